This design comes from an exercise in tuning for small area and few clock cycles on the open sky130 flow, not from production work.
Where RTL was checked, it was by simulation tests only, not by an equivalence proof against the original.
The runs stand in the order in which they began. Some may have run side by side, so a run need not build on the results above it, and the first need not be the original design.
Some runs may be left out. An edit can pass the tests and still lose a function that they never use.
No functional check of the RTL was part of runs 4 to 6.
No activity file was given, so power comes from the tool's default toggle rates.

`flow/design.v`:
```
module fdcw_dissect (
    input  wire         clk,
    input  wire         rst,
    input  wire         in_valid,
    output wire         in_ready,
    input  wire [7:0]   in_data,
    input  wire         in_last,
    input  wire         in_t,
    output reg          out_valid,
    input  wire         out_ready,
    output wire [7:0]   st,
    output wire         eth_valid,
    output wire         ip4_valid,
    output wire [2:0]   xpt,
    output wire [1:0]   txt_tag,
    output wire [7:0]   pay_off,
    output wire [47:0]  eth_dst,
    output wire [47:0]  eth_src,
    output wire [15:0]  ethertype,
    output wire [3:0]   ip_version,
    output wire [5:0]   ip_hlen,
    output wire [7:0]   ip_ttl,
    output wire [7:0]   ip_proto,
    output wire [31:0]  ip_src,
    output wire [31:0]  ip_dst,
    output wire [119:0] ip_src_str,
    output wire [3:0]   ip_src_len,
    output wire [119:0] ip_dst_str,
    output wire [3:0]   ip_dst_len,
    output wire [15:0]  sport,
    output wire [15:0]  dport,
    output wire [31:0]  tcp_seq,
    output wire [31:0]  tcp_ack,
    output wire [5:0]   tcp_flags,
    output wire [15:0]  udp_size,
    output wire [7:0]   icmp_type,
    output wire [7:0]   icmp_code,
    output wire [15:0]  icmp_csum
);
    localparam [2:0] XPT_NONE = 3'd0, XPT_ICMP = 3'd1, XPT_TCP = 3'd2,
                     XPT_UDP = 3'd3, XPT_UNKNOWN = 3'd4;
    localparam [1:0] TXT_NONE = 2'd0, TXT_TEXT = 2'd1, TXT_BINARY = 2'd2;
    reg  [10:0] pos;             
    reg  [10:0] flen;            
    reg         t_bit;
    reg  [7:0]  eb [0:13];       
    reg  [7:0]  ib [0:19];       
    reg  [7:0]  xb [0:13];       
    reg  [5:0]  hl_r;            
    assign in_ready = !out_valid;
    wire take = in_valid && in_ready;
    wire [5:0]  hl_cur  = (pos == 11'd14) ? {in_data[3:0], 2'b00} : hl_r;
    wire [10:0] xstart  = 11'd14 + {5'd0, hl_cur};
    wire        in_xpt  = (pos >= xstart);
    wire [10:0] rel     = pos - xstart;     
    wire [5:0]  tcp_off = {xb[12][7:4], 2'b00};
    integer i;
    always @(posedge clk) begin
        if (rst) begin
            pos       <= 11'd0;
            out_valid <= 1'b0;
        end else begin
            if (out_valid && out_ready)
                out_valid <= 1'b0;
            if (take) begin
                for (i = 0; i < 14; i = i + 1)
                    if (pos == i) eb[i] <= in_data;
                for (i = 0; i < 20; i = i + 1)
                    if (pos == 14 + i) ib[i] <= in_data;
                if (pos == 11'd14)
                    hl_r <= {in_data[3:0], 2'b00};
                for (i = 0; i < 14; i = i + 1)
                    if (in_xpt && rel == i) xb[i] <= in_data;
                if (in_last) begin
                    flen      <= pos + 11'd1;
                    t_bit     <= in_t;
                    pos       <= 11'd0;
                    out_valid <= 1'b1;
                end else begin
                    pos <= pos + 11'd1;
                end
            end
        end
    end
    wire [4:0] u_start;
    wire [4:0] u_ok;
    assign u_start[0] = take && in_xpt && (rel == 11'd0);
    assign u_start[1] = take && in_xpt && (rel == 11'd4);
    assign u_start[2] = take && in_xpt && (rel == 11'd8);
    assign u_start[3] = take && in_xpt && (rel == 11'd12);
    assign u_start[4] = take && in_xpt && (rel >= 11'd16) && (rel == {5'd0, tcp_off});
    genvar g;
    generate
        for (g = 0; g < 5; g = g + 1) begin : u
            fdcw_utf8_check chk (
                .clk   (clk),
                .rst   (rst),
                .clear (out_valid && out_ready),
                .start (u_start[g]),
                .feed  (take),
                .data  (in_data),
                .ok    (u_ok[g])
            );
        end
    endgenerate
    wire        is_ip4 = (eb[12] == 8'h08) && (eb[13] == 8'h00);
    wire [10:0] n1     = flen - 11'd14;
    wire [10:0] n2     = n1 - {5'd0, hl_r};
    wire [7:0]  proto  = ib[9];
    reg [2:0] err;
    reg [2:0] elayer;
    reg       eth_ok, ip_ok;
    reg [2:0] xpt_r;
    reg [1:0] txt_r;
    reg [7:0] poff;
    reg       tcp_clamp;
    always @(*) begin
        err    = 3'd0;
        elayer = 3'd0;
        eth_ok = 1'b0;
        ip_ok  = 1'b0;
        xpt_r  = XPT_NONE;
        txt_r  = TXT_NONE;
        poff   = 8'd14;
        tcp_clamp = ({5'd0, tcp_off} > n2);
        if (flen < 11'd14) begin
            err = 3'd1; elayer = 3'd1;
        end else begin
            eth_ok = 1'b1;
            if (is_ip4) begin
                if (n1 < 11'd20 || n1 < {5'd0, hl_r}) begin
                    err = 3'd1; elayer = 3'd2;
                end else begin
                    ip_ok = 1'b1;
                    poff  = 8'd14 + {2'd0, hl_r};
                    case (proto)
                        8'd1: begin
                            if (n2 < 11'd4) begin
                                err = 3'd1; elayer = 3'd3;
                            end else begin
                                xpt_r = XPT_ICMP;
                                poff  = 8'd18 + {2'd0, hl_r};
                                if (t_bit) txt_r = u_ok[1] ? TXT_TEXT : TXT_BINARY;
                            end
                        end
                        8'd6: begin
                            if (n2 < 11'd14) begin
                                err = 3'd1; elayer = 3'd3;
                            end else begin
                                xpt_r = XPT_TCP;
                                if (tcp_clamp) begin
                                    poff = flen[7:0];
                                    if (t_bit) txt_r = TXT_TEXT;
                                end else begin
                                    poff = 8'd14 + {2'd0, hl_r} + {2'd0, tcp_off};
                                    if (t_bit) begin
                                        case (xb[12][7:4])
                                            4'd0: txt_r = u_ok[0] ? TXT_TEXT : TXT_BINARY;
                                            4'd1: txt_r = u_ok[1] ? TXT_TEXT : TXT_BINARY;
                                            4'd2: txt_r = u_ok[2] ? TXT_TEXT : TXT_BINARY;
                                            4'd3: txt_r = u_ok[3] ? TXT_TEXT : TXT_BINARY;
                                            default: txt_r = u_ok[4] ? TXT_TEXT : TXT_BINARY;
                                        endcase
                                    end
                                end
                            end
                        end
                        8'd17: begin
                            if (n2 < 11'd8) begin
                                err = 3'd1; elayer = 3'd3;
                            end else begin
                                xpt_r = XPT_UDP;
                                poff  = 8'd22 + {2'd0, hl_r};
                                if (t_bit) txt_r = u_ok[2] ? TXT_TEXT : TXT_BINARY;
                            end
                        end
                        default: xpt_r = XPT_UNKNOWN;
                    endcase
                end
            end
        end
    end
    assign st        = {2'b00, elayer, err};
    assign eth_valid = eth_ok;
    assign ip4_valid = ip_ok;
    assign xpt       = xpt_r;
    assign txt_tag   = txt_r;
    assign pay_off   = poff;
    assign eth_dst   = {eb[0], eb[1], eb[2], eb[3], eb[4], eb[5]};
    assign eth_src   = {eb[6], eb[7], eb[8], eb[9], eb[10], eb[11]};
    assign ethertype = {eb[12], eb[13]};
    assign ip_version = ib[0][7:4];
    assign ip_hlen    = hl_r;
    assign ip_ttl     = ib[8];
    assign ip_proto   = ib[9];
    assign ip_src     = {ib[12], ib[13], ib[14], ib[15]};
    assign ip_dst     = {ib[16], ib[17], ib[18], ib[19]};
    fdcw_dotted src_fmt (.a(ip_src), .str(ip_src_str), .len(ip_src_len));
    fdcw_dotted dst_fmt (.a(ip_dst), .str(ip_dst_str), .len(ip_dst_len));
    assign sport     = {xb[0], xb[1]};
    assign dport     = {xb[2], xb[3]};
    assign tcp_seq   = {xb[4], xb[5], xb[6], xb[7]};
    assign tcp_ack   = {xb[8], xb[9], xb[10], xb[11]};
    assign tcp_flags = xb[13][5:0];
    assign udp_size  = {xb[6], xb[7]};
    assign icmp_type = xb[0];
    assign icmp_code = xb[1];
    assign icmp_csum = {xb[2], xb[3]};
endmodule
module fdcw_utf8_check (
    input  wire       clk,
    input  wire       rst,
    input  wire       clear,
    input  wire       start,
    input  wire       feed,
    input  wire [7:0] data,
    output wire       ok
);
    localparam [2:0] LO_80 = 3'd0,    
                     LO_A0 = 3'd1,    
                     HI_9F = 3'd2,    
                     LO_90 = 3'd3,    
                     HI_8F = 3'd4;    
    reg       active;
    reg       bad;
    reg [1:0] need;       
    reg [2:0] cls;        
    wire run = start || active;
    reg       nbad;
    reg [1:0] nneed;
    reg [2:0] ncls;
    always @(*) begin
        nbad  = bad;
        nneed = need;
        ncls  = LO_80;
        if (need != 2'd0) begin
            case (cls)
                LO_A0:   nbad = bad | !(data >= 8'hA0 && data <= 8'hBF);
                HI_9F:   nbad = bad | !(data >= 8'h80 && data <= 8'h9F);
                LO_90:   nbad = bad | !(data >= 8'h90 && data <= 8'hBF);
                HI_8F:   nbad = bad | !(data >= 8'h80 && data <= 8'h8F);
                default: nbad = bad | !(data >= 8'h80 && data <= 8'hBF);
            endcase
            nneed = need - 2'd1;
        end else if (data <= 8'h7F) begin
            nneed = 2'd0;
        end else if (data >= 8'hC2 && data <= 8'hDF) begin
            nneed = 2'd1;
        end else if (data == 8'hE0) begin
            nneed = 2'd2; ncls = LO_A0;
        end else if (data == 8'hED) begin
            nneed = 2'd2; ncls = HI_9F;
        end else if (data >= 8'hE1 && data <= 8'hEF) begin
            nneed = 2'd2;
        end else if (data == 8'hF0) begin
            nneed = 2'd3; ncls = LO_90;
        end else if (data == 8'hF4) begin
            nneed = 2'd3; ncls = HI_8F;
        end else if (data >= 8'hF1 && data <= 8'hF3) begin
            nneed = 2'd3;
        end else begin
            nbad = 1'b1;
        end
    end
    always @(posedge clk) begin
        if (rst || clear) begin
            active <= 1'b0;
            bad    <= 1'b0;
            need   <= 2'd0;
            cls    <= LO_80;
        end else if (feed && run) begin
            active <= 1'b1;
            bad    <= nbad;
            need   <= nneed;
            cls    <= ncls;
        end
    end
    assign ok = !bad && (need == 2'd0);
endmodule
module fdcw_dotted (
    input  wire [31:0]  a,
    output reg  [119:0] str,
    output reg  [3:0]   len
);
    integer k;
    reg [7:0] oct;
    reg [7:0] d2, d1, d0;
    always @(*) begin
        str = 120'd0;
        len = 4'd0;
        for (k = 3; k >= 0; k = k - 1) begin
            oct = a[8*k +: 8];
            d2  = oct / 8'd100;
            d1  = (oct / 8'd10) % 8'd10;
            d0  = oct % 8'd10;
            if (oct >= 8'd100) begin
                str[8*len +: 8] = 8'h30 + d2;
                len = len + 4'd1;
            end
            if (oct >= 8'd10) begin
                str[8*len +: 8] = 8'h30 + d1;
                len = len + 4'd1;
            end
            str[8*len +: 8] = 8'h30 + d0;
            len = len + 4'd1;
            if (k != 0) begin
                str[8*len +: 8] = 8'h2E;
                len = len + 4'd1;
            end
        end
    end
endmodule
```
`flow/run.sh`:
```
#!/bin/bash
# synth_recipe.tcl (not shown) runs the flow's synth.tcl, then flattens the netlist and writes it again
# the make line also repeats each setting of config.mk as NAME=value (left out here)
make -C /OpenROAD-flow-scripts/flow DESIGN_CONFIG=/design/flow/config.mk WORK_HOME=/design/flow/orfs CLKGATE_MAP_FILE= SYNTH_SCRIPT=/design/flow/synth_recipe.tcl finish
```
`flow/config.mk`:
```
export PLATFORM = sky130hd
export DESIGN_NAME = fdcw_dissect
export DESIGN_NICKNAME = fdcw_dissect
export VERILOG_FILES = /design/flow/design.v
export SDC_FILE = /design/flow/constraint.sdc
export NUM_CORES = 4
export LEC_CHECK = 0
export CAP_MARGIN = 20
export CORE_MARGIN = 2
export CORE_UTILIZATION = 40
export SLEW_MARGIN = 20
```
`flow/constraint.sdc`:
```
create_clock -name core_clock -period 14.0 [get_ports {clk}]
set_input_delay 2.8000 -clock core_clock [delete_from_list [all_inputs] [get_ports {clk}]]
set_output_delay 2.8000 -clock core_clock [all_outputs]
set_load 0.01 [all_outputs]
```
==> results of run 1 <==
## cell families (layout without fill, tap and decap cells)
logic type | count (synthesis) | in the layout
other | 2 | 18
XOR/XNOR | 170 | 170
flip-flops | 367 | 367
multiplexers | 85 | 85
AND/OR/NAND/NOR | 2829 | 2829
AO/OA/AOI/OAI | 2447 | 2447
adder cells (fa/ha/maj) | 199 | 199
buffers and inverters | 712 | 1171
## stage by stage
step           cell area, sq um  setup WS, ns
2_1_floorplan             49000          2.45
3_3_place_gp              57000         0.637
3_5_place_dp              57000         0.478
4_1_cts                   58400         0.217
5_1_grt                   58500      -0.00603
6_report                  58500         0.425
## how the worst min path moves through the flow
stage / to / slack, ns / depth (start not counted)
after floorplan: u[1].chk.active$_SDFFE_PP0P_ / 0.42 / 2
after global placement: u[1].chk.active$_SDFFE_PP0P_ / 0.43 / 2
after detailed placement: u[1].chk.active$_SDFFE_PP0P_ / 0.44 / 2
after CTS: u[1].chk.bad$_SDFFE_PP0P_ / 0.47 / 1
after global routing: u[1].chk.bad$_SDFFE_PP0P_ / 0.49 / 1
final: u[1].chk.bad$_SDFFE_PP0P_ / 0.47 / 1
## routing by layer
metal,wire (um),share of wire [%],up-vias
met5,25,0.0082,-
met4,29200,9.6,4
met3,32700,11,1282
met2,134000,44,4867
met1,108000,36,29900
li1,-,-,26800
## final cells by class
cell class / count / share of cell area (%)
Multi-Input combinational cell: 5745 / 61.1
Sequential cell: 367 / 18.0
Timing Repair Buffer: 853 / 13.6
Tap cell: 1625 / 3.48
Clock buffer: 51 / 1.87
Inverter: 242 / 1.55
Clock inverter: 25 / 0.340
Antenna cell: 3 / 0.0128
## cell usage in the layout, fill, tap and decap left out, drive strengths merged, types with 73 or more instances in the layout
| cell type | synthesis | layout |
|---|---|---|
| nor2 | 736 | 736 |
| o221ai | 73 | 73 |
| a31oi | 124 | 124 |
| o211ai | 121 | 121 |
| buf | 112 | 225 |
| and3 | 74 | 74 |
| or3 | 74 | 74 |
| nand3 | 288 | 288 |
| ha | 192 | 192 |
| nand2b | 112 | 112 |
| nor3 | 232 | 232 |
| nand2 | 780 | 780 |
| xnor2 | 116 | 116 |
| clkdlybuf4s50 | 0 | 625 |
| o21ai | 477 | 477 |
| inv | 235 | 240 |
| and2 | 96 | 96 |
| a211oi | 101 | 101 |
| a22oi | 114 | 114 |
| edfxtp | 320 | 320 |
| a21oi | 523 | 523 |
| o22ai | 185 | 185 |
## worst max-delay path: cells and delay by family, from the launching register on
kind / cells / cell delay (ns)
fa+ha+maj: 5 / 1.79
buf+inv: 6 / 1.34
flops: 1 / 0.70
xor+xnor: 3 / 1.00
compound gates: 10 / 3.08
simple gates: 8 / 2.21
## flip-flops by register name, indices dropped and copies added, names as in the netlist
register / flops
eb: 112
xb: 106
ib: 84
u.chk.cls: 15
flen: 11
pos: 11
u.chk.need: 10
hl_r: 6
u.chk.active: 5
u.chk.bad: 5
out_valid: 1
t_bit: 1
## what timing repair did
action / CTS / global route
resized for setup: 3 / 13
setup buffers: 0 / 3
endpoints found under the setup margin: 3 / 102
hold endpoints to repair: 0 / 0
==> flow_metrics.py, run 1 <==
metrics = {
    "status": {
        "status": "no timing/DRC/antenna violations",
    },
    "worst_setup_path": {
        "cp.required_ns": 11.20,
        "cp-startpoint": "ib[12][5]$_DFFE_PP_",
        "start_kind": "flop",
        "crit_end": "ip_src_str[11]",
        "path_max_fanout": 28,
        "cp_common_cell": "ha_1",
        "cp_slowest_cell": "edfxtp_1",
        "crit_type": "flop to output port",
        "cp_slowest_stage_delay_ns": 0.70,
        "rrSetupSlack_ns": 7.20,
        "cp.arrival_ns": 10.78,
        "r2r_cells": 19,
        "cp-end-kind": "output port",
        "r2r_start": "pos[2]$_SDFFE_PP0P_",
        "r2r_end": "u[2].chk.need[1]$_SDFFE_PP0P_",
    },
    "sta": {
        "setup_violations": 0,
        "period_share_pct": 97.0,
        "slew_violations": 0,
        "setup_tns_ns": 0,
        "slew_headroom_pct": 12.9,
        "fin_skew_ns": 0.0608,
        "tightest_slew_ns": 1.30,
        "hold_viol_final": 0,
        "fin_crit_ns": 13.58,
        "max_freq_ghz": 0.0737,
        "hold_ws_ns": 0.470,
    },
    "min_path": {
        "worstHoldStart": "u[1].chk.bad$_SDFFE_PP0P_",
        "hold_path.class": "flop to flop",
    },
    "route": {
        "drt-pass1-iter-count": 11,
        "vias_per_cell": 7.05,
        "wl_per_cell_um": 34.1,
        "wl_mm": 304,
        "drc": 0,
        "dr_total_vias": 62900,
        "drt_iter0_markers": 9657,
        "ant_nets": 0,
    },
    "logic_synthesis": {
        "yosys_warnings": 6,
        "postSynthCellCount": 6811,
        "synth_comb_area_leader": "compound AO/OA/AOI/OAI gates",
        "yosysTopAreaCellShare_pct": 19.6,
        "synth_edf_count": 320,
        "synthDistinctLibCells": 125,
        "synth.area.top_cells": "edfxtp_1, nand2_1, nor2_1",
        "syn_area_sq_um": 48900,
        "yosys_register_bits": 367,
        "muxShareOfSynthArea_pct": 1.85,
        "synthSimpleGateAreaFrac_pct": 28.2,
        "synth-compound-area-share_pct": 33.8,
        "syn_avg_cell_area_sq_um": 7.18,
        "synth_common_cells": "nand2_1, nor2_1, a21oi_1, o21ai_0, clkbuf_1",
        "yosys.cell_count.top_type": "nand2_1",
        "synthXorXnorAreaFrac_pct": 3.46,
        "synth_fa_ha_area_share_pct": 5.12,
        "synth_flop_cell": "edfxtp_1",
        "async_reset_ff_share_pct": 0,
        "ys_seq_area_share_pct": 21.6,
        "yosysTopAreaCell": "edfxtp_1",
    },
    "clock_tree": {
        "numCtsBuffers": 41,
        "clkLatencyLatePin_ns": 0.65,
        "clk_pin_slew_ns": 0.06,
        "cts_tree": "done",
        "clock-root-buffer": "clkbuf_16",
        "htree_levels": 2,
        "clockBufferDepth": 3,
        "cts_num_sinks": 367,
        "ctsHoldBuffers": 0,
    },
    "grt": {
        "overflow": 0,
        "top_usage_layer": "met2",
        "grt_pass1_wl_mm": 426,
        "met2_usage_pct": 73.0,
        "use_met3_pct": 10.4,
        "met1_usage_pct": 53.9,
        "grt_pass1_vias": 58000,
        "grtUsageTotal_pct": 46.0,
        "grt_max_degree": 51,
        "antenna_found_initial": 5,
    },
    "floorplanning": {
        "die_w_um": 354,
        "dieArea_sq_um": 125000,
        "initial_core_util_pct": 40.2,
        "die_h_um": 354,
        "core_area_sq_um": 122000,
        "rows": 128,
        "ios": 639,
    },
    "placed_design": {
        "place_congestion": 1.12,
        "hpwl_mm": 238,
        "io_buffers": 633,
        "dp.cells": 8827,
    },
    "layout": {
        "drive_gt1_share_pct": 6.98,
        "nets": 7459,
        "post-route-util_pct": 48.1,
        "fill_cells": 12000,
        "area_growth_pct": 19.5,
        "seq_area_sq_um": 10600,
        "multi_input_area_sq_um": 35700,
        "instances_no_fill": 8911,
    },
    "flow_run": {
        "drv_cap": 0,
    },
}
Testbench counts, summed over its fixed seeds: cycles 191,884.
Power of run 1 is not shown: the default activity estimate is doubtful for this run.
==> run 2: changes to the inputs <==
==> flow/design.v (replaced) <==
module fdcw_dissect (
    input  wire         clk,
    input  wire         rst,
    input  wire         in_valid,
    output wire         in_ready,
    input  wire [7:0]   in_data,
    input  wire         in_last,
    input  wire         in_t,
    output reg          out_valid,
    input  wire         out_ready,
    output wire [7:0]   st,
    output wire         eth_valid,
    output wire         ip4_valid,
    output wire [2:0]   xpt,
    output wire [1:0]   txt_tag,
    output wire [7:0]   pay_off,
    output wire [47:0]  eth_dst,
    output wire [47:0]  eth_src,
    output wire [15:0]  ethertype,
    output wire [3:0]   ip_version,
    output wire [5:0]   ip_hlen,
    output wire [7:0]   ip_ttl,
    output wire [7:0]   ip_proto,
    output wire [31:0]  ip_src,
    output wire [31:0]  ip_dst,
    output wire [119:0] ip_src_str,
    output wire [3:0]   ip_src_len,
    output wire [119:0] ip_dst_str,
    output wire [3:0]   ip_dst_len,
    output wire [15:0]  sport,
    output wire [15:0]  dport,
    output wire [31:0]  tcp_seq,
    output wire [31:0]  tcp_ack,
    output wire [5:0]   tcp_flags,
    output wire [15:0]  udp_size,
    output wire [7:0]   icmp_type,
    output wire [7:0]   icmp_code,
    output wire [15:0]  icmp_csum
);
    localparam [2:0] XPT_NONE = 3'd0, XPT_ICMP = 3'd1, XPT_TCP = 3'd2,
                     XPT_UDP = 3'd3, XPT_UNKNOWN = 3'd4;
    localparam [1:0] TXT_NONE = 2'd0, TXT_TEXT = 2'd1, TXT_BINARY = 2'd2;
    reg  [7:0]  pos;
    reg         t_bit;
    reg  [111:0] eth_sr;         
    reg  [7:0]  ip_vh;           
    reg  [79:0] ip_sr;           
    reg  [31:0] x0_sr;           
    reg  [31:0] x1_sr;           
    reg  [31:0] x2_sr;           
    reg  [3:0]  doff_r;          
    reg  [5:0]  tflg_r;          
    assign in_ready = !out_valid || out_ready;
    wire take = in_valid && in_ready;
    wire body = take && !out_valid;      
    wire [3:0]  hl_c = (pos == 8'd14 && !out_valid) ? in_data[3:0] : ip_vh[3:0];
    wire [8:0]  rel  = {1'b0, pos} - {3'd0, hl_c, 2'b10} - 9'd12;   
    wire        rneg = rel[8];
    always @(posedge clk) begin
        if (rst) begin
            pos       <= 8'd0;
            out_valid <= 1'b0;
        end else begin
            if (take) begin
                if (out_valid)
                    pos <= 8'd1;
                else if (pos != 8'hFF)
                    pos <= pos + 8'd1;
                out_valid <= in_last;
            end else if (out_valid && out_ready) begin
                pos       <= 8'd0;
                out_valid <= 1'b0;
            end
        end
    end
    always @(posedge clk) begin
        if (take) begin
            t_bit <= in_t;
            if (out_valid || pos < 8'd14)
                eth_sr <= {eth_sr[103:0], in_data};
        end
        if (body) begin
            if (pos == 8'd14)
                ip_vh <= in_data;
            if (pos == 8'd22 || pos == 8'd23 || (pos >= 8'd26 && pos <= 8'd33))
                ip_sr <= {ip_sr[71:0], in_data};
            if (rel[8:2] == 7'd0) x0_sr <= {x0_sr[23:0], in_data};
            if (rel[8:2] == 7'd1) x1_sr <= {x1_sr[23:0], in_data};
            if (rel[8:2] == 7'd2) x2_sr <= {x2_sr[23:0], in_data};
            if (rel == 9'd12) doff_r <= in_data[7:4];
            if (rel == 9'd13) tflg_r <= in_data[5:0];
        end
    end
    wire restart0 = (rel == 9'd12 && in_data[7:4] == 4'd3) ||
                    (rel[8:6] == 3'd0 && rel[5:2] == doff_r && rel[1:0] == 2'd0 &&
                     doff_r[3:2] != 2'd0);
    wire [3:0] c0_q, c4_q, c8_q;
    fdcw_utf8_check u0 (.clk(clk), .take(take), .clr(out_valid || rneg),
                        .restart(restart0), .data(in_data), .q(c0_q));
    fdcw_utf8_check u4 (.clk(clk), .take(take), .clr(out_valid || rneg || rel[7:2] == 6'd0),
                        .restart(1'b0), .data(in_data), .q(c4_q));
    fdcw_utf8_check u8 (.clk(clk), .take(take), .clr(out_valid || rneg || rel[7:3] == 5'd0),
                        .restart(1'b0), .data(in_data), .q(c8_q));
    wire ok0 = (c0_q == 4'd0);
    wire ok4 = (c4_q == 4'd0);
    wire ok8 = (c8_q == 4'd0);
    wire [7:0] proto  = ip_sr[71:64];
    wire       is_ip4 = (eth_sr[15:0] == 16'h0800);
    wire       e1     = (pos < 8'd14);
    wire       e2     = (pos < 8'd34) || rneg;
    wire       lt4    = rneg || rel[7:2] == 6'd0;
    wire       lt8    = rneg || rel[7:3] == 5'd0;
    wire       lt14   = rneg || rel[7:0] < 8'd14;
    wire       clamp  = ({2'b00, doff_r, 2'b00} >= rel[7:0]);
    reg [2:0] err;
    reg [2:0] elayer;
    reg       eth_ok, ip_ok;
    reg [2:0] xpt_r;
    reg [1:0] txt_r;
    reg [3:0] kk;            
    reg       okk;
    reg       tclamp;
    always @(*) begin
        err    = 3'd0;
        elayer = 3'd0;
        eth_ok = 1'b0;
        ip_ok  = 1'b0;
        xpt_r  = XPT_NONE;
        txt_r  = TXT_NONE;
        kk     = 4'd0;
        okk    = ok0;
        tclamp = 1'b0;
        if (e1) begin
            err = 3'd1; elayer = 3'd1;
        end else begin
            eth_ok = 1'b1;
            if (is_ip4) begin
                if (e2) begin
                    err = 3'd1; elayer = 3'd2;
                end else begin
                    ip_ok = 1'b1;
                    case (proto)
                        8'd1: begin
                            if (lt4) begin
                                err = 3'd1; elayer = 3'd3;
                            end else begin
                                xpt_r = XPT_ICMP;
                                kk    = 4'd1;
                                okk   = ok4;
                            end
                        end
                        8'd6: begin
                            if (lt14) begin
                                err = 3'd1; elayer = 3'd3;
                            end else begin
                                xpt_r  = XPT_TCP;
                                kk     = doff_r;
                                tclamp = clamp;
                                case (doff_r)
                                    4'd1:    okk = ok4;
                                    4'd2:    okk = ok8;
                                    default: okk = ok0;
                                endcase
                            end
                        end
                        8'd17: begin
                            if (lt8) begin
                                err = 3'd1; elayer = 3'd3;
                            end else begin
                                xpt_r = XPT_UDP;
                                kk    = 4'd2;
                                okk   = ok8;
                            end
                        end
                        default: xpt_r = XPT_UNKNOWN;
                    endcase
                    if (t_bit && (xpt_r == XPT_ICMP || xpt_r == XPT_TCP || xpt_r == XPT_UDP))
                        txt_r = (tclamp || okk) ? TXT_TEXT : TXT_BINARY;
                end
            end
        end
    end
    wire [5:0] pw = {2'b00, ip_ok ? ip_vh[3:0] : 4'd0} + {2'b00, kk} + 6'd3;
    assign st        = {2'b00, elayer, err};
    assign eth_valid = eth_ok;
    assign ip4_valid = ip_ok;
    assign xpt       = xpt_r;
    assign txt_tag   = txt_r;
    assign pay_off   = tclamp ? pos : {pw, 2'b10};
    assign eth_dst   = eth_sr[111:64];
    assign eth_src   = eth_sr[63:16];
    assign ethertype = eth_sr[15:0];
    assign ip_version = ip_vh[7:4];
    assign ip_hlen    = {ip_vh[3:0], 2'b00};
    assign ip_ttl     = ip_sr[79:72];
    assign ip_proto   = ip_sr[71:64];
    assign ip_src     = ip_sr[63:32];
    assign ip_dst     = ip_sr[31:0];
    fdcw_dotted src_fmt (.a(ip_src), .str(ip_src_str), .len(ip_src_len));
    fdcw_dotted dst_fmt (.a(ip_dst), .str(ip_dst_str), .len(ip_dst_len));
    assign sport     = x0_sr[31:16];
    assign dport     = x0_sr[15:0];
    assign tcp_seq   = x1_sr;
    assign tcp_ack   = x2_sr;
    assign tcp_flags = tflg_r;
    assign udp_size  = x1_sr[15:0];
    assign icmp_type = x0_sr[31:24];
    assign icmp_code = x0_sr[23:16];
    assign icmp_csum = x0_sr[15:0];
endmodule
module fdcw_utf8_check (
    input  wire       clk,
    input  wire       take,
    input  wire       clr,
    input  wire       restart,
    input  wire [7:0] data,
    output reg  [3:0] q
);
    localparam [3:0] S_OK  = 4'd0,
                     S_C1  = 4'd1,    
                     S_C2  = 4'd2,    
                     S_C2A = 4'd3,    
                     S_C2B = 4'd4,    
                     S_C3  = 4'd5,    
                     S_C3A = 4'd6,    
                     S_C3B = 4'd7,    
                     S_BAD = 4'd8;
    wire [3:0] s = restart ? S_OK : q;
    wire cont = (data[7:6] == 2'b10);
    reg  [3:0] ns;
    always @(*) begin
        case (s)
            S_OK: begin
                if (!data[7])                                   ns = S_OK;
                else if (data >= 8'hC2 && data <= 8'hDF)        ns = S_C1;
                else if (data == 8'hE0)                         ns = S_C2A;
                else if (data == 8'hED)                         ns = S_C2B;
                else if (data[7:4] == 4'hE)                     ns = S_C2;
                else if (data == 8'hF0)                         ns = S_C3A;
                else if (data == 8'hF4)                         ns = S_C3B;
                else if (data >= 8'hF1 && data <= 8'hF3)        ns = S_C3;
                else                                            ns = S_BAD;
            end
            S_C1:  ns = cont ? S_OK : S_BAD;
            S_C2:  ns = cont ? S_C1 : S_BAD;
            S_C2A: ns = (cont && data[5]) ? S_C1 : S_BAD;
            S_C2B: ns = (cont && !data[5]) ? S_C1 : S_BAD;
            S_C3:  ns = cont ? S_C2 : S_BAD;
            S_C3A: ns = (cont && data[5:4] != 2'b00) ? S_C2 : S_BAD;
            S_C3B: ns = (cont && data[5:4] == 2'b00) ? S_C2 : S_BAD;
            default: ns = S_BAD;
        endcase
    end
    always @(posedge clk) begin
        if (take)
            q <= clr ? S_OK : ns;
    end
endmodule
module fdcw_dotted (
    input  wire [31:0]  a,
    output reg  [119:0] str,
    output reg  [3:0]   len
);
    reg [1:0]  h [0:3];
    reg [3:0]  t [0:3];
    reg [3:0]  o [0:3];
    reg [1:0]  L [0:3];
    reg [17:0] E [0:3];      
    reg [7:0]  oct;
    reg [6:0]  r;
    reg [3:0]  nib;
    reg        dig, dot;
    integer k, p;
    always @(*) begin
        for (k = 0; k < 4; k = k + 1) begin
            oct  = a[8*(3-k) +: 8];
            h[k] = (oct >= 8'd200) ? 2'd2 : (oct >= 8'd100) ? 2'd1 : 2'd0;
            r    = oct - h[k] * 8'd100;
            t[k] = r / 7'd10;
            o[k] = r % 7'd10;
            L[k] = (oct >= 8'd100) ? 2'd3 : (oct >= 8'd10) ? 2'd2 : 2'd1;
        end
        E[0] = 18'd1 << L[0];
        for (k = 1; k < 4; k = k + 1)
            E[k] = (L[k] == 2'd1) ? (E[k-1] << 2) :
                   (L[k] == 2'd2) ? (E[k-1] << 3) : (E[k-1] << 4);
        str = 120'd0;
        for (p = 0; p < 15; p = p + 1) begin
            nib = 4'd0; dig = 1'b0; dot = 1'b0;
            for (k = 0; k < 4; k = k + 1) begin
                if (E[k][p+1]) begin
                    nib = nib | o[k]; dig = 1'b1;
                end
                if (E[k][p+2] && L[k] != 2'd1) begin
                    nib = nib | t[k]; dig = 1'b1;
                end
                if (E[k][p+3] && L[k] == 2'd3) begin
                    nib = nib | {2'b00, h[k]}; dig = 1'b1;
                end
                if (k < 3 && E[k][p]) dot = 1'b1;
            end
            str[8*p +: 8] = dig ? {4'h3, nib} : dot ? 8'h2E : 8'h00;
        end
        len = {2'b00, L[0]} + {2'b00, L[1]} + {2'b00, L[2]} + {2'b00, L[3]} + 4'd3;
    end
endmodule
--- a/flow/config.mk
+++ b/flow/config.mk
@@ -5,6 +5,7 @@
 export SDC_FILE = /design/flow/constraint.sdc
 export NUM_CORES = 4
 export LEC_CHECK = 0
+export ABC_AREA = 1
 export CAP_MARGIN = 20
 export CORE_MARGIN = 2
 export CORE_UTILIZATION = 40
==> flow_metrics.py, run 2 <==
metrics = {
    "status": {
        "status": "no timing/DRC/antenna violations",
    },
    "power_and_ir_drop": {
        "p_leak_nw": 12.3,
        "ir_drop_mv": 0.0898,
        "p_total_mw": 2.31,
        "powerDensity_nw_per_um2": 80.0,
    },
    "sta": {
        "fin_skew_ns": 0.0331,
        "max_freq_ghz": 0.0872,
        "fin_crit_ns": 11.46,
        "rsz0062_at_grt": "no",
        "setup_tns_ns": 0,
        "period_share_pct": 81.9,
        "setup_violations": 0,
        "hold_viol_final": 0,
        "hold_ws_ns": 0.439,
        "tightest_slew_ns": 1.01,
        "slew_headroom_pct": 32.1,
        "slew_violations": 0,
    },
    "clock_tree": {
        "htree_levels": 2,
        "clk_pin_slew_ns": 0.06,
        "numCtsBuffers": 39,
        "cts_tree": "done",
        "cts.repair.resized": 0,
        "cts_num_sinks": 328,
        "clkLatencyLatePin_ns": 0.56,
        "post_cts_buffers": 0,
        "clock-root-buffer": "clkbuf_16",
        "ctsHoldBuffers": 0,
        "clockBufferDepth": 3,
    },
    "route": {
        "ant_nets": 0,
        "vias_per_cell": 5.31,
        "drc": 0,
        "wl_mm": 80.0,
        "wl_per_cell_um": 20.7,
        "dr_total_vias": 20500,
        "drt-pass1-iter-count": 6,
        "drt_iter0_markers": 1917,
    },
    "grt": {
        "grt_pass1_wl_mm": 119,
        "grt_max_degree": 61,
        "overflow": 0,
        "antenna_found_initial": 1,
        "grt_pass1_vias": 19200,
        "grtUsageTotal_pct": 27.5,
    },
    "logic_synthesis": {
        "syn_avg_cell_area_sq_um": 8.37,
        "syn_area_sq_um": 21800,
        "synth_flop_cell": "edfxtp_1",
        "yosys_warnings": 8,
        "ys_seq_area_share_pct": 44.9,
        "yosys.cell_count.top_type": "nand2_1",
        "yosysTopAreaCell": "edfxtp_1",
        "synth.area.top_cells": "edfxtp_1, nand2_1, inv_1",
        "synth_common_cells": "nand2_1, inv_1, edfxtp_1, nor2_1, nand3_1",
        "synthDistinctLibCells": 68,
        "synth_edf_count": 319,
        "async_reset_ff_share_pct": 0,
        "yosys_register_bits": 328,
        "yosysTopAreaCellShare_pct": 44.0,
        "postSynthCellCount": 2601,
    },
    "flow_run": {
        "drv_cap": 0,
    },
    "layout": {
        "drive_gt1_share_pct": 7.80,
        "largest_register_ffs": 112,
        "layout_commonest_cell": "clkdlybuf4s50_1",
        "reg_top3": "eth_sr x112, ip_sr x80",
        "area_growth_pct": 32.9,
        "fill_cells": 4952,
        "top_register": "eth_sr",
        "instances_no_fill": 3864,
        "final_cell_mix": "clkdlybuf4s50_1, nand2_1, inv_1",
        "nets": 3243,
    },
    "worst_setup_path": {
        "cp_common_cell": "nand2_1",
        "cp_slowest_cell": "clkdlybuf4s50_1",
        "cp.arrival_ns": 8.66,
        "cp_slowest_stage_delay_ns": 0.71,
        "cp-end-kind": "output port",
        "cp.required_ns": 11.20,
        "start_kind": "input port",
        "path_max_fanout": 10,
        "crit_type": "input port to output port",
    },
    "floorplanning": {
        "rows": 85,
        "die_h_um": 237,
        "core_area_sq_um": 53800,
        "initial_core_util_pct": 40.4,
        "dieArea_sq_um": 56300,
        "die_w_um": 237,
        "ios": 639,
    },
    "min_path": {
        "hold_path.class": "flop to flop",
    },
    "placed_design": {
        "io_buffers": 555,
        "hpwl_mm": 63.9,
        "place_congestion": 0.971,
        "dp.cells": 3790,
    },
}
==> run 2: cell count changes after synthesis, moves of 148 or more <==
cell      change
a21oi_1     -436
clkbuf_1    -347
inv_1       +170
nand2_1     -226
nor2_1      -473
nor3_1      -195
o21ai_0     -388
o22ai_1     -148
==> run 2: path summary, 6_finish.rpt <==
check | slack, ns | end | startpoint | cells after the start
worst max-delay path | 2.54 | pay_off[7] | in_data[1] | 30
worst min-delay path | 0.44 | x2_sr[22]$_DFFE_PP_ | x2_sr[14]$_DFFE_PP_ | 0
worst max register to register | 8.96 | u0.q[1]$_SDFFCE_PP0P_ | pos[6]$_SDFFE_PP0P_ | 28
worst min register to register | 0.44 | x2_sr[22]$_DFFE_PP_ | x2_sr[14]$_DFFE_PP_ | 0
==> run 2: cell type report <==
type / instances / area (sq um) / share of cell area [%]
antenna: 2 / 5.00 / 0.0173
clock buffer: 45 / 998 / 3.45
clock inverter: 26 / 378 / 1.31
inverter: 445 / 1670 / 5.79
multi-input combinational: 1755 / 9570 / 33.1
sequential: 328 / 9760 / 33.8
tap: 696 / 871 / 3.01
timing repair buffer: 567 / 5670 / 19.6
==> run 2: critical path: cells and delay by family <==
family / cells / cell delay (ns)
xor gates and xnor gates: 1 / 0.14
and+or+nand+nor: 11 / 1.29
buffers and inverters: 6 / 1.65
AOI/OAI and AO/OA: 7 / 1.30
adders and majority gates: 5 / 1.50
==> run 2: cell families after synthesis <==
group	synth area share, %
compound gates	9.96
xor+xnor	0.840
fa+ha+maj	5.87
buf+inv	12.8
flops	44.9
mux	0.0517
other cells	0.0345
simple gates	25.6
==> run 2: report_power, final <==
group / internal (mW) / leakage [nW] / switching, mW
Clock: 0.653 / 0.658 / 0.433
Combinational: 0.0441 / 8.58 / 0.0685
Sequential: 1.10 / 3.04 / 0.0134
Total: 1.80 / 12.3 / 0.515
==> run 2: metal layers <==
layer / GRT usage, % / wire length, um
met5: 0 / 0
met4: 6.77 / 1660
met3: 4.76 / 6100
met2: 45.4 / 38100
met1: 37.5 / 34100
==> run 2: per-stage QoR <==
step,worst slack (ns),util [%],area [sq um]
finish,2.54,53.7,28900
global route,2.03,53.7,28900
CTS,2.65,53.7,28900
detailed placement,2.66,51.1,27500
global placement,2.76,51.1,27500
floorplan,4.55,-,22100
Testbench counts for the RTL of run 2, summed over its fixed seeds: cycles 190,450.
==> run 3: changes to the inputs <==
==> flow/flow/run.sh (new file) <==
#!/bin/bash
# Standard layout, with the port buffers made of the smallest buffer cell.
cp standard.sh standard.sh.txt
export BUFFER_PORTS_ARGS="-buffer_cell sky130_fd_sc_hd__buf_1"
bash standard.sh > standard.log 2>&1
==> flow/standard.sh (new file) <==
#!/bin/bash
# synth_recipe.tcl (not shown) runs the flow's synth.tcl, then flattens the netlist and writes it again
# the make line also repeats each setting of config.mk as NAME=value (left out here)
make -C /OpenROAD-flow-scripts/flow DESIGN_CONFIG=/design/flow/config.mk WORK_HOME=/design/flow/orfs CLKGATE_MAP_FILE= SYNTH_SCRIPT=/design/flow/synth_recipe.tcl "${@:-finish}"
removed: flow/run.sh
==> flow_metrics.py, run 3 <==
metrics = {
    "status": {
        "status": "no timing/DRC/antenna violations",
    },
    "logic_synthesis": {
        "syn_avg_cell_area_sq_um": 8.37,
        "yosys.cell_count.top_type": "nand2_1",
        "ys_seq_area_share_pct": 44.9,
        "yosysTopAreaCell": "edfxtp_1",
        "yosys_warnings": 8,
        "synth.area.top_cells": "edfxtp_1, nand2_1, inv_1",
        "syn_area_sq_um": 21800,
        "synth_common_cells": "nand2_1, inv_1, edfxtp_1, nor2_1, nand3_1",
        "yosys_register_bits": 328,
        "async_reset_ff_share_pct": 0,
        "synth_flop_cell": "edfxtp_1",
        "synth_edf_count": 319,
        "yosysTopAreaCellShare_pct": 44.0,
        "postSynthCellCount": 2601,
        "synthDistinctLibCells": 68,
    },
    "sta": {
        "tightest_slew_ns": 1.04,
        "fin_skew_ns": 0.0358,
        "fin_crit_ns": 10.55,
        "setup_violations": 0,
        "hold_viol_final": 0,
        "rsz0062_at_grt": "no",
        "slew_violations": 0,
        "slew_headroom_pct": 30.8,
        "setup_tns_ns": 0,
        "max_freq_ghz": 0.0948,
        "period_share_pct": 75.3,
    },
    "layout": {
        "top_register": "eth_sr",
        "final_cell_mix": "buf_1, nand2_1, inv_1",
        "area_growth_pct": 15.9,
        "largest_register_ffs": 112,
        "post-route-util_pct": 46.9,
        "fill_cells": 5344,
        "reg_top3": "eth_sr x112, ip_sr x80",
        "nets": 3245,
        "drive_gt1_share_pct": 7.77,
        "layout_commonest_cell": "buf_1",
    },
    "worst_setup_path": {
        "cp-end-kind": "output port",
        "path_max_fanout": 10,
        "crit_family": "adder cells",
        "rrSetupSlack_ns": 8.92,
        "cp.required_ns": 11.20,
        "crit_type": "input port to output port",
        "cp_slowest_cell": "fa_1",
        "r2r_cells": 26,
        "crit_buf_inv": 7,
        "start_kind": "input port",
        "r2r_start": "pos[1]$_SDFFE_PP0P_",
        "cp_common_cell": "nand2_1",
        "r2r_end": "u0.q[1]$_SDFFCE_PP0P_",
        "worstSetupPathDepth": 31,
        "cp_slowest_stage_delay_ns": 0.39,
        "cp.arrival_ns": 7.75,
    },
    "min_path": {
        "worstHoldStart": "eth_sr[19]$_DFFE_PP_",
        "hold_end": "eth_sr[27]$_DFFE_PP_",
        "hold_path_depth": 0,
        "hold_path.class": "flop to flop",
    },
    "power_and_ir_drop": {
        "p_leak_nw": 10.7,
        "powerDensity_nw_per_um2": 84.3,
        "ir_drop_mv": 0.0685,
    },
    "route": {
        "drc": 0,
        "vias_per_cell": 5.25,
        "dr_total_vias": 20300,
        "drt_iter0_markers": 1946,
        "wl_per_cell_um": 19.5,
        "drt-pass1-iter-count": 6,
        "ant_nets": 0,
        "wl_mm": 75.2,
    },
    "clock_tree": {
        "post_cts_buffers": 0,
        "cts_tree": "done",
        "clk_pin_slew_ns": 0.06,
        "ctsHoldBuffers": 0,
        "numCtsBuffers": 38,
        "clkLatencyLatePin_ns": 0.55,
        "clockBufferDepth": 3,
        "clock-root-buffer": "clkbuf_16",
        "cts.repair.resized": 0,
        "htree_levels": 2,
        "cts_num_sinks": 328,
    },
    "floorplanning": {
        "ios": 639,
        "die_h_um": 237,
        "dieArea_sq_um": 56300,
        "die_w_um": 237,
        "rows": 85,
        "core_area_sq_um": 53800,
        "initial_core_util_pct": 40.4,
    },
    "grt": {
        "overflow": 0,
        "grt_pass1_wl_mm": 111,
        "grtUsageTotal_pct": 25.4,
        "grt_max_degree": 70,
        "antenna_found_initial": 1,
        "grt_pass1_vias": 18900,
    },
    "placed_design": {
        "place_congestion": 0.981,
        "io_buffers": 555,
        "hpwl_mm": 59.4,
    },
    "flow_run": {
        "drv_cap": 0,
    },
}
-- run 3: cell counts after synthesis --
Identical to the previous run, type by type.
-- run 3: how the worst max path moves through the flow --
stage | from | to
final | in_data[1] | pay_off[5]
after global routing | in_data[1] | pay_off[7]
after CTS | in_data[1] | pay_off[7]
after detailed placement | in_data[1] | pay_off[7]
after global placement | in_data[1] | pay_off[5]
after floorplan | in_data[1] | pay_off[5]
-- run 3: cell type report --
cell class                 instances  area [sq um]  area share (%)
antenna                            1          2.50         0.00992
clock buffer                      43           970            3.84
clock inverter                    23           180           0.714
inverter                         445          1670            6.63
multi-input combinational       1755          9570            37.9
sequential                       328          9760            38.7
tap                              696           871            3.45
timing repair buffer             570          2200            8.71
-- run 3: per-layer routing --
metal	track usage (%)	wire length, um	share of wire (%)
met5	0	0	0
met4	7.62	2000	2.7
met3	4.20	5870	7.8
met2	41.4	35300	47
met1	34.7	32100	43
-- run 3: cells by family after synthesis --
kind of cell | after synthesis | share of synthesized area, %
DFF | 328 | 44.9
AOI/OAI and AO/OA | 334 | 9.96
xor gates and xnor gates | 20 | 0.840
buffers and inverters | 599 | 12.8
other | 2 | 0.0345
adders and majority gates | 93 | 5.87
muxes | 1 | 0.0517
and+or+nand+nor | 1224 | 25.6
-- run 3: report_power, final --
| group | total [mW] | switching (mW) | leakage [nW] | internal (mW) |
|---|---|---|---|---|
| Sequential | 1.11 | 0.0135 | 3.04 | 1.10 |
| Clock | 0.928 | 0.407 | 0.548 | 0.520 |
| Combinational | 0.0854 | 0.0675 | 7.06 | 0.0179 |
| Total | 2.13 | 0.488 | 10.7 | 1.64 |
-- run 3: per-stage QoR --
| stage | power (mW) | instances | area, sq um | setup WS [ns] | hold slack, ns |
|---|---|---|---|---|---|
| 2_1_floorplan | 1.20 | 2682 | 22100 | 4.55 | 0.471 |
| 3_5_place_dp | 1.22 | 3794 | 24100 | 3.50 | 0.430 |
| 3_3_place_gp | 1.22 | 3794 | 24100 | 3.57 | 0.427 |
| 6_report | 2.13 | 3861 | 25200 | 3.45 | 0.441 |
| 4_1_cts | 2.15 | 3860 | 25200 | 3.48 | 0.443 |
| 5_1_grt | 2.20 | 3860 | 25200 | 3.02 | 0.445 |
==> run 4: changes to the inputs <==
--- a/flow/design.v
+++ b/flow/design.v
@@ -256,51 +256,1561 @@
             q <= clr ? S_OK : ns;
     end
 endmodule
-module fdcw_dotted (
-    input  wire [31:0]  a,
-    output reg  [119:0] str,
-    output reg  [3:0]   len
-);
-    reg [1:0]  h [0:3];
-    reg [3:0]  t [0:3];
-    reg [3:0]  o [0:3];
-    reg [1:0]  L [0:3];
-    reg [17:0] E [0:3];      
-    reg [7:0]  oct;
-    reg [6:0]  r;
-    reg [3:0]  nib;
-    reg        dig, dot;
-    integer k, p;
-    always @(*) begin
-        for (k = 0; k < 4; k = k + 1) begin
-            oct  = a[8*(3-k) +: 8];
-            h[k] = (oct >= 8'd200) ? 2'd2 : (oct >= 8'd100) ? 2'd1 : 2'd0;
-            r    = oct - h[k] * 8'd100;
-            t[k] = r / 7'd10;
-            o[k] = r % 7'd10;
-            L[k] = (oct >= 8'd100) ? 2'd3 : (oct >= 8'd10) ? 2'd2 : 2'd1;
-        end
-        E[0] = 18'd1 << L[0];
-        for (k = 1; k < 4; k = k + 1)
-            E[k] = (L[k] == 2'd1) ? (E[k-1] << 2) :
-                   (L[k] == 2'd2) ? (E[k-1] << 3) : (E[k-1] << 4);
-        str = 120'd0;
-        for (p = 0; p < 15; p = p + 1) begin
-            nib = 4'd0; dig = 1'b0; dot = 1'b0;
-            for (k = 0; k < 4; k = k + 1) begin
-                if (E[k][p+1]) begin
-                    nib = nib | o[k]; dig = 1'b1;
-                end
-                if (E[k][p+2] && L[k] != 2'd1) begin
-                    nib = nib | t[k]; dig = 1'b1;
-                end
-                if (E[k][p+3] && L[k] == 2'd3) begin
-                    nib = nib | {2'b00, h[k]}; dig = 1'b1;
-                end
-                if (k < 3 && E[k][p]) dot = 1'b1;
-            end
-            str[8*p +: 8] = dig ? {4'h3, nib} : dot ? 8'h2E : 8'h00;
-        end
-        len = {2'b00, L[0]} + {2'b00, L[1]} + {2'b00, L[2]} + {2'b00, L[3]} + 4'd3;
-    end
+module fdcw_dotted (input wire [31:0] a, output wire [119:0] str, output wire [3:0] len);
+    wire n_new_n158;
+    wire n_new_n159;
+    wire n_new_n160;
+    wire n_new_n161;
+    wire n_new_n162;
+    wire n_new_n163;
+    wire n_new_n164;
+    wire n_new_n165;
+    wire n_new_n166;
+    wire n_new_n167;
+    wire n_new_n168;
+    wire n_new_n169;
+    wire n_new_n170;
+    wire n_new_n171;
+    wire n_new_n172;
+    wire n_new_n173;
+    wire n_new_n174;
+    wire n_new_n175;
+    wire n_new_n176;
+    wire n_new_n177;
+    wire n_new_n178;
+    wire n_new_n179;
+    wire n_new_n180;
+    wire n_new_n181;
+    wire n_new_n182;
+    wire n_new_n183;
+    wire n_new_n184;
+    wire n_new_n185;
+    wire n_new_n186;
+    wire n_new_n187;
+    wire n_new_n188;
+    wire n_new_n189;
+    wire n_new_n190;
+    wire n_new_n191;
+    wire n_new_n192;
+    wire n_new_n193;
+    wire n_new_n194;
+    wire n_new_n195;
+    wire n_new_n196;
+    wire n_new_n197;
+    wire n_new_n198;
+    wire n_new_n199;
+    wire n_new_n200;
+    wire n_new_n201;
+    wire n_new_n202;
+    wire n_new_n203;
+    wire n_new_n204;
+    wire n_new_n205;
+    wire n_new_n206;
+    wire n_new_n207;
+    wire n_new_n208;
+    wire n_new_n209;
+    wire n_new_n210;
+    wire n_new_n211;
+    wire n_new_n212;
+    wire n_new_n213;
+    wire n_new_n214;
+    wire n_new_n215;
+    wire n_new_n216;
+    wire n_new_n217;
+    wire n_new_n219;
+    wire n_new_n220;
+    wire n_new_n221;
+    wire n_new_n222;
+    wire n_new_n223;
+    wire n_new_n224;
+    wire n_new_n225;
+    wire n_new_n227;
+    wire n_new_n228;
+    wire n_new_n229;
+    wire n_new_n230;
+    wire n_new_n231;
+    wire n_new_n232;
+    wire n_new_n234;
+    wire n_new_n235;
+    wire n_new_n236;
+    wire n_new_n237;
+    wire n_new_n238;
+    wire n_new_n241;
+    wire n_new_n242;
+    wire n_new_n244;
+    wire n_new_n245;
+    wire n_new_n247;
+    wire n_new_n248;
+    wire n_new_n250;
+    wire n_new_n251;
+    wire n_new_n252;
+    wire n_new_n255;
+    wire n_new_n256;
+    wire n_new_n257;
+    wire n_new_n258;
+    wire n_new_n259;
+    wire n_new_n260;
+    wire n_new_n261;
+    wire n_new_n262;
+    wire n_new_n263;
+    wire n_new_n264;
+    wire n_new_n265;
+    wire n_new_n266;
+    wire n_new_n267;
+    wire n_new_n268;
+    wire n_new_n269;
+    wire n_new_n270;
+    wire n_new_n271;
+    wire n_new_n272;
+    wire n_new_n273;
+    wire n_new_n274;
+    wire n_new_n275;
+    wire n_new_n276;
+    wire n_new_n277;
+    wire n_new_n278;
+    wire n_new_n279;
+    wire n_new_n280;
+    wire n_new_n281;
+    wire n_new_n282;
+    wire n_new_n283;
+    wire n_new_n284;
+    wire n_new_n285;
+    wire n_new_n286;
+    wire n_new_n287;
+    wire n_new_n288;
+    wire n_new_n289;
+    wire n_new_n290;
+    wire n_new_n291;
+    wire n_new_n292;
+    wire n_new_n293;
+    wire n_new_n294;
+    wire n_new_n295;
+    wire n_new_n296;
+    wire n_new_n297;
+    wire n_new_n298;
+    wire n_new_n299;
+    wire n_new_n300;
+    wire n_new_n301;
+    wire n_new_n302;
+    wire n_new_n303;
+    wire n_new_n304;
+    wire n_new_n305;
+    wire n_new_n306;
+    wire n_new_n307;
+    wire n_new_n308;
+    wire n_new_n309;
+    wire n_new_n310;
+    wire n_new_n311;
+    wire n_new_n312;
+    wire n_new_n313;
+    wire n_new_n314;
+    wire n_new_n315;
+    wire n_new_n316;
+    wire n_new_n317;
+    wire n_new_n318;
+    wire n_new_n319;
+    wire n_new_n320;
+    wire n_new_n321;
+    wire n_new_n322;
+    wire n_new_n323;
+    wire n_new_n324;
+    wire n_new_n325;
+    wire n_new_n326;
+    wire n_new_n327;
+    wire n_new_n328;
+    wire n_new_n329;
+    wire n_new_n330;
+    wire n_new_n331;
+    wire n_new_n332;
+    wire n_new_n333;
+    wire n_new_n334;
+    wire n_new_n336;
+    wire n_new_n337;
+    wire n_new_n338;
+    wire n_new_n339;
+    wire n_new_n340;
+    wire n_new_n341;
+    wire n_new_n342;
+    wire n_new_n343;
+    wire n_new_n344;
+    wire n_new_n346;
+    wire n_new_n347;
+    wire n_new_n348;
+    wire n_new_n349;
+    wire n_new_n350;
+    wire n_new_n351;
+    wire n_new_n352;
+    wire n_new_n353;
+    wire n_new_n355;
+    wire n_new_n356;
+    wire n_new_n357;
+    wire n_new_n358;
+    wire n_new_n359;
+    wire n_new_n360;
+    wire n_new_n362;
+    wire n_new_n363;
+    wire n_new_n364;
+    wire n_new_n366;
+    wire n_new_n367;
+    wire n_new_n368;
+    wire n_new_n369;
+    wire n_new_n370;
+    wire n_new_n371;
+    wire n_new_n373;
+    wire n_new_n374;
+    wire n_new_n376;
+    wire n_new_n377;
+    wire n_new_n378;
+    wire n_new_n380;
+    wire n_new_n381;
+    wire n_new_n382;
+    wire n_new_n384;
+    wire n_new_n385;
+    wire n_new_n386;
+    wire n_new_n388;
+    wire n_new_n389;
+    wire n_new_n390;
+    wire n_new_n391;
+    wire n_new_n392;
+    wire n_new_n393;
+    wire n_new_n394;
+    wire n_new_n395;
+    wire n_new_n396;
+    wire n_new_n397;
+    wire n_new_n398;
+    wire n_new_n399;
+    wire n_new_n400;
+    wire n_new_n401;
+    wire n_new_n402;
+    wire n_new_n403;
+    wire n_new_n404;
+    wire n_new_n405;
+    wire n_new_n406;
+    wire n_new_n407;
+    wire n_new_n408;
+    wire n_new_n409;
+    wire n_new_n410;
+    wire n_new_n411;
+    wire n_new_n412;
+    wire n_new_n413;
+    wire n_new_n414;
+    wire n_new_n415;
+    wire n_new_n416;
+    wire n_new_n417;
+    wire n_new_n418;
+    wire n_new_n419;
+    wire n_new_n420;
+    wire n_new_n421;
+    wire n_new_n422;
+    wire n_new_n423;
+    wire n_new_n424;
+    wire n_new_n425;
+    wire n_new_n426;
+    wire n_new_n427;
+    wire n_new_n428;
+    wire n_new_n429;
+    wire n_new_n430;
+    wire n_new_n431;
+    wire n_new_n432;
+    wire n_new_n433;
+    wire n_new_n434;
+    wire n_new_n435;
+    wire n_new_n436;
+    wire n_new_n437;
+    wire n_new_n438;
+    wire n_new_n439;
+    wire n_new_n440;
+    wire n_new_n441;
+    wire n_new_n442;
+    wire n_new_n443;
+    wire n_new_n444;
+    wire n_new_n445;
+    wire n_new_n446;
+    wire n_new_n447;
+    wire n_new_n448;
+    wire n_new_n449;
+    wire n_new_n450;
+    wire n_new_n451;
+    wire n_new_n452;
+    wire n_new_n453;
+    wire n_new_n454;
+    wire n_new_n455;
+    wire n_new_n456;
+    wire n_new_n457;
+    wire n_new_n458;
+    wire n_new_n459;
+    wire n_new_n460;
+    wire n_new_n461;
+    wire n_new_n462;
+    wire n_new_n463;
+    wire n_new_n464;
+    wire n_new_n465;
+    wire n_new_n466;
+    wire n_new_n467;
+    wire n_new_n468;
+    wire n_new_n469;
+    wire n_new_n470;
+    wire n_new_n471;
+    wire n_new_n472;
+    wire n_new_n473;
+    wire n_new_n474;
+    wire n_new_n475;
+    wire n_new_n476;
+    wire n_new_n477;
+    wire n_new_n478;
+    wire n_new_n479;
+    wire n_new_n480;
+    wire n_new_n481;
+    wire n_new_n482;
+    wire n_new_n483;
+    wire n_new_n485;
+    wire n_new_n486;
+    wire n_new_n487;
+    wire n_new_n488;
+    wire n_new_n489;
+    wire n_new_n490;
+    wire n_new_n491;
+    wire n_new_n492;
+    wire n_new_n493;
+    wire n_new_n494;
+    wire n_new_n495;
+    wire n_new_n496;
+    wire n_new_n497;
+    wire n_new_n498;
+    wire n_new_n499;
+    wire n_new_n501;
+    wire n_new_n502;
+    wire n_new_n503;
+    wire n_new_n504;
+    wire n_new_n505;
+    wire n_new_n506;
+    wire n_new_n507;
+    wire n_new_n508;
+    wire n_new_n509;
+    wire n_new_n510;
+    wire n_new_n511;
+    wire n_new_n512;
+    wire n_new_n513;
+    wire n_new_n515;
+    wire n_new_n516;
+    wire n_new_n517;
+    wire n_new_n518;
+    wire n_new_n519;
+    wire n_new_n520;
+    wire n_new_n521;
+    wire n_new_n522;
+    wire n_new_n523;
+    wire n_new_n525;
+    wire n_new_n527;
+    wire n_new_n528;
+    wire n_new_n529;
+    wire n_new_n531;
+    wire n_new_n532;
+    wire n_new_n533;
+    wire n_new_n534;
+    wire n_new_n535;
+    wire n_new_n536;
+    wire n_new_n537;
+    wire n_new_n538;
+    wire n_new_n539;
+    wire n_new_n540;
+    wire n_new_n541;
+    wire n_new_n542;
+    wire n_new_n543;
+    wire n_new_n544;
+    wire n_new_n545;
+    wire n_new_n547;
+    wire n_new_n548;
+    wire n_new_n549;
+    wire n_new_n550;
+    wire n_new_n551;
+    wire n_new_n552;
+    wire n_new_n553;
+    wire n_new_n554;
+    wire n_new_n555;
+    wire n_new_n557;
+    wire n_new_n558;
+    wire n_new_n559;
+    wire n_new_n560;
+    wire n_new_n561;
+    wire n_new_n562;
+    wire n_new_n563;
+    wire n_new_n565;
+    wire n_new_n566;
+    wire n_new_n567;
+    wire n_new_n568;
+    wire n_new_n569;
+    wire n_new_n570;
+    wire n_new_n571;
+    wire n_new_n573;
+    wire n_new_n574;
+    wire n_new_n575;
+    wire n_new_n576;
+    wire n_new_n577;
+    wire n_new_n578;
+    wire n_new_n579;
+    wire n_new_n580;
+    wire n_new_n581;
+    wire n_new_n582;
+    wire n_new_n583;
+    wire n_new_n584;
+    wire n_new_n585;
+    wire n_new_n586;
+    wire n_new_n587;
+    wire n_new_n588;
+    wire n_new_n589;
+    wire n_new_n590;
+    wire n_new_n591;
+    wire n_new_n592;
+    wire n_new_n593;
+    wire n_new_n594;
+    wire n_new_n595;
+    wire n_new_n596;
+    wire n_new_n597;
+    wire n_new_n598;
+    wire n_new_n599;
+    wire n_new_n600;
+    wire n_new_n601;
+    wire n_new_n602;
+    wire n_new_n603;
+    wire n_new_n604;
+    wire n_new_n605;
+    wire n_new_n606;
+    wire n_new_n607;
+    wire n_new_n608;
+    wire n_new_n609;
+    wire n_new_n610;
+    wire n_new_n611;
+    wire n_new_n612;
+    wire n_new_n613;
+    wire n_new_n614;
+    wire n_new_n615;
+    wire n_new_n616;
+    wire n_new_n617;
+    wire n_new_n618;
+    wire n_new_n619;
+    wire n_new_n620;
+    wire n_new_n621;
+    wire n_new_n622;
+    wire n_new_n623;
+    wire n_new_n624;
+    wire n_new_n625;
+    wire n_new_n626;
+    wire n_new_n627;
+    wire n_new_n628;
+    wire n_new_n629;
+    wire n_new_n630;
+    wire n_new_n631;
+    wire n_new_n632;
+    wire n_new_n633;
+    wire n_new_n634;
+    wire n_new_n635;
+    wire n_new_n636;
+    wire n_new_n637;
+    wire n_new_n638;
+    wire n_new_n639;
+    wire n_new_n640;
+    wire n_new_n641;
+    wire n_new_n642;
+    wire n_new_n643;
+    wire n_new_n644;
+    wire n_new_n645;
+    wire n_new_n646;
+    wire n_new_n647;
+    wire n_new_n649;
+    wire n_new_n650;
+    wire n_new_n651;
+    wire n_new_n652;
+    wire n_new_n653;
+    wire n_new_n654;
+    wire n_new_n655;
+    wire n_new_n656;
+    wire n_new_n657;
+    wire n_new_n658;
+    wire n_new_n659;
+    wire n_new_n660;
+    wire n_new_n661;
+    wire n_new_n662;
+    wire n_new_n663;
+    wire n_new_n665;
+    wire n_new_n666;
+    wire n_new_n667;
+    wire n_new_n668;
+    wire n_new_n669;
+    wire n_new_n670;
+    wire n_new_n671;
+    wire n_new_n672;
+    wire n_new_n673;
+    wire n_new_n674;
+    wire n_new_n675;
+    wire n_new_n676;
+    wire n_new_n677;
+    wire n_new_n678;
+    wire n_new_n679;
+    wire n_new_n680;
+    wire n_new_n682;
+    wire n_new_n683;
+    wire n_new_n684;
+    wire n_new_n685;
+    wire n_new_n686;
+    wire n_new_n687;
+    wire n_new_n688;
+    wire n_new_n689;
+    wire n_new_n690;
+    wire n_new_n692;
+    wire n_new_n693;
+    wire n_new_n694;
+    wire n_new_n695;
+    wire n_new_n696;
+    wire n_new_n697;
+    wire n_new_n698;
+    wire n_new_n699;
+    wire n_new_n700;
+    wire n_new_n701;
+    wire n_new_n702;
+    wire n_new_n703;
+    wire n_new_n704;
+    wire n_new_n705;
+    wire n_new_n706;
+    wire n_new_n707;
+    wire n_new_n708;
+    wire n_new_n709;
+    wire n_new_n710;
+    wire n_new_n711;
+    wire n_new_n713;
+    wire n_new_n714;
+    wire n_new_n715;
+    wire n_new_n716;
+    wire n_new_n717;
+    wire n_new_n718;
+    wire n_new_n719;
+    wire n_new_n720;
+    wire n_new_n721;
+    wire n_new_n722;
+    wire n_new_n723;
+    wire n_new_n724;
+    wire n_new_n725;
+    wire n_new_n726;
+    wire n_new_n728;
+    wire n_new_n729;
+    wire n_new_n730;
+    wire n_new_n731;
+    wire n_new_n732;
+    wire n_new_n733;
+    wire n_new_n734;
+    wire n_new_n736;
+    wire n_new_n737;
+    wire n_new_n738;
+    wire n_new_n739;
+    wire n_new_n740;
+    wire n_new_n741;
+    wire n_new_n742;
+    wire n_new_n743;
+    wire n_new_n744;
+    wire n_new_n745;
+    wire n_new_n746;
+    wire n_new_n750;
+    wire n_new_n751;
+    wire n_new_n752;
+    wire n_new_n753;
+    wire n_new_n754;
+    wire n_new_n755;
+    wire n_new_n756;
+    wire n_new_n757;
+    wire n_new_n758;
+    wire n_new_n759;
+    wire n_new_n761;
+    wire n_new_n762;
+    wire n_new_n763;
+    wire n_new_n764;
+    wire n_new_n765;
+    wire n_new_n766;
+    wire n_new_n767;
+    wire n_new_n768;
+    wire n_new_n769;
+    wire n_new_n770;
+    wire n_new_n771;
+    wire n_new_n773;
+    wire n_new_n774;
+    wire n_new_n775;
+    wire n_new_n776;
+    wire n_new_n777;
+    wire n_new_n778;
+    wire n_new_n779;
+    wire n_new_n780;
+    wire n_new_n782;
+    wire n_new_n783;
+    wire n_new_n784;
+    wire n_new_n785;
+    wire n_new_n786;
+    wire n_new_n787;
+    wire n_new_n788;
+    wire n_new_n790;
+    wire n_new_n793;
+    wire n_new_n794;
+    wire n_new_n795;
+    wire n_new_n796;
+    wire n_new_n797;
+    wire n_new_n798;
+    wire n_new_n799;
+    wire n_new_n800;
+    wire n_new_n801;
+    wire n_new_n802;
+    wire n_new_n803;
+    wire n_new_n804;
+    wire n_new_n805;
+    wire n_new_n806;
+    wire n_new_n807;
+    wire n_new_n808;
+    wire n_new_n809;
+    wire n_new_n810;
+    wire n_new_n812;
+    wire n_new_n813;
+    wire n_new_n814;
+    wire n_new_n815;
+    wire n_new_n816;
+    wire n_new_n817;
+    wire n_new_n818;
+    wire n_new_n819;
+    wire n_new_n820;
+    wire n_new_n822;
+    wire n_new_n823;
+    wire n_new_n824;
+    wire n_new_n825;
+    wire n_new_n826;
+    wire n_new_n827;
+    wire n_new_n828;
+    wire n_new_n830;
+    wire n_new_n831;
+    wire n_new_n832;
+    wire n_new_n833;
+    wire n_new_n834;
+    wire n_new_n835;
+    wire n_new_n836;
+    wire n_new_n838;
+    wire n_new_n839;
+    wire n_new_n840;
+    wire n_new_n843;
+    wire n_new_n844;
+    wire n_new_n845;
+    wire n_new_n846;
+    wire n_new_n847;
+    wire n_new_n848;
+    wire n_new_n849;
+    wire n_new_n850;
+    wire n_new_n851;
+    wire n_new_n852;
+    wire n_new_n853;
+    wire n_new_n854;
+    wire n_new_n855;
+    wire n_new_n857;
+    wire n_new_n858;
+    wire n_new_n859;
+    wire n_new_n860;
+    wire n_new_n861;
+    wire n_new_n862;
+    wire n_new_n863;
+    wire n_new_n865;
+    wire n_new_n866;
+    wire n_new_n867;
+    wire n_new_n868;
+    wire n_new_n869;
+    wire n_new_n871;
+    wire n_new_n872;
+    wire n_new_n873;
+    wire n_new_n874;
+    wire n_new_n875;
+    wire n_new_n877;
+    wire n_new_n880;
+    wire n_new_n881;
+    wire n_new_n882;
+    wire n_new_n883;
+    wire n_new_n884;
+    wire n_new_n885;
+    wire n_new_n887;
+    wire n_new_n888;
+    wire n_new_n889;
+    wire n_new_n890;
+    wire n_new_n891;
+    wire n_new_n892;
+    wire n_new_n894;
+    wire n_new_n895;
+    wire n_new_n896;
+    wire n_new_n898;
+    wire n_new_n899;
+    wire n_new_n900;
+    wire n_new_n902;
+    wire n_new_n905;
+    wire n_new_n906;
+    wire n_new_n907;
+    wire n_new_n908;
+    wire n_new_n909;
+    wire n_new_n910;
+    wire n_new_n911;
+    wire n_new_n913;
+    wire n_new_n914;
+    wire n_new_n915;
+    wire n_new_n916;
+    wire n_new_n918;
+    wire n_new_n919;
+    wire n_new_n921;
+    wire n_new_n922;
+    wire n_new_n927;
+    wire n_new_n928;
+    wire n_new_n930;
+    wire n_new_n931;
+    wire n_new_n933;
+    wire n_new_n934;
+    wire n_new_n936;
+    wire n_new_n937;
+    wire n_new_n943;
+    wire n_new_n944;
+    wire n_new_n946;
+    wire n_new_n947;
+    wire n_new_n948;
+    wire n_new_n949;
+    wire n_new_n950;
+    wire n_new_n951;
+    wire n_new_n952;
+    wire n_new_n953;
+    assign n_new_n158 = (~a[28] & a[30]);
+    assign n_new_n159 = (~a[29] & a[31]);
+    assign n_new_n160 = (a[29] & ~a[31]);
+    assign n_new_n161 = (~n_new_n159 & ~n_new_n160);
+    assign n_new_n162 = (n_new_n158 & n_new_n161);
+    assign n_new_n163 = (~a[30] & n_new_n159);
+    assign n_new_n164 = (a[28] & n_new_n163);
+    assign n_new_n165 = (~n_new_n162 & ~n_new_n164);
+    assign n_new_n166 = (a[30] & ~n_new_n159);
+    assign n_new_n167 = (~n_new_n163 & ~n_new_n166);
+    assign n_new_n168 = (a[28] & n_new_n167);
+    assign n_new_n169 = (~n_new_n162 & ~n_new_n167);
+    assign n_new_n170 = (~a[28] & n_new_n169);
+    assign n_new_n171 = (~n_new_n168 & ~n_new_n170);
+    assign n_new_n172 = (~a[27] & n_new_n171);
+    assign n_new_n173 = (~a[31] & n_new_n158);
+    assign n_new_n174 = (~n_new_n161 & ~n_new_n173);
+    assign n_new_n175 = (~n_new_n172 & n_new_n174);
+    assign n_new_n176 = (n_new_n165 & ~n_new_n175);
+    assign n_new_n177 = (a[31] & ~n_new_n169);
+    assign n_new_n178 = (n_new_n176 & n_new_n177);
+    assign n_new_n179 = (~a[27] & n_new_n174);
+    assign n_new_n180 = (~n_new_n171 & ~n_new_n179);
+    assign n_new_n181 = (n_new_n165 & ~n_new_n180);
+    assign n_new_n182 = (~a[27] & ~n_new_n176);
+    assign n_new_n183 = (a[27] & n_new_n176);
+    assign n_new_n184 = (~n_new_n182 & ~n_new_n183);
+    assign n_new_n185 = (~a[26] & ~n_new_n181);
+    assign n_new_n186 = (n_new_n184 & n_new_n185);
+    assign n_new_n187 = (~n_new_n181 & ~n_new_n186);
+    assign n_new_n188 = (~n_new_n174 & ~n_new_n187);
+    assign n_new_n189 = (n_new_n169 & ~n_new_n188);
+    assign n_new_n190 = (~n_new_n178 & ~n_new_n189);
+    assign n_new_n191 = (a[31] & ~n_new_n163);
+    assign n_new_n192 = (~n_new_n184 & ~n_new_n185);
+    assign n_new_n193 = (n_new_n165 & ~n_new_n179);
+    assign n_new_n194 = (~n_new_n182 & ~n_new_n193);
+    assign n_new_n195 = (~n_new_n186 & ~n_new_n194);
+    assign n_new_n196 = (~n_new_n192 & n_new_n195);
+    assign n_new_n197 = (~n_new_n187 & ~n_new_n194);
+    assign n_new_n198 = (a[26] & ~n_new_n197);
+    assign n_new_n199 = (~a[26] & n_new_n197);
+    assign n_new_n200 = (~n_new_n198 & ~n_new_n199);
+    assign n_new_n201 = (~n_new_n195 & ~n_new_n200);
+    assign n_new_n202 = (~a[25] & ~n_new_n200);
+    assign n_new_n203 = (~n_new_n201 & n_new_n202);
+    assign n_new_n204 = (~n_new_n196 & ~n_new_n203);
+    assign n_new_n205 = (~n_new_n190 & n_new_n197);
+    assign n_new_n206 = (n_new_n177 & ~n_new_n205);
+    assign n_new_n207 = (~n_new_n176 & ~n_new_n205);
+    assign n_new_n208 = (~n_new_n191 & ~n_new_n207);
+    assign n_new_n209 = (~n_new_n206 & ~n_new_n208);
+    assign n_new_n210 = (n_new_n190 & ~n_new_n197);
+    assign n_new_n211 = (~n_new_n205 & ~n_new_n210);
+    assign n_new_n212 = (~n_new_n169 & n_new_n211);
+    assign n_new_n213 = (~n_new_n204 & n_new_n212);
+    assign n_new_n214 = (~n_new_n209 & n_new_n213);
+    assign n_new_n215 = (a[24] & n_new_n214);
+    assign n_new_n216 = (~n_new_n204 & ~n_new_n215);
+    assign n_new_n217 = (~n_new_n191 & ~n_new_n216);
+    assign str[0] = ~((n_new_n190 & ~n_new_n217));
+    assign n_new_n219 = (~a[25] & n_new_n204);
+    assign n_new_n220 = (a[25] & n_new_n196);
+    assign n_new_n221 = (~n_new_n219 & ~n_new_n220);
+    assign n_new_n222 = (n_new_n214 & ~n_new_n221);
+    assign n_new_n223 = (n_new_n197 & ~n_new_n222);
+    assign n_new_n224 = (~n_new_n189 & ~n_new_n223);
+    assign n_new_n225 = (~n_new_n191 & ~n_new_n224);
+    assign str[1] = (~n_new_n178 & ~n_new_n225);
+    assign n_new_n227 = (~n_new_n189 & ~n_new_n191);
+    assign n_new_n228 = (n_new_n200 & ~n_new_n219);
+    assign n_new_n229 = (~n_new_n200 & n_new_n219);
+    assign n_new_n230 = (~n_new_n228 & ~n_new_n229);
+    assign n_new_n231 = (n_new_n214 & ~n_new_n230);
+    assign n_new_n232 = (~n_new_n209 & ~n_new_n231);
+    assign str[2] = (n_new_n227 & ~n_new_n232);
+    assign n_new_n234 = (a[25] & n_new_n201);
+    assign n_new_n235 = (~n_new_n203 & ~n_new_n234);
+    assign n_new_n236 = (~n_new_n196 & ~n_new_n235);
+    assign n_new_n237 = (n_new_n214 & n_new_n236);
+    assign n_new_n238 = (~n_new_n169 & ~n_new_n237);
+    assign str[3] = (n_new_n227 & ~n_new_n238);
+    assign str[20] = ~((~n_new_n214 & n_new_n227));
+    assign n_new_n241 = (n_new_n204 & str[20]);
+    assign n_new_n242 = (a[24] & ~str[20]);
+    assign str[8] = ~((~n_new_n241 & ~n_new_n242));
+    assign n_new_n244 = (n_new_n221 & ~str[20]);
+    assign n_new_n245 = (n_new_n211 & ~n_new_n227);
+    assign str[9] = (~n_new_n244 & ~n_new_n245);
+    assign n_new_n247 = (n_new_n230 & ~str[20]);
+    assign n_new_n248 = (~n_new_n209 & ~n_new_n227);
+    assign str[10] = (~n_new_n247 & ~n_new_n248);
+    assign n_new_n250 = (n_new_n178 & ~n_new_n197);
+    assign n_new_n251 = (~n_new_n214 & ~n_new_n236);
+    assign n_new_n252 = (n_new_n227 & ~n_new_n251);
+    assign str[11] = ~((~n_new_n250 & ~n_new_n252));
+    assign str[12] = ~((n_new_n214 & n_new_n227));
+    assign n_new_n255 = (~a[21] & a[23]);
+    assign n_new_n256 = (~a[22] & n_new_n255);
+    assign n_new_n257 = (a[22] & ~n_new_n255);
+    assign n_new_n258 = (a[21] & ~a[23]);
+    assign n_new_n259 = (~a[20] & ~n_new_n258);
+    assign n_new_n260 = (n_new_n257 & ~n_new_n259);
+    assign n_new_n261 = (~n_new_n256 & ~n_new_n260);
+    assign n_new_n262 = (a[20] & ~n_new_n261);
+    assign n_new_n263 = (~a[20] & n_new_n261);
+    assign n_new_n264 = (~n_new_n262 & ~n_new_n263);
+    assign n_new_n265 = (~a[19] & ~n_new_n264);
+    assign n_new_n266 = (n_new_n255 & ~n_new_n262);
+    assign n_new_n267 = (~a[20] & a[22]);
+    assign n_new_n268 = (n_new_n258 & ~n_new_n267);
+    assign n_new_n269 = (~n_new_n266 & ~n_new_n268);
+    assign n_new_n270 = (~n_new_n265 & ~n_new_n269);
+    assign n_new_n271 = (~n_new_n257 & ~n_new_n262);
+    assign n_new_n272 = (~n_new_n260 & ~n_new_n271);
+    assign n_new_n273 = (~n_new_n270 & ~n_new_n272);
+    assign n_new_n274 = (~n_new_n261 & n_new_n273);
+    assign n_new_n275 = (n_new_n261 & ~n_new_n273);
+    assign n_new_n276 = (~n_new_n274 & ~n_new_n275);
+    assign n_new_n277 = (a[23] & ~n_new_n276);
+    assign n_new_n278 = (~str[12] & n_new_n277);
+    assign n_new_n279 = (a[19] & ~n_new_n273);
+    assign n_new_n280 = (n_new_n269 & ~n_new_n279);
+    assign n_new_n281 = (~n_new_n270 & ~n_new_n280);
+    assign n_new_n282 = (~a[19] & ~n_new_n269);
+    assign n_new_n283 = (n_new_n264 & ~n_new_n282);
+    assign n_new_n284 = (~n_new_n272 & ~n_new_n283);
+    assign n_new_n285 = (~a[19] & n_new_n273);
+    assign n_new_n286 = (~n_new_n279 & ~n_new_n285);
+    assign n_new_n287 = (~a[18] & ~n_new_n286);
+    assign n_new_n288 = (~n_new_n284 & ~n_new_n287);
+    assign n_new_n289 = (~n_new_n281 & ~n_new_n288);
+    assign n_new_n290 = (~n_new_n276 & n_new_n289);
+    assign n_new_n291 = (a[21] & a[22]);
+    assign n_new_n292 = (~a[23] & ~n_new_n291);
+    assign n_new_n293 = (~n_new_n277 & ~n_new_n292);
+    assign n_new_n294 = (~n_new_n290 & n_new_n293);
+    assign n_new_n295 = (~n_new_n277 & ~n_new_n294);
+    assign n_new_n296 = (a[18] & n_new_n281);
+    assign n_new_n297 = (~n_new_n284 & n_new_n289);
+    assign n_new_n298 = (~n_new_n296 & ~n_new_n297);
+    assign n_new_n299 = (~a[18] & ~n_new_n289);
+    assign n_new_n300 = (n_new_n286 & ~n_new_n299);
+    assign n_new_n301 = (~n_new_n281 & ~n_new_n300);
+    assign n_new_n302 = (~a[17] & ~n_new_n301);
+    assign n_new_n303 = (n_new_n298 & ~n_new_n302);
+    assign n_new_n304 = (a[18] & n_new_n289);
+    assign n_new_n305 = (~n_new_n299 & ~n_new_n304);
+    assign n_new_n306 = (~n_new_n303 & n_new_n305);
+    assign n_new_n307 = (~n_new_n301 & ~n_new_n306);
+    assign n_new_n308 = (n_new_n298 & ~n_new_n307);
+    assign n_new_n309 = (n_new_n289 & n_new_n294);
+    assign n_new_n310 = (~n_new_n273 & ~n_new_n309);
+    assign n_new_n311 = (a[23] & n_new_n273);
+    assign n_new_n312 = (n_new_n289 & n_new_n311);
+    assign n_new_n313 = (~n_new_n310 & ~n_new_n312);
+    assign n_new_n314 = (a[23] & n_new_n275);
+    assign n_new_n315 = (~n_new_n313 & ~n_new_n314);
+    assign n_new_n316 = (~n_new_n261 & n_new_n295);
+    assign n_new_n317 = (~n_new_n289 & n_new_n311);
+    assign n_new_n318 = (~n_new_n316 & ~n_new_n317);
+    assign n_new_n319 = (~n_new_n289 & ~n_new_n294);
+    assign n_new_n320 = (~n_new_n309 & ~n_new_n319);
+    assign n_new_n321 = (n_new_n318 & n_new_n320);
+    assign n_new_n322 = (~n_new_n315 & n_new_n321);
+    assign n_new_n323 = (n_new_n308 & n_new_n322);
+    assign n_new_n324 = (n_new_n295 & n_new_n323);
+    assign n_new_n325 = (~str[12] & n_new_n324);
+    assign n_new_n326 = (a[16] & n_new_n325);
+    assign n_new_n327 = (n_new_n295 & ~n_new_n323);
+    assign n_new_n328 = (~str[12] & n_new_n327);
+    assign n_new_n329 = (~n_new_n308 & n_new_n328);
+    assign n_new_n330 = (a[24] & ~n_new_n227);
+    assign n_new_n331 = (~str[12] & ~n_new_n295);
+    assign n_new_n332 = (~n_new_n330 & ~n_new_n331);
+    assign n_new_n333 = (~n_new_n329 & n_new_n332);
+    assign n_new_n334 = (~n_new_n326 & n_new_n333);
+    assign str[16] = (~n_new_n278 & ~n_new_n334);
+    assign n_new_n336 = (~n_new_n320 & n_new_n328);
+    assign n_new_n337 = (a[17] & ~n_new_n308);
+    assign n_new_n338 = (~a[17] & n_new_n308);
+    assign n_new_n339 = (~n_new_n337 & ~n_new_n338);
+    assign n_new_n340 = (n_new_n325 & n_new_n339);
+    assign n_new_n341 = (~str[12] & ~n_new_n277);
+    assign n_new_n342 = (n_new_n221 & ~n_new_n227);
+    assign n_new_n343 = (~n_new_n341 & ~n_new_n342);
+    assign n_new_n344 = (~n_new_n340 & ~n_new_n343);
+    assign str[17] = ~((~n_new_n336 & n_new_n344));
+    assign n_new_n346 = (~a[17] & ~n_new_n298);
+    assign n_new_n347 = (n_new_n303 & ~n_new_n305);
+    assign n_new_n348 = (~n_new_n346 & ~n_new_n347);
+    assign n_new_n349 = (n_new_n325 & ~n_new_n348);
+    assign n_new_n350 = (n_new_n315 & n_new_n328);
+    assign n_new_n351 = (~n_new_n227 & ~n_new_n230);
+    assign n_new_n352 = (str[20] & ~n_new_n351);
+    assign n_new_n353 = (~n_new_n350 & n_new_n352);
+    assign str[18] = ~((~n_new_n349 & n_new_n353));
+    assign n_new_n355 = (~n_new_n318 & n_new_n328);
+    assign n_new_n356 = (n_new_n306 & ~n_new_n346);
+    assign n_new_n357 = (n_new_n325 & n_new_n356);
+    assign n_new_n358 = (~n_new_n227 & n_new_n236);
+    assign n_new_n359 = (str[20] & ~n_new_n358);
+    assign n_new_n360 = (~n_new_n357 & n_new_n359);
+    assign str[19] = ~((~n_new_n355 & n_new_n360));
+    assign n_new_n362 = (n_new_n227 & n_new_n295);
+    assign n_new_n363 = (str[12] & ~n_new_n324);
+    assign n_new_n364 = (~n_new_n325 & ~n_new_n363);
+    assign str[36] = ~((n_new_n362 & n_new_n364));
+    assign n_new_n366 = (a[16] & ~str[36]);
+    assign n_new_n367 = (~str[20] & n_new_n327);
+    assign n_new_n368 = (~n_new_n331 & ~n_new_n367);
+    assign n_new_n369 = (~n_new_n308 & ~n_new_n368);
+    assign n_new_n370 = (~str[20] & n_new_n294);
+    assign n_new_n371 = (~n_new_n369 & ~n_new_n370);
+    assign str[24] = ~((~n_new_n366 & n_new_n371));
+    assign n_new_n373 = (n_new_n339 & ~str[36]);
+    assign n_new_n374 = (~n_new_n320 & ~n_new_n368);
+    assign str[28] = (n_new_n227 & ~n_new_n325);
+    assign n_new_n376 = (~n_new_n214 & n_new_n277);
+    assign n_new_n377 = (str[28] & ~n_new_n376);
+    assign n_new_n378 = (~n_new_n374 & n_new_n377);
+    assign str[25] = ~((~n_new_n373 & n_new_n378));
+    assign n_new_n380 = (~n_new_n348 & ~str[36]);
+    assign n_new_n381 = (n_new_n315 & ~n_new_n368);
+    assign n_new_n382 = (str[28] & ~n_new_n381);
+    assign str[26] = ~((~n_new_n380 & n_new_n382));
+    assign n_new_n384 = (n_new_n356 & ~str[36]);
+    assign n_new_n385 = (~n_new_n318 & ~n_new_n368);
+    assign n_new_n386 = (str[28] & ~n_new_n385);
+    assign str[27] = ~((~n_new_n384 & n_new_n386));
+    assign n_new_n388 = (~a[13] & a[15]);
+    assign n_new_n389 = (~a[14] & n_new_n388);
+    assign n_new_n390 = (a[14] & ~n_new_n388);
+    assign n_new_n391 = (a[13] & ~a[15]);
+    assign n_new_n392 = (~a[12] & ~n_new_n391);
+    assign n_new_n393 = (n_new_n390 & ~n_new_n392);
+    assign n_new_n394 = (~n_new_n389 & ~n_new_n393);
+    assign n_new_n395 = (a[12] & n_new_n389);
+    assign n_new_n396 = (~a[12] & ~n_new_n394);
+    assign n_new_n397 = (n_new_n391 & ~n_new_n396);
+    assign n_new_n398 = (~n_new_n388 & ~n_new_n397);
+    assign n_new_n399 = (~n_new_n395 & ~n_new_n398);
+    assign n_new_n400 = (~a[11] & n_new_n399);
+    assign n_new_n401 = (a[12] & n_new_n394);
+    assign n_new_n402 = (~n_new_n396 & ~n_new_n401);
+    assign n_new_n403 = (n_new_n400 & n_new_n402);
+    assign n_new_n404 = (n_new_n390 & n_new_n392);
+    assign n_new_n405 = (~n_new_n395 & ~n_new_n404);
+    assign n_new_n406 = (a[11] & ~n_new_n405);
+    assign n_new_n407 = (~n_new_n403 & ~n_new_n406);
+    assign n_new_n408 = (~n_new_n400 & ~n_new_n402);
+    assign n_new_n409 = (n_new_n405 & ~n_new_n408);
+    assign n_new_n410 = (~n_new_n398 & ~n_new_n403);
+    assign n_new_n411 = (n_new_n405 & ~n_new_n410);
+    assign n_new_n412 = (~a[11] & ~n_new_n411);
+    assign n_new_n413 = (a[11] & n_new_n411);
+    assign n_new_n414 = (~n_new_n412 & ~n_new_n413);
+    assign n_new_n415 = (~a[10] & n_new_n414);
+    assign n_new_n416 = (~n_new_n409 & ~n_new_n415);
+    assign n_new_n417 = (n_new_n407 & ~n_new_n416);
+    assign n_new_n418 = (~n_new_n399 & n_new_n417);
+    assign n_new_n419 = (~n_new_n394 & ~n_new_n418);
+    assign n_new_n420 = (a[15] & n_new_n394);
+    assign n_new_n421 = (n_new_n411 & n_new_n420);
+    assign n_new_n422 = (~n_new_n419 & ~n_new_n421);
+    assign n_new_n423 = (~a[15] & ~n_new_n419);
+    assign n_new_n424 = (~a[10] & ~n_new_n417);
+    assign n_new_n425 = (~n_new_n414 & ~n_new_n424);
+    assign n_new_n426 = (n_new_n407 & ~n_new_n425);
+    assign n_new_n427 = (a[9] & ~n_new_n426);
+    assign n_new_n428 = (~n_new_n409 & n_new_n417);
+    assign n_new_n429 = (a[10] & ~n_new_n407);
+    assign n_new_n430 = (~n_new_n428 & ~n_new_n429);
+    assign n_new_n431 = (a[10] & n_new_n417);
+    assign n_new_n432 = (~n_new_n424 & ~n_new_n431);
+    assign n_new_n433 = (~n_new_n426 & ~n_new_n432);
+    assign n_new_n434 = (n_new_n430 & ~n_new_n433);
+    assign n_new_n435 = (~n_new_n427 & n_new_n434);
+    assign n_new_n436 = (n_new_n417 & ~n_new_n422);
+    assign n_new_n437 = (~n_new_n417 & n_new_n422);
+    assign n_new_n438 = (~n_new_n436 & ~n_new_n437);
+    assign n_new_n439 = (~a[15] & n_new_n411);
+    assign n_new_n440 = (~n_new_n420 & ~n_new_n439);
+    assign n_new_n441 = (~n_new_n436 & n_new_n440);
+    assign n_new_n442 = (~n_new_n417 & n_new_n421);
+    assign n_new_n443 = (~n_new_n394 & n_new_n423);
+    assign n_new_n444 = (~n_new_n442 & ~n_new_n443);
+    assign n_new_n445 = (~n_new_n441 & n_new_n444);
+    assign n_new_n446 = (n_new_n438 & n_new_n445);
+    assign n_new_n447 = (n_new_n435 & n_new_n446);
+    assign n_new_n448 = (n_new_n423 & n_new_n447);
+    assign n_new_n449 = (n_new_n423 & ~n_new_n447);
+    assign n_new_n450 = (str[36] & ~n_new_n449);
+    assign n_new_n451 = (~n_new_n227 & n_new_n294);
+    assign n_new_n452 = (~n_new_n227 & n_new_n277);
+    assign n_new_n453 = (~n_new_n451 & ~n_new_n452);
+    assign n_new_n454 = (n_new_n448 & ~n_new_n453);
+    assign n_new_n455 = (~n_new_n364 & ~n_new_n367);
+    assign n_new_n456 = (str[36] & ~n_new_n455);
+    assign n_new_n457 = (~n_new_n423 & n_new_n456);
+    assign n_new_n458 = (~n_new_n325 & n_new_n453);
+    assign n_new_n459 = (~n_new_n456 & n_new_n458);
+    assign n_new_n460 = (n_new_n363 & n_new_n459);
+    assign n_new_n461 = (n_new_n449 & n_new_n460);
+    assign n_new_n462 = (~n_new_n457 & ~n_new_n461);
+    assign n_new_n463 = (~n_new_n454 & n_new_n462);
+    assign n_new_n464 = (~n_new_n448 & n_new_n455);
+    assign n_new_n465 = (str[12] & n_new_n464);
+    assign n_new_n466 = (n_new_n463 & ~n_new_n465);
+    assign n_new_n467 = (n_new_n450 & n_new_n466);
+    assign n_new_n468 = (~str[36] & n_new_n449);
+    assign n_new_n469 = (~n_new_n467 & ~n_new_n468);
+    assign n_new_n470 = (~n_new_n448 & ~n_new_n469);
+    assign n_new_n471 = (~n_new_n455 & n_new_n467);
+    assign n_new_n472 = (~n_new_n470 & ~n_new_n471);
+    assign n_new_n473 = (~n_new_n422 & ~n_new_n472);
+    assign n_new_n474 = (~n_new_n308 & n_new_n460);
+    assign n_new_n475 = (a[16] & n_new_n456);
+    assign n_new_n476 = (n_new_n325 & n_new_n448);
+    assign n_new_n477 = (a[8] & n_new_n476);
+    assign n_new_n478 = (n_new_n325 & n_new_n449);
+    assign n_new_n479 = (~n_new_n435 & n_new_n478);
+    assign n_new_n480 = (~n_new_n451 & ~n_new_n479);
+    assign n_new_n481 = (~n_new_n477 & n_new_n480);
+    assign n_new_n482 = (~n_new_n475 & n_new_n481);
+    assign n_new_n483 = (~n_new_n474 & n_new_n482);
+    assign str[32] = ~((~n_new_n473 & n_new_n483));
+    assign n_new_n485 = (a[14] & a[15]);
+    assign n_new_n486 = (~n_new_n421 & n_new_n485);
+    assign n_new_n487 = (~n_new_n472 & n_new_n486);
+    assign n_new_n488 = (~n_new_n320 & n_new_n460);
+    assign n_new_n489 = (~n_new_n438 & n_new_n478);
+    assign n_new_n490 = (str[36] & ~n_new_n452);
+    assign n_new_n491 = (~n_new_n489 & n_new_n490);
+    assign n_new_n492 = (n_new_n339 & ~n_new_n455);
+    assign n_new_n493 = (~a[9] & ~n_new_n434);
+    assign n_new_n494 = (a[9] & n_new_n435);
+    assign n_new_n495 = (~n_new_n493 & ~n_new_n494);
+    assign n_new_n496 = (n_new_n476 & ~n_new_n495);
+    assign n_new_n497 = (~n_new_n492 & ~n_new_n496);
+    assign n_new_n498 = (n_new_n491 & n_new_n497);
+    assign n_new_n499 = (~n_new_n488 & n_new_n498);
+    assign str[33] = ~((~n_new_n487 & n_new_n499));
+    assign n_new_n501 = (n_new_n315 & n_new_n460);
+    assign n_new_n502 = (~a[9] & ~n_new_n426);
+    assign n_new_n503 = (~n_new_n432 & ~n_new_n502);
+    assign n_new_n504 = (~a[9] & ~n_new_n430);
+    assign n_new_n505 = (~n_new_n503 & ~n_new_n504);
+    assign n_new_n506 = (n_new_n476 & ~n_new_n505);
+    assign n_new_n507 = (str[36] & ~n_new_n506);
+    assign n_new_n508 = (n_new_n417 & n_new_n421);
+    assign n_new_n509 = (~n_new_n441 & ~n_new_n508);
+    assign n_new_n510 = (n_new_n478 & ~n_new_n509);
+    assign n_new_n511 = (~n_new_n348 & ~n_new_n455);
+    assign n_new_n512 = (~n_new_n510 & ~n_new_n511);
+    assign n_new_n513 = (n_new_n507 & n_new_n512);
+    assign str[34] = ~((~n_new_n501 & n_new_n513));
+    assign n_new_n515 = (~n_new_n318 & n_new_n460);
+    assign n_new_n516 = (~n_new_n444 & n_new_n478);
+    assign n_new_n517 = (str[36] & ~n_new_n516);
+    assign n_new_n518 = (n_new_n430 & ~n_new_n502);
+    assign n_new_n519 = (~n_new_n493 & ~n_new_n518);
+    assign n_new_n520 = (n_new_n476 & n_new_n519);
+    assign n_new_n521 = (n_new_n356 & ~n_new_n455);
+    assign n_new_n522 = (~n_new_n520 & ~n_new_n521);
+    assign n_new_n523 = (n_new_n517 & n_new_n522);
+    assign str[35] = ~((~n_new_n515 & n_new_n523));
+    assign n_new_n525 = (n_new_n453 & n_new_n472);
+    assign str[44] = (~n_new_n456 & ~n_new_n476);
+    assign n_new_n527 = (n_new_n423 & ~n_new_n456);
+    assign n_new_n528 = (~n_new_n450 & ~n_new_n527);
+    assign n_new_n529 = (str[44] & ~n_new_n528);
+    assign str[52] = ~((n_new_n525 & n_new_n529));
+    assign n_new_n531 = (n_new_n362 & ~str[52]);
+    assign n_new_n532 = (a[8] & n_new_n531);
+    assign n_new_n533 = (~n_new_n435 & ~n_new_n469);
+    assign n_new_n534 = (n_new_n449 & n_new_n459);
+    assign n_new_n535 = (~n_new_n449 & ~n_new_n459);
+    assign n_new_n536 = (~n_new_n534 & ~n_new_n535);
+    assign n_new_n537 = (n_new_n448 & ~n_new_n455);
+    assign n_new_n538 = (~n_new_n464 & ~n_new_n537);
+    assign n_new_n539 = (n_new_n536 & n_new_n538);
+    assign n_new_n540 = (~n_new_n422 & n_new_n539);
+    assign n_new_n541 = (a[16] & n_new_n460);
+    assign n_new_n542 = (~n_new_n308 & ~n_new_n453);
+    assign n_new_n543 = (~n_new_n541 & ~n_new_n542);
+    assign n_new_n544 = (~n_new_n540 & n_new_n543);
+    assign n_new_n545 = (~n_new_n533 & n_new_n544);
+    assign str[40] = ~((~n_new_n532 & n_new_n545));
+    assign n_new_n547 = (~n_new_n495 & n_new_n531);
+    assign n_new_n548 = (~n_new_n438 & n_new_n470);
+    assign n_new_n549 = (n_new_n486 & n_new_n539);
+    assign n_new_n550 = (n_new_n339 & n_new_n460);
+    assign n_new_n551 = (~n_new_n320 & ~n_new_n453);
+    assign n_new_n552 = (str[44] & ~n_new_n551);
+    assign n_new_n553 = (~n_new_n550 & n_new_n552);
+    assign n_new_n554 = (~n_new_n549 & n_new_n553);
+    assign n_new_n555 = (~n_new_n548 & n_new_n554);
+    assign str[41] = ~((~n_new_n547 & n_new_n555));
+    assign n_new_n557 = (~n_new_n505 & n_new_n531);
+    assign n_new_n558 = (n_new_n470 & ~n_new_n509);
+    assign n_new_n559 = (~n_new_n348 & n_new_n460);
+    assign n_new_n560 = (n_new_n315 & ~n_new_n453);
+    assign n_new_n561 = (str[44] & ~n_new_n560);
+    assign n_new_n562 = (~n_new_n559 & n_new_n561);
+    assign n_new_n563 = (~n_new_n558 & n_new_n562);
+    assign str[42] = ~((~n_new_n557 & n_new_n563));
+    assign n_new_n565 = (n_new_n519 & n_new_n531);
+    assign n_new_n566 = (~n_new_n444 & n_new_n470);
+    assign n_new_n567 = (n_new_n317 & ~n_new_n460);
+    assign n_new_n568 = (n_new_n356 & n_new_n460);
+    assign n_new_n569 = (str[44] & ~n_new_n568);
+    assign n_new_n570 = (~n_new_n567 & n_new_n569);
+    assign n_new_n571 = (~n_new_n566 & n_new_n570);
+    assign str[43] = ~((~n_new_n565 & n_new_n571));
+    assign n_new_n573 = (~a[5] & a[7]);
+    assign n_new_n574 = (a[6] & ~n_new_n573);
+    assign n_new_n575 = (a[5] & ~a[7]);
+    assign n_new_n576 = (~a[4] & ~n_new_n575);
+    assign n_new_n577 = (n_new_n574 & ~n_new_n576);
+    assign n_new_n578 = (~a[6] & n_new_n573);
+    assign n_new_n579 = (~n_new_n577 & ~n_new_n578);
+    assign n_new_n580 = (a[4] & n_new_n578);
+    assign n_new_n581 = (~a[4] & ~n_new_n579);
+    assign n_new_n582 = (n_new_n575 & ~n_new_n581);
+    assign n_new_n583 = (~n_new_n573 & ~n_new_n582);
+    assign n_new_n584 = (~n_new_n580 & ~n_new_n583);
+    assign n_new_n585 = (~a[3] & n_new_n584);
+    assign n_new_n586 = (a[4] & n_new_n579);
+    assign n_new_n587 = (~n_new_n581 & ~n_new_n586);
+    assign n_new_n588 = (n_new_n585 & n_new_n587);
+    assign n_new_n589 = (n_new_n574 & n_new_n576);
+    assign n_new_n590 = (~n_new_n580 & ~n_new_n589);
+    assign n_new_n591 = (a[3] & ~n_new_n590);
+    assign n_new_n592 = (~n_new_n588 & ~n_new_n591);
+    assign n_new_n593 = (~n_new_n585 & ~n_new_n587);
+    assign n_new_n594 = (n_new_n590 & ~n_new_n593);
+    assign n_new_n595 = (~n_new_n583 & ~n_new_n588);
+    assign n_new_n596 = (n_new_n590 & ~n_new_n595);
+    assign n_new_n597 = (a[3] & ~n_new_n596);
+    assign n_new_n598 = (~a[3] & n_new_n596);
+    assign n_new_n599 = (~n_new_n597 & ~n_new_n598);
+    assign n_new_n600 = (~a[2] & ~n_new_n599);
+    assign n_new_n601 = (~n_new_n594 & ~n_new_n600);
+    assign n_new_n602 = (n_new_n592 & ~n_new_n601);
+    assign n_new_n603 = (~n_new_n584 & n_new_n602);
+    assign n_new_n604 = (~n_new_n579 & ~n_new_n603);
+    assign n_new_n605 = (a[7] & n_new_n579);
+    assign n_new_n606 = (n_new_n596 & n_new_n605);
+    assign n_new_n607 = (~n_new_n604 & ~n_new_n606);
+    assign n_new_n608 = (~a[7] & ~n_new_n604);
+    assign n_new_n609 = (n_new_n476 & ~n_new_n608);
+    assign n_new_n610 = (~a[2] & ~n_new_n594);
+    assign n_new_n611 = (n_new_n599 & ~n_new_n610);
+    assign n_new_n612 = (n_new_n592 & ~n_new_n611);
+    assign n_new_n613 = (~a[2] & ~n_new_n602);
+    assign n_new_n614 = (a[2] & n_new_n602);
+    assign n_new_n615 = (~n_new_n613 & ~n_new_n614);
+    assign n_new_n616 = (~a[1] & n_new_n615);
+    assign n_new_n617 = (~n_new_n612 & ~n_new_n616);
+    assign n_new_n618 = (n_new_n592 & ~n_new_n610);
+    assign n_new_n619 = (~n_new_n613 & ~n_new_n618);
+    assign n_new_n620 = (~n_new_n617 & ~n_new_n619);
+    assign n_new_n621 = (~n_new_n602 & n_new_n606);
+    assign n_new_n622 = (n_new_n577 & n_new_n608);
+    assign n_new_n623 = (~n_new_n621 & ~n_new_n622);
+    assign n_new_n624 = (~a[7] & n_new_n596);
+    assign n_new_n625 = (~n_new_n605 & ~n_new_n624);
+    assign n_new_n626 = (n_new_n602 & ~n_new_n607);
+    assign n_new_n627 = (~n_new_n602 & n_new_n607);
+    assign n_new_n628 = (~n_new_n626 & ~n_new_n627);
+    assign n_new_n629 = (~n_new_n625 & n_new_n628);
+    assign n_new_n630 = (n_new_n623 & n_new_n629);
+    assign n_new_n631 = (n_new_n620 & n_new_n630);
+    assign n_new_n632 = (n_new_n608 & ~n_new_n631);
+    assign n_new_n633 = (n_new_n531 & n_new_n632);
+    assign n_new_n634 = (~n_new_n609 & ~n_new_n633);
+    assign n_new_n635 = (~n_new_n607 & ~n_new_n634);
+    assign n_new_n636 = (a[8] & ~n_new_n472);
+    assign n_new_n637 = (~n_new_n422 & ~n_new_n463);
+    assign n_new_n638 = (~n_new_n435 & n_new_n528);
+    assign n_new_n639 = (a[16] & ~n_new_n453);
+    assign n_new_n640 = (n_new_n476 & n_new_n608);
+    assign n_new_n641 = (a[0] & n_new_n630);
+    assign n_new_n642 = (n_new_n620 & ~n_new_n641);
+    assign n_new_n643 = (n_new_n640 & ~n_new_n642);
+    assign n_new_n644 = (~n_new_n639 & ~n_new_n643);
+    assign n_new_n645 = (~n_new_n638 & n_new_n644);
+    assign n_new_n646 = (~n_new_n637 & n_new_n645);
+    assign n_new_n647 = (~n_new_n636 & n_new_n646);
+    assign str[48] = ~((~n_new_n635 & n_new_n647));
+    assign n_new_n649 = (a[6] & a[7]);
+    assign n_new_n650 = (~n_new_n606 & n_new_n649);
+    assign n_new_n651 = (~n_new_n634 & n_new_n650);
+    assign n_new_n652 = (~n_new_n472 & ~n_new_n495);
+    assign n_new_n653 = (~n_new_n463 & n_new_n486);
+    assign n_new_n654 = (~n_new_n438 & n_new_n528);
+    assign n_new_n655 = (n_new_n339 & ~n_new_n453);
+    assign n_new_n656 = (a[1] & n_new_n631);
+    assign n_new_n657 = (n_new_n628 & ~n_new_n656);
+    assign n_new_n658 = (n_new_n640 & ~n_new_n657);
+    assign n_new_n659 = (~n_new_n655 & ~n_new_n658);
+    assign n_new_n660 = (~n_new_n654 & n_new_n659);
+    assign n_new_n661 = (~n_new_n653 & n_new_n660);
+    assign n_new_n662 = (~n_new_n652 & n_new_n661);
+    assign n_new_n663 = (str[52] & n_new_n662);
+    assign str[49] = ~((~n_new_n651 & n_new_n663));
+    assign n_new_n665 = (~n_new_n472 & ~n_new_n505);
+    assign n_new_n666 = (~n_new_n509 & n_new_n528);
+    assign n_new_n667 = (~a[1] & n_new_n619);
+    assign n_new_n668 = (~a[1] & ~n_new_n612);
+    assign n_new_n669 = (~n_new_n615 & ~n_new_n668);
+    assign n_new_n670 = (~n_new_n667 & ~n_new_n669);
+    assign n_new_n671 = (n_new_n631 & ~n_new_n670);
+    assign n_new_n672 = (n_new_n625 & ~n_new_n626);
+    assign n_new_n673 = (~n_new_n625 & n_new_n626);
+    assign n_new_n674 = (~n_new_n672 & ~n_new_n673);
+    assign n_new_n675 = (~n_new_n671 & n_new_n674);
+    assign n_new_n676 = (n_new_n640 & ~n_new_n675);
+    assign n_new_n677 = (~n_new_n348 & ~n_new_n453);
+    assign n_new_n678 = (~n_new_n676 & ~n_new_n677);
+    assign n_new_n679 = (~n_new_n666 & n_new_n678);
+    assign n_new_n680 = (~n_new_n665 & n_new_n679);
+    assign str[50] = ~((str[52] & n_new_n680));
+    assign n_new_n682 = (~n_new_n472 & n_new_n519);
+    assign n_new_n683 = (~n_new_n444 & n_new_n528);
+    assign n_new_n684 = (n_new_n631 & n_new_n668);
+    assign n_new_n685 = (n_new_n623 & ~n_new_n684);
+    assign n_new_n686 = (n_new_n640 & ~n_new_n685);
+    assign n_new_n687 = (n_new_n356 & ~n_new_n453);
+    assign n_new_n688 = (~n_new_n686 & ~n_new_n687);
+    assign n_new_n689 = (~n_new_n683 & n_new_n688);
+    assign n_new_n690 = (~n_new_n682 & n_new_n689);
+    assign str[51] = ~((str[52] & n_new_n690));
+    assign n_new_n692 = (n_new_n608 & n_new_n631);
+    assign n_new_n693 = (n_new_n531 & n_new_n692);
+    assign n_new_n694 = (n_new_n476 & ~n_new_n692);
+    assign n_new_n695 = (n_new_n634 & n_new_n694);
+    assign n_new_n696 = (~n_new_n693 & ~n_new_n695);
+    assign n_new_n697 = (a[0] & ~n_new_n696);
+    assign n_new_n698 = (~n_new_n620 & ~n_new_n634);
+    assign n_new_n699 = (~n_new_n531 & ~n_new_n608);
+    assign n_new_n700 = (n_new_n472 & n_new_n632);
+    assign n_new_n701 = (~n_new_n699 & ~n_new_n700);
+    assign n_new_n702 = (~n_new_n607 & n_new_n701);
+    assign n_new_n703 = (n_new_n466 & n_new_n472);
+    assign n_new_n704 = (n_new_n536 & ~n_new_n703);
+    assign n_new_n705 = (~n_new_n422 & n_new_n704);
+    assign n_new_n706 = (~n_new_n435 & ~n_new_n462);
+    assign n_new_n707 = (a[8] & n_new_n539);
+    assign n_new_n708 = (~n_new_n706 & ~n_new_n707);
+    assign n_new_n709 = (~n_new_n705 & n_new_n708);
+    assign n_new_n710 = (~n_new_n702 & n_new_n709);
+    assign n_new_n711 = (~n_new_n698 & n_new_n710);
+    assign str[56] = ~((~n_new_n697 & n_new_n711));
+    assign n_new_n713 = (~a[1] & ~n_new_n620);
+    assign n_new_n714 = (a[1] & n_new_n620);
+    assign n_new_n715 = (~n_new_n713 & ~n_new_n714);
+    assign n_new_n716 = (~n_new_n696 & ~n_new_n715);
+    assign n_new_n717 = (~n_new_n628 & ~n_new_n634);
+    assign n_new_n718 = (n_new_n531 & n_new_n650);
+    assign n_new_n719 = (n_new_n486 & n_new_n704);
+    assign n_new_n720 = (~n_new_n495 & n_new_n539);
+    assign n_new_n721 = (~n_new_n438 & ~n_new_n462);
+    assign n_new_n722 = (~n_new_n720 & ~n_new_n721);
+    assign n_new_n723 = (n_new_n525 & n_new_n722);
+    assign n_new_n724 = (~n_new_n719 & n_new_n723);
+    assign n_new_n725 = (~n_new_n718 & n_new_n724);
+    assign n_new_n726 = (~n_new_n717 & n_new_n725);
+    assign str[57] = ~((~n_new_n716 & n_new_n726));
+    assign n_new_n728 = (~n_new_n670 & ~n_new_n696);
+    assign n_new_n729 = (~n_new_n634 & ~n_new_n674);
+    assign n_new_n730 = (~n_new_n462 & ~n_new_n509);
+    assign n_new_n731 = (~n_new_n505 & n_new_n539);
+    assign n_new_n732 = (~n_new_n730 & ~n_new_n731);
+    assign n_new_n733 = (n_new_n525 & n_new_n732);
+    assign n_new_n734 = (~n_new_n729 & n_new_n733);
+    assign str[58] = ~((~n_new_n728 & n_new_n734));
+    assign n_new_n736 = (~n_new_n619 & ~n_new_n668);
+    assign n_new_n737 = (~n_new_n713 & ~n_new_n736);
+    assign n_new_n738 = (~n_new_n696 & n_new_n737);
+    assign n_new_n739 = (~n_new_n472 & n_new_n692);
+    assign n_new_n740 = (n_new_n634 & ~n_new_n739);
+    assign n_new_n741 = (~n_new_n623 & ~n_new_n740);
+    assign n_new_n742 = (~n_new_n444 & ~n_new_n462);
+    assign n_new_n743 = (n_new_n519 & n_new_n539);
+    assign n_new_n744 = (~n_new_n742 & ~n_new_n743);
+    assign n_new_n745 = (n_new_n525 & n_new_n744);
+    assign n_new_n746 = (~n_new_n741 & n_new_n745);
+    assign str[59] = ~((~n_new_n738 & n_new_n746));
+    assign str[61] = ~((n_new_n476 & n_new_n692));
+    assign str[60] = (n_new_n525 & str[61]);
+    assign n_new_n750 = (a[0] & ~n_new_n740);
+    assign n_new_n751 = (~n_new_n620 & n_new_n701);
+    assign n_new_n752 = (~n_new_n435 & n_new_n704);
+    assign n_new_n753 = (~n_new_n472 & ~n_new_n607);
+    assign n_new_n754 = (a[8] & ~n_new_n463);
+    assign n_new_n755 = (~n_new_n422 & ~n_new_n453);
+    assign n_new_n756 = (~n_new_n754 & ~n_new_n755);
+    assign n_new_n757 = (~n_new_n753 & n_new_n756);
+    assign n_new_n758 = (~n_new_n752 & n_new_n757);
+    assign n_new_n759 = (~n_new_n751 & n_new_n758);
+    assign str[64] = ~((~n_new_n750 & n_new_n759));
+    assign n_new_n761 = (~n_new_n715 & ~n_new_n740);
+    assign n_new_n762 = (~n_new_n628 & n_new_n701);
+    assign n_new_n763 = (~n_new_n438 & n_new_n704);
+    assign n_new_n764 = (~n_new_n472 & n_new_n650);
+    assign n_new_n765 = (~n_new_n463 & ~n_new_n495);
+    assign n_new_n766 = (~n_new_n453 & n_new_n486);
+    assign n_new_n767 = (~n_new_n539 & ~n_new_n766);
+    assign n_new_n768 = (~n_new_n765 & n_new_n767);
+    assign n_new_n769 = (~n_new_n764 & n_new_n768);
+    assign n_new_n770 = (~n_new_n763 & n_new_n769);
+    assign n_new_n771 = (~n_new_n762 & n_new_n770);
+    assign str[65] = ~((~n_new_n761 & n_new_n771));
+    assign n_new_n773 = (~n_new_n670 & ~n_new_n740);
+    assign n_new_n774 = (~n_new_n692 & n_new_n701);
+    assign n_new_n775 = (~n_new_n674 & n_new_n774);
+    assign n_new_n776 = (~n_new_n509 & n_new_n704);
+    assign n_new_n777 = (~n_new_n463 & ~n_new_n505);
+    assign n_new_n778 = (~n_new_n539 & ~n_new_n777);
+    assign n_new_n779 = (~n_new_n776 & n_new_n778);
+    assign n_new_n780 = (~n_new_n775 & n_new_n779);
+    assign str[66] = ~((~n_new_n773 & n_new_n780));
+    assign n_new_n782 = (n_new_n737 & ~n_new_n740);
+    assign n_new_n783 = (~n_new_n623 & n_new_n774);
+    assign n_new_n784 = (~n_new_n444 & n_new_n704);
+    assign n_new_n785 = (~n_new_n463 & n_new_n519);
+    assign n_new_n786 = (~n_new_n539 & ~n_new_n785);
+    assign n_new_n787 = (~n_new_n784 & n_new_n786);
+    assign n_new_n788 = (~n_new_n783 & n_new_n787);
+    assign str[67] = ~((~n_new_n782 & n_new_n788));
+    assign n_new_n790 = (n_new_n634 & n_new_n703);
+    assign str[68] = ~((~n_new_n774 & n_new_n790));
+    assign str[69] = ~((~n_new_n539 & ~str[68]));
+    assign n_new_n793 = (~n_new_n539 & n_new_n692);
+    assign n_new_n794 = (n_new_n701 & ~n_new_n793);
+    assign n_new_n795 = (a[0] & n_new_n794);
+    assign n_new_n796 = (~n_new_n472 & ~n_new_n608);
+    assign n_new_n797 = (n_new_n539 & n_new_n608);
+    assign n_new_n798 = (~n_new_n692 & ~n_new_n797);
+    assign n_new_n799 = (~n_new_n796 & n_new_n798);
+    assign n_new_n800 = (~n_new_n620 & ~n_new_n799);
+    assign n_new_n801 = (a[8] & n_new_n704);
+    assign n_new_n802 = (~n_new_n423 & ~n_new_n453);
+    assign n_new_n803 = (~n_new_n435 & n_new_n802);
+    assign n_new_n804 = (~n_new_n539 & ~n_new_n608);
+    assign n_new_n805 = (n_new_n463 & n_new_n632);
+    assign n_new_n806 = (~n_new_n804 & ~n_new_n805);
+    assign n_new_n807 = (~n_new_n607 & n_new_n806);
+    assign n_new_n808 = (~n_new_n803 & ~n_new_n807);
+    assign n_new_n809 = (~n_new_n801 & n_new_n808);
+    assign n_new_n810 = (~n_new_n800 & n_new_n809);
+    assign str[72] = ~((~n_new_n795 & n_new_n810));
+    assign n_new_n812 = (~n_new_n715 & n_new_n794);
+    assign n_new_n813 = (~n_new_n628 & ~n_new_n799);
+    assign n_new_n814 = (~n_new_n495 & n_new_n704);
+    assign n_new_n815 = (n_new_n650 & n_new_n806);
+    assign n_new_n816 = (~n_new_n438 & n_new_n802);
+    assign n_new_n817 = (n_new_n463 & ~n_new_n816);
+    assign n_new_n818 = (~n_new_n815 & n_new_n817);
+    assign n_new_n819 = (~n_new_n814 & n_new_n818);
+    assign n_new_n820 = (~n_new_n813 & n_new_n819);
+    assign str[73] = ~((~n_new_n812 & n_new_n820));
+    assign n_new_n822 = (~n_new_n670 & n_new_n794);
+    assign n_new_n823 = (~n_new_n674 & ~n_new_n799);
+    assign n_new_n824 = (~n_new_n505 & n_new_n704);
+    assign n_new_n825 = (~n_new_n509 & n_new_n802);
+    assign n_new_n826 = (n_new_n463 & ~n_new_n825);
+    assign n_new_n827 = (~n_new_n824 & n_new_n826);
+    assign n_new_n828 = (~n_new_n823 & n_new_n827);
+    assign str[74] = ~((~n_new_n822 & n_new_n828));
+    assign n_new_n830 = (n_new_n737 & n_new_n794);
+    assign n_new_n831 = (~n_new_n623 & ~n_new_n799);
+    assign n_new_n832 = (n_new_n519 & n_new_n704);
+    assign n_new_n833 = (n_new_n442 & n_new_n802);
+    assign n_new_n834 = (n_new_n463 & ~n_new_n833);
+    assign n_new_n835 = (~n_new_n832 & n_new_n834);
+    assign n_new_n836 = (~n_new_n831 & n_new_n835);
+    assign str[75] = ~((~n_new_n830 & n_new_n836));
+    assign n_new_n838 = (~n_new_n539 & ~n_new_n802);
+    assign n_new_n839 = (~n_new_n796 & n_new_n838);
+    assign n_new_n840 = (~n_new_n704 & n_new_n839);
+    assign str[76] = ~((~n_new_n794 & n_new_n840));
+    assign str[77] = ~((n_new_n463 & ~str[76]));
+    assign n_new_n843 = (n_new_n463 & ~n_new_n608);
+    assign n_new_n844 = (n_new_n632 & ~n_new_n704);
+    assign n_new_n845 = (~n_new_n843 & ~n_new_n844);
+    assign n_new_n846 = (n_new_n692 & ~n_new_n802);
+    assign n_new_n847 = (n_new_n845 & ~n_new_n846);
+    assign n_new_n848 = (~n_new_n607 & n_new_n847);
+    assign n_new_n849 = (n_new_n463 & n_new_n692);
+    assign n_new_n850 = (~n_new_n799 & ~n_new_n849);
+    assign n_new_n851 = (a[0] & n_new_n850);
+    assign n_new_n852 = (~n_new_n620 & n_new_n806);
+    assign n_new_n853 = (a[8] & n_new_n802);
+    assign n_new_n854 = (~n_new_n852 & ~n_new_n853);
+    assign n_new_n855 = (~n_new_n851 & n_new_n854);
+    assign str[80] = ~((~n_new_n848 & n_new_n855));
+    assign n_new_n857 = (n_new_n650 & n_new_n847);
+    assign n_new_n858 = (~n_new_n715 & n_new_n850);
+    assign n_new_n859 = (~n_new_n495 & n_new_n802);
+    assign n_new_n860 = (~n_new_n628 & n_new_n806);
+    assign n_new_n861 = (~n_new_n859 & ~n_new_n860);
+    assign n_new_n862 = (~n_new_n704 & n_new_n861);
+    assign n_new_n863 = (~n_new_n858 & n_new_n862);
+    assign str[81] = ~((~n_new_n857 & n_new_n863));
+    assign n_new_n865 = (~n_new_n670 & n_new_n850);
+    assign n_new_n866 = (~n_new_n505 & n_new_n802);
+    assign n_new_n867 = (~n_new_n674 & n_new_n806);
+    assign n_new_n868 = (~n_new_n866 & ~n_new_n867);
+    assign n_new_n869 = (~n_new_n704 & n_new_n868);
+    assign str[82] = ~((~n_new_n865 & n_new_n869));
+    assign n_new_n871 = (n_new_n737 & n_new_n850);
+    assign n_new_n872 = (n_new_n519 & n_new_n802);
+    assign n_new_n873 = (~n_new_n623 & n_new_n806);
+    assign n_new_n874 = (~n_new_n872 & ~n_new_n873);
+    assign n_new_n875 = (~n_new_n704 & n_new_n874);
+    assign str[83] = ~((~n_new_n871 & n_new_n875));
+    assign n_new_n877 = (~n_new_n839 & ~n_new_n846);
+    assign str[84] = ~((n_new_n463 & ~n_new_n877));
+    assign str[85] = ~((~n_new_n704 & ~str[84]));
+    assign n_new_n880 = (~n_new_n620 & n_new_n847);
+    assign n_new_n881 = (n_new_n692 & ~n_new_n704);
+    assign n_new_n882 = (n_new_n806 & ~n_new_n881);
+    assign n_new_n883 = (a[0] & n_new_n882);
+    assign n_new_n884 = (~n_new_n607 & n_new_n704);
+    assign n_new_n885 = (~n_new_n883 & ~n_new_n884);
+    assign str[88] = ~((~n_new_n880 & n_new_n885));
+    assign n_new_n887 = (~n_new_n692 & n_new_n845);
+    assign n_new_n888 = (~n_new_n628 & n_new_n887);
+    assign n_new_n889 = (~n_new_n715 & n_new_n882);
+    assign n_new_n890 = (n_new_n650 & n_new_n704);
+    assign n_new_n891 = (~n_new_n802 & ~n_new_n890);
+    assign n_new_n892 = (~n_new_n889 & n_new_n891);
+    assign str[89] = ~((~n_new_n888 & n_new_n892));
+    assign n_new_n894 = (~n_new_n674 & n_new_n887);
+    assign n_new_n895 = (~n_new_n670 & n_new_n882);
+    assign n_new_n896 = (~n_new_n802 & ~n_new_n895);
+    assign str[90] = ~((~n_new_n894 & n_new_n896));
+    assign n_new_n898 = (~n_new_n623 & n_new_n887);
+    assign n_new_n899 = (n_new_n737 & n_new_n882);
+    assign n_new_n900 = (~n_new_n802 & ~n_new_n899);
+    assign str[91] = ~((~n_new_n898 & n_new_n900));
+    assign n_new_n902 = (~n_new_n704 & ~n_new_n882);
+    assign str[92] = ~((~n_new_n887 & n_new_n902));
+    assign str[93] = ~((~n_new_n802 & ~str[92]));
+    assign n_new_n905 = (a[0] & n_new_n847);
+    assign n_new_n906 = (~n_new_n608 & n_new_n704);
+    assign n_new_n907 = (n_new_n632 & n_new_n802);
+    assign n_new_n908 = (~n_new_n906 & ~n_new_n907);
+    assign n_new_n909 = (~n_new_n620 & ~n_new_n908);
+    assign n_new_n910 = (~n_new_n607 & n_new_n802);
+    assign n_new_n911 = (~n_new_n909 & ~n_new_n910);
+    assign str[96] = ~((~n_new_n905 & n_new_n911));
+    assign n_new_n913 = (~n_new_n715 & n_new_n847);
+    assign n_new_n914 = (~n_new_n628 & ~n_new_n908);
+    assign n_new_n915 = (n_new_n650 & n_new_n802);
+    assign n_new_n916 = (~n_new_n914 & ~n_new_n915);
+    assign str[97] = ~((~n_new_n913 & n_new_n916));
+    assign n_new_n918 = (~n_new_n670 & n_new_n847);
+    assign n_new_n919 = (~n_new_n674 & ~n_new_n908);
+    assign str[98] = ~((~n_new_n918 & ~n_new_n919));
+    assign n_new_n921 = (~n_new_n623 & ~n_new_n908);
+    assign n_new_n922 = (n_new_n737 & n_new_n847);
+    assign str[99] = ~((~n_new_n921 & ~n_new_n922));
+    assign str[116] = (~n_new_n608 & n_new_n802);
+    assign str[108] = ~((n_new_n908 & ~str[116]));
+    assign str[100] = ~((~n_new_n847 & ~str[108]));
+    assign n_new_n927 = (~n_new_n620 & str[116]);
+    assign n_new_n928 = (a[0] & ~n_new_n908);
+    assign str[104] = ~((~n_new_n927 & ~n_new_n928));
+    assign n_new_n930 = (~n_new_n715 & ~n_new_n908);
+    assign n_new_n931 = (~n_new_n628 & str[116]);
+    assign str[105] = ~((~n_new_n930 & ~n_new_n931));
+    assign n_new_n933 = (~n_new_n670 & ~n_new_n908);
+    assign n_new_n934 = (~n_new_n674 & str[116]);
+    assign str[106] = ~((~n_new_n933 & ~n_new_n934));
+    assign n_new_n936 = (n_new_n737 & ~n_new_n908);
+    assign n_new_n937 = (n_new_n621 & str[116]);
+    assign str[107] = ~((~n_new_n936 & ~n_new_n937));
+    assign str[112] = (a[0] & str[116]);
+    assign str[113] = (~n_new_n715 & str[116]);
+    assign str[114] = (~n_new_n670 & str[116]);
+    assign str[115] = (n_new_n737 & str[116]);
+    assign n_new_n943 = (n_new_n536 & n_new_n632);
+    assign n_new_n944 = (~n_new_n536 & ~n_new_n632);
+    assign len[0] = ~((~n_new_n943 & ~n_new_n944));
+    assign n_new_n946 = (~n_new_n534 & n_new_n608);
+    assign n_new_n947 = (n_new_n459 & ~n_new_n692);
+    assign n_new_n948 = (~n_new_n946 & ~n_new_n947);
+    assign n_new_n949 = (~n_new_n449 & ~n_new_n692);
+    assign n_new_n950 = (~n_new_n943 & n_new_n949);
+    assign n_new_n951 = (~n_new_n948 & ~n_new_n950);
+    assign n_new_n952 = (n_new_n538 & n_new_n951);
+    assign n_new_n953 = (~n_new_n538 & ~n_new_n951);
+    assign len[1] = ~((~n_new_n952 & ~n_new_n953));
+    assign len[2] = ~((str[61] & ~str[93]));
+    assign str[4] = 1'b1;
+    assign str[5] = 1'b1;
+    assign str[6] = ~(1'b1);
+    assign str[7] = ~(1'b1);
+    assign str[13] = 1'b1;
+    assign str[14] = ~(1'b1);
+    assign str[15] = ~(1'b1);
+    assign str[21] = 1'b1;
+    assign str[22] = ~(1'b1);
+    assign str[23] = ~(1'b1);
+    assign str[29] = 1'b1;
+    assign str[30] = ~(1'b1);
+    assign str[31] = ~(1'b1);
+    assign str[37] = 1'b1;
+    assign str[38] = ~(1'b1);
+    assign str[39] = ~(1'b1);
+    assign str[45] = 1'b1;
+    assign str[46] = ~(1'b1);
+    assign str[47] = ~(1'b1);
+    assign str[53] = 1'b1;
+    assign str[54] = ~(1'b1);
+    assign str[55] = ~(1'b1);
+    assign str[62] = ~(1'b1);
+    assign str[63] = ~(1'b1);
+    assign str[70] = ~(1'b1);
+    assign str[71] = ~(1'b1);
+    assign str[78] = ~(1'b1);
+    assign str[79] = ~(1'b1);
+    assign str[86] = ~(1'b1);
+    assign str[87] = ~(1'b1);
+    assign str[94] = ~(1'b1);
+    assign str[95] = ~(1'b1);
+    assign str[102] = ~(1'b1);
+    assign str[103] = ~(1'b1);
+    assign str[110] = ~(1'b1);
+    assign str[111] = ~(1'b1);
+    assign str[118] = ~(1'b1);
+    assign str[119] = ~(1'b1);
+    assign str[101] = (str[100]);
+    assign str[109] = (str[108]);
+    assign str[117] = (str[116]);
+    assign len[3] = (str[61]);
 endmodule
==> flow/flow/run.sh (replaced) <==
#!/bin/bash
# Standard layout, with the port buffers made of the smallest buffer cell.
export BUFFER_PORTS_ARGS="-buffer_cell sky130_fd_sc_hd__buf_1"
bash standard.sh > standard.log 2>&1
==> flow_metrics.py, run 4 <==
metrics = {
    "floorplanning": {
        "initial_core_util_pct": 40.7,
        "rows": 81,
        "core_area_sq_um": 49200,
        "die_h_um": 228,
        "dieArea_sq_um": 51800,
        "die_w_um": 228,
        "ios": 639,
    },
    "logic_synthesis": {
        "yosysTopAreaCell": "edfxtp_1",
        "yosys_warnings": 2,
        "synthDistinctLibCells": 67,
        "ys_seq_area_share_pct": 48.8,
        "syn_avg_cell_area_sq_um": 8.97,
        "synth.area.top_cells": "edfxtp_1, nand2_1, inv_1",
        "synth_edf_count": 319,
        "synth_comb_area_leader": "simple AND/OR/NAND/NOR gates",
        "synthSimpleGateAreaFrac_pct": 22.4,
        "postSynthCellCount": 2230,
        "synth_fa_ha_area_share_pct": 4.10,
        "yosys.cell_count.top_type": "nand2_1",
        "synthXorXnorAreaFrac_pct": 0.700,
        "syn_area_sq_um": 20000,
        "yosysTopAreaCellShare_pct": 47.9,
        "synth_flop_cell": "edfxtp_1",
        "synth_common_cells": "nand2_1, edfxtp_1, inv_1, nor2_1, nand3_1",
        "muxShareOfSynthArea_pct": 0.106,
        "async_reset_ff_share_pct": 0,
        "yosys_register_bits": 328,
        "synth-compound-area-share_pct": 11.4,
    },
    "layout": {
        "top_register": "eth_sr",
        "layout_commonest_cell": "buf_1",
        "largest_register_ffs": 112,
        "instances_no_fill": 3460,
        "diodes": 0,
        "final_cell_mix": "buf_1, nand2_1, edfxtp_1",
        "final_area_sq_um": 23500,
        "drive_gt1_share_pct": 8.55,
        "nets": 2849,
        "fill_cells": 4809,
        "reg_top3": "eth_sr x112, ip_sr x80",
        "post-route-util_pct": 47.8,
        "area_growth_pct": 17.5,
    },
    "placed_design": {
        "place_congestion": 0.982,
        "hpwl_mm": 54.4,
        "dpl-instance-area_sq_um": 22300,
        "dp.cells": 3395,
        "io_buffers": 555,
        "place_ws_ns": 3.63,
    },
    "clock_tree": {
        "clockBufferDepth": 3,
        "cts_tree": "done",
        "htree_levels": 2,
        "clk_pin_slew_ns": 0.06,
        "clkLatencyLatePin_ns": 0.57,
        "cts_num_sinks": 328,
        "post_cts_buffers": 0,
        "numCtsBuffers": 37,
        "clock-root-buffer": "clkbuf_16",
        "cts.repair.resized": 0,
        "ctsHoldBuffers": 0,
    },
    "worst_setup_path": {
        "cp_common_cell": "inv_1",
        "crit_type": "input port to output port",
        "cp.arrival_ns": 7.66,
        "cp_slowest_stage_delay_ns": 0.62,
        "cp.required_ns": 11.20,
        "cp_slowest_cell": "nor3_1",
        "path_max_fanout": 11,
        "start_kind": "input port",
        "cp-end-kind": "output port",
    },
    "route": {
        "wl_per_cell_um": 20.0,
        "dr_total_vias": 18200,
        "vias_per_cell": 5.27,
        "ant_nets": 0,
        "drc": 0,
        "wl_mm": 69.1,
        "drt_iter0_markers": 1705,
        "drt-pass1-iter-count": 6,
    },
    "sta": {
        "setup_tns_ns": 0,
        "hold_viol_final": 0,
        "setup_ws_ns": 3.54,
        "rsz0062_at_grt": "no",
        "tightest_slew_ns": 1.05,
        "setup_violations": 0,
        "slew_violations": 0,
        "max_freq_ghz": 0.0956,
        "fin_skew_ns": 0.0471,
        "hold_ws_ns": 0.430,
        "slew_headroom_pct": 29.6,
        "period_share_pct": 74.7,
        "fin_crit_ns": 10.46,
    },
    "min_path": {
        "hold_path.class": "flop to flop",
    },
    "grt": {
        "grt_pass1_vias": 16800,
        "grt_max_degree": 81,
        "grt_pass1_wl_mm": 100,
        "grtUsageTotal_pct": 25.4,
        "antenna_found_initial": 0,
        "overflow": 0,
    },
    "power_and_ir_drop": {
        "ir_drop_mv": 0.0855,
        "p_leak_nw": 9.53,
        "powerDensity_nw_per_um2": 93.2,
        "p_total_mw": 2.19,
    },
    "status": {
        "status": "no timing/DRC/antenna violations",
    },
    "flow_run": {
        "drv_cap": 0,
    },
}
-- run 4: critical path, delay by kind of cell --
| family | cells | cell delay, ns |
|---|---|---|
| AO/OA/AOI/OAI | 4 | 0.57 |
| adder cells (fa/ha/maj) | 5 | 1.33 |
| buffers and inverters | 9 | 1.09 |
| multiplexers | 1 | 0.27 |
| AND/OR/NAND/NOR | 11 | 1.60 |
-- run 4: cell type report --
| cell class | instances | area, sq um | area share, % |
|---|---|---|---|
| clock inverter | 24 | 280 | 1.19 |
| sequential | 328 | 9760 | 41.5 |
| tap | 664 | 831 | 3.53 |
| multi-input combinational | 1470 | 8110 | 34.5 |
| clock buffer | 41 | 962 | 4.09 |
| inverter | 366 | 1390 | 5.89 |
| timing repair buffer | 567 | 2180 | 9.26 |
-- run 4: final timing paths --
check,from,endpoint,slack [ns],cells after the start
worst min-delay path,eth_sr[54]$_DFFE_PP_,eth_sr[62]$_DFFE_PP_,0.43,0
worst max-delay path,in_data[1],pay_off[7],3.54,30
worst max register to register,pos[1]$_SDFFE_PP0P_,x1_sr[6]$_DFFE_PP_,9.15,21
worst min register to register,eth_sr[54]$_DFFE_PP_,eth_sr[62]$_DFFE_PP_,0.43,0
-- run 4: kinds of logic (layout without fill, tap and decap cells) --
| group | Yosys count | in the layout |
|---|---|---|
| buf+inv | 513 | 998 |
| compound gates | 356 | 356 |
| mux | 2 | 2 |
| flops | 328 | 328 |
| fa+ha+maj | 65 | 65 |
| other cells | 2 | 83 |
| xor+xnor | 16 | 16 |
| simple gates | 948 | 948 |
-- run 4: layer usage --
layer	GRT usage [%]	part of all wire [%]	vias to the layer above
met2	42.0	48	783
met3	4.68	7.6	99
li1	-	-	8543
met4	6.87	2.4	0
met1	34.2	42	8811
met5	0	0	-
-- run 4: report_power, final --
part           switching (mW)  leakage (nW)  internal [mW]
combinational          0.0704          5.90         0.0184
sequential             0.0159          3.04           1.10
clock                   0.409         0.593          0.576
==> run 5: changes to the inputs <==
--- a/flow/config.mk
+++ b/flow/config.mk
@@ -8,5 +8,7 @@
 export ABC_AREA = 1
 export CAP_MARGIN = 20
 export CORE_MARGIN = 2
-export CORE_UTILIZATION = 40
+export CORE_UTILIZATION = 65
+export CTS_BUF_LIST = sky130_fd_sc_hd__clkbuf_8
+export CTS_CLUSTER_SIZE = 30
 export SLEW_MARGIN = 20
==> flow_metrics.py, run 5 <==
metrics = {
    "clock_tree": {
        "htree_levels": 2,
        "cts_num_sinks": 328,
        "post_cts_buffers": 0,
        "clock-root-buffer": "clkbuf_8",
        "clkLatencyLatePin_ns": 0.61,
        "cts.repair.resized": 0,
        "clk_pin_slew_ns": 0.07,
        "cts_tree": "done",
        "numCtsBuffers": 51,
        "clockBufferDepth": 3,
        "ctsHoldBuffers": 0,
    },
    "sta": {
        "hold_viol_final": 0,
        "slew_violations": 0,
        "max_freq_ghz": 0.0917,
        "slew_headroom_pct": 25.8,
        "fin_crit_ns": 10.91,
        "setup_ws_ns": 3.09,
        "period_share_pct": 77.9,
        "rsz0062_at_grt": "no",
        "fin_skew_ns": 0.0294,
        "setup_tns_ns": 0,
        "hold_ws_ns": 0.448,
        "tightest_slew_ns": 1.11,
        "setup_violations": 0,
    },
    "grt": {
        "grt_pass1_vias": 19500,
        "overflow": 0,
        "grt_max_degree": 85,
        "antenna_found_initial": 2,
        "grtUsageTotal_pct": 46.1,
        "grt_pass1_wl_mm": 115,
    },
    "worst_setup_path": {
        "cp.arrival_ns": 8.11,
        "cp_common_cell": "inv_1",
        "start_kind": "input port",
        "cp_slowest_stage_delay_ns": 0.65,
        "cp.required_ns": 11.20,
        "crit_type": "input port to output port",
        "path_max_fanout": 11,
        "cp-end-kind": "output port",
        "cp_slowest_cell": "nor3_1",
    },
    "logic_synthesis": {
        "yosys.cell_count.top_type": "nand2_1",
        "synthXorXnorAreaFrac_pct": 0.700,
        "async_reset_ff_share_pct": 0,
        "synthSimpleGateAreaFrac_pct": 22.4,
        "synth-compound-area-share_pct": 11.4,
        "ys_seq_area_share_pct": 48.8,
        "synth_comb_area_leader": "simple AND/OR/NAND/NOR gates",
        "syn_area_sq_um": 20000,
        "synth_fa_ha_area_share_pct": 4.10,
        "syn_avg_cell_area_sq_um": 8.97,
        "synthDistinctLibCells": 67,
        "yosys_register_bits": 328,
        "postSynthCellCount": 2230,
        "synth_flop_cell": "edfxtp_1",
        "synth_common_cells": "nand2_1, edfxtp_1, inv_1, nor2_1, nand3_1",
        "synth_edf_count": 319,
        "synth.area.top_cells": "edfxtp_1, nand2_1, inv_1",
        "yosys_warnings": 2,
        "muxShareOfSynthArea_pct": 0.106,
        "yosysTopAreaCellShare_pct": 47.9,
        "yosysTopAreaCell": "edfxtp_1",
    },
    "power_and_ir_drop": {
        "p_leak_nw": 9.49,
        "p_total_mw": 2.00,
        "ir_drop_mv": 0.138,
        "p_sw_share_pct": 24.8,
        "p_int_mw": 1.51,
        "combPwrFrac_pct": 4.6,
        "powerDensity_nw_per_um2": 87.7,
        "power_frac_clock_pct": 39.4,
        "pwr-share-seq_pct": 56.0,
        "p_sw_mw": 0.498,
    },
    "layout": {
        "area_growth_pct": 14.2,
        "reg_top3": "eth_sr x112, ip_sr x80",
        "final_area_sq_um": 22900,
        "drive_gt1_share_pct": 8.65,
        "post-route-util_pct": 75.1,
        "nets": 2860,
        "largest_register_ffs": 112,
        "instances_no_fill": 3217,
        "layout_commonest_cell": "buf_1",
        "final_cell_mix": "buf_1, nand2_1, inv_1",
        "top_register": "eth_sr",
    },
    "flow_run": {
        "drv_cap": 0,
    },
    "min_path": {
        "hold_path.class": "flop to flop",
    },
    "route": {
        "vias_per_cell": 6.30,
        "drt-pass1-iter-count": 8,
        "wl_per_cell_um": 24.0,
        "drc": 0,
        "dr_total_vias": 20300,
        "wl_mm": 77.1,
        "ant_nets": 0,
        "drt_iter0_markers": 3181,
    },
    "placed_design": {
        "dp.cells": 3124,
        "place_congestion": 1.05,
        "dpl-instance-area_sq_um": 21900,
        "place_ws_ns": 3.46,
        "io_buffers": 555,
        "hpwl_mm": 58.2,
    },
    "floorplanning": {
        "rows": 64,
        "core_area_sq_um": 30400,
        "dieArea_sq_um": 32200,
        "die_h_um": 179,
        "initial_core_util_pct": 65.8,
        "ios": 639,
        "die_w_um": 179,
    },
    "status": {
        "status": "no timing/DRC/antenna violations",
    },
}
==> run 5: cell counts after synthesis <==
No cell type changed its count.
==> run 5: layout make-up <==
cell class                 instances  area, sq um
sequential                       328         9760
clock inverter                    40          241
inverter                         366         1390
clock buffer                      52          716
timing repair buffer             564         2150
tap                              396          495
fill                            2157         7580
multi-input combinational       1470         8100
antenna                            1         2.50
==> run 5: critical path, delay by kind of cell <==
kind	cells	cell delay, ns
mux	1	0.27
fa+ha+maj	5	1.43
buf+inv	8	1.35
compound gates	4	0.52
simple gates	11	1.74
==> run 5: power by group through the flow <==
stage	sequential, mW	clock (mW)	combinational [mW]
4_1_cts	1.12	0.781	0.0877
5_1_grt	1.12	0.822	0.0952
3_5_place_dp	1.14	0	0.0867
3_3_place_gp	1.14	0	0.0834
2_1_floorplan	1.15	0	0.0528
6_report	1.12	0.790	0.0916
==> run 5: worst paths after layout <==
check,start,endpoint,slack (ns),depth (start not counted)
setup / recovery,in_data[1],pay_off[7],3.09,29
hold / removal,eth_sr[57]$_DFFE_PP_,eth_sr[65]$_DFFE_PP_,0.45,0
setup reg to reg,pos[1]$_SDFFE_PP0P_,u0.q[3]$_SDFFCE_PP0P_,8.59,28
hold reg to reg,eth_sr[57]$_DFFE_PP_,eth_sr[65]$_DFFE_PP_,0.45,0
==> run 5: kinds of logic (layout without fill, tap and decap cells) <==
kind of cell / Yosys count / after routing
XOR/XNOR: 16 / 16
buffers and inverters: 513 / 1022
flip-flops: 328 / 328
AO/OA/AOI/OAI: 356 / 356
adder cells (fa/ha/maj): 65 / 65
other: 2 / 84
multiplexers: 2 / 2
AND/OR/NAND/NOR: 948 / 948
==> run 5: metal layers <==
layer	routed length (um)	part of all wire, %	vias to the layer above	track usage [%]
met5	13	0.017	-	0
li1	-	-	8559	-
met4	6620	8.6	2	32.9
met2	34300	45	1918	72.3
met3	10100	13	418	11.3
met1	26000	34	9369	55.9
==> run 6: changes to the inputs <==
==> flow/flow/run.sh (replaced) <==
#!/bin/bash
# The standard layout (standard.sh runs ORFS with the standard flow's config), with two
# changes: the port buffers are the smallest buffer cell, and the clock tree
# uses small clkbuf_4 cluster buffers and no dummy loads.
export BUFFER_PORTS_ARGS="-buffer_cell sky130_fd_sc_hd__buf_1"
export CTS_ARGS="-sink_clustering_enable -repair_clock_nets -dont_use_dummy_load -buf_list sky130_fd_sc_hd__clkbuf_4 -sink_clustering_size 8 -sink_clustering_max_diameter 50"
bash standard.sh > standard.log 2>&1
--- a/flow/config.mk
+++ b/flow/config.mk
@@ -9,6 +9,4 @@
 export CAP_MARGIN = 20
 export CORE_MARGIN = 2
 export CORE_UTILIZATION = 65
-export CTS_BUF_LIST = sky130_fd_sc_hd__clkbuf_8
-export CTS_CLUSTER_SIZE = 30
 export SLEW_MARGIN = 20
==> flow_metrics.py, run 6 <==
metrics = {
    "status": {
        "status": "no timing/DRC/antenna violations",
    },
    "placed_design": {
        "hpwl_mm": 58.2,
        "place_congestion": 1.05,
        "io_buffers": 555,
        "place_ws_ns": 3.46,
    },
    "min_path": {
        "worstHoldStart": "x1_sr[22]$_DFFE_PP_",
        "hold_path_depth": 0,
        "hold_end": "x1_sr[30]$_DFFE_PP_",
        "hold_path.class": "flop to flop",
    },
    "sta": {
        "hold_ws_ns": 0.393,
        "slew_headroom_pct": 27.5,
        "period_share_pct": 77.0,
        "fin_skew_ns": 0.127,
        "setup_tns_ns": 0,
        "fin_crit_ns": 10.78,
        "rsz0062_at_grt": "no",
        "max_freq_ghz": 0.0928,
        "setup_ws_ns": 3.22,
        "tightest_slew_ns": 1.09,
        "hold_viol_final": 0,
        "slew_violations": 0,
        "setup_violations": 0,
    },
    "clock_tree": {
        "post_cts_buffers": 0,
        "clock-root-buffer": "clkbuf_4",
        "cts.repair.resized": 0,
        "clockBufferDepth": 3,
        "clk_pin_slew_ns": 0.09,
        "cts_tree": "done",
        "clkLatencyLatePin_ns": 0.75,
        "ctsHoldBuffers": 0,
        "htree_levels": 2,
        "numCtsBuffers": 48,
        "cts_num_sinks": 328,
    },
    "logic_synthesis": {
        "synthXorXnorAreaFrac_pct": 0.700,
        "muxShareOfSynthArea_pct": 0.106,
        "synth-compound-area-share_pct": 11.4,
        "synth_flop_cell": "edfxtp_1",
        "async_reset_ff_share_pct": 0,
        "yosys.cell_count.top_type": "nand2_1",
        "postSynthCellCount": 2230,
        "synth_edf_count": 319,
        "ys_seq_area_share_pct": 48.8,
        "synthDistinctLibCells": 67,
        "synth.area.top_cells": "edfxtp_1, nand2_1, inv_1",
        "yosysTopAreaCell": "edfxtp_1",
        "syn_area_sq_um": 20000,
        "yosysTopAreaCellShare_pct": 47.9,
        "yosys_register_bits": 328,
        "yosys_warnings": 2,
        "synth_comb_area_leader": "simple AND/OR/NAND/NOR gates",
        "synthSimpleGateAreaFrac_pct": 22.4,
        "synth_fa_ha_area_share_pct": 4.10,
        "syn_avg_cell_area_sq_um": 8.97,
        "synth_common_cells": "nand2_1, edfxtp_1, inv_1, nor2_1, nand3_1",
    },
    "layout": {
        "drive_gt1_share_pct": 8.18,
        "layout_commonest_cell": "buf_1",
        "largest_register_ffs": 112,
        "fill_cells": 2265,
        "reg_top3": "eth_sr x112, ip_sr x80",
        "area_growth_pct": 11.2,
        "final_cell_mix": "buf_1, nand2_1, edfxtp_1",
        "nets": 2857,
        "top_register": "eth_sr",
    },
    "worst_setup_path": {
        "cp_common_cell": "inv_1",
        "path_max_fanout": 11,
        "rrSetupSlack_ns": 8.68,
        "r2r_end": "u0.q[3]$_SDFFCE_PP0P_",
        "r2r_start": "pos[1]$_SDFFE_PP0P_",
        "cp.required_ns": 11.20,
        "crit_type": "input port to output port",
        "cp-end-kind": "output port",
        "crit_buf_inv": 8,
        "r2r_cells": 28,
        "cp_slowest_cell": "nor3_1",
        "cp.arrival_ns": 7.98,
        "start_kind": "input port",
        "cp_slowest_stage_delay_ns": 0.63,
        "crit_family": "simple AND/OR/NAND/NOR gates",
    },
    "route": {
        "drc": 0,
        "vias_per_cell": 6.26,
        "ant_nets": 0,
        "dr_total_vias": 19900,
        "wl_mm": 74.4,
        "drt-pass1-iter-count": 8,
        "drt_iter0_markers": 3031,
        "wl_per_cell_um": 23.4,
    },
    "floorplanning": {
        "core_area_sq_um": 30400,
        "initial_core_util_pct": 65.8,
        "die_h_um": 179,
        "die_w_um": 179,
        "ios": 639,
        "dieArea_sq_um": 32200,
        "rows": 64,
    },
    "power_and_ir_drop": {
        "powerDensity_nw_per_um2": 75.7,
        "ir_drop_mv": 0.111,
        "p_leak_nw": 9.15,
    },
    "flow_run": {
        "drv_cap": 0,
    },
    "grt": {
        "grtUsageTotal_pct": 44.5,
        "overflow": 0,
        "grt_pass1_wl_mm": 112,
        "grt_pass1_vias": 18900,
        "antenna_found_initial": 3,
        "grt_max_degree": 85,
    },
}
run 6: changes by cell type in the layout (fill, tap and decap cells not counted), sizes merged:
cell,change
inv,-20
clkinv,-18
diode,+2
clkbuf,-4
bufinv,-2
run 6: through the flow:
| step | utilization (%) | power, mW | std cells | instance area, sq um |
|---|---|---|---|---|
| 3_3_place_gp | 71.9 | 1.22 | 3124 | 21900 |
| 2_1_floorplan | - | 1.20 | 2311 | 20300 |
| 5_1_grt | 73.1 | 1.72 | 3173 | 22300 |
| 3_5_place_dp | 71.9 | 1.23 | 3124 | 21900 |
| 6_report | 73.1 | 1.68 | 3175 | 22300 |
| 4_1_cts | 73.1 | 1.68 | 3172 | 22300 |
run 6: worst register-to-register path: cells and delay by family (launching register included):
kind / cells / cell delay (ns)
adder cells (fa/ha/maj): 2 / 0.59
AND/OR/NAND/NOR: 16 / 2.32
AO/OA/AOI/OAI: 3 / 0.52
multiplexers: 1 / 0.43
buffers and inverters: 5 / 0.56
flip-flops: 1 / 0.55
XOR/XNOR: 1 / 0.08
run 6: how the worst max path moves through the flow:
stage	depth (start not counted)	start	to
final	29	in_data[1]	pay_off[7]
after global routing	29	in_data[1]	pay_off[7]
after detailed placement	28	in_data[1]	pay_off[5]
after global placement	29	in_data[1]	pay_off[7]
after CTS	29	in_data[1]	pay_off[7]
after floorplan	6	in_valid	eth_sr[0]$_DFFE_PP_
run 6: report_power, final:
part | switching (mW) | internal, mW | leakage, nW | total [mW]
sequential | 0.0195 | 1.10 | 3.04 | 1.12
combinational | 0.0732 | 0.0177 | 5.89 | 0.0909
clock | 0.317 | 0.157 | 0.221 | 0.474
total | 0.410 | 1.27 | 9.15 | 1.68
run 6: layer usage:
metal	GRT usage, %	up-vias	wire (um)	part of all wire, %
met5	0	-	0	0
met4	31.1	0	6240	8.4
met3	9.52	398	9320	13
met2	69.7	1796	33400	45
met1	55.4	9146	25400	34
li1	-	8522	-	-
run 6: cell families (layout without fill, tap and decap cells):
| logic type | Yosys count | after routing |
|---|---|---|
| and+or+nand+nor | 948 | 948 |
| buffers and inverters | 513 | 978 |
| AOI/OAI and AO/OA | 356 | 356 |
| DFF | 328 | 328 |
| adders and majority gates | 65 | 65 |
| xor gates and xnor gates | 16 | 16 |
| other | 2 | 86 |
| muxes | 2 | 2 |
run 6: cell type report:
cell class / instances / area [sq um] / area share [%]
Tap cell: 396 / 495 / 2.23
Clock buffer: 48 / 360 / 1.62
Inverter: 366 / 1390 / 6.22
Timing Repair Buffer: 564 / 2150 / 9.66
Multi-Input combinational cell: 1470 / 8100 / 36.4
Sequential cell: 328 / 9760 / 43.8
Antenna cell: 3 / 7.51 / 0.0337
==> run 7: changes to the inputs <==
==> flow/design.v (replaced) <==
module fdcw_dissect (
    input  wire         clk,
    input  wire         rst,
    input  wire         in_valid,
    output wire         in_ready,
    input  wire [7:0]   in_data,
    input  wire         in_last,
    input  wire         in_t,
    output reg          out_valid,
    input  wire         out_ready,
    output wire [7:0]   st,
    output wire         eth_valid,
    output wire         ip4_valid,
    output wire [2:0]   xpt,
    output wire [1:0]   txt_tag,
    output wire [7:0]   pay_off,
    output wire [47:0]  eth_dst,
    output wire [47:0]  eth_src,
    output wire [15:0]  ethertype,
    output wire [3:0]   ip_version,
    output wire [5:0]   ip_hlen,
    output wire [7:0]   ip_ttl,
    output wire [7:0]   ip_proto,
    output wire [31:0]  ip_src,
    output wire [31:0]  ip_dst,
    output wire [119:0] ip_src_str,
    output wire [3:0]   ip_src_len,
    output wire [119:0] ip_dst_str,
    output wire [3:0]   ip_dst_len,
    output wire [15:0]  sport,
    output wire [15:0]  dport,
    output wire [31:0]  tcp_seq,
    output wire [31:0]  tcp_ack,
    output wire [5:0]   tcp_flags,
    output wire [15:0]  udp_size,
    output wire [7:0]   icmp_type,
    output wire [7:0]   icmp_code,
    output wire [15:0]  icmp_csum
);
    localparam [2:0] XPT_NONE = 3'd0, XPT_ICMP = 3'd1, XPT_TCP = 3'd2,
                     XPT_UDP = 3'd3, XPT_UNKNOWN = 3'd4;
    localparam [1:0] TXT_NONE = 2'd0, TXT_TEXT = 2'd1, TXT_BINARY = 2'd2;
    reg  [7:0]  pos;
    reg         t_bit;
    reg  [111:0] eth_sr;         
    reg  [7:0]  ip_vh;           
    reg  [79:0] ip_sr;           
    reg  [31:0] x0_sr;           
    reg  [31:0] x1_sr;           
    reg  [31:0] x2_sr;           
    reg  [3:0]  doff_r;          
    reg  [5:0]  tflg_r;          
    assign in_ready = !out_valid || out_ready;
    wire take = in_valid && in_ready;
    wire body = take && !out_valid;      
    wire [3:0]  hl_c = (pos == 8'd14) ? 4'd0 : ip_vh[3:0];
    wire [8:0]  rel  = {1'b0, pos} - {3'd0, hl_c, 2'b10} - 9'd12;   
    wire        rneg = rel[8];
    always @(posedge clk) begin
        if (rst) begin
            pos       <= 8'd0;
            out_valid <= 1'b0;
        end else begin
            if (take) begin
                if (out_valid)
                    pos <= 8'd1;
                else if (pos != 8'hFF)
                    pos <= pos + 8'd1;
                out_valid <= in_last;
            end else if (out_valid && out_ready) begin
                pos       <= 8'd0;
                out_valid <= 1'b0;
            end
        end
    end
    always @(posedge clk) begin
        if (take) begin
            t_bit <= in_t;
            if (out_valid || pos < 8'd14)
                eth_sr <= {eth_sr[103:0], in_data};
        end
        if (body) begin
            if (pos == 8'd14)
                ip_vh <= in_data;
            if (pos == 8'd22 || pos == 8'd23 || (pos >= 8'd26 && pos <= 8'd33))
                ip_sr <= {ip_sr[71:0], in_data};
            if (rel[8:2] == 7'd0) x0_sr <= {x0_sr[23:0], in_data};
            if (rel[8:2] == 7'd1) x1_sr <= {x1_sr[23:0], in_data};
            if (rel[8:2] == 7'd2) x2_sr <= {x2_sr[23:0], in_data};
            if (rel == 9'd12) doff_r <= in_data[7:4];
            if (rel == 9'd13) tflg_r <= in_data[5:0];
        end
    end
    wire restart0 = (rel == 9'd12 && in_data[7:4] == 4'd3) ||
                    (rel[8:6] == 3'd0 && rel[5:2] == doff_r && rel[1:0] == 2'd0 &&
                     doff_r[3:2] != 2'd0);
    wire b_k   = (in_data[7:6] == 2'b10);                
    wire b_k8  = b_k && (in_data[5:4] == 2'b00);         
    wire b_k9  = b_k && (in_data[5:4] == 2'b01);         
    wire b_kab = b_k && in_data[5];                      
    reg  [3:0] lead;
    always @(*) begin
        casez (in_data)
            8'b0???????: lead = 4'b00_00;
            8'b1100000?: lead = 4'b00_11;                
            8'b110?????: lead = 4'b01_00;                
            8'b11100000: lead = 4'b10_01;                
            8'b11101101: lead = 4'b10_10;                
            8'b1110????: lead = 4'b10_00;                
            8'b11110000: lead = 4'b11_01;                
            8'b11110100: lead = 4'b11_10;                
            8'b111100??: lead = 4'b11_00;                
            default:     lead = 4'b00_11;                
        endcase
    end
    wire [3:0] c0_q, c4_q, c8_q;
    fdcw_utf8_check u0 (.clk(clk), .take(take), .clr(out_valid || rneg),
                        .restart(restart0), .lead(lead), .k(b_k), .k8(b_k8),
                        .k9(b_k9), .kab(b_kab), .q(c0_q));
    fdcw_utf8_check u4 (.clk(clk), .take(take), .clr(out_valid || rneg || rel[7:2] == 6'd0),
                        .restart(1'b0), .lead(lead), .k(b_k), .k8(b_k8),
                        .k9(b_k9), .kab(b_kab), .q(c4_q));
    fdcw_utf8_check u8 (.clk(clk), .take(take), .clr(out_valid || rneg || rel[7:3] == 5'd0),
                        .restart(1'b0), .lead(lead), .k(b_k), .k8(b_k8),
                        .k9(b_k9), .kab(b_kab), .q(c8_q));
    wire ok0 = (c0_q == 4'd0);
    wire ok4 = (c4_q == 4'd0);
    wire ok8 = (c8_q == 4'd0);
    wire [7:0] proto  = ip_sr[71:64];
    wire       is_ip4 = (eth_sr[15:0] == 16'h0800);
    wire       e1     = (pos < 8'd14);
    wire       e2     = (pos < 8'd34) || rneg;
    wire       lt4    = rneg || rel[7:2] == 6'd0;
    wire       lt8    = rneg || rel[7:3] == 5'd0;
    wire       lt14   = rneg || rel[7:0] < 8'd14;
    wire       clamp  = ({2'b00, doff_r, 2'b00} >= rel[7:0]);
    wire       p1     = (proto == 8'd1);
    wire       p6     = (proto == 8'd6);
    wire       p17    = (proto == 8'd17);
    wire       ip_hdr = !e1 && is_ip4;               
    wire       ip_ok  = ip_hdr && !e2;
    wire       e3     = ip_ok && ((p1 && lt4) || (p6 && lt14) || (p17 && lt8));
    wire       x_icmp = ip_ok && p1 && !lt4;
    wire       x_tcp  = ip_ok && p6 && !lt14;
    wire       x_udp  = ip_ok && p17 && !lt8;
    wire       x_unk  = ip_ok && !p1 && !p6 && !p17;
    wire       tclamp = x_tcp && clamp;
    wire       okk    = x_icmp ? ok4 : x_udp ? ok8 :
                        (doff_r == 4'd1) ? ok4 : (doff_r == 4'd2) ? ok8 : ok0;
    wire       chk    = t_bit && (x_icmp || x_tcp || x_udp);
    wire [3:0] kk     = p1 ? 4'd1 : p17 ? 4'd2 : p6 ? doff_r : 4'd0;
    wire [5:0] pw     = {2'b00, ip_vh[3:0]} + {2'b00, kk} + 6'd3;
    assign st        = {2'b00, e1 ? 3'd1 : (ip_hdr && e2) ? 3'd2 : e3 ? 3'd3 : 3'd0,
                        2'b00, e1 || (ip_hdr && e2) || e3};
    assign eth_valid = !e1;
    assign ip4_valid = ip_ok;
    assign xpt       = {x_unk, x_tcp || x_udp, x_icmp || x_udp};
    assign txt_tag   = chk ? ((tclamp || okk) ? TXT_TEXT : TXT_BINARY) : TXT_NONE;
    assign pay_off   = tclamp ? pos : is_ip4 ? {pw, 2'b10} : 8'd14;
    assign eth_dst   = eth_sr[111:64];
    assign eth_src   = eth_sr[63:16];
    assign ethertype = eth_sr[15:0];
    assign ip_version = ip_vh[7:4];
    assign ip_hlen    = {ip_vh[3:0], 2'b00};
    assign ip_ttl     = ip_sr[79:72];
    assign ip_proto   = ip_sr[71:64];
    assign ip_src     = ip_sr[63:32];
    assign ip_dst     = ip_sr[31:0];
    fdcw_dotted src_fmt (.a(ip_src), .str(ip_src_str), .len(ip_src_len));
    fdcw_dotted dst_fmt (.a(ip_dst), .str(ip_dst_str), .len(ip_dst_len));
    assign sport     = x0_sr[31:16];
    assign dport     = x0_sr[15:0];
    assign tcp_seq   = x1_sr;
    assign tcp_ack   = x2_sr;
    assign tcp_flags = tflg_r;
    assign udp_size  = x1_sr[15:0];
    assign icmp_type = x0_sr[31:24];
    assign icmp_code = x0_sr[23:16];
    assign icmp_csum = x0_sr[15:0];
endmodule
module fdcw_utf8_check (
    input  wire       clk,
    input  wire       take,
    input  wire       clr,
    input  wire       restart,
    input  wire [3:0] lead,      
    input  wire       k,         
    input  wire       k8,        
    input  wire       k9,        
    input  wire       kab,       
    output reg  [3:0] q
);
    wire [1:0] need = restart ? 2'd0 : q[3:2];
    wire [1:0] sub  = restart ? 2'd0 : q[1:0];
    wire       c_ok = k && (sub == 2'b00 ||
                            (sub == 2'b01 && (need[0] ? (k9 || kab) : kab)) ||
                            (sub == 2'b10 && (need[0] ? k8 : (k8 || k9))));
    wire [3:0] ns = (need == 2'd0) ? ((sub == 2'b11) ? 4'b00_11 : lead)
                                   : (c_ok ? {need - 2'd1, 2'b00} : 4'b00_11);
    always @(posedge clk) begin
        if (take)
            q <= clr ? 4'd0 : ns;
    end
endmodule
module fdcw_dotted (input wire [31:0] a, output wire [119:0] str, output wire [3:0] len);
    wire n_new_n158;
    wire n_new_n159;
    wire n_new_n160;
    wire n_new_n161;
    wire n_new_n162;
    wire n_new_n163;
    wire n_new_n164;
    wire n_new_n165;
    wire n_new_n166;
    wire n_new_n167;
    wire n_new_n168;
    wire n_new_n169;
    wire n_new_n170;
    wire n_new_n171;
    wire n_new_n172;
    wire n_new_n173;
    wire n_new_n174;
    wire n_new_n175;
    wire n_new_n176;
    wire n_new_n177;
    wire n_new_n178;
    wire n_new_n179;
    wire n_new_n180;
    wire n_new_n181;
    wire n_new_n182;
    wire n_new_n183;
    wire n_new_n184;
    wire n_new_n185;
    wire n_new_n186;
    wire n_new_n187;
    wire n_new_n188;
    wire n_new_n189;
    wire n_new_n190;
    wire n_new_n191;
    wire n_new_n192;
    wire n_new_n193;
    wire n_new_n194;
    wire n_new_n195;
    wire n_new_n196;
    wire n_new_n197;
    wire n_new_n198;
    wire n_new_n199;
    wire n_new_n200;
    wire n_new_n201;
    wire n_new_n202;
    wire n_new_n203;
    wire n_new_n204;
    wire n_new_n205;
    wire n_new_n206;
    wire n_new_n207;
    wire n_new_n208;
    wire n_new_n209;
    wire n_new_n210;
    wire n_new_n211;
    wire n_new_n212;
    wire n_new_n213;
    wire n_new_n214;
    wire n_new_n215;
    wire n_new_n216;
    wire n_new_n218;
    wire n_new_n219;
    wire n_new_n220;
    wire n_new_n222;
    wire n_new_n223;
    wire n_new_n224;
    wire n_new_n225;
    wire n_new_n226;
    wire n_new_n227;
    wire n_new_n228;
    wire n_new_n230;
    wire n_new_n231;
    wire n_new_n232;
    wire n_new_n233;
    wire n_new_n234;
    wire n_new_n235;
    wire n_new_n237;
    wire n_new_n238;
    wire n_new_n239;
    wire n_new_n240;
    wire n_new_n243;
    wire n_new_n244;
    wire n_new_n246;
    wire n_new_n247;
    wire n_new_n248;
    wire n_new_n250;
    wire n_new_n251;
    wire n_new_n253;
    wire n_new_n254;
    wire n_new_n255;
    wire n_new_n257;
    wire n_new_n258;
    wire n_new_n259;
    wire n_new_n260;
    wire n_new_n261;
    wire n_new_n262;
    wire n_new_n263;
    wire n_new_n264;
    wire n_new_n265;
    wire n_new_n266;
    wire n_new_n267;
    wire n_new_n268;
    wire n_new_n269;
    wire n_new_n270;
    wire n_new_n271;
    wire n_new_n272;
    wire n_new_n273;
    wire n_new_n274;
    wire n_new_n275;
    wire n_new_n276;
    wire n_new_n277;
    wire n_new_n278;
    wire n_new_n279;
    wire n_new_n280;
    wire n_new_n281;
    wire n_new_n282;
    wire n_new_n283;
    wire n_new_n284;
    wire n_new_n285;
    wire n_new_n286;
    wire n_new_n287;
    wire n_new_n288;
    wire n_new_n289;
    wire n_new_n290;
    wire n_new_n291;
    wire n_new_n292;
    wire n_new_n293;
    wire n_new_n294;
    wire n_new_n295;
    wire n_new_n296;
    wire n_new_n297;
    wire n_new_n298;
    wire n_new_n299;
    wire n_new_n300;
    wire n_new_n301;
    wire n_new_n302;
    wire n_new_n303;
    wire n_new_n304;
    wire n_new_n305;
    wire n_new_n306;
    wire n_new_n307;
    wire n_new_n308;
    wire n_new_n309;
    wire n_new_n310;
    wire n_new_n311;
    wire n_new_n312;
    wire n_new_n313;
    wire n_new_n314;
    wire n_new_n315;
    wire n_new_n316;
    wire n_new_n317;
    wire n_new_n318;
    wire n_new_n319;
    wire n_new_n320;
    wire n_new_n321;
    wire n_new_n322;
    wire n_new_n323;
    wire n_new_n324;
    wire n_new_n325;
    wire n_new_n326;
    wire n_new_n327;
    wire n_new_n328;
    wire n_new_n330;
    wire n_new_n331;
    wire n_new_n332;
    wire n_new_n333;
    wire n_new_n334;
    wire n_new_n335;
    wire n_new_n337;
    wire n_new_n338;
    wire n_new_n339;
    wire n_new_n340;
    wire n_new_n341;
    wire n_new_n342;
    wire n_new_n343;
    wire n_new_n344;
    wire n_new_n345;
    wire n_new_n347;
    wire n_new_n348;
    wire n_new_n349;
    wire n_new_n350;
    wire n_new_n351;
    wire n_new_n352;
    wire n_new_n353;
    wire n_new_n354;
    wire n_new_n355;
    wire n_new_n357;
    wire n_new_n358;
    wire n_new_n359;
    wire n_new_n360;
    wire n_new_n361;
    wire n_new_n362;
    wire n_new_n363;
    wire n_new_n364;
    wire n_new_n365;
    wire n_new_n366;
    wire n_new_n368;
    wire n_new_n369;
    wire n_new_n370;
    wire n_new_n371;
    wire n_new_n372;
    wire n_new_n373;
    wire n_new_n375;
    wire n_new_n376;
    wire n_new_n377;
    wire n_new_n379;
    wire n_new_n380;
    wire n_new_n382;
    wire n_new_n383;
    wire n_new_n384;
    wire n_new_n386;
    wire n_new_n387;
    wire n_new_n388;
    wire n_new_n390;
    wire n_new_n391;
    wire n_new_n392;
    wire n_new_n393;
    wire n_new_n394;
    wire n_new_n395;
    wire n_new_n396;
    wire n_new_n397;
    wire n_new_n398;
    wire n_new_n399;
    wire n_new_n400;
    wire n_new_n401;
    wire n_new_n402;
    wire n_new_n403;
    wire n_new_n404;
    wire n_new_n405;
    wire n_new_n406;
    wire n_new_n407;
    wire n_new_n408;
    wire n_new_n409;
    wire n_new_n410;
    wire n_new_n411;
    wire n_new_n412;
    wire n_new_n413;
    wire n_new_n414;
    wire n_new_n415;
    wire n_new_n416;
    wire n_new_n417;
    wire n_new_n418;
    wire n_new_n419;
    wire n_new_n420;
    wire n_new_n421;
    wire n_new_n422;
    wire n_new_n423;
    wire n_new_n424;
    wire n_new_n425;
    wire n_new_n426;
    wire n_new_n427;
    wire n_new_n428;
    wire n_new_n429;
    wire n_new_n430;
    wire n_new_n431;
    wire n_new_n432;
    wire n_new_n433;
    wire n_new_n434;
    wire n_new_n435;
    wire n_new_n436;
    wire n_new_n437;
    wire n_new_n438;
    wire n_new_n439;
    wire n_new_n440;
    wire n_new_n441;
    wire n_new_n442;
    wire n_new_n443;
    wire n_new_n444;
    wire n_new_n445;
    wire n_new_n446;
    wire n_new_n447;
    wire n_new_n448;
    wire n_new_n449;
    wire n_new_n450;
    wire n_new_n451;
    wire n_new_n452;
    wire n_new_n453;
    wire n_new_n454;
    wire n_new_n455;
    wire n_new_n456;
    wire n_new_n457;
    wire n_new_n458;
    wire n_new_n459;
    wire n_new_n460;
    wire n_new_n461;
    wire n_new_n462;
    wire n_new_n463;
    wire n_new_n464;
    wire n_new_n465;
    wire n_new_n466;
    wire n_new_n467;
    wire n_new_n468;
    wire n_new_n469;
    wire n_new_n471;
    wire n_new_n472;
    wire n_new_n473;
    wire n_new_n474;
    wire n_new_n475;
    wire n_new_n476;
    wire n_new_n477;
    wire n_new_n478;
    wire n_new_n479;
    wire n_new_n480;
    wire n_new_n481;
    wire n_new_n482;
    wire n_new_n483;
    wire n_new_n484;
    wire n_new_n485;
    wire n_new_n486;
    wire n_new_n487;
    wire n_new_n488;
    wire n_new_n489;
    wire n_new_n491;
    wire n_new_n492;
    wire n_new_n493;
    wire n_new_n494;
    wire n_new_n495;
    wire n_new_n496;
    wire n_new_n497;
    wire n_new_n498;
    wire n_new_n499;
    wire n_new_n500;
    wire n_new_n501;
    wire n_new_n502;
    wire n_new_n503;
    wire n_new_n505;
    wire n_new_n506;
    wire n_new_n507;
    wire n_new_n508;
    wire n_new_n509;
    wire n_new_n510;
    wire n_new_n511;
    wire n_new_n512;
    wire n_new_n514;
    wire n_new_n515;
    wire n_new_n516;
    wire n_new_n517;
    wire n_new_n518;
    wire n_new_n519;
    wire n_new_n520;
    wire n_new_n521;
    wire n_new_n523;
    wire n_new_n524;
    wire n_new_n525;
    wire n_new_n526;
    wire n_new_n527;
    wire n_new_n528;
    wire n_new_n529;
    wire n_new_n530;
    wire n_new_n531;
    wire n_new_n532;
    wire n_new_n534;
    wire n_new_n535;
    wire n_new_n536;
    wire n_new_n537;
    wire n_new_n538;
    wire n_new_n540;
    wire n_new_n541;
    wire n_new_n542;
    wire n_new_n543;
    wire n_new_n544;
    wire n_new_n545;
    wire n_new_n546;
    wire n_new_n548;
    wire n_new_n549;
    wire n_new_n550;
    wire n_new_n551;
    wire n_new_n552;
    wire n_new_n553;
    wire n_new_n554;
    wire n_new_n556;
    wire n_new_n557;
    wire n_new_n558;
    wire n_new_n559;
    wire n_new_n560;
    wire n_new_n561;
    wire n_new_n562;
    wire n_new_n563;
    wire n_new_n564;
    wire n_new_n565;
    wire n_new_n566;
    wire n_new_n567;
    wire n_new_n568;
    wire n_new_n569;
    wire n_new_n570;
    wire n_new_n571;
    wire n_new_n572;
    wire n_new_n573;
    wire n_new_n574;
    wire n_new_n575;
    wire n_new_n576;
    wire n_new_n577;
    wire n_new_n578;
    wire n_new_n579;
    wire n_new_n580;
    wire n_new_n581;
    wire n_new_n582;
    wire n_new_n583;
    wire n_new_n584;
    wire n_new_n585;
    wire n_new_n586;
    wire n_new_n587;
    wire n_new_n588;
    wire n_new_n589;
    wire n_new_n590;
    wire n_new_n591;
    wire n_new_n592;
    wire n_new_n593;
    wire n_new_n594;
    wire n_new_n595;
    wire n_new_n596;
    wire n_new_n597;
    wire n_new_n598;
    wire n_new_n599;
    wire n_new_n600;
    wire n_new_n601;
    wire n_new_n602;
    wire n_new_n603;
    wire n_new_n604;
    wire n_new_n605;
    wire n_new_n606;
    wire n_new_n607;
    wire n_new_n608;
    wire n_new_n609;
    wire n_new_n610;
    wire n_new_n611;
    wire n_new_n612;
    wire n_new_n613;
    wire n_new_n614;
    wire n_new_n615;
    wire n_new_n616;
    wire n_new_n617;
    wire n_new_n618;
    wire n_new_n619;
    wire n_new_n620;
    wire n_new_n621;
    wire n_new_n622;
    wire n_new_n623;
    wire n_new_n624;
    wire n_new_n625;
    wire n_new_n626;
    wire n_new_n627;
    wire n_new_n628;
    wire n_new_n629;
    wire n_new_n630;
    wire n_new_n631;
    wire n_new_n632;
    wire n_new_n633;
    wire n_new_n634;
    wire n_new_n635;
    wire n_new_n636;
    wire n_new_n637;
    wire n_new_n641;
    wire n_new_n642;
    wire n_new_n643;
    wire n_new_n644;
    wire n_new_n645;
    wire n_new_n647;
    wire n_new_n648;
    wire n_new_n649;
    wire n_new_n650;
    wire n_new_n651;
    wire n_new_n652;
    wire n_new_n653;
    wire n_new_n654;
    wire n_new_n655;
    wire n_new_n656;
    wire n_new_n657;
    wire n_new_n660;
    wire n_new_n661;
    wire n_new_n662;
    wire n_new_n663;
    wire n_new_n664;
    wire n_new_n665;
    wire n_new_n666;
    wire n_new_n667;
    wire n_new_n668;
    wire n_new_n670;
    wire n_new_n671;
    wire n_new_n672;
    wire n_new_n673;
    wire n_new_n674;
    wire n_new_n675;
    wire n_new_n677;
    wire n_new_n678;
    wire n_new_n679;
    wire n_new_n680;
    wire n_new_n681;
    wire n_new_n682;
    wire n_new_n684;
    wire n_new_n685;
    wire n_new_n686;
    wire n_new_n687;
    wire n_new_n688;
    wire n_new_n689;
    wire n_new_n690;
    wire n_new_n691;
    wire n_new_n692;
    wire n_new_n693;
    wire n_new_n694;
    wire n_new_n695;
    wire n_new_n697;
    wire n_new_n698;
    wire n_new_n699;
    wire n_new_n700;
    wire n_new_n701;
    wire n_new_n702;
    wire n_new_n703;
    wire n_new_n704;
    wire n_new_n705;
    wire n_new_n706;
    wire n_new_n707;
    wire n_new_n708;
    wire n_new_n710;
    wire n_new_n711;
    wire n_new_n712;
    wire n_new_n713;
    wire n_new_n714;
    wire n_new_n715;
    wire n_new_n716;
    wire n_new_n717;
    wire n_new_n718;
    wire n_new_n719;
    wire n_new_n720;
    wire n_new_n721;
    wire n_new_n722;
    wire n_new_n723;
    wire n_new_n725;
    wire n_new_n726;
    wire n_new_n727;
    wire n_new_n728;
    wire n_new_n729;
    wire n_new_n730;
    wire n_new_n731;
    wire n_new_n732;
    wire n_new_n733;
    wire n_new_n734;
    wire n_new_n736;
    wire n_new_n737;
    wire n_new_n738;
    wire n_new_n739;
    wire n_new_n740;
    wire n_new_n741;
    wire n_new_n742;
    wire n_new_n743;
    wire n_new_n744;
    wire n_new_n745;
    wire n_new_n746;
    wire n_new_n747;
    wire n_new_n749;
    wire n_new_n750;
    wire n_new_n751;
    wire n_new_n752;
    wire n_new_n753;
    wire n_new_n754;
    wire n_new_n755;
    wire n_new_n757;
    wire n_new_n758;
    wire n_new_n759;
    wire n_new_n760;
    wire n_new_n761;
    wire n_new_n762;
    wire n_new_n763;
    wire n_new_n766;
    wire n_new_n767;
    wire n_new_n768;
    wire n_new_n769;
    wire n_new_n770;
    wire n_new_n771;
    wire n_new_n772;
    wire n_new_n773;
    wire n_new_n774;
    wire n_new_n775;
    wire n_new_n777;
    wire n_new_n778;
    wire n_new_n779;
    wire n_new_n780;
    wire n_new_n781;
    wire n_new_n782;
    wire n_new_n783;
    wire n_new_n784;
    wire n_new_n785;
    wire n_new_n786;
    wire n_new_n787;
    wire n_new_n789;
    wire n_new_n790;
    wire n_new_n791;
    wire n_new_n792;
    wire n_new_n793;
    wire n_new_n794;
    wire n_new_n795;
    wire n_new_n797;
    wire n_new_n798;
    wire n_new_n799;
    wire n_new_n800;
    wire n_new_n801;
    wire n_new_n802;
    wire n_new_n803;
    wire n_new_n806;
    wire n_new_n807;
    wire n_new_n808;
    wire n_new_n809;
    wire n_new_n810;
    wire n_new_n811;
    wire n_new_n812;
    wire n_new_n813;
    wire n_new_n815;
    wire n_new_n816;
    wire n_new_n817;
    wire n_new_n818;
    wire n_new_n819;
    wire n_new_n820;
    wire n_new_n821;
    wire n_new_n822;
    wire n_new_n823;
    wire n_new_n825;
    wire n_new_n826;
    wire n_new_n827;
    wire n_new_n828;
    wire n_new_n829;
    wire n_new_n830;
    wire n_new_n831;
    wire n_new_n833;
    wire n_new_n834;
    wire n_new_n835;
    wire n_new_n836;
    wire n_new_n837;
    wire n_new_n838;
    wire n_new_n839;
    wire n_new_n842;
    wire n_new_n843;
    wire n_new_n844;
    wire n_new_n845;
    wire n_new_n846;
    wire n_new_n847;
    wire n_new_n849;
    wire n_new_n850;
    wire n_new_n851;
    wire n_new_n852;
    wire n_new_n853;
    wire n_new_n854;
    wire n_new_n855;
    wire n_new_n857;
    wire n_new_n858;
    wire n_new_n859;
    wire n_new_n860;
    wire n_new_n861;
    wire n_new_n863;
    wire n_new_n864;
    wire n_new_n865;
    wire n_new_n866;
    wire n_new_n867;
    wire n_new_n871;
    wire n_new_n872;
    wire n_new_n873;
    wire n_new_n874;
    wire n_new_n876;
    wire n_new_n877;
    wire n_new_n878;
    wire n_new_n879;
    wire n_new_n880;
    wire n_new_n882;
    wire n_new_n883;
    wire n_new_n884;
    wire n_new_n886;
    wire n_new_n887;
    wire n_new_n888;
    wire n_new_n891;
    wire n_new_n892;
    wire n_new_n893;
    wire n_new_n894;
    wire n_new_n896;
    wire n_new_n897;
    wire n_new_n898;
    wire n_new_n899;
    wire n_new_n901;
    wire n_new_n902;
    wire n_new_n904;
    wire n_new_n905;
    wire n_new_n907;
    wire n_new_n908;
    wire n_new_n910;
    wire n_new_n911;
    wire n_new_n913;
    wire n_new_n914;
    wire n_new_n916;
    wire n_new_n917;
    wire n_new_n923;
    wire n_new_n924;
    wire n_new_n925;
    wire n_new_n927;
    assign n_new_n158 = (~a[29] & a[31]);
    assign n_new_n159 = (~a[30] & n_new_n158);
    assign n_new_n160 = (a[31] & ~n_new_n159);
    assign n_new_n161 = (a[29] & ~a[31]);
    assign n_new_n162 = (~n_new_n158 & ~n_new_n161);
    assign n_new_n163 = (~a[28] & ~n_new_n162);
    assign n_new_n164 = (~a[28] & a[30]);
    assign n_new_n165 = (~n_new_n159 & ~n_new_n164);
    assign n_new_n166 = (~n_new_n163 & ~n_new_n165);
    assign n_new_n167 = (a[30] & ~n_new_n158);
    assign n_new_n168 = (~n_new_n159 & ~n_new_n167);
    assign n_new_n169 = (~n_new_n163 & ~n_new_n168);
    assign n_new_n170 = (~a[28] & n_new_n168);
    assign n_new_n171 = (~n_new_n169 & ~n_new_n170);
    assign n_new_n172 = (~a[27] & ~n_new_n171);
    assign n_new_n173 = (~a[31] & n_new_n164);
    assign n_new_n174 = (~n_new_n162 & ~n_new_n173);
    assign n_new_n175 = (~n_new_n172 & n_new_n174);
    assign n_new_n176 = (~n_new_n166 & ~n_new_n175);
    assign n_new_n177 = (a[27] & n_new_n166);
    assign n_new_n178 = (n_new_n174 & n_new_n176);
    assign n_new_n179 = (~n_new_n177 & ~n_new_n178);
    assign n_new_n180 = (~a[27] & ~n_new_n176);
    assign n_new_n181 = (a[27] & n_new_n176);
    assign n_new_n182 = (~n_new_n180 & ~n_new_n181);
    assign n_new_n183 = (~n_new_n171 & n_new_n180);
    assign n_new_n184 = (n_new_n171 & ~n_new_n180);
    assign n_new_n185 = (~n_new_n183 & ~n_new_n184);
    assign n_new_n186 = (~n_new_n182 & ~n_new_n185);
    assign n_new_n187 = (n_new_n179 & ~n_new_n186);
    assign n_new_n188 = (a[26] & ~n_new_n185);
    assign n_new_n189 = (n_new_n187 & ~n_new_n188);
    assign n_new_n190 = (~a[28] & n_new_n162);
    assign n_new_n191 = (~n_new_n168 & ~n_new_n190);
    assign n_new_n192 = (a[31] & ~n_new_n191);
    assign n_new_n193 = (n_new_n176 & n_new_n192);
    assign n_new_n194 = (n_new_n176 & n_new_n189);
    assign n_new_n195 = (n_new_n191 & ~n_new_n194);
    assign n_new_n196 = (~n_new_n193 & ~n_new_n195);
    assign n_new_n197 = (n_new_n189 & ~n_new_n196);
    assign n_new_n198 = (~n_new_n176 & ~n_new_n197);
    assign n_new_n199 = (~n_new_n160 & ~n_new_n198);
    assign n_new_n200 = (n_new_n192 & ~n_new_n194);
    assign n_new_n201 = (~n_new_n199 & ~n_new_n200);
    assign n_new_n202 = (~n_new_n185 & n_new_n189);
    assign n_new_n203 = (~a[26] & ~n_new_n187);
    assign n_new_n204 = (~n_new_n182 & ~n_new_n203);
    assign n_new_n205 = (n_new_n179 & ~n_new_n204);
    assign n_new_n206 = (~n_new_n202 & n_new_n205);
    assign n_new_n207 = (a[26] & n_new_n189);
    assign n_new_n208 = (~n_new_n203 & ~n_new_n207);
    assign n_new_n209 = (a[26] & ~n_new_n179);
    assign n_new_n210 = (~n_new_n202 & ~n_new_n209);
    assign n_new_n211 = (~a[25] & n_new_n210);
    assign n_new_n212 = (n_new_n208 & n_new_n211);
    assign n_new_n213 = (~n_new_n206 & ~n_new_n212);
    assign n_new_n214 = (~a[28] & ~n_new_n213);
    assign n_new_n215 = (~n_new_n201 & n_new_n214);
    assign n_new_n216 = (~n_new_n160 & ~n_new_n195);
    assign str[12] = ~((n_new_n215 & n_new_n216));
    assign n_new_n218 = (a[24] & ~str[12]);
    assign n_new_n219 = (~n_new_n160 & n_new_n213);
    assign n_new_n220 = (n_new_n196 & ~n_new_n219);
    assign str[0] = ~((~n_new_n218 & n_new_n220));
    assign n_new_n222 = (~a[25] & n_new_n213);
    assign n_new_n223 = (a[25] & n_new_n206);
    assign n_new_n224 = (~n_new_n222 & ~n_new_n223);
    assign n_new_n225 = (~str[12] & ~n_new_n224);
    assign n_new_n226 = (n_new_n160 & ~n_new_n193);
    assign n_new_n227 = (~n_new_n189 & n_new_n196);
    assign n_new_n228 = (~n_new_n226 & ~n_new_n227);
    assign str[1] = ~((~n_new_n225 & n_new_n228));
    assign n_new_n230 = (~a[25] & ~n_new_n205);
    assign n_new_n231 = (~n_new_n208 & ~n_new_n230);
    assign n_new_n232 = (n_new_n208 & n_new_n222);
    assign n_new_n233 = (~n_new_n231 & ~n_new_n232);
    assign n_new_n234 = (n_new_n214 & ~n_new_n233);
    assign n_new_n235 = (~n_new_n201 & ~n_new_n234);
    assign str[2] = (n_new_n216 & ~n_new_n235);
    assign n_new_n237 = (n_new_n210 & ~n_new_n230);
    assign n_new_n238 = (n_new_n224 & ~n_new_n237);
    assign n_new_n239 = (n_new_n215 & n_new_n238);
    assign n_new_n240 = (~n_new_n191 & ~n_new_n239);
    assign str[3] = (n_new_n216 & ~n_new_n240);
    assign str[20] = ~((~n_new_n215 & n_new_n216));
    assign n_new_n243 = (n_new_n213 & str[20]);
    assign n_new_n244 = (a[24] & ~str[20]);
    assign str[8] = ~((~n_new_n243 & ~n_new_n244));
    assign n_new_n246 = (n_new_n224 & ~str[20]);
    assign n_new_n247 = (~n_new_n197 & ~n_new_n216);
    assign n_new_n248 = (~n_new_n227 & n_new_n247);
    assign str[9] = (~n_new_n246 & ~n_new_n248);
    assign n_new_n250 = (~n_new_n201 & ~n_new_n216);
    assign n_new_n251 = (n_new_n233 & ~str[20]);
    assign str[10] = (~n_new_n250 & ~n_new_n251);
    assign n_new_n253 = (~n_new_n189 & n_new_n193);
    assign n_new_n254 = (~n_new_n215 & ~n_new_n238);
    assign n_new_n255 = (n_new_n216 & ~n_new_n254);
    assign str[11] = ~((~n_new_n253 & ~n_new_n255));
    assign n_new_n257 = (a[21] & a[23]);
    assign n_new_n258 = (~a[20] & a[22]);
    assign n_new_n259 = (a[21] & ~n_new_n258);
    assign n_new_n260 = (~a[23] & ~n_new_n259);
    assign n_new_n261 = (~n_new_n257 & ~n_new_n260);
    assign n_new_n262 = (~a[21] & ~a[23]);
    assign n_new_n263 = (~n_new_n257 & ~n_new_n262);
    assign n_new_n264 = (a[22] & ~n_new_n263);
    assign n_new_n265 = (~a[22] & a[23]);
    assign n_new_n266 = (a[22] & ~a[23]);
    assign n_new_n267 = (~n_new_n265 & ~n_new_n266);
    assign n_new_n268 = (n_new_n263 & ~n_new_n267);
    assign n_new_n269 = (~n_new_n264 & ~n_new_n268);
    assign n_new_n270 = (a[20] & ~n_new_n269);
    assign n_new_n271 = (~a[20] & ~n_new_n268);
    assign n_new_n272 = (~n_new_n270 & ~n_new_n271);
    assign n_new_n273 = (~a[19] & ~n_new_n272);
    assign n_new_n274 = (n_new_n261 & ~n_new_n273);
    assign n_new_n275 = (n_new_n265 & n_new_n270);
    assign n_new_n276 = (~a[20] & n_new_n264);
    assign n_new_n277 = (~n_new_n275 & ~n_new_n276);
    assign n_new_n278 = (~n_new_n274 & n_new_n277);
    assign n_new_n279 = (~a[19] & ~n_new_n278);
    assign n_new_n280 = (a[19] & n_new_n278);
    assign n_new_n281 = (~n_new_n279 & ~n_new_n280);
    assign n_new_n282 = (n_new_n272 & ~n_new_n279);
    assign n_new_n283 = (~n_new_n272 & n_new_n279);
    assign n_new_n284 = (~n_new_n282 & ~n_new_n283);
    assign n_new_n285 = (~a[18] & ~n_new_n284);
    assign n_new_n286 = (~n_new_n281 & ~n_new_n285);
    assign n_new_n287 = (a[19] & ~n_new_n277);
    assign n_new_n288 = (n_new_n261 & n_new_n278);
    assign n_new_n289 = (~n_new_n287 & ~n_new_n288);
    assign n_new_n290 = (n_new_n281 & n_new_n285);
    assign n_new_n291 = (n_new_n289 & ~n_new_n290);
    assign n_new_n292 = (~n_new_n286 & n_new_n291);
    assign n_new_n293 = (a[18] & n_new_n284);
    assign n_new_n294 = (n_new_n289 & n_new_n293);
    assign n_new_n295 = (~n_new_n284 & ~n_new_n290);
    assign n_new_n296 = (n_new_n289 & ~n_new_n295);
    assign n_new_n297 = (~a[18] & ~n_new_n296);
    assign n_new_n298 = (~n_new_n294 & ~n_new_n297);
    assign n_new_n299 = (~n_new_n289 & ~n_new_n293);
    assign n_new_n300 = (~n_new_n291 & ~n_new_n299);
    assign n_new_n301 = (~a[17] & ~n_new_n300);
    assign n_new_n302 = (n_new_n298 & n_new_n301);
    assign n_new_n303 = (~n_new_n292 & ~n_new_n302);
    assign n_new_n304 = (~a[20] & ~a[21]);
    assign n_new_n305 = (a[22] & ~n_new_n304);
    assign n_new_n306 = (~a[23] & ~n_new_n305);
    assign n_new_n307 = (a[23] & ~n_new_n268);
    assign n_new_n308 = (n_new_n278 & ~n_new_n305);
    assign n_new_n309 = (n_new_n307 & ~n_new_n308);
    assign n_new_n310 = (~n_new_n306 & ~n_new_n309);
    assign n_new_n311 = (~n_new_n296 & n_new_n310);
    assign n_new_n312 = (~n_new_n260 & ~n_new_n267);
    assign n_new_n313 = (n_new_n296 & ~n_new_n312);
    assign n_new_n314 = (~n_new_n311 & ~n_new_n313);
    assign n_new_n315 = (n_new_n257 & n_new_n296);
    assign n_new_n316 = (~n_new_n267 & n_new_n296);
    assign n_new_n317 = (~n_new_n278 & ~n_new_n307);
    assign n_new_n318 = (~n_new_n316 & n_new_n317);
    assign n_new_n319 = (~n_new_n315 & ~n_new_n318);
    assign n_new_n320 = (~n_new_n314 & n_new_n319);
    assign n_new_n321 = (~n_new_n303 & n_new_n306);
    assign n_new_n322 = (n_new_n320 & n_new_n321);
    assign n_new_n323 = (~str[12] & n_new_n322);
    assign n_new_n324 = (str[12] & ~n_new_n322);
    assign n_new_n325 = (n_new_n310 & ~n_new_n313);
    assign n_new_n326 = (n_new_n216 & ~n_new_n325);
    assign n_new_n327 = (~n_new_n309 & n_new_n326);
    assign n_new_n328 = (~n_new_n324 & n_new_n327);
    assign str[36] = ~((~n_new_n323 & n_new_n328));
    assign n_new_n330 = (n_new_n303 & ~str[36]);
    assign n_new_n331 = (a[16] & n_new_n323);
    assign n_new_n332 = (~a[24] & ~n_new_n216);
    assign n_new_n333 = (~n_new_n326 & ~n_new_n332);
    assign n_new_n334 = (str[20] & n_new_n333);
    assign n_new_n335 = (~n_new_n331 & ~n_new_n334);
    assign str[16] = ~((~n_new_n330 & n_new_n335));
    assign n_new_n337 = (n_new_n314 & ~str[36]);
    assign n_new_n338 = (a[17] & ~n_new_n303);
    assign n_new_n339 = (~a[17] & n_new_n303);
    assign n_new_n340 = (~n_new_n338 & ~n_new_n339);
    assign n_new_n341 = (n_new_n323 & ~n_new_n340);
    assign n_new_n342 = (~n_new_n216 & n_new_n224);
    assign n_new_n343 = (~str[12] & ~n_new_n309);
    assign n_new_n344 = (~n_new_n342 & ~n_new_n343);
    assign n_new_n345 = (~n_new_n341 & ~n_new_n344);
    assign str[17] = ~((~n_new_n337 & n_new_n345));
    assign n_new_n347 = (~n_new_n319 & ~str[36]);
    assign n_new_n348 = (~a[17] & ~n_new_n292);
    assign n_new_n349 = (~n_new_n298 & ~n_new_n348);
    assign n_new_n350 = (~a[17] & n_new_n300);
    assign n_new_n351 = (~n_new_n349 & ~n_new_n350);
    assign n_new_n352 = (n_new_n323 & ~n_new_n351);
    assign n_new_n353 = (~n_new_n216 & ~n_new_n233);
    assign n_new_n354 = (str[20] & ~n_new_n353);
    assign n_new_n355 = (~n_new_n352 & n_new_n354);
    assign str[18] = ~((~n_new_n347 & n_new_n355));
    assign n_new_n357 = (n_new_n307 & n_new_n308);
    assign n_new_n358 = (~n_new_n316 & ~n_new_n357);
    assign n_new_n359 = (n_new_n320 & ~n_new_n358);
    assign n_new_n360 = (n_new_n328 & n_new_n359);
    assign n_new_n361 = (~n_new_n300 & ~n_new_n348);
    assign n_new_n362 = (n_new_n340 & ~n_new_n361);
    assign n_new_n363 = (n_new_n323 & n_new_n362);
    assign n_new_n364 = (~n_new_n216 & n_new_n238);
    assign n_new_n365 = (str[20] & ~n_new_n364);
    assign n_new_n366 = (~n_new_n363 & n_new_n365);
    assign str[19] = ~((~n_new_n360 & n_new_n366));
    assign n_new_n368 = (n_new_n324 & ~n_new_n327);
    assign n_new_n369 = (~n_new_n328 & ~n_new_n368);
    assign n_new_n370 = (n_new_n303 & n_new_n369);
    assign n_new_n371 = (a[16] & ~str[36]);
    assign n_new_n372 = (~str[20] & n_new_n325);
    assign n_new_n373 = (~n_new_n371 & ~n_new_n372);
    assign str[24] = ~((~n_new_n370 & n_new_n373));
    assign n_new_n375 = (n_new_n314 & n_new_n369);
    assign n_new_n376 = (n_new_n328 & ~n_new_n340);
    assign n_new_n377 = (~n_new_n215 & n_new_n309);
    assign str[28] = (n_new_n216 & ~n_new_n323);
    assign n_new_n379 = (~n_new_n377 & str[28]);
    assign n_new_n380 = (~n_new_n376 & n_new_n379);
    assign str[25] = ~((~n_new_n375 & n_new_n380));
    assign n_new_n382 = (~n_new_n319 & n_new_n369);
    assign n_new_n383 = (n_new_n328 & ~n_new_n351);
    assign n_new_n384 = (str[28] & ~n_new_n383);
    assign str[26] = ~((~n_new_n382 & n_new_n384));
    assign n_new_n386 = (n_new_n359 & n_new_n369);
    assign n_new_n387 = (n_new_n328 & n_new_n362);
    assign n_new_n388 = (str[28] & ~n_new_n387);
    assign str[27] = ~((~n_new_n386 & n_new_n388));
    assign n_new_n390 = (~n_new_n216 & n_new_n325);
    assign n_new_n391 = (~n_new_n216 & n_new_n309);
    assign n_new_n392 = (~n_new_n390 & ~n_new_n391);
    assign n_new_n393 = (n_new_n368 & n_new_n392);
    assign n_new_n394 = (n_new_n303 & n_new_n393);
    assign n_new_n395 = (~a[13] & a[15]);
    assign n_new_n396 = (a[13] & ~a[15]);
    assign n_new_n397 = (~n_new_n395 & ~n_new_n396);
    assign n_new_n398 = (~a[12] & a[14]);
    assign n_new_n399 = (n_new_n397 & n_new_n398);
    assign n_new_n400 = (a[14] & ~n_new_n399);
    assign n_new_n401 = (~a[15] & ~n_new_n400);
    assign n_new_n402 = (~a[14] & n_new_n395);
    assign n_new_n403 = (~n_new_n395 & n_new_n400);
    assign n_new_n404 = (~n_new_n402 & ~n_new_n403);
    assign n_new_n405 = (a[12] & ~n_new_n404);
    assign n_new_n406 = (~a[12] & n_new_n404);
    assign n_new_n407 = (~n_new_n405 & ~n_new_n406);
    assign n_new_n408 = (a[12] & n_new_n402);
    assign n_new_n409 = (~n_new_n399 & ~n_new_n408);
    assign n_new_n410 = (~a[11] & ~n_new_n407);
    assign n_new_n411 = (~a[15] & n_new_n398);
    assign n_new_n412 = (~n_new_n397 & ~n_new_n411);
    assign n_new_n413 = (~n_new_n410 & n_new_n412);
    assign n_new_n414 = (n_new_n409 & ~n_new_n413);
    assign n_new_n415 = (~a[11] & ~n_new_n414);
    assign n_new_n416 = (n_new_n407 & ~n_new_n415);
    assign n_new_n417 = (a[10] & n_new_n416);
    assign n_new_n418 = (a[11] & n_new_n414);
    assign n_new_n419 = (n_new_n407 & n_new_n418);
    assign n_new_n420 = (n_new_n410 & n_new_n412);
    assign n_new_n421 = (n_new_n409 & ~n_new_n420);
    assign n_new_n422 = (~n_new_n419 & n_new_n421);
    assign n_new_n423 = (~n_new_n417 & n_new_n422);
    assign n_new_n424 = (~a[15] & n_new_n414);
    assign n_new_n425 = (~n_new_n404 & n_new_n424);
    assign n_new_n426 = (n_new_n423 & n_new_n425);
    assign n_new_n427 = (~n_new_n401 & ~n_new_n426);
    assign n_new_n428 = (n_new_n416 & n_new_n423);
    assign n_new_n429 = (~n_new_n415 & ~n_new_n418);
    assign n_new_n430 = (~n_new_n422 & n_new_n429);
    assign n_new_n431 = (~n_new_n428 & ~n_new_n430);
    assign n_new_n432 = (~a[10] & ~n_new_n422);
    assign n_new_n433 = (~n_new_n429 & ~n_new_n432);
    assign n_new_n434 = (a[10] & n_new_n423);
    assign n_new_n435 = (~n_new_n432 & ~n_new_n434);
    assign n_new_n436 = (~a[9] & n_new_n433);
    assign n_new_n437 = (n_new_n431 & ~n_new_n436);
    assign n_new_n438 = (n_new_n435 & ~n_new_n437);
    assign n_new_n439 = (n_new_n433 & ~n_new_n438);
    assign n_new_n440 = (n_new_n431 & ~n_new_n439);
    assign n_new_n441 = (a[14] & a[15]);
    assign n_new_n442 = (~n_new_n420 & n_new_n441);
    assign n_new_n443 = (n_new_n427 & ~n_new_n442);
    assign n_new_n444 = (n_new_n423 & ~n_new_n443);
    assign n_new_n445 = (~n_new_n423 & n_new_n443);
    assign n_new_n446 = (~n_new_n444 & ~n_new_n445);
    assign n_new_n447 = (a[15] & n_new_n404);
    assign n_new_n448 = (~n_new_n423 & n_new_n447);
    assign n_new_n449 = (n_new_n414 & n_new_n448);
    assign n_new_n450 = (~n_new_n426 & ~n_new_n449);
    assign n_new_n451 = (~n_new_n401 & ~n_new_n414);
    assign n_new_n452 = (n_new_n423 & n_new_n451);
    assign n_new_n453 = (~n_new_n424 & ~n_new_n448);
    assign n_new_n454 = (~n_new_n452 & n_new_n453);
    assign n_new_n455 = (n_new_n450 & ~n_new_n454);
    assign n_new_n456 = (~n_new_n446 & n_new_n455);
    assign n_new_n457 = (n_new_n440 & n_new_n456);
    assign n_new_n458 = (~n_new_n427 & n_new_n457);
    assign n_new_n459 = (n_new_n323 & n_new_n458);
    assign n_new_n460 = (a[8] & n_new_n459);
    assign n_new_n461 = (n_new_n323 & n_new_n443);
    assign n_new_n462 = (~n_new_n390 & ~n_new_n461);
    assign n_new_n463 = (~n_new_n460 & n_new_n462);
    assign n_new_n464 = (~n_new_n394 & n_new_n463);
    assign n_new_n465 = (n_new_n323 & ~n_new_n427);
    assign n_new_n466 = (~n_new_n458 & ~n_new_n465);
    assign n_new_n467 = (~n_new_n440 & ~n_new_n466);
    assign n_new_n468 = (a[16] & n_new_n369);
    assign n_new_n469 = (~n_new_n467 & ~n_new_n468);
    assign str[32] = ~((n_new_n464 & n_new_n469));
    assign n_new_n471 = (str[36] & ~n_new_n457);
    assign n_new_n472 = (~n_new_n369 & n_new_n457);
    assign n_new_n473 = (~n_new_n471 & ~n_new_n472);
    assign n_new_n474 = (~n_new_n427 & ~n_new_n473);
    assign n_new_n475 = (~n_new_n323 & n_new_n427);
    assign n_new_n476 = (~n_new_n474 & ~n_new_n475);
    assign n_new_n477 = (n_new_n442 & n_new_n476);
    assign n_new_n478 = (~a[9] & ~n_new_n440);
    assign n_new_n479 = (a[9] & n_new_n440);
    assign n_new_n480 = (~n_new_n478 & ~n_new_n479);
    assign n_new_n481 = (n_new_n459 & ~n_new_n480);
    assign n_new_n482 = (str[36] & ~n_new_n391);
    assign n_new_n483 = (~n_new_n481 & n_new_n482);
    assign n_new_n484 = (n_new_n446 & ~n_new_n466);
    assign n_new_n485 = (n_new_n314 & n_new_n393);
    assign n_new_n486 = (~n_new_n340 & n_new_n369);
    assign n_new_n487 = (~n_new_n485 & ~n_new_n486);
    assign n_new_n488 = (~n_new_n484 & n_new_n487);
    assign n_new_n489 = (n_new_n483 & n_new_n488);
    assign str[33] = ~((~n_new_n477 & n_new_n489));
    assign n_new_n491 = (str[36] & n_new_n457);
    assign n_new_n492 = (~n_new_n466 & ~n_new_n491);
    assign n_new_n493 = (n_new_n454 & n_new_n492);
    assign n_new_n494 = (~n_new_n351 & n_new_n369);
    assign n_new_n495 = (~n_new_n319 & n_new_n393);
    assign n_new_n496 = (~a[9] & ~n_new_n431);
    assign n_new_n497 = (n_new_n435 & ~n_new_n496);
    assign n_new_n498 = (~n_new_n435 & n_new_n478);
    assign n_new_n499 = (~n_new_n497 & ~n_new_n498);
    assign n_new_n500 = (n_new_n459 & n_new_n499);
    assign n_new_n501 = (str[36] & ~n_new_n500);
    assign n_new_n502 = (~n_new_n495 & n_new_n501);
    assign n_new_n503 = (~n_new_n494 & n_new_n502);
    assign str[34] = ~((~n_new_n493 & n_new_n503));
    assign n_new_n505 = (n_new_n362 & n_new_n369);
    assign n_new_n506 = (~n_new_n437 & n_new_n497);
    assign n_new_n507 = (n_new_n459 & n_new_n506);
    assign n_new_n508 = (str[36] & ~n_new_n507);
    assign n_new_n509 = (~n_new_n505 & n_new_n508);
    assign n_new_n510 = (n_new_n359 & n_new_n393);
    assign n_new_n511 = (~n_new_n450 & ~n_new_n466);
    assign n_new_n512 = (~n_new_n510 & ~n_new_n511);
    assign str[35] = ~((n_new_n509 & n_new_n512));
    assign n_new_n514 = (~n_new_n440 & n_new_n476);
    assign n_new_n515 = (a[8] & n_new_n492);
    assign n_new_n516 = (a[16] & n_new_n393);
    assign n_new_n517 = (~str[36] & n_new_n443);
    assign n_new_n518 = (n_new_n303 & ~n_new_n392);
    assign n_new_n519 = (~n_new_n517 & ~n_new_n518);
    assign n_new_n520 = (~n_new_n516 & n_new_n519);
    assign n_new_n521 = (~n_new_n515 & n_new_n520);
    assign str[40] = ~((~n_new_n514 & n_new_n521));
    assign n_new_n523 = (n_new_n446 & n_new_n476);
    assign n_new_n524 = (~n_new_n427 & ~n_new_n457);
    assign n_new_n525 = (~n_new_n393 & ~n_new_n524);
    assign n_new_n526 = (~n_new_n369 & ~n_new_n458);
    assign n_new_n527 = (~n_new_n525 & ~n_new_n526);
    assign n_new_n528 = (~str[36] & n_new_n427);
    assign n_new_n529 = (~n_new_n527 & ~n_new_n528);
    assign n_new_n530 = (n_new_n442 & ~n_new_n529);
    assign n_new_n531 = (~n_new_n480 & n_new_n492);
    assign n_new_n532 = (~n_new_n340 & n_new_n393);
    assign str[44] = (~n_new_n369 & ~n_new_n459);
    assign n_new_n534 = (n_new_n314 & ~n_new_n392);
    assign n_new_n535 = (str[44] & ~n_new_n534);
    assign n_new_n536 = (~n_new_n532 & n_new_n535);
    assign n_new_n537 = (~n_new_n531 & n_new_n536);
    assign n_new_n538 = (~n_new_n530 & n_new_n537);
    assign str[41] = ~((~n_new_n523 & n_new_n538));
    assign n_new_n540 = (n_new_n454 & n_new_n476);
    assign n_new_n541 = (n_new_n492 & n_new_n499);
    assign n_new_n542 = (~n_new_n351 & n_new_n393);
    assign n_new_n543 = (~n_new_n319 & ~n_new_n392);
    assign n_new_n544 = (str[44] & ~n_new_n543);
    assign n_new_n545 = (~n_new_n542 & n_new_n544);
    assign n_new_n546 = (~n_new_n541 & n_new_n545);
    assign str[42] = ~((~n_new_n540 & n_new_n546));
    assign n_new_n548 = (~n_new_n450 & n_new_n476);
    assign n_new_n549 = (n_new_n492 & n_new_n506);
    assign n_new_n550 = (n_new_n362 & n_new_n393);
    assign n_new_n551 = (n_new_n359 & ~n_new_n392);
    assign n_new_n552 = (str[44] & ~n_new_n551);
    assign n_new_n553 = (~n_new_n550 & n_new_n552);
    assign n_new_n554 = (~n_new_n549 & n_new_n553);
    assign str[43] = ~((~n_new_n548 & n_new_n554));
    assign n_new_n556 = (a[5] & ~a[7]);
    assign n_new_n557 = (~a[5] & a[7]);
    assign n_new_n558 = (a[6] & ~n_new_n557);
    assign n_new_n559 = (~a[4] & n_new_n558);
    assign n_new_n560 = (~n_new_n556 & n_new_n559);
    assign n_new_n561 = (~a[5] & ~a[6]);
    assign n_new_n562 = (a[7] & n_new_n561);
    assign n_new_n563 = (a[4] & n_new_n562);
    assign n_new_n564 = (~n_new_n560 & ~n_new_n563);
    assign n_new_n565 = (n_new_n556 & ~n_new_n559);
    assign n_new_n566 = (~n_new_n557 & ~n_new_n565);
    assign n_new_n567 = (a[4] & ~n_new_n558);
    assign n_new_n568 = (~n_new_n559 & ~n_new_n562);
    assign n_new_n569 = (~n_new_n567 & n_new_n568);
    assign n_new_n570 = (~a[3] & n_new_n569);
    assign n_new_n571 = (~n_new_n566 & ~n_new_n570);
    assign n_new_n572 = (n_new_n564 & ~n_new_n571);
    assign n_new_n573 = (~a[3] & ~n_new_n572);
    assign n_new_n574 = (a[3] & n_new_n572);
    assign n_new_n575 = (~n_new_n573 & ~n_new_n574);
    assign n_new_n576 = (~a[3] & ~n_new_n563);
    assign n_new_n577 = (~n_new_n566 & n_new_n576);
    assign n_new_n578 = (n_new_n564 & ~n_new_n577);
    assign n_new_n579 = (n_new_n575 & ~n_new_n578);
    assign n_new_n580 = (~n_new_n569 & ~n_new_n577);
    assign n_new_n581 = (~a[2] & n_new_n580);
    assign n_new_n582 = (~n_new_n579 & ~n_new_n581);
    assign n_new_n583 = (n_new_n575 & ~n_new_n582);
    assign n_new_n584 = (~n_new_n575 & ~n_new_n581);
    assign n_new_n585 = (~n_new_n583 & ~n_new_n584);
    assign n_new_n586 = (n_new_n580 & ~n_new_n583);
    assign n_new_n587 = (~n_new_n579 & ~n_new_n586);
    assign n_new_n588 = (~a[2] & ~n_new_n587);
    assign n_new_n589 = (a[2] & n_new_n587);
    assign n_new_n590 = (~n_new_n588 & ~n_new_n589);
    assign n_new_n591 = (~a[1] & n_new_n582);
    assign n_new_n592 = (n_new_n590 & n_new_n591);
    assign n_new_n593 = (~n_new_n585 & ~n_new_n592);
    assign n_new_n594 = (n_new_n558 & ~n_new_n560);
    assign n_new_n595 = (~n_new_n562 & ~n_new_n594);
    assign n_new_n596 = (~n_new_n572 & ~n_new_n595);
    assign n_new_n597 = (n_new_n572 & n_new_n595);
    assign n_new_n598 = (a[7] & n_new_n597);
    assign n_new_n599 = (~n_new_n596 & ~n_new_n598);
    assign n_new_n600 = (~n_new_n587 & ~n_new_n595);
    assign n_new_n601 = (n_new_n599 & ~n_new_n600);
    assign n_new_n602 = (a[7] & ~n_new_n561);
    assign n_new_n603 = (~n_new_n597 & n_new_n602);
    assign n_new_n604 = (n_new_n601 & ~n_new_n603);
    assign n_new_n605 = (n_new_n587 & ~n_new_n599);
    assign n_new_n606 = (~n_new_n572 & ~n_new_n605);
    assign n_new_n607 = (~n_new_n602 & ~n_new_n606);
    assign n_new_n608 = (n_new_n587 & ~n_new_n606);
    assign n_new_n609 = (n_new_n602 & ~n_new_n608);
    assign n_new_n610 = (~n_new_n607 & ~n_new_n609);
    assign n_new_n611 = (n_new_n587 & n_new_n595);
    assign n_new_n612 = (~n_new_n600 & ~n_new_n611);
    assign n_new_n613 = (~n_new_n593 & ~n_new_n612);
    assign n_new_n614 = (~n_new_n610 & n_new_n613);
    assign n_new_n615 = (n_new_n604 & n_new_n614);
    assign n_new_n616 = (~n_new_n476 & n_new_n615);
    assign n_new_n617 = (n_new_n604 & ~n_new_n614);
    assign n_new_n618 = (~n_new_n492 & n_new_n617);
    assign n_new_n619 = (~n_new_n459 & ~n_new_n604);
    assign n_new_n620 = (~n_new_n618 & ~n_new_n619);
    assign n_new_n621 = (~n_new_n616 & n_new_n620);
    assign n_new_n622 = (~n_new_n393 & n_new_n524);
    assign n_new_n623 = (n_new_n392 & n_new_n458);
    assign n_new_n624 = (~n_new_n369 & n_new_n427);
    assign n_new_n625 = (~n_new_n623 & ~n_new_n624);
    assign n_new_n626 = (~n_new_n622 & n_new_n625);
    assign n_new_n627 = (~n_new_n604 & n_new_n626);
    assign n_new_n628 = (n_new_n392 & ~n_new_n427);
    assign n_new_n629 = (~n_new_n525 & ~n_new_n628);
    assign n_new_n630 = (n_new_n617 & n_new_n629);
    assign n_new_n631 = (~n_new_n627 & ~n_new_n630);
    assign n_new_n632 = (~n_new_n392 & n_new_n427);
    assign n_new_n633 = (n_new_n615 & n_new_n632);
    assign n_new_n634 = (n_new_n631 & ~n_new_n633);
    assign n_new_n635 = (~n_new_n604 & n_new_n629);
    assign n_new_n636 = (n_new_n617 & n_new_n632);
    assign n_new_n637 = (~n_new_n635 & ~n_new_n636);
    assign str[116] = (~n_new_n604 & n_new_n632);
    assign str[108] = ~((n_new_n637 & ~str[116]));
    assign str[100] = ~((n_new_n634 & ~str[108]));
    assign n_new_n641 = (n_new_n617 & ~n_new_n626);
    assign n_new_n642 = (n_new_n615 & ~n_new_n629);
    assign n_new_n643 = (n_new_n529 & ~n_new_n604);
    assign n_new_n644 = (~n_new_n642 & ~n_new_n643);
    assign n_new_n645 = (~n_new_n641 & n_new_n644);
    assign str[93] = ~((~str[100] & ~n_new_n645));
    assign n_new_n647 = (n_new_n476 & ~n_new_n604);
    assign n_new_n648 = (~n_new_n529 & n_new_n617);
    assign n_new_n649 = (~n_new_n647 & ~n_new_n648);
    assign n_new_n650 = (n_new_n615 & n_new_n626);
    assign n_new_n651 = (n_new_n649 & ~n_new_n650);
    assign n_new_n652 = (~n_new_n476 & n_new_n617);
    assign n_new_n653 = (n_new_n529 & n_new_n615);
    assign n_new_n654 = (~n_new_n492 & ~n_new_n604);
    assign n_new_n655 = (~n_new_n653 & ~n_new_n654);
    assign n_new_n656 = (~n_new_n652 & n_new_n655);
    assign n_new_n657 = (n_new_n651 & ~n_new_n656);
    assign str[77] = ~((~str[93] & n_new_n657));
    assign str[69] = ~((~n_new_n621 & ~str[77]));
    assign n_new_n660 = (~n_new_n459 & ~str[69]);
    assign n_new_n661 = (n_new_n459 & n_new_n617);
    assign n_new_n662 = (~n_new_n660 & ~n_new_n661);
    assign n_new_n663 = (n_new_n593 & ~n_new_n662);
    assign n_new_n664 = (~n_new_n601 & n_new_n621);
    assign n_new_n665 = (a[8] & n_new_n476);
    assign n_new_n666 = (n_new_n443 & n_new_n626);
    assign n_new_n667 = (~n_new_n440 & ~n_new_n529);
    assign n_new_n668 = (a[16] & ~n_new_n392);
    assign str[61] = ~((n_new_n459 & n_new_n615));
    assign n_new_n670 = (a[0] & ~str[61]);
    assign n_new_n671 = (~n_new_n668 & ~n_new_n670);
    assign n_new_n672 = (~n_new_n667 & n_new_n671);
    assign n_new_n673 = (~n_new_n666 & n_new_n672);
    assign n_new_n674 = (~n_new_n665 & n_new_n673);
    assign n_new_n675 = (~n_new_n664 & n_new_n674);
    assign str[48] = ~((~n_new_n663 & n_new_n675));
    assign n_new_n677 = (~n_new_n587 & n_new_n601);
    assign n_new_n678 = (~n_new_n605 & ~n_new_n677);
    assign n_new_n679 = (~n_new_n662 & ~n_new_n678);
    assign n_new_n680 = (n_new_n476 & ~n_new_n480);
    assign n_new_n681 = (n_new_n442 & n_new_n626);
    assign n_new_n682 = (n_new_n446 & ~n_new_n529);
    assign str[52] = (~n_new_n393 & ~n_new_n492);
    assign n_new_n684 = (~n_new_n340 & ~n_new_n392);
    assign n_new_n685 = (~a[1] & n_new_n593);
    assign n_new_n686 = (a[1] & ~n_new_n593);
    assign n_new_n687 = (~n_new_n685 & ~n_new_n686);
    assign n_new_n688 = (n_new_n615 & ~n_new_n687);
    assign n_new_n689 = (~n_new_n603 & ~n_new_n688);
    assign n_new_n690 = (n_new_n459 & ~n_new_n689);
    assign n_new_n691 = (~n_new_n684 & ~n_new_n690);
    assign n_new_n692 = (str[52] & n_new_n691);
    assign n_new_n693 = (~n_new_n682 & n_new_n692);
    assign n_new_n694 = (~n_new_n681 & n_new_n693);
    assign n_new_n695 = (~n_new_n680 & n_new_n694);
    assign str[49] = ~((~n_new_n679 & n_new_n695));
    assign n_new_n697 = (n_new_n610 & ~n_new_n662);
    assign n_new_n698 = (n_new_n476 & n_new_n499);
    assign n_new_n699 = (n_new_n454 & ~n_new_n529);
    assign n_new_n700 = (~n_new_n351 & ~n_new_n392);
    assign n_new_n701 = (n_new_n590 & ~n_new_n685);
    assign n_new_n702 = (~n_new_n590 & n_new_n685);
    assign n_new_n703 = (~n_new_n701 & ~n_new_n702);
    assign n_new_n704 = (~str[61] & n_new_n703);
    assign n_new_n705 = (~n_new_n700 & ~n_new_n704);
    assign n_new_n706 = (str[52] & n_new_n705);
    assign n_new_n707 = (~n_new_n699 & n_new_n706);
    assign n_new_n708 = (~n_new_n698 & n_new_n707);
    assign str[50] = ~((~n_new_n697 & n_new_n708));
    assign n_new_n710 = (n_new_n612 & n_new_n678);
    assign n_new_n711 = (~n_new_n610 & n_new_n710);
    assign n_new_n712 = (~n_new_n662 & n_new_n711);
    assign n_new_n713 = (n_new_n476 & n_new_n506);
    assign n_new_n714 = (~n_new_n450 & ~n_new_n529);
    assign n_new_n715 = (n_new_n362 & ~n_new_n392);
    assign n_new_n716 = (~n_new_n582 & n_new_n701);
    assign n_new_n717 = (~n_new_n592 & ~n_new_n716);
    assign n_new_n718 = (~n_new_n585 & ~n_new_n717);
    assign n_new_n719 = (~str[61] & n_new_n718);
    assign n_new_n720 = (~n_new_n715 & ~n_new_n719);
    assign n_new_n721 = (str[52] & n_new_n720);
    assign n_new_n722 = (~n_new_n714 & n_new_n721);
    assign n_new_n723 = (~n_new_n713 & n_new_n722);
    assign str[51] = ~((~n_new_n712 & n_new_n723));
    assign n_new_n725 = (a[0] & ~n_new_n662);
    assign n_new_n726 = (~n_new_n601 & n_new_n656);
    assign n_new_n727 = (n_new_n593 & n_new_n621);
    assign n_new_n728 = (~n_new_n440 & n_new_n626);
    assign n_new_n729 = (n_new_n393 & n_new_n443);
    assign n_new_n730 = (a[8] & ~n_new_n529);
    assign n_new_n731 = (~n_new_n729 & ~n_new_n730);
    assign n_new_n732 = (~n_new_n728 & n_new_n731);
    assign n_new_n733 = (~n_new_n727 & n_new_n732);
    assign n_new_n734 = (~n_new_n726 & n_new_n733);
    assign str[56] = ~((~n_new_n725 & n_new_n734));
    assign n_new_n736 = (~n_new_n662 & ~n_new_n687);
    assign n_new_n737 = (n_new_n603 & n_new_n656);
    assign n_new_n738 = (n_new_n621 & ~n_new_n678);
    assign n_new_n739 = (n_new_n392 & ~n_new_n476);
    assign n_new_n740 = (n_new_n446 & n_new_n626);
    assign n_new_n741 = (~n_new_n480 & ~n_new_n529);
    assign n_new_n742 = (n_new_n368 & n_new_n442);
    assign n_new_n743 = (~n_new_n741 & ~n_new_n742);
    assign n_new_n744 = (~n_new_n740 & n_new_n743);
    assign n_new_n745 = (n_new_n739 & n_new_n744);
    assign n_new_n746 = (~n_new_n738 & n_new_n745);
    assign n_new_n747 = (~n_new_n737 & n_new_n746);
    assign str[57] = ~((~n_new_n736 & n_new_n747));
    assign n_new_n749 = (~n_new_n662 & n_new_n703);
    assign n_new_n750 = (n_new_n610 & n_new_n621);
    assign n_new_n751 = (n_new_n454 & n_new_n626);
    assign n_new_n752 = (n_new_n499 & ~n_new_n529);
    assign n_new_n753 = (~n_new_n751 & ~n_new_n752);
    assign n_new_n754 = (n_new_n739 & n_new_n753);
    assign n_new_n755 = (~n_new_n750 & n_new_n754);
    assign str[58] = ~((~n_new_n749 & n_new_n755));
    assign n_new_n757 = (~n_new_n662 & n_new_n718);
    assign n_new_n758 = (n_new_n621 & n_new_n711);
    assign n_new_n759 = (~n_new_n450 & n_new_n626);
    assign n_new_n760 = (n_new_n506 & ~n_new_n529);
    assign n_new_n761 = (~n_new_n759 & ~n_new_n760);
    assign n_new_n762 = (n_new_n739 & n_new_n761);
    assign n_new_n763 = (~n_new_n758 & n_new_n762);
    assign str[59] = ~((~n_new_n757 & n_new_n763));
    assign str[60] = (str[61] & n_new_n739);
    assign n_new_n766 = (~n_new_n601 & ~n_new_n651);
    assign n_new_n767 = (n_new_n593 & n_new_n656);
    assign n_new_n768 = (a[0] & n_new_n621);
    assign n_new_n769 = (a[8] & n_new_n626);
    assign n_new_n770 = (~n_new_n392 & n_new_n443);
    assign n_new_n771 = (~n_new_n440 & n_new_n629);
    assign n_new_n772 = (~n_new_n770 & ~n_new_n771);
    assign n_new_n773 = (~n_new_n769 & n_new_n772);
    assign n_new_n774 = (~n_new_n768 & n_new_n773);
    assign n_new_n775 = (~n_new_n767 & n_new_n774);
    assign str[64] = ~((~n_new_n766 & n_new_n775));
    assign n_new_n777 = (n_new_n603 & ~n_new_n651);
    assign n_new_n778 = (n_new_n656 & ~n_new_n678);
    assign n_new_n779 = (n_new_n621 & ~n_new_n687);
    assign n_new_n780 = (~n_new_n480 & n_new_n626);
    assign n_new_n781 = (n_new_n446 & n_new_n629);
    assign n_new_n782 = (~n_new_n392 & n_new_n442);
    assign n_new_n783 = (n_new_n529 & ~n_new_n782);
    assign n_new_n784 = (~n_new_n781 & n_new_n783);
    assign n_new_n785 = (~n_new_n780 & n_new_n784);
    assign n_new_n786 = (~n_new_n779 & n_new_n785);
    assign n_new_n787 = (~n_new_n778 & n_new_n786);
    assign str[65] = ~((~n_new_n777 & n_new_n787));
    assign n_new_n789 = (n_new_n610 & n_new_n656);
    assign n_new_n790 = (n_new_n621 & n_new_n703);
    assign n_new_n791 = (n_new_n499 & n_new_n626);
    assign n_new_n792 = (n_new_n454 & n_new_n629);
    assign n_new_n793 = (n_new_n529 & ~n_new_n792);
    assign n_new_n794 = (~n_new_n791 & n_new_n793);
    assign n_new_n795 = (~n_new_n790 & n_new_n794);
    assign str[66] = ~((~n_new_n789 & n_new_n795));
    assign n_new_n797 = (n_new_n656 & n_new_n711);
    assign n_new_n798 = (n_new_n621 & n_new_n718);
    assign n_new_n799 = (n_new_n506 & n_new_n626);
    assign n_new_n800 = (~n_new_n450 & n_new_n629);
    assign n_new_n801 = (n_new_n529 & ~n_new_n800);
    assign n_new_n802 = (~n_new_n799 & n_new_n801);
    assign n_new_n803 = (~n_new_n798 & n_new_n802);
    assign str[67] = ~((~n_new_n797 & n_new_n803));
    assign str[68] = (n_new_n529 & str[69]);
    assign n_new_n806 = (n_new_n593 & ~n_new_n651);
    assign n_new_n807 = (a[0] & n_new_n656);
    assign n_new_n808 = (~n_new_n601 & n_new_n645);
    assign n_new_n809 = (a[8] & n_new_n629);
    assign n_new_n810 = (~n_new_n440 & n_new_n632);
    assign n_new_n811 = (~n_new_n809 & ~n_new_n810);
    assign n_new_n812 = (~n_new_n808 & n_new_n811);
    assign n_new_n813 = (~n_new_n807 & n_new_n812);
    assign str[72] = ~((~n_new_n806 & n_new_n813));
    assign n_new_n815 = (n_new_n656 & ~n_new_n687);
    assign n_new_n816 = (~n_new_n480 & n_new_n629);
    assign n_new_n817 = (n_new_n446 & n_new_n632);
    assign n_new_n818 = (~n_new_n626 & ~n_new_n817);
    assign n_new_n819 = (~n_new_n816 & n_new_n818);
    assign n_new_n820 = (~n_new_n815 & n_new_n819);
    assign n_new_n821 = (~n_new_n649 & ~n_new_n678);
    assign n_new_n822 = (n_new_n603 & n_new_n645);
    assign n_new_n823 = (~n_new_n821 & ~n_new_n822);
    assign str[73] = ~((n_new_n820 & n_new_n823));
    assign n_new_n825 = (n_new_n656 & n_new_n703);
    assign n_new_n826 = (n_new_n610 & ~n_new_n649);
    assign n_new_n827 = (n_new_n499 & n_new_n629);
    assign n_new_n828 = (n_new_n454 & n_new_n632);
    assign n_new_n829 = (~n_new_n626 & ~n_new_n828);
    assign n_new_n830 = (~n_new_n827 & n_new_n829);
    assign n_new_n831 = (~n_new_n826 & n_new_n830);
    assign str[74] = ~((~n_new_n825 & n_new_n831));
    assign n_new_n833 = (~n_new_n651 & n_new_n711);
    assign n_new_n834 = (n_new_n656 & n_new_n718);
    assign n_new_n835 = (n_new_n506 & n_new_n629);
    assign n_new_n836 = (n_new_n449 & n_new_n632);
    assign n_new_n837 = (~n_new_n626 & ~n_new_n836);
    assign n_new_n838 = (~n_new_n835 & n_new_n837);
    assign n_new_n839 = (~n_new_n834 & n_new_n838);
    assign str[75] = ~((~n_new_n833 & n_new_n839));
    assign str[76] = (~n_new_n626 & str[77]);
    assign n_new_n842 = (a[0] & ~n_new_n651);
    assign n_new_n843 = (~n_new_n601 & ~n_new_n634);
    assign n_new_n844 = (n_new_n593 & n_new_n645);
    assign n_new_n845 = (a[8] & n_new_n632);
    assign n_new_n846 = (~n_new_n844 & ~n_new_n845);
    assign n_new_n847 = (~n_new_n843 & n_new_n846);
    assign str[80] = ~((~n_new_n842 & n_new_n847));
    assign n_new_n849 = (~n_new_n651 & ~n_new_n687);
    assign n_new_n850 = (n_new_n603 & ~n_new_n634);
    assign n_new_n851 = (n_new_n645 & ~n_new_n678);
    assign n_new_n852 = (~n_new_n480 & n_new_n632);
    assign n_new_n853 = (~n_new_n629 & ~n_new_n852);
    assign n_new_n854 = (~n_new_n851 & n_new_n853);
    assign n_new_n855 = (~n_new_n850 & n_new_n854);
    assign str[81] = ~((~n_new_n849 & n_new_n855));
    assign n_new_n857 = (~n_new_n651 & n_new_n703);
    assign n_new_n858 = (n_new_n610 & n_new_n645);
    assign n_new_n859 = (n_new_n499 & n_new_n632);
    assign n_new_n860 = (~n_new_n629 & ~n_new_n859);
    assign n_new_n861 = (~n_new_n858 & n_new_n860);
    assign str[82] = ~((~n_new_n857 & n_new_n861));
    assign n_new_n863 = (~n_new_n651 & n_new_n718);
    assign n_new_n864 = (n_new_n645 & n_new_n711);
    assign n_new_n865 = (n_new_n506 & n_new_n632);
    assign n_new_n866 = (~n_new_n629 & ~n_new_n865);
    assign n_new_n867 = (~n_new_n864 & n_new_n866);
    assign str[83] = ~((~n_new_n863 & n_new_n867));
    assign str[85] = (~n_new_n656 & str[77]);
    assign str[84] = (~n_new_n629 & str[85]);
    assign n_new_n871 = (a[0] & n_new_n645);
    assign n_new_n872 = (n_new_n593 & ~n_new_n634);
    assign n_new_n873 = (~n_new_n601 & n_new_n629);
    assign n_new_n874 = (~n_new_n872 & ~n_new_n873);
    assign str[88] = ~((~n_new_n871 & n_new_n874));
    assign n_new_n876 = (n_new_n645 & ~n_new_n687);
    assign n_new_n877 = (~n_new_n631 & ~n_new_n678);
    assign n_new_n878 = (n_new_n603 & n_new_n629);
    assign n_new_n879 = (~n_new_n632 & ~n_new_n878);
    assign n_new_n880 = (~n_new_n877 & n_new_n879);
    assign str[89] = ~((~n_new_n876 & n_new_n880));
    assign n_new_n882 = (n_new_n645 & n_new_n703);
    assign n_new_n883 = (n_new_n610 & ~n_new_n631);
    assign n_new_n884 = (~n_new_n632 & ~n_new_n883);
    assign str[90] = ~((~n_new_n882 & n_new_n884));
    assign n_new_n886 = (n_new_n645 & n_new_n718);
    assign n_new_n887 = (~n_new_n631 & n_new_n711);
    assign n_new_n888 = (~n_new_n632 & ~n_new_n887);
    assign str[91] = ~((~n_new_n886 & n_new_n888));
    assign str[92] = (~n_new_n632 & str[93]);
    assign n_new_n891 = (a[0] & ~n_new_n634);
    assign n_new_n892 = (n_new_n593 & ~n_new_n637);
    assign n_new_n893 = (~n_new_n601 & n_new_n632);
    assign n_new_n894 = (~n_new_n892 & ~n_new_n893);
    assign str[96] = ~((~n_new_n891 & n_new_n894));
    assign n_new_n896 = (~n_new_n634 & ~n_new_n687);
    assign n_new_n897 = (~n_new_n637 & ~n_new_n678);
    assign n_new_n898 = (n_new_n603 & n_new_n632);
    assign n_new_n899 = (~n_new_n897 & ~n_new_n898);
    assign str[97] = ~((~n_new_n896 & n_new_n899));
    assign n_new_n901 = (~n_new_n634 & n_new_n703);
    assign n_new_n902 = (n_new_n610 & ~n_new_n637);
    assign str[98] = ~((~n_new_n901 & ~n_new_n902));
    assign n_new_n904 = (~n_new_n634 & n_new_n718);
    assign n_new_n905 = (~n_new_n637 & n_new_n711);
    assign str[99] = ~((~n_new_n904 & ~n_new_n905));
    assign n_new_n907 = (n_new_n593 & str[116]);
    assign n_new_n908 = (a[0] & ~n_new_n637);
    assign str[104] = ~((~n_new_n907 & ~n_new_n908));
    assign n_new_n910 = (~n_new_n637 & ~n_new_n687);
    assign n_new_n911 = (str[116] & ~n_new_n678);
    assign str[105] = ~((~n_new_n910 & ~n_new_n911));
    assign n_new_n913 = (~n_new_n637 & n_new_n703);
    assign n_new_n914 = (n_new_n610 & str[116]);
    assign str[106] = ~((~n_new_n913 & ~n_new_n914));
    assign n_new_n916 = (~n_new_n637 & n_new_n718);
    assign n_new_n917 = (str[116] & n_new_n711);
    assign str[107] = ~((~n_new_n916 & ~n_new_n917));
    assign str[112] = (a[0] & str[116]);
    assign str[113] = (str[116] & ~n_new_n687);
    assign str[114] = (str[116] & n_new_n703);
    assign str[115] = (str[116] & n_new_n718);
    assign n_new_n923 = (~str[116] & str[61]);
    assign n_new_n924 = (~n_new_n621 & n_new_n923);
    assign n_new_n925 = (n_new_n634 & n_new_n924);
    assign len[0] = ~((n_new_n651 & n_new_n925));
    assign n_new_n927 = (~str[108] & str[61]);
    assign len[1] = ~((n_new_n657 & n_new_n927));
    assign len[2] = ~((~str[93] & str[61]));
    assign str[4] = 1'b1;
    assign str[5] = 1'b1;
    assign str[6] = ~(1'b1);
    assign str[7] = ~(1'b1);
    assign str[13] = 1'b1;
    assign str[14] = ~(1'b1);
    assign str[15] = ~(1'b1);
    assign str[21] = 1'b1;
    assign str[22] = ~(1'b1);
    assign str[23] = ~(1'b1);
    assign str[29] = 1'b1;
    assign str[30] = ~(1'b1);
    assign str[31] = ~(1'b1);
    assign str[37] = 1'b1;
    assign str[38] = ~(1'b1);
    assign str[39] = ~(1'b1);
    assign str[45] = 1'b1;
    assign str[46] = ~(1'b1);
    assign str[47] = ~(1'b1);
    assign str[53] = 1'b1;
    assign str[54] = ~(1'b1);
    assign str[55] = ~(1'b1);
    assign str[62] = ~(1'b1);
    assign str[63] = ~(1'b1);
    assign str[70] = ~(1'b1);
    assign str[71] = ~(1'b1);
    assign str[78] = ~(1'b1);
    assign str[79] = ~(1'b1);
    assign str[86] = ~(1'b1);
    assign str[87] = ~(1'b1);
    assign str[94] = ~(1'b1);
    assign str[95] = ~(1'b1);
    assign str[102] = ~(1'b1);
    assign str[103] = ~(1'b1);
    assign str[110] = ~(1'b1);
    assign str[111] = ~(1'b1);
    assign str[118] = ~(1'b1);
    assign str[119] = ~(1'b1);
    assign str[101] = (str[100]);
    assign str[109] = (str[108]);
    assign str[117] = (str[116]);
    assign len[3] = (str[61]);
endmodule
--- a/flow/config.mk
+++ b/flow/config.mk
@@ -8,5 +8,5 @@
 export ABC_AREA = 1
 export CAP_MARGIN = 20
 export CORE_MARGIN = 2
-export CORE_UTILIZATION = 65
+export CORE_UTILIZATION = 50
 export SLEW_MARGIN = 20
==> flow_metrics.py, run 7 <==
metrics = {
    "worst_setup_path": {
        "path_max_fanout": 12,
        "cp.required_ns": 11.20,
        "crit_type": "flop to output port",
        "crit_family": "simple AND/OR/NAND/NOR gates",
        "crit_buf_inv": 6,
        "cp-end-kind": "output port",
        "cp_slowest_cell": "edfxtp_1",
        "cp_slowest_stage_delay_ns": 0.46,
        "cp_common_cell": "nand2_1",
        "start_kind": "flop",
        "cp.arrival_ns": 6.03,
    },
    "sta": {
        "tightest_slew_ns": 1.01,
        "fin_skew_ns": 0.0772,
        "fin_crit_ns": 8.83,
        "max_freq_ghz": 0.113,
        "setup_ws_ns": 5.17,
        "period_share_pct": 63.1,
        "slew_violations": 0,
        "setup_tns_ns": 0,
        "hold_viol_final": 0,
        "hold_ws_ns": 0.419,
        "setup_violations": 0,
        "rsz0062_at_grt": "no",
        "slew_headroom_pct": 32.3,
    },
    "clock_tree": {
        "htree_levels": 2,
        "cts_tree": "done",
        "clkLatencyLatePin_ns": 0.72,
        "ctsHoldBuffers": 0,
        "cts_num_sinks": 328,
        "post_cts_buffers": 0,
        "cts.repair.resized": 0,
        "clockBufferDepth": 3,
        "clock-root-buffer": "clkbuf_4",
        "clk_pin_slew_ns": 0.08,
        "numCtsBuffers": 50,
    },
    "placed_design": {
        "place_ws_ns": 5.96,
        "dpl-instance-area_sq_um": 21800,
        "dp.cells": 3149,
        "io_buffers": 555,
        "place_congestion": 0.941,
        "hpwl_mm": 47.3,
    },
    "grt": {
        "grt_max_degree": 81,
        "antenna_found_initial": 1,
        "grt_pass1_wl_mm": 91.9,
        "overflow": 0,
        "grt_pass1_vias": 16500,
        "grtUsageTotal_pct": 28.3,
    },
    "power_and_ir_drop": {
        "p_leak_nw": 9.05,
        "combPwrFrac_pct": 4.8,
        "p_total_mw": 1.65,
        "power_frac_clock_pct": 28.0,
        "ir_drop_mv": 0.0642,
        "p_sw_mw": 0.375,
        "p_sw_share_pct": 22.7,
        "pwr-share-seq_pct": 67.2,
        "powerDensity_nw_per_um2": 74.6,
        "p_int_mw": 1.28,
    },
    "layout": {
        "area_growth_pct": 12.0,
        "layout_commonest_cell": "buf_1",
        "seq_area_sq_um": 9760,
        "final_cell_mix": "buf_1, nand2_1, edfxtp_1",
        "final_area_sq_um": 22200,
        "post-route-util_pct": 57.1,
        "instances_no_fill": 3201,
        "top_register": "eth_sr",
        "fill_cells": 3680,
        "reg_top3": "eth_sr x112, ip_sr x80",
        "nets": 2756,
        "largest_register_ffs": 112,
        "multi_input_area_sq_um": 7860,
        "drive_gt1_share_pct": 9.77,
    },
    "floorplanning": {
        "die_w_um": 203,
        "core_area_sq_um": 38800,
        "dieArea_sq_um": 41200,
        "ios": 639,
        "die_h_um": 203,
        "initial_core_util_pct": 51.0,
        "rows": 72,
    },
    "logic_synthesis": {
        "synth_common_cells": "nand2_1, edfxtp_1, inv_1, nor2_1, buf_4",
        "synthDistinctLibCells": 61,
        "syn_area_sq_um": 19800,
        "syn_avg_cell_area_sq_um": 9.24,
        "yosys_warnings": 2,
        "postSynthCellCount": 2141,
        "synth_flop_cell": "edfxtp_1",
        "synth_edf_count": 319,
        "yosysTopAreaCellShare_pct": 48.4,
        "yosys.cell_count.top_type": "nand2_1",
        "synth.area.top_cells": "edfxtp_1, nand2_1, inv_1",
        "yosys_register_bits": 328,
        "yosysTopAreaCell": "edfxtp_1",
        "ys_seq_area_share_pct": 49.3,
        "async_reset_ff_share_pct": 0,
    },
    "route": {
        "wl_mm": 60.5,
        "ant_nets": 0,
        "wl_per_cell_um": 18.9,
        "drc": 0,
        "dr_total_vias": 17400,
        "drt_iter0_markers": 1336,
        "drt-pass1-iter-count": 6,
        "vias_per_cell": 5.44,
    },
    "flow_run": {
        "drv_cap": 0,
    },
    "status": {
        "status": "no timing/DRC/antenna violations",
    },
    "min_path": {
        "hold_path.class": "flop to flop",
    },
}
[run 7: cell count changes after synthesis, sizes merged, moves of 7 or more]
cell     change
o221ai      +32
nand2       -25
nand4       -20
o21ai       -20
a21oi       -15
o2111ai     +15
nor4        -12
a221oi       -9
a211oi       +8
nand3b       -8
buf          +7
ha           -7
[run 7: worst paths after layout]
kind,startpoint,endpoint,slack (ns),cells after the start
setup / recovery,ip_sr[63]$_DFFE_PP_,ip_src_str[81],5.17,29
hold / removal,eth_sr[56]$_DFFE_PP_,eth_sr[64]$_DFFE_PP_,0.42,0
setup reg to reg,pos[7]$_SDFFE_PP0P_,u0.q[2]$_SDFFCE_PP0P_,9.55,26
hold reg to reg,eth_sr[56]$_DFFE_PP_,eth_sr[64]$_DFFE_PP_,0.42,0
[run 7: power by group through the flow]
stage               sequential (mW)  combinational [mW]  clock [mW]
detailed placement             1.13              0.0785           0
global route                   1.11              0.0854       0.517
CTS                            1.11              0.0787       0.485
global placement               1.13              0.0781           0
floorplan                      1.15              0.0492           0
finish                         1.11              0.0786       0.463
[run 7: kinds of logic (layout without fill, tap and decap cells)]
| logic type | after synthesis | after routing | share of synthesized area, % |
|---|---|---|---|
| DFF | 328 | 328 | 49.3 |
| buffers and inverters | 512 | 972 | 12.7 |
| xor gates and xnor gates | 8 | 8 | 0.354 |
| other | 2 | 84 | 0.0379 |
| adders and majority gates | 58 | 58 | 3.70 |
| and+or+nand+nor | 873 | 873 | 21.8 |
| AOI/OAI and AO/OA | 360 | 360 | 12.1 |
[run 7: area by class of cell]
type	count	share of cell area, %
multi-input combinational	1382	35.5
inverter	359	6.13
clock buffer	50	1.69
tap	518	2.92
sequential	328	44.0
antenna	1	0.0113
timing repair buffer	563	9.76
[run 7: routing by layer]
metal	part of all wire (%)	vias to the layer above	GRT usage, %
met5	0	-	0
li1	-	8272	-
met3	8.8	99	5.09
met4	2.2	0	8.03
met2	48	844	47.3
met1	41	8210	37.9
Testbench counts for the RTL of run 7, summed over its fixed seeds: cycles 190,450.
==> run 8: changes to the inputs <==
==> flow/flow/run.sh (replaced) <==
#!/bin/bash
# The standard layout (standard.sh: ORFS with the standard flow's config and synthesis),
# with three changes:
#  - ABC maps the logic for area (flow/abc_area.script replaces ORFS's
#    abc_area.script in a copy of ORFS's scripts folder); registers are
#    mapped before ABC runs, so they are the standard synthesis's;
#  - the port buffers are the smallest buffer cell;
#  - the clock tree uses small clkbuf_4 cluster buffers and no dummy loads.
set -e
rm -rf scripts_area
cp -r "$FLOW_HOME/scripts" scripts_area
cp flow/abc_area.script scripts_area/abc_area.script
export SCRIPTS_DIR="$PWD/scripts_area"
export BUFFER_PORTS_ARGS="-buffer_cell sky130_fd_sc_hd__buf_1"
export CTS_ARGS="-sink_clustering_enable -repair_clock_nets -dont_use_dummy_load -buf_list sky130_fd_sc_hd__clkbuf_4 -sink_clustering_size 7 -sink_clustering_max_diameter 40"
bash standard.sh > standard.log 2>&1
==> flow/flow/abc_area.script (new file) <==
strash
&get -n
&deepsyn -T 60
&put
dch -f
map -a
topo
stime -c
--- a/flow/config.mk
+++ b/flow/config.mk
@@ -8,5 +8,5 @@
 export ABC_AREA = 1
 export CAP_MARGIN = 20
 export CORE_MARGIN = 2
-export CORE_UTILIZATION = 50
+export CORE_UTILIZATION = 65
 export SLEW_MARGIN = 20
==> flow_metrics.py, run 8 <==
metrics = {
    "logic_synthesis": {
        "synth_comb_area_leader": "compound AO/OA/AOI/OAI gates",
        "yosysTopAreaCell": "edfxtp_1",
        "async_reset_ff_share_pct": 0,
        "synth_common_cells": "clkinv_1, edfxtp_1, nor2_1, nand2_1, buf_4",
        "yosys.cell_count.top_type": "clkinv_1",
        "synth_fa_ha_area_share_pct": 4.05,
        "yosysTopAreaCellShare_pct": 52.9,
        "syn_avg_cell_area_sq_um": 9.50,
        "synth_flop_cell": "edfxtp_1",
        "ys_seq_area_share_pct": 53.9,
        "synthXorXnorAreaFrac_pct": 0.677,
        "synthSimpleGateAreaFrac_pct": 12.8,
        "muxShareOfSynthArea_pct": 0,
        "synth_edf_count": 319,
        "yosys_register_bits": 328,
        "syn_area_sq_um": 18100,
        "synth-compound-area-share_pct": 15.1,
        "synthDistinctLibCells": 36,
        "yosys_warnings": 2,
        "postSynthCellCount": 1905,
        "synth.area.top_cells": "edfxtp_1, clkinv_1, buf_4",
    },
    "floorplanning": {
        "initial_core_util_pct": 65.5,
        "die_w_um": 171,
        "die_h_um": 171,
        "rows": 61,
    },
    "status": {
        "stop_stage": "3_2_place_iop",
        "status": "aborted with a tool error",
        "run.stop_error": "[ERROR PPL-0024] Number of IO pins (639) exceeds maximum number of available positions (612). Increase the die perimeter from 683.60um to 869.04um.",
    },
}
==> run 8: kinds of logic after synthesis <==
family | count (synthesis)
buffers and inverters | 508
flip-flops | 328
AO/OA/AOI/OAI | 432
other | 2
XOR/XNOR | 14
adder cells (fa/ha/maj) | 58
AND/OR/NAND/NOR | 563
==> run 9: changes to the inputs <==
--- a/flow/design.v
+++ b/flow/design.v
@@ -101,16 +101,16 @@
     reg  [3:0] lead;
     always @(*) begin
         casez (in_data)
-            8'b0???????: lead = 4'b00_00;
-            8'b1100000?: lead = 4'b00_11;                
-            8'b110?????: lead = 4'b01_00;                
-            8'b11100000: lead = 4'b10_01;                
-            8'b11101101: lead = 4'b10_10;                
-            8'b1110????: lead = 4'b10_00;                
-            8'b11110000: lead = 4'b11_01;                
-            8'b11110100: lead = 4'b11_10;                
-            8'b111100??: lead = 4'b11_00;                
-            default:     lead = 4'b00_11;                
+            8'b0???????: lead = 4'b0_000;
+            8'b1100000?: lead = 4'b1_000;                
+            8'b110?????: lead = 4'b0_001;                
+            8'b11100000: lead = 4'b0_100;                
+            8'b11101101: lead = 4'b0_101;                
+            8'b1110????: lead = 4'b0_010;                
+            8'b11110000: lead = 4'b0_110;                
+            8'b11110100: lead = 4'b0_111;                
+            8'b111100??: lead = 4'b0_011;                
+            default:     lead = 4'b1_000;                
         endcase
     end
     wire [3:0] c0_q, c4_q, c8_q;
@@ -190,13 +190,26 @@
     input  wire       kab,       
     output reg  [3:0] q
 );
-    wire [1:0] need = restart ? 2'd0 : q[3:2];
-    wire [1:0] sub  = restart ? 2'd0 : q[1:0];
-    wire       c_ok = k && (sub == 2'b00 ||
-                            (sub == 2'b01 && (need[0] ? (k9 || kab) : kab)) ||
-                            (sub == 2'b10 && (need[0] ? k8 : (k8 || k9))));
-    wire [3:0] ns = (need == 2'd0) ? ((sub == 2'b11) ? 4'b00_11 : lead)
-                                   : (c_ok ? {need - 2'd1, 2'b00} : 4'b00_11);
+    wire       bad = restart ? 1'b0 : q[3];
+    wire [2:0] e   = restart ? 3'd0 : q[2:0];
+    reg        c_ok;
+    reg  [2:0] ne;
+    always @(*) begin
+        case (e)
+            3'b100:  c_ok = kab;
+            3'b101:  c_ok = k8 || k9;
+            3'b110:  c_ok = k9 || kab;
+            3'b111:  c_ok = k8;
+            default: c_ok = k;
+        endcase
+        case (e)
+            3'b001:                 ne = 3'b000;
+            3'b010, 3'b100, 3'b101: ne = 3'b001;
+            default:                ne = 3'b010;     
+        endcase
+    end
+    wire [3:0] ns = (e == 3'd0) ? {bad || lead[3], lead[2:0]}
+                                : {bad || !c_ok, ne};
     always @(posedge clk) begin
         if (take)
             q <= clr ? 4'd0 : ns;
--- a/flow/config.mk
+++ b/flow/config.mk
@@ -8,5 +8,5 @@
 export ABC_AREA = 1
 export CAP_MARGIN = 20
 export CORE_MARGIN = 2
-export CORE_UTILIZATION = 65
+export CORE_UTILIZATION = 58
 export SLEW_MARGIN = 20
==> flow_metrics.py, run 9 <==
metrics = {
    "status": {
        "status": "no timing/DRC/antenna violations",
    },
    "worst_setup_path": {
        "path_max_fanout": 8,
        "cp_slowest_stage_delay_ns": 0.51,
        "crit_buf_inv": 12,
        "crit_family": "simple AND/OR/NAND/NOR gates",
        "cp.required_ns": 11.20,
        "cp.arrival_ns": 9.54,
        "start_kind": "flop",
        "crit_type": "flop to output port",
        "cp-end-kind": "output port",
        "cp_common_cell": "clkinv_1",
        "cp_slowest_cell": "edfxtp_1",
    },
    "power_and_ir_drop": {
        "p_int_mw": 1.30,
        "p_sw_mw": 0.387,
        "p_sw_share_pct": 22.9,
        "ir_drop_mv": 0.0811,
        "powerDensity_nw_per_um2": 82.3,
        "combPwrFrac_pct": 4.6,
        "pwr-share-seq_pct": 65.9,
        "p_leak_nw": 7.02,
        "power_frac_clock_pct": 29.5,
    },
    "sta": {
        "fin_crit_ns": 12.34,
        "fin_skew_ns": 0.131,
        "slew_violations": 0,
        "max_freq_ghz": 0.0811,
        "rsz0062_at_grt": "no",
        "tightest_slew_ns": 1.09,
        "hold_viol_final": 0,
        "setup_violations": 0,
        "setup_tns_ns": 0,
        "setup_ws_ns": 1.66,
        "slew_headroom_pct": 27.2,
        "period_share_pct": 88.1,
    },
    "route": {
        "wl_per_cell_um": 22.5,
        "wl_mm": 64.4,
        "drt-pass1-iter-count": 5,
        "dr_total_vias": 17100,
        "drc": 0,
        "vias_per_cell": 5.97,
        "drt_iter0_markers": 1989,
        "ant_nets": 0,
    },
    "floorplanning": {
        "die_w_um": 181,
        "core_area_sq_um": 30700,
        "initial_core_util_pct": 58.9,
        "die_h_um": 181,
        "dieArea_sq_um": 32600,
        "rows": 64,
        "ios": 639,
    },
    "grt": {
        "grtUsageTotal_pct": 38.2,
        "grt_pass1_wl_mm": 96.0,
        "grt_max_degree": 83,
        "grt_pass1_vias": 16100,
        "overflow": 0,
        "antenna_found_initial": 0,
    },
    "min_path": {
        "hold_path.class": "flop to flop",
    },
    "clock_tree": {
        "htree_levels": 2,
        "clock-root-buffer": "clkbuf_4",
        "clockBufferDepth": 3,
        "ctsHoldBuffers": 0,
        "cts_num_sinks": 328,
        "post_cts_buffers": 0,
        "cts_tree": "done",
        "cts.repair.resized": 0,
        "clkLatencyLatePin_ns": 0.76,
        "clk_pin_slew_ns": 0.07,
        "numCtsBuffers": 58,
    },
    "logic_synthesis": {
        "syn_avg_cell_area_sq_um": 9.52,
        "ys_seq_area_share_pct": 54.0,
        "synth_common_cells": "clkinv_1, edfxtp_1, nor2_1, nand2_1, buf_4",
        "yosys_warnings": 2,
        "synthDistinctLibCells": 41,
        "async_reset_ff_share_pct": 0,
        "yosys_register_bits": 328,
        "yosysTopAreaCellShare_pct": 53.0,
        "synth_edf_count": 319,
        "postSynthCellCount": 1898,
        "yosys.cell_count.top_type": "clkinv_1",
        "yosysTopAreaCell": "edfxtp_1",
        "syn_area_sq_um": 18100,
        "synth.area.top_cells": "edfxtp_1, clkinv_1, buf_4",
        "synth_flop_cell": "edfxtp_1",
    },
    "placed_design": {
        "hpwl_mm": 50.0,
        "place_ws_ns": 2.68,
        "io_buffers": 555,
        "place_congestion": 1.09,
    },
    "flow_run": {
        "drv_cap": 0,
    },
    "layout": {
        "diodes": 0,
        "largest_register_ffs": 112,
        "reg_top3": "eth_sr x112, ip_sr x80",
        "top_register": "eth_sr",
        "layout_commonest_cell": "buf_1",
        "area_growth_pct": 13.5,
        "drive_gt1_share_pct": 3.53,
        "final_cell_mix": "buf_1, clkinv_1, edfxtp_1",
        "nets": 2535,
    },
}
-- run 9: cell families (layout without fill, tap and decap cells) --
family          count (synthesis)  count (layout)  synth area share [%]
fa+ha+maj                      55              55                  3.85
flops                         328             328                  54.0
compound gates                426             426                  15.2
buf+inv                       513             998                  13.6
other cells                     2              83                0.0416
simple gates                  560             560                  12.7
xor+xnor                       14              14                 0.678
-- run 9: per-stage QoR --
| step | utilization [%] | cell area [sq um] | power, mW | std cells | hold slack (ns) |
|---|---|---|---|---|---|
| floorplan | - | 18400 | 1.19 | 1979 | 0.497 |
| global route | 66.9 | 20500 | 1.74 | 2860 | 0.446 |
| finish | 66.9 | 20500 | 1.69 | 2860 | 0.432 |
| global placement | 65.3 | 20000 | 1.21 | 2800 | 0.427 |
| detailed placement | 65.3 | 20000 | 1.21 | 2800 | 0.431 |
| CTS | 66.7 | 20400 | 1.70 | 2858 | 0.427 |
-- run 9: path summary, 6_finish.rpt --
path / from / endpoint / slack (ns) / cells past startpoint
setup reg to reg: pos[3]$_SDFFE_PP0P_ / x1_sr[19]$_DFFE_PP_ / 8.75 / 22
hold / removal: x2_sr[18]$_DFFE_PP_ / x2_sr[26]$_DFFE_PP_ / 0.43 / 0
setup / recovery: ip_sr[47]$_DFFE_PP_ / ip_src_str[50] / 1.66 / 40
hold reg to reg: x2_sr[18]$_DFFE_PP_ / x2_sr[26]$_DFFE_PP_ / 0.43 / 0
-- run 9: cell type report --
class,count,area [sq um]
Tap cell,396,495
Fill cell,2489,10200
Clock buffer,58,435
Timing Repair Buffer,567,2210
Multi-Input combinational cell,1138,6200
Inverter,373,1400
Sequential cell,328,9760
-- run 9: power by group through the flow --
stage / logic [mW] / registers (mW) / clock network, mW
finish: 0.0776 / 1.11 / 0.498
global route: 0.0827 / 1.11 / 0.544
global placement: 0.0743 / 1.13 / 0
floorplan: 0.0480 / 1.14 / 0
detailed placement: 0.0756 / 1.13 / 0
CTS: 0.0758 / 1.11 / 0.508
-- run 9: per-layer routing --
layer / global-route usage [%] / part of all wire, % / vias up
met5: 0 / 0 / -
met4: 20.9 / 6.2 / 0
met3: 9.76 / 12 / 205
met2: 61.0 / 46 / 1243
met1: 47.8 / 36 / 8036
li1: - / - / 7576
Testbench counts for the RTL of run 9, summed over its fixed seeds: cycles 190,450.
==> run 10: changes to the inputs <==
--- a/flow/flow/run.sh
+++ b/flow/flow/run.sh
@@ -1,7 +1,7 @@
 #!/bin/bash
 # The standard layout (standard.sh: ORFS with the standard flow's config and synthesis),
 # with three changes:
-#  - ABC maps the logic for area (flow/abc_area.script replaces ORFS's
+#  - ABC maps the logic for area (deepsyn, then amap; flow/abc_area.script replaces ORFS's
 #    abc_area.script in a copy of ORFS's scripts folder); registers are
 #    mapped before ABC runs, so they are the standard synthesis's;
 #  - the port buffers are the smallest buffer cell;
==> flow/flow/abc_area.script (replaced) <==
strash
&get -n
&deepsyn -T 60
&put
dch -f
amap -F 4 -A 8
topo
stime -c
==> flow_metrics.py, run 10 <==
metrics = {
    "status": {
        "status": "aborted with a tool error",
        "stop_stage": "3_2_place_iop",
        "run.stop_error": "[ERROR PPL-0024] Number of IO pins (639) exceeds maximum number of available positions (638). Increase the die perimeter from 712.48um to 869.04um.",
    },
    "logic_synthesis": {
        "yosysTopAreaCell": "edfxtp_1",
        "postSynthCellCount": 1706,
        "synthSimpleGateAreaFrac_pct": 11.1,
        "synth_fa_ha_area_share_pct": 3.96,
        "synth-compound-area-share_pct": 18.0,
        "yosys_warnings": 2,
        "async_reset_ff_share_pct": 0,
        "yosysTopAreaCellShare_pct": 54.5,
        "synth_edf_count": 319,
        "syn_avg_cell_area_sq_um": 10.3,
        "syn_area_sq_um": 17600,
        "synth_flop_cell": "edfxtp_1",
        "synthDistinctLibCells": 51,
        "yosys_register_bits": 328,
        "synth.area.top_cells": "edfxtp_1, buf_4, clkinv_1",
        "synthXorXnorAreaFrac_pct": 0,
        "yosys.cell_count.top_type": "edfxtp_1",
        "synth_common_cells": "edfxtp_1, clkinv_1, nor2_1, o21ai_0, buf_4",
        "ys_seq_area_share_pct": 55.5,
        "muxShareOfSynthArea_pct": 0,
        "synth_comb_area_leader": "compound AO/OA/AOI/OAI gates",
    },
    "floorplanning": {
        "rows": 63,
        "die_h_um": 178,
        "die_w_um": 178,
        "initial_core_util_pct": 59.2,
    },
}
-- run 10: cell count changes after synthesis, sizes merged, moves of 25 or more --
cell    delta
a222oi    +25
clkinv   -120
o21ai     +58
nand2    -112
nand3     -39
a21oi     -49
-- run 10: cells by family after synthesis --
logic type               after synthesis
AO/OA/AOI/OAI                        479
adder cells (fa/ha/maj)               55
buffers and inverters                393
flip-flops                           328
other                                  2
AND/OR/NAND/NOR                      449
==> run 11: changes to the inputs <==
==> flow/flow/run.sh (replaced) <==
#!/bin/bash
# The standard layout (standard.sh: ORFS with the standard flow's config and synthesis),
# with these changes:
#  - ABC maps the logic for area: deepsyn, then amap (flow/abc_area.script
#    replaces ORFS's abc_area.script in a copy of ORFS's scripts folder);
#    registers are mapped before ABC runs, so they are the standard
#    synthesis's;
#  - no adder extraction (ADDER_MAP_FILE empty), so ABC maps adders too;
#  - the port buffers are the smallest buffer cell;
#  - the clock tree uses small clkbuf_4 cluster buffers and no dummy loads.
set -e
rm -rf scripts_area
cp -r "$FLOW_HOME/scripts" scripts_area
cp flow/abc_area.script scripts_area/abc_area.script
export SCRIPTS_DIR="$PWD/scripts_area"
export ADDER_MAP_FILE=
export BUFFER_PORTS_ARGS="-buffer_cell sky130_fd_sc_hd__buf_1"
export CTS_ARGS="-sink_clustering_enable -repair_clock_nets -dont_use_dummy_load -buf_list sky130_fd_sc_hd__clkbuf_4 -sink_clustering_size 7 -sink_clustering_max_diameter 40"
bash standard.sh > standard.log 2>&1
--- a/flow/config.mk
+++ b/flow/config.mk
@@ -7,6 +7,6 @@
 export LEC_CHECK = 0
 export ABC_AREA = 1
 export CAP_MARGIN = 20
-export CORE_MARGIN = 2
-export CORE_UTILIZATION = 58
+export CORE_AREA = 2.5 2.5 227.5 137.5
+export DIE_AREA = 0 0 230 140
 export SLEW_MARGIN = 20
==> flow_metrics.py, run 11 <==
metrics = {
    "sta": {
        "slew_violations": 0,
        "hold_ws_ns": 0.444,
        "tightest_slew_ns": 1.16,
        "slew_headroom_pct": 22.1,
        "fin_crit_ns": 13.21,
        "setup_violations": 0,
        "period_share_pct": 94.3,
        "hold_viol_final": 0,
        "setup_tns_ns": 0,
        "rsz0062_at_grt": "no",
        "max_freq_ghz": 0.0757,
        "fin_skew_ns": 0.0403,
    },
    "logic_synthesis": {
        "synth-compound-area-share_pct": 19.2,
        "yosys_register_bits": 328,
        "synth_comb_area_leader": "compound AO/OA/AOI/OAI gates",
        "yosys_warnings": 2,
        "synthSimpleGateAreaFrac_pct": 13.0,
        "synth_common_cells": "edfxtp_1, nor2_1, clkinv_1, buf_4, o21ai_0",
        "synthXorXnorAreaFrac_pct": 0,
        "synth_edf_count": 319,
        "muxShareOfSynthArea_pct": 0,
        "yosys.cell_count.top_type": "edfxtp_1",
        "synth_flop_cell": "edfxtp_1",
        "yosysTopAreaCell": "edfxtp_1",
        "syn_avg_cell_area_sq_um": 10.2,
        "syn_area_sq_um": 17100,
        "postSynthCellCount": 1678,
        "synth_fa_ha_area_share_pct": 0,
        "synthDistinctLibCells": 48,
        "async_reset_ff_share_pct": 0,
        "synth.area.top_cells": "edfxtp_1, buf_4, nor2_1",
        "ys_seq_area_share_pct": 57.0,
        "yosysTopAreaCellShare_pct": 55.9,
    },
    "clock_tree": {
        "cts_num_sinks": 328,
        "clk_pin_slew_ns": 0.09,
        "cts_tree": "done",
        "clock-root-buffer": "clkbuf_4",
        "clkLatencyLatePin_ns": 0.68,
        "clockBufferDepth": 3,
        "htree_levels": 2,
        "numCtsBuffers": 53,
    },
    "placed_design": {
        "hpwl_mm": 45.7,
        "dp.cells": 2605,
        "place_congestion": 1.03,
        "io_buffers": 555,
    },
    "grt": {
        "use_met3_pct": 7.04,
        "grt_max_degree": 81,
        "met2_usage_pct": 56.7,
        "antenna_found_initial": 1,
        "grt_pass1_wl_mm": 87.2,
        "top_usage_layer": "met2",
        "grt_pass1_vias": 14800,
        "overflow": 0,
        "met1_usage_pct": 47.9,
        "grtUsageTotal_pct": 34.9,
    },
    "worst_setup_path": {
        "worstSetupPathDepth": 41,
        "crit_buf_inv": 10,
        "cp_common_cell": "nor2_1",
        "cp.arrival_ns": 10.41,
        "cp-startpoint": "ip_sr[63]$_DFFE_PP_",
        "crit_type": "flop to output port",
        "cp_slowest_cell": "a222oi_1",
        "rrSetupSlack_ns": 8.43,
        "r2r_end": "u0.q[3]$_SDFFCE_PP0P_",
        "cp_slowest_stage_delay_ns": 0.83,
        "crit_end": "ip_src_str[57]",
        "path_max_fanout": 10,
        "cp.required_ns": 11.20,
        "cp-end-kind": "output port",
        "start_kind": "flop",
        "r2r_start": "pos[1]$_SDFFE_PP0P_",
        "crit_family": "compound AO/OA/AOI/OAI gates",
        "r2r_cells": 25,
    },
    "route": {
        "drt-pass1-iter-count": 7,
        "dr_total_vias": 16400,
        "vias_per_cell": 6.16,
        "wl_per_cell_um": 22.2,
        "drc": 0,
        "wl_mm": 59.1,
        "drt_iter0_markers": 2281,
        "ant_nets": 0,
    },
    "layout": {
        "area_growth_pct": 14.4,
        "layout_commonest_cell": "buf_1",
        "fill_cells": 2458,
        "reg_top3": "eth_sr x112, ip_sr x80",
        "largest_register_ffs": 112,
        "top_register": "eth_sr",
        "nets": 2268,
        "drive_gt1_share_pct": 3.73,
        "final_cell_mix": "buf_1, edfxtp_1, nor2_1",
        "instances_no_fill": 2661,
        "post-route-util_pct": 65.5,
    },
    "floorplanning": {
        "core_area_sq_um": 29900,
        "ios": 639,
        "dieArea_sq_um": 32200,
        "rows": 49,
        "initial_core_util_pct": 57.2,
        "die_h_um": 140,
        "die_w_um": 230,
    },
    "power_and_ir_drop": {
        "ir_drop_mv": 0.0769,
        "powerDensity_nw_per_um2": 85.0,
        "p_leak_nw": 6.33,
    },
    "status": {
        "status": "no timing/DRC/antenna violations",
    },
    "min_path": {
        "hold_path.class": "flop to flop",
    },
    "flow_run": {
        "drv_cap": 0,
    },
}
==> run 11: area by class of cell <==
class,instances,area (sq um),area share (%)
tap,408,510,2.60
multi-input combinational,1081,5870,29.9
antenna,1,2.50,0.0128
clock buffer,53,398,2.03
inverter,210,788,4.02
timing repair buffer,580,2270,11.6
sequential,328,9760,49.8
==> run 11: power breakdown <==
group	switching [mW]	internal, mW	total, mW
clock network	0.307	0.173	0.481
logic	0.0576	0.0147	0.0723
registers	0.0154	1.10	1.11
total	0.380	1.29	1.67
==> run 11: worst min-delay path by stage <==
stage,startpoint,end,cells past startpoint
floorplan,pos[3]$_SDFFE_PP0P_,pos[3]$_SDFFE_PP0P_,2
global placement,eth_sr[91]$_DFFE_PP_,eth_sr[99]$_DFFE_PP_,0
detailed placement,eth_sr[79]$_DFFE_PP_,eth_sr[87]$_DFFE_PP_,0
CTS,eth_sr[103]$_DFFE_PP_,eth_sr[111]$_DFFE_PP_,0
global route,eth_sr[103]$_DFFE_PP_,eth_sr[111]$_DFFE_PP_,0
finish,eth_sr[83]$_DFFE_PP_,eth_sr[91]$_DFFE_PP_,0
==> run 11: cell families (layout without fill, tap and decap cells) <==
kind of cell           Yosys count  count (layout)
DFF                            328             328
buffers and inverters          350             843
other                            2              84
and+or+nand+nor                515             515
AOI/OAI and AO/OA              483             483
==> run 11: through the flow <==
step                setup slack (ns)  area [sq um]  power, mW
global placement                1.66         19200       1.20
floorplan                       3.69         17400       1.19
global route                   0.127         19600       1.72
finish                         0.793         19600       1.67
CTS                            0.964         19600       1.67
detailed placement              1.73         19200       1.21
==> run 11: timing repair <==
item                                    in CTS  in global routing
endpoints found under the setup margin       0                  8
hold buffers                                 0                  0
gates resized for setup                      0                  0
setup buffers                                0                  2
==> run 11: metal layers <==
metal | vias to the layer above | part of all wire [%]
met2 | 1174 | 47
met4 | 0 | 3.6
met3 | 135 | 11
li1 | 7238 | -
met1 | 7851 | 39
met5 | - | 0
==> run 12: changes to the inputs <==
--- a/flow/flow/run.sh
+++ b/flow/flow/run.sh
@@ -7,6 +7,7 @@
 #    synthesis's;
 #  - no adder extraction (ADDER_MAP_FILE empty), so ABC maps adders too;
 #  - the port buffers are the smallest buffer cell;
+#  - constant outputs share one tie cell per value (no repair_tie_fanout);
 #  - the clock tree uses small clkbuf_4 cluster buffers and no dummy loads.
 set -e
 rm -rf scripts_area
@@ -14,6 +15,7 @@
 cp flow/abc_area.script scripts_area/abc_area.script
 export SCRIPTS_DIR="$PWD/scripts_area"
 export ADDER_MAP_FILE=
+export SKIP_REPAIR_TIE_FANOUT=1
 export BUFFER_PORTS_ARGS="-buffer_cell sky130_fd_sc_hd__buf_1"
 export CTS_ARGS="-sink_clustering_enable -repair_clock_nets -dont_use_dummy_load -buf_list sky130_fd_sc_hd__clkbuf_4 -sink_clustering_size 7 -sink_clustering_max_diameter 40"
 bash standard.sh > standard.log 2>&1
==> flow_metrics.py, run 12 <==
metrics = {
    "status": {
        "status": "no timing/DRC/antenna violations",
    },
    "clock_tree": {
        "cts_num_sinks": 328,
        "ctsHoldBuffers": 0,
        "cts_tree": "done",
        "clk_pin_slew_ns": 0.08,
        "htree_levels": 2,
        "clockBufferDepth": 3,
        "clock-root-buffer": "clkbuf_4",
        "clkLatencyLatePin_ns": 0.71,
        "numCtsBuffers": 53,
    },
    "grt": {
        "grtUsageTotal_pct": 35.4,
        "grt_max_degree": 81,
        "antenna_found_initial": 1,
        "grt_pass1_vias": 14900,
        "overflow": 0,
        "grt_pass1_wl_mm": 88.2,
    },
    "floorplanning": {
        "ios": 639,
        "dieArea_sq_um": 32200,
        "die_h_um": 140,
        "initial_core_util_pct": 57.2,
        "die_w_um": 230,
        "rows": 49,
        "core_area_sq_um": 29900,
    },
    "route": {
        "dr_total_vias": 16200,
        "ant_nets": 0,
        "wl_per_cell_um": 22.8,
        "wl_mm": 59.0,
        "drt_iter0_markers": 2216,
        "drc": 0,
        "drt-pass1-iter-count": 13,
        "vias_per_cell": 6.28,
    },
    "sta": {
        "period_share_pct": 92.8,
        "tightest_slew_ns": 1.10,
        "hold_ws_ns": 0.412,
        "fin_skew_ns": 0.0779,
        "slew_violations": 0,
        "setup_violations": 0,
        "setup_tns_ns": 0,
        "hold_viol_final": 0,
        "fin_crit_ns": 12.99,
        "slew_headroom_pct": 26.4,
        "max_freq_ghz": 0.0770,
        "rsz0062_at_grt": "no",
    },
    "layout": {
        "top_register": "eth_sr",
        "largest_register_ffs": 112,
        "fill_cells": 2473,
        "area_growth_pct": 12.8,
        "final_cell_mix": "buf_1, edfxtp_1, nor2_1",
        "reg_top3": "eth_sr x112, ip_sr x80",
        "nets": 2190,
        "layout_commonest_cell": "buf_1",
        "drive_gt1_share_pct": 4.00,
        "instances_no_fill": 2583,
    },
    "worst_setup_path": {
        "cp_common_cell": "clkinv_1",
        "cp-startpoint": "ip_sr[55]$_DFFE_PP_",
        "path_max_fanout": 10,
        "crit_end": "ip_src_str[56]",
        "cp-end-kind": "output port",
        "crit_buf_inv": 11,
        "crit_type": "flop to output port",
        "cp.required_ns": 11.20,
        "cp_slowest_stage_delay_ns": 0.55,
        "crit_family": "compound AO/OA/AOI/OAI gates",
        "r2r_start": "pos[1]$_SDFFE_PP0P_",
        "worstSetupPathDepth": 40,
        "cp_slowest_cell": "edfxtp_1",
        "r2r_cells": 25,
        "rrSetupSlack_ns": 8.48,
        "cp.arrival_ns": 10.19,
        "start_kind": "flop",
        "r2r_end": "u0.q[3]$_SDFFCE_PP0P_",
    },
    "logic_synthesis": {
        "syn_avg_cell_area_sq_um": 10.2,
        "yosys_register_bits": 328,
        "synth_edf_count": 319,
        "ys_seq_area_share_pct": 57.0,
        "yosys.cell_count.top_type": "edfxtp_1",
        "postSynthCellCount": 1678,
        "synth_common_cells": "edfxtp_1, nor2_1, clkinv_1, buf_4, o21ai_0",
        "syn_area_sq_um": 17100,
        "synth.area.top_cells": "edfxtp_1, buf_4, nor2_1",
        "async_reset_ff_share_pct": 0,
        "synthDistinctLibCells": 48,
        "yosys_warnings": 2,
        "synth_flop_cell": "edfxtp_1",
        "yosysTopAreaCell": "edfxtp_1",
        "yosysTopAreaCellShare_pct": 55.9,
    },
    "power_and_ir_drop": {
        "ir_drop_mv": 0.0773,
        "powerDensity_nw_per_um2": 86.3,
        "p_total_mw": 1.67,
        "p_leak_nw": 6.08,
    },
    "flow_run": {
        "drv_cap": 0,
    },
    "placed_design": {
        "place_congestion": 1.01,
        "hpwl_mm": 45.2,
        "io_buffers": 555,
        "dp.cells": 2526,
    },
    "min_path": {
        "hold_path.class": "flop to flop",
        "hold_path_depth": 0,
    },
}
==> run 12: cell types whose count changed in the layout (fill, tap and decap cells not counted), sizes merged <==
cell  change
conb     -81
buf       +3
==> run 12: logic make-up (layout without fill, tap and decap cells) <==
kind of cell | Yosys count | after routing | synth area share (%)
AND/OR/NAND/NOR | 515 | 515 | 13.0
AO/OA/AOI/OAI | 483 | 483 | 19.2
buffers and inverters | 350 | 846 | 10.7
flip-flops | 328 | 328 | 57.0
other | 2 | 3 | 0.0439
==> run 12: what timing repair did <==
item | 4_1_cts | 5_1_grt
setup buffers | 0 | 3
setup endpoints to repair | 0 | 16
gates resized for setup | 0 | 3
==> run 12: worst min path at each step <==
| stage | start | end |
|---|---|---|
| 6_report | eth_sr[100]$_DFFE_PP_ | eth_sr[108]$_DFFE_PP_ |
| 5_1_grt | eth_sr[100]$_DFFE_PP_ | eth_sr[108]$_DFFE_PP_ |
| 4_1_cts | eth_sr[100]$_DFFE_PP_ | eth_sr[108]$_DFFE_PP_ |
| 3_5_place_dp | eth_sr[29]$_DFFE_PP_ | eth_sr[37]$_DFFE_PP_ |
| 3_3_place_gp | eth_sr[62]$_DFFE_PP_ | eth_sr[70]$_DFFE_PP_ |
| 2_1_floorplan | pos[3]$_SDFFE_PP0P_ | pos[3]$_SDFFE_PP0P_ |
==> run 12: area by class of cell <==
cell class / count / area, sq um / area share [%]
Sequential cell: 328 / 9760 / 50.5
Tap cell: 408 / 510 / 2.64
Clock buffer: 53 / 398 / 2.06
Antenna cell: 1 / 2.50 / 0.0130
Timing Repair Buffer: 583 / 2290 / 11.9
Inverter: 210 / 788 / 4.08
Multi-Input combinational cell: 1000 / 5570 / 28.8
==> run 12: stage by stage <==
stage	setup slack [ns]	util, %	cell area (sq um)
after detailed placement	1.97	63.1	18900
after global placement	2.02	63.1	18900
final	1.01	64.6	19300
after global routing	0.0981	64.6	19300
after floorplan	3.69	-	17100
after CTS	1.20	64.5	19300
==> run 12: per-layer routing <==
layer  global-route usage (%)  wire (um)  part of all wire [%]  up-vias
met2                     56.3      27500                    47     1139
met3                     7.84       6320                    11      160
li1                         -          -                     -     7146
met5                        0          0                     0        -
met4                     13.3       2360                   4.0        0
met1                     48.0      22700                    39     7770
==> run 12: power breakdown <==
group / internal [mW] / total [mW] / switching (mW) / leakage (nW)
registers: 1.10 / 1.11 / 0.0151 / 3.04
logic: 0.0145 / 0.0710 / 0.0565 / 2.80
clock network: 0.173 / 0.482 / 0.309 / 0.244
total: 1.29 / 1.67 / 0.381 / 6.08

static timing again, ports no longer ideal:
The results above use ideal ports. As a check the final layouts listed here were re-extracted and re-timed, cells and wires unchanged.
Step 1: set_driving_cell puts a clkbuf_16 on clk and a buf_2 on each other input, an assumption about the parent block.
Step 2, shift: input delay + t, output delay - t, t = (earliest + latest rising clock arrival at the registers) / 2. This alone moves slack from input paths to output paths.
a / b / c = ideal / step 1 / step 2; a / b = the first two.
run	t (ns)	setup WS [ns]	worst setup path at the end
run 1	0.698	0.425 / 0.343 / 1.041	register to output
run 2	0.605	2.538 / 2.484 / 2.484	input to output
run 3	0.593	3.451 / 3.418 / 3.418	input to output
run 4	0.590	3.543 / 3.524 / 3.524	input to output
run 5	0.651	3.089 / 3.041 / 3.041	input to output
run 6	0.737	3.219 / 3.178 / 3.178	input to output
run 7	0.742	5.167 / 5.111 / 5.853	register to output
run 9	0.733	1.665 / 1.624 / 2.357	register to output
run 11	0.710	0.793 / 0.747 / 1.457	register to output
run 12	0.722	1.014 / 0.963 / 1.685	register to output
After both steps every run listed still meets setup and hold. The setup slack of run 2, which loses most, moves by -0.054 ns with the drivers and by -0.054 ns with both steps.
